This design comes from an exercise in tuning for small area on the open sky130 flow, not from production work.
At most, simulation tests tie the RTL to the original design; equivalence was not proved.
Order is by start time. A run may have started before the one above it ended, and the first run may already hold edits.
Some runs may be left out. An edit can pass the tests and still lose a function that they never use.
Only the layout flow was run in runs 2 to 5; the RTL was not checked for function there.

`design/flow/run.sh`:
```
#!/bin/bash
# synth_recipe.tcl (not shown) runs the flow's synth.tcl, then flattens the netlist and writes it again
# the make line also repeats each setting of config.mk as NAME=value (left out here)
make -C /OpenROAD-flow-scripts/flow DESIGN_CONFIG=/design/flow/config.mk WORK_HOME=/design/flow/orfs CLKGATE_MAP_FILE= SYNTH_SCRIPT=/design/flow/synth_recipe.tcl finish
```
`design/flow/config.mk`:
```
export PLATFORM = sky130hd
export DESIGN_NAME = sdh_top
export DESIGN_NICKNAME = sdh_top
export VERILOG_FILES = /design/flow/design.v
export SDC_FILE = /design/flow/constraint.sdc
export NUM_CORES = 4
export LEC_CHECK = 0
export CAP_MARGIN = 20
export CORE_MARGIN = 2
export CORE_UTILIZATION = 40
export SLEW_MARGIN = 20
```
`design/flow/constraint.sdc`:
```
create_clock -name core_clock -period 10.0 [get_ports {clk}]
set_input_delay 2.0000 -clock core_clock [delete_from_list [all_inputs] [get_ports {clk}]]
set_output_delay 2.0000 -clock core_clock [all_outputs]
set_load 0.01 [all_outputs]
```
`design/flow/design.v`:
```
module sdh_xchg (
    input  wire        clk,
    input  wire        rst,
    input  wire        start,
    input  wire [2:0]  kind,
    input  wire [7:0]  b,        
    input  wire [15:0] a,        
    output reg         done,
    output reg         err,      
    output reg  [7:0]  cap,      
    output wire        tx_valid,
    output wire [7:0]  tx_data,
    input  wire        tx_ready,
    input  wire        rx_valid,
    input  wire [7:0]  rx_data,
    output wire        rx_ready
);
    localparam X_FLUSH   = 3'd0,
               X_CFGWR   = 3'd1,
               X_CFGRD   = 3'd2,
               X_SETADDR = 3'd3,
               X_WRHDR   = 3'd4,
               X_WRDATA  = 3'd5,
               X_RDHDR   = 3'd6,
               X_RDDATA  = 3'd7;
    localparam FLUSH_REQ = 8'h55,
               FLUSH_ACK = 8'hAA;
    localparam S_IDLE = 2'd0, S_SEND = 2'd1, S_RECV = 2'd2;
    reg [1:0]  state;
    reg [2:0]  k;
    reg [7:0]  kb;
    reg [15:0] ka;
    reg [1:0]  idx;
    reg        mism;
    function [1:0] tx_len(input [2:0] kd);
        case (kd)
            X_FLUSH:   tx_len = 2'd1;
            X_CFGWR:   tx_len = 2'd2;
            X_CFGRD:   tx_len = 2'd1;
            X_SETADDR: tx_len = 2'd3;
            X_WRHDR:   tx_len = 2'd2;
            X_WRDATA:  tx_len = 2'd1;
            X_RDHDR:   tx_len = 2'd2;
            default:   tx_len = 2'd0;
        endcase
    endfunction
    function [1:0] rx_len(input [2:0] kd);
        case (kd)
            X_CFGRD:   rx_len = 2'd2;
            X_SETADDR: rx_len = 2'd3;
            default:   rx_len = 2'd1;
        endcase
    endfunction
    function [7:0] tx_byte(input [2:0] kd, input [1:0] i, input [7:0] bb, input [15:0] aa);
        case (kd)
            X_FLUSH:   tx_byte = FLUSH_REQ;
            X_CFGWR:   tx_byte = (i == 2'd0) ? 8'h04 : bb;
            X_CFGRD:   tx_byte = 8'h02;
            X_SETADDR: tx_byte = (i == 2'd0) ? 8'h10 : (i == 2'd1) ? aa[15:8] : aa[7:0];
            X_WRHDR:   tx_byte = (i == 2'd0) ? 8'h30 : 8'h00;
            X_WRDATA:  tx_byte = bb;
            X_RDHDR:   tx_byte = (i == 2'd0) ? 8'h20 : 8'h00;
            default:   tx_byte = 8'h00;
        endcase
    endfunction
    function [7:0] rx_exp(input [2:0] kd, input [1:0] i, input [7:0] bb, input [15:0] aa);
        case (kd)
            X_FLUSH:   rx_exp = FLUSH_ACK;
            X_CFGWR:   rx_exp = 8'h05;
            X_CFGRD:   rx_exp = 8'h03;
            X_SETADDR: rx_exp = (i == 2'd0) ? 8'h11 : (i == 2'd1) ? aa[15:8] : aa[7:0];
            X_WRHDR:   rx_exp = 8'h31;
            X_WRDATA:  rx_exp = bb;
            X_RDHDR:   rx_exp = 8'h21;
            default:   rx_exp = 8'h00;
        endcase
    endfunction
    function rx_any(input [2:0] kd, input [1:0] i);
        rx_any = (kd == X_RDDATA) || (kd == X_CFGRD && i == 2'd1);
    endfunction
    assign tx_valid = (state == S_SEND);
    assign tx_data  = tx_byte(k, idx, kb, ka);
    assign rx_ready = (state == S_RECV);
    always @(posedge clk) begin
        if (rst) begin
            state <= S_IDLE;
            done  <= 1'b0;
            err   <= 1'b0;
            cap   <= 8'h00;
            k     <= 3'd0;
            kb    <= 8'h00;
            ka    <= 16'h0000;
            idx   <= 2'd0;
            mism  <= 1'b0;
        end else begin
            done <= 1'b0;
            case (state)
                S_IDLE: begin
                    if (start) begin
                        k    <= kind;
                        kb   <= b;
                        ka   <= a;
                        idx  <= 2'd0;
                        mism <= 1'b0;
                        state <= (tx_len(kind) == 2'd0) ? S_RECV : S_SEND;
                    end
                end
                S_SEND: begin
                    if (tx_ready) begin
                        if (idx == tx_len(k) - 2'd1) begin
                            idx   <= 2'd0;
                            state <= S_RECV;
                        end else begin
                            idx <= idx + 2'd1;
                        end
                    end
                end
                S_RECV: begin
                    if (rx_valid) begin
                        if (rx_any(k, idx))
                            cap <= rx_data;
                        else if (rx_data != rx_exp(k, idx, kb, ka))
                            mism <= 1'b1;
                        if (idx == rx_len(k) - 2'd1) begin
                            done  <= 1'b1;
                            err   <= mism || (!rx_any(k, idx) && rx_data != rx_exp(k, idx, kb, ka));
                            state <= S_IDLE;
                        end else begin
                            idx <= idx + 2'd1;
                        end
                    end
                end
                default: state <= S_IDLE;
            endcase
        end
    end
endmodule
module sdh_seq (
    input  wire        clk,
    input  wire        rst,
    input  wire        start,
    input  wire [2:0]  op,
    input  wire [7:0]  b,
    input  wire [15:0] a,
    output reg         done,
    output reg         err,
    output wire [7:0]  rdata,
    output wire        ex_done,
    output wire        ex_err,
    output wire [2:0]  ex_kind,
    output wire [7:0]  ex_b,
    output wire [15:0] ex_a,
    output wire        tx_valid,
    output wire [7:0]  tx_data,
    input  wire        tx_ready,
    input  wire        rx_valid,
    input  wire [7:0]  rx_data,
    output wire        rx_ready
);
    localparam Q_FLUSH   = 3'd0,   
               Q_CFGWR   = 3'd1,   
               Q_CFGRD   = 3'd2,   
               Q_SETADDR = 3'd3,   
               Q_SELECT  = 3'd4,   
               Q_WRBYTE  = 3'd5,   
               Q_XCHG    = 3'd6;   
    localparam X_FLUSH   = 3'd0,
               X_CFGWR   = 3'd1,
               X_CFGRD   = 3'd2,
               X_SETADDR = 3'd3,
               X_WRHDR   = 3'd4,
               X_WRDATA  = 3'd5,
               X_RDHDR   = 3'd6,
               X_RDDATA  = 3'd7;
    reg        busy;
    reg        waiting;
    reg [2:0]  q;
    reg [7:0]  qb;
    reg [15:0] qa;
    reg [2:0]  step;
    reg        x_start;
    reg [2:0]  x_kind;
    reg [7:0]  x_b;
    reg [15:0] x_a;
    wire       x_done, x_err;
    wire [7:0] x_cap;
    function [2:0] n_steps(input [2:0] o);
        case (o)
            Q_SELECT: n_steps = 3'd4;
            Q_WRBYTE: n_steps = 3'd3;
            Q_XCHG:   n_steps = 3'd5;
            default:  n_steps = 3'd1;
        endcase
    endfunction
    always @(*) begin
        x_kind = X_CFGWR;
        x_b    = qb;
        x_a    = qa;
        case (q)
            Q_FLUSH:   x_kind = X_FLUSH;
            Q_CFGWR:   x_kind = X_CFGWR;
            Q_CFGRD:   x_kind = X_CFGRD;
            Q_SETADDR: x_kind = X_SETADDR;
            Q_SELECT: begin
                case (step)
                    3'd0: begin x_kind = X_CFGWR; x_b = 8'h01; end
                    3'd1: begin x_kind = X_SETADDR; x_a = 16'hA602; end
                    3'd2: x_kind = X_WRHDR;
                    default: x_kind = X_WRDATA;
                endcase
            end
            Q_WRBYTE: begin
                case (step)
                    3'd0: x_kind = X_SETADDR;
                    3'd1: x_kind = X_WRHDR;
                    default: x_kind = X_WRDATA;
                endcase
            end
            default: begin  
                case (step)
                    3'd0: begin x_kind = X_SETADDR; x_a = 16'hA603; end
                    3'd1: x_kind = X_WRHDR;
                    3'd2: x_kind = X_WRDATA;
                    3'd3: x_kind = X_RDHDR;
                    default: x_kind = X_RDDATA;
                endcase
            end
        endcase
    end
    sdh_xchg u_xchg (
        .clk(clk), .rst(rst),
        .start(x_start), .kind(x_kind), .b(x_b), .a(x_a),
        .done(x_done), .err(x_err), .cap(x_cap),
        .tx_valid(tx_valid), .tx_data(tx_data), .tx_ready(tx_ready),
        .rx_valid(rx_valid), .rx_data(rx_data), .rx_ready(rx_ready)
    );
    reg [2:0]  cur_kind;
    reg [7:0]  cur_b;
    reg [15:0] cur_a;
    assign ex_done = x_done;
    assign ex_err  = x_err;
    assign ex_kind = cur_kind;
    assign ex_b    = cur_b;
    assign ex_a    = cur_a;
    assign rdata   = x_cap;
    always @(posedge clk) begin
        if (rst) begin
            busy     <= 1'b0;
            waiting  <= 1'b0;
            done     <= 1'b0;
            err      <= 1'b0;
            q        <= 3'd0;
            qb       <= 8'h00;
            qa       <= 16'h0000;
            step     <= 3'd0;
            x_start  <= 1'b0;
            cur_kind <= 3'd0;
            cur_b    <= 8'h00;
            cur_a    <= 16'h0000;
        end else begin
            done    <= 1'b0;
            x_start <= 1'b0;
            if (!busy) begin
                if (start) begin
                    busy    <= 1'b1;
                    waiting <= 1'b0;
                    q       <= op;
                    qb      <= b;
                    qa      <= a;
                    step    <= 3'd0;
                end
            end else if (!waiting) begin
                x_start  <= 1'b1;
                waiting  <= 1'b1;
                cur_kind <= x_kind;
                cur_b    <= x_b;
                cur_a    <= x_a;
            end else if (x_done) begin
                waiting <= 1'b0;
                if (x_err || step == n_steps(q) - 3'd1) begin
                    busy <= 1'b0;
                    done <= 1'b1;
                    err  <= x_err;
                end else begin
                    step <= step + 3'd1;
                end
            end
        end
    end
endmodule
module sdh_fdiv #(
    parameter integer F_CLK = 50000000
) (
    input  wire        clk,
    input  wire        rst,
    input  wire        start,
    input  wire [31:0] hz,       
    output reg         done,
    output reg  [7:0]  fdiv
);
    localparam [31:0] FCLK = F_CLK;
    localparam integer NB = 32;
    reg        busy;
    reg [31:0] d;        
    reg [31:0] num;      
    reg [32:0] rem;
    reg [31:0] quo;
    reg [5:0]  cnt;
    wire [32:0] rem_sh  = {rem[31:0], num[31]};
    wire        ge      = rem_sh >= {1'b0, d};
    wire [32:0] rem_nx  = ge ? rem_sh - {1'b0, d} : rem_sh;
    wire [31:0] quo_nx  = {quo[30:0], ge};
    wire [33:0] twice_r = {rem, 1'b0};
    wire        up      = (twice_r > {2'b00, d}) || ((twice_r == {2'b00, d}) && quo[0]);
    wire [32:0] qr      = {1'b0, quo} + {32'd0, up};
    always @(posedge clk) begin
        if (rst) begin
            busy <= 1'b0;
            done <= 1'b0;
            fdiv <= 8'h00;
            d    <= 32'd0;
            num  <= 32'd0;
            rem  <= 33'd0;
            quo  <= 32'd0;
            cnt  <= 6'd0;
        end else begin
            done <= 1'b0;
            if (!busy) begin
                if (start) begin
                    busy <= 1'b1;
                    d    <= hz;
                    num  <= FCLK;
                    rem  <= 33'd0;
                    quo  <= 32'd0;
                    cnt  <= 6'd0;
                end
            end else if (cnt != NB[5:0]) begin
                rem <= rem_nx;
                quo <= quo_nx;
                num <= {num[30:0], 1'b0};
                cnt <= cnt + 6'd1;
            end else begin
                busy <= 1'b0;
                done <= 1'b1;
                if (qr == 33'd0)
                    fdiv <= 8'd0;
                else if (qr > 33'd256)
                    fdiv <= 8'd255;
                else
                    fdiv <= qr[7:0] - 8'd1;
            end
        end
    end
endmodule
module sdh_crc7 (
    input  wire [39:0] data,    
    output reg  [6:0]  crc
);
    integer i;
    reg fb;
    always @(*) begin
        crc = 7'd0;
        for (i = 39; i >= 0; i = i - 1) begin
            fb  = crc[6] ^ data[i];
            crc = {crc[5:0], 1'b0};
            if (fb)
                crc = crc ^ 7'h09;
        end
    end
endmodule
module sdh_decode (
    input  wire [2:0]  shape,    
    input  wire [31:0] ext,
    output reg         busy,
    output reg         vdd_valid,
    output reg  [5:0]  vdd_low,
    output reg  [5:0]  vdd_high,
    output reg  [1:0]  va
);
    localparam SH_R1 = 3'd0, SH_R1B = 3'd1, SH_R2 = 3'd2, SH_R3 = 3'd3, SH_R7 = 3'd4;
    wire [8:0] vdd_map = ext[23:15];
    integer i;
    reg [3:0] lo, hi;
    always @(*) begin
        lo = 4'd0;
        hi = 4'd0;
        for (i = 8; i >= 0; i = i - 1)
            if (vdd_map[i]) lo = i[3:0];
        for (i = 0; i <= 8; i = i + 1)
            if (vdd_map[i]) hi = i[3:0];
        busy      = 1'b0;
        vdd_valid = 1'b0;
        vdd_low   = 6'd0;
        vdd_high  = 6'd0;
        va        = 2'd0;
        case (shape)
            SH_R1B: busy = (ext[7:0] == 8'h00);
            SH_R3: begin
                busy = ~ext[31];
                if (vdd_map != 9'd0) begin
                    vdd_valid = 1'b1;
                    vdd_low   = 6'd27 + {2'b00, lo};
                    vdd_high  = 6'd28 + {2'b00, hi};
                end
            end
            SH_R7: begin
                if (ext[11:8] == 4'b0001)
                    va = 2'd1;
                else if (ext[11:8] == 4'b0010)
                    va = 2'd2;
            end
            default: ;
        endcase
    end
endmodule
module sdh_top #(
    parameter integer F_CLK = 50000000
) (
    input  wire        clk,
    input  wire        rst,
    input  wire        req_valid,
    output wire        req_ready,
    input  wire [3:0]  req_op,
    input  wire [31:0] req_arg,
    input  wire [5:0]  req_cmd,
    input  wire        req_keep,
    output reg         rsp_valid,
    output reg  [3:0]  rsp_status,
    output reg  [7:0]  rsp_data,
    output reg  [5:0]  rsp_cmd,
    output reg  [2:0]  rsp_shape,
    output reg  [7:0]  rsp_token,
    output reg  [31:0] rsp_ext,
    output reg  [3:0]  rsp_npoll,
    output wire        rsp_busy,
    output wire        rsp_vdd_valid,
    output wire [5:0]  rsp_vdd_low,
    output wire [5:0]  rsp_vdd_high,
    output wire [1:0]  rsp_va,
    output reg         sh_link,
    output reg         sh_en,
    output reg         sh_ai,
    output reg  [15:0] sh_addr,
    output reg  [2:0]  sh_cs,
    output reg         sh_fdiv_valid,
    output reg  [7:0]  sh_fdiv,
    output wire        tx_valid,
    output wire [7:0]  tx_data,
    input  wire        tx_ready,
    input  wire        rx_valid,
    input  wire [7:0]  rx_data,
    output wire        rx_ready
);
    localparam OP_INIT = 4'd0, OP_CLOSE = 4'd1, OP_ENABLE = 4'd2, OP_DISABLE = 4'd3,
               OP_SETADDR = 4'd4, OP_SETAI = 4'd5, OP_RDCFG = 4'd6, OP_SPEED = 4'd7,
               OP_SELECT = 4'd8, OP_XCHG = 4'd9, OP_SDCMD = 4'd10, OP_SDACMD = 4'd11;
    localparam ST_OK = 4'd0, ST_RANGE = 4'd1, ST_VALUE = 4'd2, ST_STATE = 4'd3,
               ST_PROTO = 4'd4, ST_NOTOKEN = 4'd5, ST_R1ERR = 4'd6, ST_EXTERR = 4'd7,
               ST_BADOP = 4'd8;
    localparam CS_FLASH = 3'd0, CS_RTC = 3'd1, CS_SD = 3'd2, CS_NONE = 3'd3, CS_UNKNOWN = 3'd4;
    localparam SH_R1 = 3'd0, SH_R1B = 3'd1, SH_R2 = 3'd2, SH_R3 = 3'd3, SH_R7 = 3'd4;
    localparam Q_FLUSH = 3'd0, Q_CFGWR = 3'd1, Q_CFGRD = 3'd2, Q_SETADDR = 3'd3,
               Q_SELECT = 3'd4, Q_WRBYTE = 3'd5, Q_XCHG = 3'd6;
    localparam X_CFGWR = 3'd1, X_SETADDR = 3'd3, X_WRDATA = 3'd5, X_RDDATA = 3'd7;
    localparam S_IDLE     = 5'd0,
               S_CHECK    = 5'd1,
               S_INIT     = 5'd2,
               S_SINGLE   = 5'd3,
               S_DIV      = 5'd4,
               S_SPEED    = 5'd5,
               S_SELECT   = 5'd6,
               S_XCHG     = 5'd7,
               S_SD_SEL   = 5'd8,
               S_SD_FRAME = 5'd9,
               S_SD_POLL  = 5'd10,
               S_SD_EXT   = 5'd11,
               S_SD_FLUSH = 5'd12,
               S_SD_DESEL = 5'd13,
               S_SD_END   = 5'd14;
    function [2:0] extra(input [2:0] sh);
        case (sh)
            SH_R1B, SH_R2: extra = 3'd1;
            SH_R3, SH_R7:  extra = 3'd4;
            default:       extra = 3'd0;
        endcase
    endfunction
    function [7:0] cs_mask(input [1:0] t);
        case (t)
            2'd0: cs_mask = 8'hFE;
            2'd1: cs_mask = 8'hFD;
            2'd2: cs_mask = 8'hFB;
            default: cs_mask = 8'hFF;
        endcase
    endfunction
    reg [4:0]  state;
    reg        issued;
    reg [3:0]  r_op;
    reg [31:0] r_arg;
    reg [5:0]  r_cmd;
    reg        r_keep;
    reg        c_first;      
    reg [5:0]  c_cmd;
    reg [31:0] c_arg;
    reg        c_keep;
    reg [2:0]  c_shape;
    reg [2:0]  cnt;
    reg [3:0]  err_code;
    reg        q_start;
    reg [2:0]  q_op;
    reg [7:0]  q_b;
    reg [15:0] q_a;
    wire       q_done, q_err;
    wire [7:0] q_rdata;
    wire       ex_done, ex_err;
    wire [2:0] ex_kind;
    wire [7:0] ex_b;
    wire [15:0] ex_a;
    sdh_seq u_seq (
        .clk(clk), .rst(rst),
        .start(q_start), .op(q_op), .b(q_b), .a(q_a),
        .done(q_done), .err(q_err), .rdata(q_rdata),
        .ex_done(ex_done), .ex_err(ex_err), .ex_kind(ex_kind), .ex_b(ex_b), .ex_a(ex_a),
        .tx_valid(tx_valid), .tx_data(tx_data), .tx_ready(tx_ready),
        .rx_valid(rx_valid), .rx_data(rx_data), .rx_ready(rx_ready)
    );
    reg        div_start;
    wire       div_done;
    wire [7:0] div_fdiv;
    sdh_fdiv #(.F_CLK(F_CLK)) u_fdiv (
        .clk(clk), .rst(rst),
        .start(div_start), .hz(r_arg),
        .done(div_done), .fdiv(div_fdiv)
    );
    wire [39:0] hdr = {2'b01, c_cmd, c_arg};
    wire [6:0]  crc;
    sdh_crc7 u_crc (.data(hdr), .crc(crc));
    wire [47:0] frame = {hdr, crc, 1'b1};
    reg  [7:0]  frame_byte;
    always @(*) begin
        case (cnt)
            3'd0: frame_byte = frame[47:40];
            3'd1: frame_byte = frame[39:32];
            3'd2: frame_byte = frame[31:24];
            3'd3: frame_byte = frame[23:16];
            3'd4: frame_byte = frame[15:8];
            default: frame_byte = frame[7:0];
        endcase
    end
    sdh_decode u_dec (
        .shape(rsp_shape), .ext(rsp_ext),
        .busy(rsp_busy), .vdd_valid(rsp_vdd_valid),
        .vdd_low(rsp_vdd_low), .vdd_high(rsp_vdd_high), .va(rsp_va)
    );
    assign req_ready = (state == S_IDLE);
    reg [3:0] r_cmd_shape;
    reg [3:0] r_acmd_shape;
    always @(*) begin
        case (r_cmd)
            6'd0, 6'd1, 6'd6, 6'd9, 6'd10, 6'd16, 6'd17, 6'd18, 6'd24, 6'd25, 6'd27,
            6'd30, 6'd32, 6'd33, 6'd42, 6'd55, 6'd56, 6'd59:
                r_cmd_shape = {1'b1, SH_R1};
            6'd12, 6'd28, 6'd29, 6'd38:
                r_cmd_shape = {1'b1, SH_R1B};
            6'd13:  r_cmd_shape = {1'b1, SH_R2};
            6'd58:  r_cmd_shape = {1'b1, SH_R3};
            6'd8:   r_cmd_shape = {1'b1, SH_R7};
            default: r_cmd_shape = 4'b0000;
        endcase
        case (r_cmd)
            6'd22, 6'd23, 6'd41, 6'd42, 6'd51: r_acmd_shape = {1'b1, SH_R1};
            6'd13:   r_acmd_shape = {1'b1, SH_R2};
            default: r_acmd_shape = 4'b0000;
        endcase
    end
    always @(posedge clk) begin
        if (rst) begin
            state         <= S_IDLE;
            issued        <= 1'b0;
            r_op          <= 4'd0;
            r_arg         <= 32'd0;
            r_cmd         <= 6'd0;
            r_keep        <= 1'b0;
            c_first       <= 1'b0;
            c_cmd         <= 6'd0;
            c_arg         <= 32'd0;
            c_keep        <= 1'b0;
            c_shape       <= SH_R1;
            cnt           <= 3'd0;
            err_code      <= ST_OK;
            q_start       <= 1'b0;
            q_op          <= Q_FLUSH;
            q_b           <= 8'h00;
            q_a           <= 16'h0000;
            div_start     <= 1'b0;
            rsp_valid     <= 1'b0;
            rsp_status    <= ST_OK;
            rsp_data      <= 8'h00;
            rsp_cmd       <= 6'd0;
            rsp_shape     <= SH_R1;
            rsp_token     <= 8'h00;
            rsp_ext       <= 32'd0;
            rsp_npoll     <= 4'd0;
            sh_link       <= 1'b0;
            sh_en         <= 1'b0;
            sh_ai         <= 1'b0;
            sh_addr       <= 16'h0000;
            sh_cs         <= CS_UNKNOWN;
            sh_fdiv_valid <= 1'b0;
            sh_fdiv       <= 8'h00;
        end else begin
            rsp_valid <= 1'b0;
            q_start   <= 1'b0;
            div_start <= 1'b0;
            if (ex_done && !ex_err) begin
                case (ex_kind)
                    X_CFGWR: begin
                        sh_en <= ex_b[0];
                        sh_ai <= ex_b[1];
                    end
                    X_SETADDR: sh_addr <= ex_a;
                    X_WRDATA, X_RDDATA: if (sh_ai) sh_addr <= sh_addr + 16'd1;
                    default: ;
                endcase
            end
            case (state)
                S_IDLE: begin
                    if (req_valid) begin
                        r_op   <= req_op;
                        r_arg  <= req_arg;
                        r_cmd  <= req_cmd;
                        r_keep <= req_keep;
                        state  <= S_CHECK;
                    end
                end
                S_CHECK: begin
                    issued   <= 1'b0;
                    cnt      <= 3'd0;
                    err_code <= ST_OK;
                    case (r_op)
                        OP_INIT: begin
                            if (sh_link) begin
                                rsp_status <= ST_STATE;
                                rsp_valid  <= 1'b1;
                                state      <= S_IDLE;
                            end else begin
                                sh_link <= 1'b1;
                                state   <= S_INIT;
                            end
                        end
                        OP_CLOSE: begin
                            sh_link       <= 1'b0;
                            sh_en         <= 1'b0;
                            sh_ai         <= 1'b0;
                            sh_addr       <= 16'h0000;
                            sh_cs         <= CS_UNKNOWN;
                            sh_fdiv_valid <= 1'b0;
                            rsp_status    <= ST_OK;
                            rsp_valid     <= 1'b1;
                            state         <= S_IDLE;
                        end
                        OP_ENABLE, OP_DISABLE, OP_SETADDR, OP_SETAI, OP_RDCFG: begin
                            if (!sh_link || (r_op == OP_ENABLE && sh_en) ||
                                (r_op != OP_ENABLE && r_op != OP_RDCFG && !sh_en)) begin
                                rsp_status <= ST_STATE;
                                rsp_valid  <= 1'b1;
                                state      <= S_IDLE;
                            end else begin
                                case (r_op)
                                    OP_ENABLE:  begin q_op <= Q_CFGWR; q_b <= {6'd0, sh_ai, 1'b1}; end
                                    OP_DISABLE: begin q_op <= Q_CFGWR; q_b <= {6'd0, sh_ai, 1'b0}; end
                                    OP_SETADDR: begin q_op <= Q_SETADDR; q_a <= r_arg[15:0]; end
                                    OP_SETAI:   begin q_op <= Q_CFGWR; q_b <= {6'd0, r_arg[0], 1'b1}; end
                                    default:    q_op <= Q_CFGRD;
                                endcase
                                state <= S_SINGLE;
                            end
                        end
                        OP_SPEED: begin
                            if (r_arg == 32'd0) begin
                                rsp_status <= ST_RANGE;
                                rsp_valid  <= 1'b1;
                                state      <= S_IDLE;
                            end else if (!sh_link || !sh_en) begin
                                rsp_status <= ST_STATE;
                                rsp_valid  <= 1'b1;
                                state      <= S_IDLE;
                            end else begin
                                state <= S_DIV;
                            end
                        end
                        OP_SELECT, OP_XCHG: begin
                            if (!sh_link || !sh_en) begin
                                rsp_status <= ST_STATE;
                                rsp_valid  <= 1'b1;
                                state      <= S_IDLE;
                            end else begin
                                state <= (r_op == OP_SELECT) ? S_SELECT : S_XCHG;
                            end
                        end
                        OP_SDCMD, OP_SDACMD: begin
                            if ((r_op == OP_SDCMD) ? !r_cmd_shape[3] : !r_acmd_shape[3]) begin
                                rsp_status <= ST_VALUE;
                                rsp_valid  <= 1'b1;
                                state      <= S_IDLE;
                            end else if (!sh_link || !sh_en) begin
                                rsp_status <= ST_STATE;
                                rsp_valid  <= 1'b1;
                                state      <= S_IDLE;
                            end else begin
                                if (r_op == OP_SDACMD) begin
                                    c_first <= 1'b1;
                                    c_cmd   <= 6'd55;
                                    c_arg   <= 32'd0;
                                    c_keep  <= 1'b0;
                                    c_shape <= SH_R1;
                                end else begin
                                    c_first <= 1'b0;
                                    c_cmd   <= r_cmd;
                                    c_arg   <= r_arg;
                                    c_keep  <= r_keep;
                                    c_shape <= r_cmd_shape[2:0];
                                end
                                rsp_token <= 8'h00;
                                rsp_ext   <= 32'd0;
                                rsp_npoll <= 4'd0;
                                state     <= S_SD_SEL;
                            end
                        end
                        default: begin
                            rsp_status <= ST_BADOP;
                            rsp_valid  <= 1'b1;
                            state      <= S_IDLE;
                        end
                    endcase
                end
                S_INIT: begin
                    if (!issued) begin
                        issued  <= 1'b1;
                        q_start <= 1'b1;
                        case (cnt)
                            3'd0: q_op <= Q_FLUSH;
                            3'd1: begin q_op <= Q_CFGWR; q_b <= 8'h01; end
                            3'd2: begin q_op <= Q_SETADDR; q_a <= 16'h0000; end
                            default: begin q_op <= Q_CFGWR; q_b <= 8'h00; end
                        endcase
                    end else if (q_done) begin
                        issued <= 1'b0;
                        if (q_err || cnt == 3'd3) begin
                            sh_link       <= !q_err;
                            sh_en         <= 1'b0;
                            sh_ai         <= 1'b0;
                            sh_addr       <= 16'h0000;
                            sh_cs         <= CS_UNKNOWN;
                            sh_fdiv_valid <= 1'b0;
                            rsp_status    <= q_err ? ST_PROTO : ST_OK;
                            rsp_valid     <= 1'b1;
                            state         <= S_IDLE;
                        end else begin
                            cnt <= cnt + 3'd1;
                        end
                    end
                end
                S_SINGLE: begin
                    if (!issued) begin
                        issued  <= 1'b1;
                        q_start <= 1'b1;
                    end else if (q_done) begin
                        issued     <= 1'b0;
                        rsp_status <= q_err ? ST_PROTO : ST_OK;
                        rsp_data   <= q_rdata;
                        rsp_valid  <= 1'b1;
                        state      <= S_IDLE;
                    end
                end
                S_DIV: begin
                    if (!issued) begin
                        issued    <= 1'b1;
                        div_start <= 1'b1;
                    end else if (div_done) begin
                        issued <= 1'b0;
                        state  <= S_SPEED;
                    end
                end
                S_SPEED: begin
                    if (!issued) begin
                        issued  <= 1'b1;
                        q_start <= 1'b1;
                        q_op    <= Q_WRBYTE;
                        q_a     <= 16'hA601;
                        q_b     <= div_fdiv;
                    end else if (q_done) begin
                        issued <= 1'b0;
                        if (!q_err) begin
                            sh_fdiv_valid <= 1'b1;
                            sh_fdiv       <= div_fdiv;
                        end
                        rsp_status <= q_err ? ST_PROTO : ST_OK;
                        rsp_data   <= div_fdiv;
                        rsp_valid  <= 1'b1;
                        state      <= S_IDLE;
                    end
                end
                S_SELECT: begin
                    if (!issued) begin
                        issued  <= 1'b1;
                        q_start <= 1'b1;
                        q_op    <= Q_SELECT;
                        q_b     <= cs_mask(r_arg[1:0]);
                    end else if (q_done) begin
                        issued <= 1'b0;
                        if (!q_err)
                            sh_cs <= {1'b0, r_arg[1:0]};
                        rsp_status <= q_err ? ST_PROTO : ST_OK;
                        rsp_valid  <= 1'b1;
                        state      <= S_IDLE;
                    end
                end
                S_XCHG: begin
                    if (!issued) begin
                        issued  <= 1'b1;
                        q_start <= 1'b1;
                        q_op    <= Q_XCHG;
                        q_b     <= r_arg[7:0];
                    end else if (q_done) begin
                        issued     <= 1'b0;
                        rsp_status <= q_err ? ST_PROTO : ST_OK;
                        rsp_data   <= q_rdata;
                        rsp_valid  <= 1'b1;
                        state      <= S_IDLE;
                    end
                end
                S_SD_SEL: begin
                    if (!issued) begin
                        issued  <= 1'b1;
                        q_start <= 1'b1;
                        q_op    <= Q_SELECT;
                        q_b     <= 8'hFB;
                    end else if (q_done) begin
                        issued <= 1'b0;
                        cnt    <= 3'd0;
                        if (q_err) begin
                            err_code <= ST_PROTO;
                            state    <= S_SD_FLUSH;
                        end else begin
                            sh_cs <= CS_SD;
                            state <= S_SD_FRAME;
                        end
                    end
                end
                S_SD_FRAME: begin
                    if (!issued) begin
                        issued  <= 1'b1;
                        q_start <= 1'b1;
                        q_op    <= Q_XCHG;
                        q_b     <= frame_byte;
                    end else if (q_done) begin
                        issued <= 1'b0;
                        if (q_err) begin
                            err_code <= ST_PROTO;
                            cnt      <= 3'd0;
                            state    <= S_SD_FLUSH;
                        end else if (cnt == 3'd5) begin
                            cnt   <= 3'd0;
                            state <= S_SD_POLL;
                        end else begin
                            cnt <= cnt + 3'd1;
                        end
                    end
                end
                S_SD_POLL: begin
                    if (!issued) begin
                        issued  <= 1'b1;
                        q_start <= 1'b1;
                        q_op    <= Q_XCHG;
                        q_b     <= 8'hFF;
                    end else if (q_done) begin
                        issued <= 1'b0;
                        if (q_err) begin
                            err_code <= ST_PROTO;
                            cnt      <= 3'd0;
                            state    <= S_SD_FLUSH;
                        end else begin
                            rsp_npoll <= rsp_npoll + 4'd1;
                            if (!q_rdata[7]) begin
                                rsp_token <= q_rdata;
                                cnt       <= 3'd0;
                                if (q_rdata[6:1] != 6'd0) begin
                                    err_code <= ST_R1ERR;
                                    state    <= S_SD_FLUSH;
                                end else if (extra(c_shape) == 3'd0) begin
                                    state <= S_SD_FLUSH;
                                end else begin
                                    state <= S_SD_EXT;
                                end
                            end else if (cnt == 3'd7) begin
                                err_code <= ST_NOTOKEN;
                                cnt      <= 3'd0;
                                state    <= S_SD_FLUSH;
                            end else begin
                                cnt <= cnt + 3'd1;
                            end
                        end
                    end
                end
                S_SD_EXT: begin
                    if (!issued) begin
                        issued  <= 1'b1;
                        q_start <= 1'b1;
                        q_op    <= Q_XCHG;
                        q_b     <= 8'hFF;
                    end else if (q_done) begin
                        issued <= 1'b0;
                        if (q_err) begin
                            err_code <= ST_PROTO;
                            cnt      <= 3'd0;
                            state    <= S_SD_FLUSH;
                        end else begin
                            rsp_ext <= {rsp_ext[23:0], q_rdata};
                            if (cnt == extra(c_shape) - 3'd1) begin
                                if (c_shape == SH_R2 && (rsp_token[6:1] != 6'd0 || q_rdata[7:1] != 7'd0))
                                    err_code <= ST_EXTERR;
                                cnt   <= 3'd0;
                                state <= S_SD_FLUSH;
                            end else begin
                                cnt <= cnt + 3'd1;
                            end
                        end
                    end
                end
                S_SD_FLUSH: begin
                    if (!issued) begin
                        issued  <= 1'b1;
                        q_start <= 1'b1;
                        q_op    <= Q_XCHG;
                        q_b     <= 8'hFF;
                    end else if (q_done) begin
                        issued <= 1'b0;
                        if (q_err) begin
                            if (err_code == ST_OK)
                                err_code <= ST_PROTO;
                            state <= S_SD_DESEL;
                        end else if (cnt == 3'd1) begin
                            state <= (err_code != ST_OK || !c_keep) ? S_SD_DESEL : S_SD_END;
                        end else begin
                            cnt <= cnt + 3'd1;
                        end
                    end
                end
                S_SD_DESEL: begin
                    if (!issued) begin
                        issued  <= 1'b1;
                        q_start <= 1'b1;
                        q_op    <= Q_SELECT;
                        q_b     <= 8'hFF;
                    end else if (q_done) begin
                        issued <= 1'b0;
                        if (q_err) begin
                            if (err_code == ST_OK)
                                err_code <= ST_PROTO;
                        end else begin
                            sh_cs <= CS_NONE;
                        end
                        state <= S_SD_END;
                    end
                end
                S_SD_END: begin
                    if (c_first && err_code == ST_OK) begin
                        c_first   <= 1'b0;
                        c_cmd     <= r_cmd;
                        c_arg     <= r_arg;
                        c_keep    <= r_keep;
                        c_shape   <= r_acmd_shape[2:0];
                        cnt       <= 3'd0;
                        rsp_token <= 8'h00;
                        rsp_ext   <= 32'd0;
                        rsp_npoll <= 4'd0;
                        state     <= S_SD_SEL;
                    end else begin
                        rsp_status <= err_code;
                        rsp_cmd    <= c_cmd;
                        rsp_shape  <= c_shape;
                        rsp_valid  <= 1'b1;
                        state      <= S_IDLE;
                    end
                end
                default: state <= S_IDLE;
            endcase
        end
    end
endmodule
```
==> run notes, run 1 <==
status complete, no violations; die height 247 um; cell area after synthesis 0.0237 mm2; H-tree levels 2; PortBufs 178; largest net degree at the start of global routing around 110; initial antenna violation count 0; vias in the first global route approximately 21k; Layout Nets 3295; Die X 247 um; CTS tree built; clk buf depth 3; post-CTS resize count 0; EDFF count, synth 0; CORE AREA just under 0.06 mm2; Clock Latency Late Sink just over 600 ps; Arrival @ worst endpoint roughly 6300 ps; Setup crit end kind flip-flop; RSZ-0062 raised after global routing false; Detailed Routing Iterations Pass 1 6; gr usage total 0.233; Final Max Tran Viols 0; Cell variety after synth 78; vias post-DR approximately 22k; Synth top area share 0.390; Final ANT Viol Nets 0; FMAX about 170 MHz; Final period util 0.581; routability cong. approximately 0.9; setup TNS 0 ps; Final Hold Fails 0; sequential share of the synthesized area 0.390; final number of setup-violating endpoints 0; clock sinks around 460; number of DRC markers in iteration 0 1908; commonest cells after routing, fill and taps aside 542 x nand2_1, 462 x dfxtp_1, 393 x a21oi_1; final core utilization 0.472; Syn-to-layout area delta 17.1%; Clock Root Buffer clkbuf_16; R2R Setup Slk 4190 ps; Reg2Reg Depth 23; Max FO, Critical Path 9; routed length per instance 18.4 um; startpoint types flip-flop; Worst-Margin Slew 1080 ps; clk slew on worst S/H paths approximately 60 ps; I/O Pins 180; crit-path cells inv_1 -> ha_1 -> nand3_1 -> nor4_1 -> nand3_1 -> nor2_1 -> a21oi_1 -> o21a_1 -> o21ai_0 -> a311o_1 -> a21oi_1 -> o21ai_0 -> ha_1 -> ha_1 -> nand4_1 -> nor4_1 -> and4_1 -> o21a_1 -> o22ai_1 -> nor4_1 -> o21ai_1 -> o21ai_0 -> a21oi_1; setup repair bufs after CTS 0; Worst Clk Skew around 20 ps; total area of sequential cells between 0.009 and 0.01 mm2; Die ar. 0.0612 mm2; syn avg cell area 7.58 um2; Antenna Cells 0; Mapped Cells 3127; Filler cells 5825; worst hold path class reg2reg; final instance area 0.0278 mm2; hold_ws 452 ps; dominant synthesized flop cell dfxtp_1; Hold Startpoint rsp_ext[24]$_SDFFE_PP0P_; first-pass GRT wire length around 120000 um; Worst Path Required about 10000 ps; critical path's largest stage delay between 400 and 500 ps; commonest non-fill, non-tap cell in the layout nand2_1; FF-to-FF End u_fdiv.fdiv[7]$_SDFFE_PP0P_; hpwl dp 52000 um; Num CTS Buffers 51; Setup Crit Path Kind reg2reg; worst hold stages 2; GRT Residual Overflow 0; flops & latches, synth 462; Multi-input gate area 0.0134 mm2; drt total wl 73300 um; Worst Hold Path EP rsp_ext[24]$_SDFFE_PP0P_; max_cap viols 0; share of layout cells above drive strength 1 0.0482; slew margin rel. 0.282; post-synth top area cell dfxtp_1; placed cell area ~0.026 mm2; RR Startpoint u_fdiv.d[10]$_SDFFE_PP0P_; Tmin final 5810 ps; Ys Warns 6; post-DR vias/cell around 5.6; FFs w/ async S/R, synth 0; hold_buf cts 0; Initial Util 0.403; synth top area cells dfxtp_1 39%, nand2_1 8.6%, a21oi_1 8.3%, nor2_1 4.8%, nand3_1 3.6%; critical path's slowest cell nor4_1; # rows around 90; # DRC 0
[metal layers]
metal  part of all wire  track usage  vias to the layer above
met5                  0            0                        -
met4              0.023       0.0615                        0
met3              0.048       0.0324                      102
met2               0.46        0.380                      572
met1               0.47        0.324                    10700
li1                   -            -                    11000
[cells in the mapped netlist (all sizes together), types with 6 or more instances]
master	number
a2111oi	10
a211oi	41
a21o	26
a21oi	397
a221oi	6
a22o	9
a22oi	61
a311oi	11
a31oi	20
a32o	9
a32oi	6
and2	12
and3	22
buf	29
clkbuf	175
dfxtp	462
ha	60
inv	85
mux2	8
mux2i	60
nand2	542
nand2b	19
nand3	170
nand4	26
nor2	302
nor2b	26
nor3	91
nor3b	9
nor4	32
o2111ai	6
o211ai	9
o21a	16
o21ai	141
o21bai	8
o22ai	14
o31ai	7
or2	7
xnor2	93
xor2	38
[per-stage QoR]
step	setup WS (ps)	std cells
global placement	4390	3897
detailed placement	4210	3898
floorplan	5500	3127
finish	4190	3992
CTS	4190	3992
global route	3520	3992
[worst max-delay path by stage]
stage | from | slack (ps) | to | cells past startpoint
final | u_fdiv.d[10]$_SDFFE_PP0P_ | 4190 | u_fdiv.fdiv[7]$_SDFFE_PP0P_ | 23
after global routing | u_fdiv.d[10]$_SDFFE_PP0P_ | 3520 | u_fdiv.fdiv[7]$_SDFFE_PP0P_ | 23
after CTS | u_fdiv.d[10]$_SDFFE_PP0P_ | 4190 | u_fdiv.fdiv[7]$_SDFFE_PP0P_ | 23
after detailed placement | u_fdiv.d[10]$_SDFFE_PP0P_ | 4210 | u_fdiv.fdiv[7]$_SDFFE_PP0P_ | 23
after global placement | u_fdiv.d[10]$_SDFFE_PP0P_ | 4390 | u_fdiv.fdiv[5]$_SDFFE_PP0P_ | 23
after floorplan | u_fdiv.d[10]$_SDFFE_PP0P_ | 5500 | u_fdiv.fdiv[2]$_SDFFE_PP0P_ | 25
[layout make-up]
class | instances | area share
clock buffer | 75 | 0.0543
clock inverter | 19 | 0.0124
inverter | 87 | 0.0118
multi-input combinational | 2373 | 0.482
sequential | 462 | 0.333
tap | 773 | 0.0348
timing repair buffer | 203 | 0.0711
[cell families (layout without fill, tap and decap cells)]
logic type,count (synthesis),count (layout),synth area share
other,1,1,0.000158
AO/OA/AOI/OAI,830,830,0.211
flip-flops,462,462,0.390
multiplexers,68,68,0.0291
adder cells (fa/ha/maj),61,61,0.0325
XOR/XNOR,132,132,0.0522
buffers and inverters,292,384,0.0471
AND/OR/NAND/NOR,1281,1281,0.238
[critical path: cells and delay by family, from the launching register on]
kind            cells  cell delay, ps
simple gates        8            2470
compound gates     11            1880
buf+inv             1              50
fa+ha+maj           3             890
flops               1             330
[state kept, by name (all words and copies together) (netlist names), 16 cells and up]
name             count
u_seq.u_xchg.ka     16
q_a                 16
u_fdiv.d            32
u_fdiv.rem          33
rsp_ext             32
u_fdiv.quo          32
c_arg               32
sh_addr             16
u_seq.qa            16
u_seq.cur_a         16
u_fdiv.num          25
r_arg               32
Power of run 1 is not shown: the default activity estimate is doubtful for this run.
==> run 2, diff against run 1 <==
==> design/flow/design.v (replaced) <==
module sdh_top #(
    parameter integer F_CLK = 50000000
) (
    input  wire        clk,
    input  wire        rst,
    input  wire        req_valid,
    output wire        req_ready,
    input  wire [3:0]  req_op,
    input  wire [31:0] req_arg,
    input  wire [5:0]  req_cmd,
    input  wire        req_keep,
    output reg         rsp_valid,
    output reg  [3:0]  rsp_status,
    output wire [7:0]  rsp_data,
    output wire [5:0]  rsp_cmd,
    output reg  [2:0]  rsp_shape,
    output wire [7:0]  rsp_token,
    output reg  [31:0] rsp_ext,
    output reg  [3:0]  rsp_npoll,
    output reg         rsp_busy,
    output reg         rsp_vdd_valid,
    output reg  [5:0]  rsp_vdd_low,
    output reg  [5:0]  rsp_vdd_high,
    output reg  [1:0]  rsp_va,
    output reg         sh_link,
    output reg         sh_en,
    output reg         sh_ai,
    output reg  [15:0] sh_addr,
    output reg  [2:0]  sh_cs,
    output reg         sh_fdiv_valid,
    output reg  [7:0]  sh_fdiv,
    output wire        tx_valid,
    output reg  [7:0]  tx_data,
    input  wire        tx_ready,
    input  wire        rx_valid,
    input  wire [7:0]  rx_data,
    output wire        rx_ready
);
    localparam [26:0] TWO_F = 2 * F_CLK;
    localparam OP_INIT = 4'd0, OP_CLOSE = 4'd1, OP_ENABLE = 4'd2, OP_DISABLE = 4'd3,
               OP_SETADDR = 4'd4, OP_SETAI = 4'd5, OP_RDCFG = 4'd6, OP_SPEED = 4'd7,
               OP_SELECT = 4'd8, OP_XCHG = 4'd9, OP_SDCMD = 4'd10, OP_SDACMD = 4'd11;
    localparam ST_OK = 4'd0, ST_RANGE = 4'd1, ST_VALUE = 4'd2, ST_STATE = 4'd3,
               ST_PROTO = 4'd4, ST_NOTOKEN = 4'd5, ST_R1ERR = 4'd6, ST_EXTERR = 4'd7,
               ST_BADOP = 4'd8;
    localparam SH_R1 = 3'd0, SH_R1B = 3'd1, SH_R2 = 3'd2, SH_R3 = 3'd3, SH_R7 = 3'd4;
    localparam K_FLUSH = 3'd0, K_CFGWR = 3'd1, K_CFGRD = 3'd2, K_SETADDR = 3'd3,
               K_WRHDR = 3'd4, K_WRDATA = 3'd5, K_RDHDR = 3'd6, K_RDDATA = 3'd7;
    localparam M_IDLE = 3'd0, M_CHECK = 3'd1, M_INIT = 3'd2, M_SINGLE = 3'd3,
               M_BRIDGE = 3'd4, M_DIV = 3'd5, M_SDEND = 3'd6;
    localparam P_SEL = 3'd0, P_FRAME = 3'd1, P_POLL = 3'd2, P_EXT = 3'd3,
               P_FLUSH = 3'd4, P_DESEL = 3'd5;
    reg [2:0]  st;
    reg [3:0]  r_op;
    reg [5:0]  r_cmd;
    reg        r_keep;
    reg        first;        
    reg [2:0]  ss;           
    reg [2:0]  sdp;          
    reg [2:0]  cnt;          
    reg        xph;          
    reg [1:0]  idx;
    reg        mism;
    reg [6:0]  crc;
    reg [6:0]  tok;
    reg [26:0] dv;           
    reg [9:0]  rc;           
    assign req_ready = (st == M_IDLE);
    assign rsp_token = {1'b0, tok};
    assign rsp_data  = rsp_ext[7:0];
    wire is_sd = (r_op == OP_SDCMD) || (r_op == OP_SDACMD);
    reg       cmd_def;
    reg [2:0] cmd_shape;
    always @(*) begin
        cmd_def   = 1'b1;
        cmd_shape = SH_R1;
        if (r_op == OP_SDACMD) begin
            case (r_cmd)
                6'd22, 6'd23, 6'd41, 6'd42, 6'd51: cmd_shape = SH_R1;
                6'd13:   cmd_shape = SH_R2;
                default: cmd_def = 1'b0;
            endcase
        end else begin
            case (r_cmd)
                6'd0, 6'd1, 6'd6, 6'd9, 6'd10, 6'd16, 6'd17, 6'd18, 6'd24, 6'd25, 6'd27,
                6'd30, 6'd32, 6'd33, 6'd42, 6'd55, 6'd56, 6'd59: cmd_shape = SH_R1;
                6'd12, 6'd28, 6'd29, 6'd38: cmd_shape = SH_R1B;
                6'd13:   cmd_shape = SH_R2;
                6'd58:   cmd_shape = SH_R3;
                6'd8:    cmd_shape = SH_R7;
                default: cmd_def = 1'b0;
            endcase
        end
    end
    assign rsp_cmd = first ? 6'd55 : r_cmd;
    always @(*) rsp_shape = cmd_shape;
    wire [2:0] shape_eff = first ? SH_R1 : cmd_shape;
    wire       ext_none  = (shape_eff == SH_R1);
    wire       ext_four  = (shape_eff == SH_R3) || (shape_eff == SH_R7);
    wire       keep_eff  = r_keep & ~first;
    wire sel_comp = is_sd ? (sdp == P_SEL || sdp == P_DESEL) : (r_op == OP_SELECT);
    wire is_speed = !is_sd && (r_op == OP_SPEED);
    wire [2:0] ss_end = (sel_comp || is_speed) ? 3'd3 : 3'd5;
    wire [1:0] alo = sel_comp ? 2'd2 : is_speed ? 2'd1 : 2'd3;
    wire [7:0] frame_byte = (cnt == 3'd0) ? {2'b01, rsp_cmd} :
                            (cnt == 3'd5) ? {crc, 1'b1} :
                            first ? 8'h00 : rsp_ext[31:24];
    reg [2:0]  kind;
    reg [1:0]  cfg;
    reg [15:0] addr;
    reg [7:0]  wbyte;
    always @(*) begin
        kind = K_RDDATA;
        cfg  = 2'b01;
        addr = {14'h2980, alo};    
        case (st)
            M_INIT: begin
                case (ss[1:0])
                    2'd0: kind = K_FLUSH;
                    2'd1: kind = K_CFGWR;
                    2'd2: kind = K_SETADDR;
                    default: begin kind = K_CFGWR; cfg = 2'b00; end
                endcase
                addr = 16'h0000;
            end
            M_SINGLE: begin
                case (r_op)
                    OP_ENABLE:  begin kind = K_CFGWR; cfg = {sh_ai, 1'b1}; end
                    OP_DISABLE: begin kind = K_CFGWR; cfg = {sh_ai, 1'b0}; end
                    OP_SETAI:   begin kind = K_CFGWR; cfg = {rsp_ext[0], 1'b1}; end
                    OP_SETADDR: kind = K_SETADDR;
                    default:    kind = K_CFGRD;
                endcase
                addr = rsp_ext[15:0];
            end
            default: begin
                case (ss)
                    3'd0: kind = K_CFGWR;
                    3'd1: kind = K_SETADDR;
                    3'd2: kind = K_WRHDR;
                    3'd3: kind = K_WRDATA;
                    3'd4: kind = K_RDHDR;
                    default: kind = K_RDDATA;
                endcase
            end
        endcase
        if (sel_comp)
            wbyte = is_sd ? ((sdp == P_DESEL) ? 8'hFF : 8'hFB)
                          : {5'b11111, rsp_ext[1:0] != 2'd2, rsp_ext[1:0] != 2'd1, rsp_ext[1:0] != 2'd0};
        else
            wbyte = is_sd ? ((sdp == P_FRAME) ? frame_byte : 8'hFF) : rsp_ext[7:0];
    end
    always @(*) begin
        case (kind)
            K_FLUSH:   tx_data = 8'h55;
            K_CFGWR:   tx_data = (idx == 2'd0) ? 8'h04 : {6'd0, cfg};
            K_CFGRD:   tx_data = 8'h02;
            K_SETADDR: tx_data = (idx == 2'd0) ? 8'h10 : (idx == 2'd1) ? addr[15:8] : addr[7:0];
            K_WRHDR:   tx_data = (idx == 2'd0) ? 8'h30 : 8'h00;
            K_RDHDR:   tx_data = (idx == 2'd0) ? 8'h20 : 8'h00;
            default:   tx_data = wbyte;
        endcase
    end
    reg [1:0] tx_last, rx_last;
    always @(*) begin
        case (kind)
            K_CFGWR, K_WRHDR, K_RDHDR: tx_last = 2'd1;
            K_SETADDR:                 tx_last = 2'd2;
            default:                   tx_last = 2'd0;
        endcase
        case (kind)
            K_CFGRD:   rx_last = 2'd1;
            K_SETADDR: rx_last = 2'd2;
            default:   rx_last = 2'd0;
        endcase
    end
    wire active = (st == M_INIT) || (st == M_SINGLE) || (st == M_BRIDGE);
    wire no_tx  = (kind == K_RDDATA);
    assign tx_valid = active && !xph && !no_tx;
    assign rx_ready = active && xph;
    wire [7:0] fix    = (idx != 2'd0 || kind == K_WRDATA) ? 8'h00 :
                        (kind == K_FLUSH) ? 8'hFF : 8'h01;
    wire       capb   = (kind == K_RDDATA) || (kind == K_CFGRD && idx == 2'd1);
    wire       rx_go  = rx_ready && rx_valid;
    wire       bad    = !capb && (rx_data != (tx_data ^ fix));
    wire       xdone  = rx_go && (idx == rx_last);
    wire       xerr   = mism || bad;
    wire [27:0] dsub  = {1'b0, dv} - {1'b0, rsp_ext[26:0]};
    wire        dneg  = dsub[27] || (rsp_ext[31:27] != 5'd0);
    wire        dzero = (dsub[26:0] == 27'd0);
    wire        dtake = !dneg && (!dzero || (rc[1] ^ rc[0]));
    wire [9:0]  rc_n  = dtake ? rc + 10'd1 : rc;
    wire        dstop = !dtake || dzero || (rc_n == 10'd512);
    wire [7:0]  fdiv  = (rc_n[9] && rc_n[8]) ? 8'd0 : rc_n[9] ? 8'd255 : rc_n[8:1];
    wire r7 = rx_data[7];
    always @(posedge clk) begin
        rsp_valid <= 1'b0;
        if (active) begin
            if (!xph) begin
                if (no_tx) begin
                    xph <= 1'b1;
                end else if (tx_ready) begin
                    if (idx == tx_last) begin
                        xph <= 1'b1;
                        idx <= 2'd0;
                    end else
                        idx <= idx + 2'd1;
                end
            end else if (rx_valid) begin
                if (bad) mism <= 1'b1;
                idx <= idx + 2'd1;
                if (capb && (!is_sd || (sdp == P_EXT) || (sdp == P_FRAME && cnt != 3'd0 && cnt != 3'd5 && !first)))
                    rsp_ext <= {rsp_ext[23:0], (is_sd && sdp == P_FRAME) ? 8'h00 : rx_data};
                if (xdone) begin
                    xph  <= 1'b0;
                    idx  <= 2'd0;
                    mism <= 1'b0;
                end
            end
            if (tx_valid && tx_ready && is_sd && sdp == P_FRAME && kind == K_WRDATA && cnt != 3'd5)
                crc <= crc7_byte((cnt == 3'd0) ? 7'd0 : crc, tx_data);
        end
        if (xdone && !xerr) begin
            case (kind)
                K_CFGWR: begin
                    sh_en <= cfg[0];
                    sh_ai <= cfg[1];
                end
                K_SETADDR: sh_addr <= addr;
                K_WRDATA, K_RDDATA: if (sh_ai) sh_addr <= sh_addr + 16'd1;
                default: ;
            endcase
        end
        case (st)
            M_IDLE: begin
                if (req_valid) begin
                    r_op    <= req_op;
                    r_cmd   <= req_cmd;
                    r_keep  <= req_keep;
                    rsp_ext <= req_arg;
                    st      <= M_CHECK;
                end
            end
            M_CHECK: begin
                rsp_status <= ST_OK;
                ss    <= 3'd0;
                sdp   <= P_SEL;
                cnt   <= 3'd0;
                xph   <= 1'b0;
                idx   <= 2'd0;
                mism  <= 1'b0;
                first <= (r_op == OP_SDACMD);
                rsp_npoll <= 4'd0;
                if (r_op[3:2] == 2'b11) begin
                    rsp_status <= ST_BADOP;
                    rsp_valid  <= 1'b1;
                    st         <= M_IDLE;
                end else if (r_op == OP_CLOSE) begin
                    sh_link       <= 1'b0;
                    sh_en         <= 1'b0;
                    sh_ai         <= 1'b0;
                    sh_addr       <= 16'h0000;
                    sh_cs         <= 3'd4;
                    sh_fdiv_valid <= 1'b0;
                    rsp_valid     <= 1'b1;
                    st            <= M_IDLE;
                end else if (r_op == OP_SPEED && rsp_ext == 32'd0) begin
                    rsp_status <= ST_RANGE;
                    rsp_valid  <= 1'b1;
                    st         <= M_IDLE;
                end else if (is_sd && !cmd_def) begin
                    rsp_status <= ST_VALUE;
                    rsp_valid  <= 1'b1;
                    st         <= M_IDLE;
                end else if ((r_op == OP_INIT) ? sh_link :
                             (!sh_link || ((r_op == OP_ENABLE) ? sh_en : (r_op != OP_RDCFG && !sh_en)))) begin
                    rsp_status <= ST_STATE;
                    rsp_valid  <= 1'b1;
                    st         <= M_IDLE;
                end else if (r_op == OP_INIT) begin
                    st <= M_INIT;
                end else if (r_op == OP_ENABLE || r_op == OP_DISABLE || r_op == OP_SETADDR ||
                             r_op == OP_SETAI || r_op == OP_RDCFG) begin
                    st <= M_SINGLE;
                end else begin
                    st <= M_BRIDGE;
                    if (r_op != OP_SELECT && !is_sd) ss <= 3'd1;
                end
            end
            M_INIT: begin
                if (xdone) begin
                    if (xerr || ss == 3'd3) begin
                        sh_link       <= !xerr;
                        sh_en         <= 1'b0;
                        sh_ai         <= 1'b0;
                        sh_addr       <= 16'h0000;
                        sh_cs         <= 3'd4;
                        sh_fdiv_valid <= 1'b0;
                        rsp_status    <= xerr ? ST_PROTO : ST_OK;
                        rsp_valid     <= 1'b1;
                        st            <= M_IDLE;
                    end else
                        ss <= ss + 3'd1;
                end
            end
            M_SINGLE: begin
                if (xdone) begin
                    rsp_status <= xerr ? ST_PROTO : ST_OK;
                    rsp_valid  <= 1'b1;
                    st         <= M_IDLE;
                end
            end
            M_DIV: begin
                if (dtake) dv <= dsub[26:0];
                rc <= rc_n;
                if (dstop) begin
                    rsp_ext[7:0] <= fdiv;
                    st <= M_BRIDGE;
                end
            end
            M_SDEND: begin
                if (first && rsp_status == ST_OK) begin
                    first     <= 1'b0;
                    rsp_npoll <= 4'd0;
                    sdp       <= P_SEL;
                    ss        <= 3'd0;
                    st        <= M_BRIDGE;
                end else begin
                    rsp_valid <= 1'b1;
                    st        <= M_IDLE;
                end
            end
            M_BRIDGE: begin
                if (xdone) begin
                    if (!xerr && ss != ss_end) begin
                        ss <= ss + 3'd1;
                        if (is_speed && ss == 3'd2) begin
                            dv <= TWO_F;
                            rc <= 10'h3FF;
                            st <= M_DIV;
                        end
                    end else if (!is_sd) begin
                        rsp_status <= xerr ? ST_PROTO : ST_OK;
                        rsp_valid  <= 1'b1;
                        st         <= M_IDLE;
                        if (!xerr) begin
                            if (r_op == OP_SELECT) sh_cs <= {1'b0, rsp_ext[1:0]};
                            if (is_speed) begin
                                sh_fdiv_valid <= 1'b1;
                                sh_fdiv       <= rsp_ext[7:0];
                            end
                        end
                    end else begin
                        ss  <= 3'd1;
                        cnt <= 3'd0;
                        case (sdp)
                            P_SEL: begin
                                if (xerr) begin
                                    rsp_status <= ST_PROTO;
                                    sdp <= P_FLUSH;
                                end else begin
                                    sh_cs <= 3'd2;
                                    sdp   <= P_FRAME;
                                end
                            end
                            P_FRAME: begin
                                if (xerr) begin
                                    rsp_status <= ST_PROTO;
                                    sdp <= P_FLUSH;
                                end else if (cnt == 3'd5)
                                    sdp <= P_POLL;
                                else
                                    cnt <= cnt + 3'd1;
                            end
                            P_POLL: begin
                                if (xerr) begin
                                    rsp_status <= ST_PROTO;
                                    sdp <= P_FLUSH;
                                end else begin
                                    rsp_npoll <= rsp_npoll + 4'd1;
                                    if (!r7) begin
                                        tok <= rx_data[6:0];
                                        if (rx_data[6:1] != 6'd0) begin
                                            rsp_status <= ST_R1ERR;
                                            sdp <= P_FLUSH;
                                        end else
                                            sdp <= ext_none ? P_FLUSH : P_EXT;
                                    end else if (rsp_npoll == 4'd7) begin
                                        rsp_status <= ST_NOTOKEN;
                                        sdp <= P_FLUSH;
                                    end
                                end
                            end
                            P_EXT: begin
                                if (xerr) begin
                                    rsp_status <= ST_PROTO;
                                    sdp <= P_FLUSH;
                                end else if (cnt == (ext_four ? 3'd3 : 3'd0)) begin
                                    if (shape_eff == SH_R2 && rx_data[7:1] != 7'd0)
                                        rsp_status <= ST_EXTERR;
                                    sdp <= P_FLUSH;
                                end else
                                    cnt <= cnt + 3'd1;
                            end
                            P_FLUSH: begin
                                if (xerr) begin
                                    if (rsp_status == ST_OK) rsp_status <= ST_PROTO;
                                    sdp <= P_DESEL;
                                    ss  <= 3'd0;
                                end else if (cnt == 3'd1) begin
                                    if (rsp_status != ST_OK || !keep_eff) begin
                                        sdp <= P_DESEL;
                                        ss  <= 3'd0;
                                    end else
                                        st <= M_SDEND;
                                end else
                                    cnt <= cnt + 3'd1;
                            end
                            default: begin  
                                if (xerr) begin
                                    if (rsp_status == ST_OK) rsp_status <= ST_PROTO;
                                end else
                                    sh_cs <= 3'd3;
                                st <= M_SDEND;
                            end
                        endcase
                    end
                end
            end
            default: st <= M_IDLE;
        endcase
        if (rst) begin
            st            <= M_IDLE;
            rsp_valid     <= 1'b0;
            sh_link       <= 1'b0;
            sh_en         <= 1'b0;
            sh_ai         <= 1'b0;
            sh_addr       <= 16'h0000;
            sh_cs         <= 3'd4;
            sh_fdiv_valid <= 1'b0;
        end
    end
    function [6:0] crc7_byte(input [6:0] c, input [7:0] d);
        integer i;
        reg fb;
        begin
            crc7_byte = c;
            for (i = 7; i >= 0; i = i - 1) begin
                fb = crc7_byte[6] ^ d[i];
                crc7_byte = {crc7_byte[5:0], 1'b0} ^ (fb ? 7'h09 : 7'h00);
            end
        end
    endfunction
    wire [8:0] vdd_map = rsp_ext[23:15];
    integer j;
    reg [3:0] lo, hi;
    always @(*) begin
        lo = 4'd0;
        hi = 4'd0;
        for (j = 8; j >= 0; j = j - 1)
            if (vdd_map[j]) lo = j[3:0];
        for (j = 0; j <= 8; j = j + 1)
            if (vdd_map[j]) hi = j[3:0];
        rsp_busy      = 1'b0;
        rsp_vdd_valid = 1'b0;
        rsp_vdd_low   = 6'd0;
        rsp_vdd_high  = 6'd0;
        rsp_va        = 2'd0;
        case (rsp_shape)
            SH_R1B: rsp_busy = (rsp_ext[7:0] == 8'h00);
            SH_R3: begin
                rsp_busy = ~rsp_ext[31];
                if (vdd_map != 9'd0) begin
                    rsp_vdd_valid = 1'b1;
                    rsp_vdd_low   = 6'd27 + {2'b00, lo};
                    rsp_vdd_high  = 6'd28 + {2'b00, hi};
                end
            end
            SH_R7: begin
                if (rsp_ext[11:8] == 4'b0001)
                    rsp_va = 2'd1;
                else if (rsp_ext[11:8] == 4'b0010)
                    rsp_va = 2'd2;
            end
            default: ;
        endcase
    end
endmodule
==> run notes, run 2 <==
share of layout cells above drive strength 1 0.0815 (was 0.0482); EDFF count, synth 88 (was 0); clk slew on worst S/H paths 70 ps (was 60 ps); syn avg cell area 8.26 um2 (was 7.58 um2); Top reg by flops rsp_ext (was u_fdiv.rem); Arrival @ worst endpoint 4230 ps (was 6260 ps); CORE AREA 0.0305 mm2 (was 0.0588 mm2); CTS tree built (unchanged); Final Max Tran Viols 0 (unchanged); clock sinks 155 (was 462); first-pass GRT wire length 72800 um (was 116000 um); startpoint types flip-flop (unchanged); Clock Root Buffer clkbuf_16 (unchanged); RSZ-0062 raised after global routing false (unchanged); routed length per instance 23.3 um (was 18.4 um); commonest cells in the netlist 153 x nand2_1, 149 x nor2_1, 107 x o21ai_0 (was 542 x nand2_1, 462 x dfxtp_1, 395 x a21oi_1); Final ANT Viol Nets 0 (unchanged); die height 180 um (was 247 um); post-CTS resize count 0 (unchanged); Worst Path Required 8000 ps (was 10450 ps); dominant synthesized flop cell edfxtp_1 (was dfxtp_1); Syn-to-layout area delta 21.4% (was 17.1%); Setup Crit Path Kind reg2out (was reg2reg); worst hold path class reg2reg (unchanged); vias post-DR 12.6k (was 22.5k); clk buf depth 2 (was 3); Antenna Cells 0 (unchanged); Tmin final 6230 ps (was 5810 ps); commonest non-fill, non-tap cell in the layout clkdlybuf4s50_1 (was nand2_1); setup repair bufs after CTS 0 (unchanged); Filler cells 2999 (was 5825); # DRC 0 (unchanged); Final period util 0.623 (was 0.581); Detailed Routing Iterations Pass 1 8 (was 6); Initial Util 0.405 (was 0.403); Synth top area share 0.214 (was 0.390); top flop regs rsp_ext (32), dv (27), sh_addr (16); Max FO, Critical Path 22 (was 9); post-DR vias/cell 6.20 (was 5.63); Worst Clk Skew 17.0 ps (was 19.6 ps); drt total wl 47600 um (was 73300 um); Setup crit end kind primary output (was flip-flop); hpwl dp 36100 um (was 52000 um); commonest cells after routing, fill and taps aside 178 x clkdlybuf4s50_1, 153 x nand2_1, 147 x nor2_1 (was 542 x nand2_1, 462 x dfxtp_1, 393 x a21oi_1); Largest register FFs 32 (was 33); Cell variety after synth 107 (was 78); PortBufs 178 (unchanged); slew margin rel. 0.438 (was 0.282); cell area after synthesis 0.0124 mm2 (was 0.0237 mm2); # rows 64 (was 89); post-synth top area cell edfxtp_1 (was dfxtp_1); hold_buf cts 0 (unchanged); GRT Residual Overflow 0 (unchanged); Num CTS Buffers 17 (was 51); I/O Pins 180 (unchanged); vias in the first global route 12.0k (was 21.0k); Ys Warns 1 (was 6); H-tree levels 4 (was 2); Die X 180 um (was 247 um); FFs w/ async S/R, synth 0 (unchanged); largest net degree at the start of global routing 59 (was 111); routability cong. 1.00 (was 0.901); final core utilization 0.492 (was 0.472); Cell Count Post-Placement 2008 (was 3898); synth top area cells edfxtp_1 21%, dfxtp_1 11%, nand2_1 4.6%, nor2_1 4.5%, o21ai_0 4.3% (was dfxtp_1 39%, nand2_1 8.6%, a21oi_1 8.3%, nor2_1 4.8%, nand3_1 3.6%); number of DRC markers in iteration 0 1362 (was 1908); sequential share of the synthesized area 0.322 (was 0.390); FMAX 160 MHz (was 172 MHz); Mapped Cells 1497 (was 3127); Final Hold Fails 0 (unchanged); max_cap viols 0 (unchanged); status complete, no violations (unchanged); Non-Filler Instances 2040 (was 3992); setup TNS 0 ps (unchanged); Worst-Margin Slew 833 ps (was 1080 ps); initial antenna violation count 0 (unchanged); Die ar. 0.0323 mm2 (was 0.0612 mm2); flops & latches, synth 155 (was 462); Layout Nets 1730 (was 3295); count leader, synth nand2_1 (unchanged); Clock Latency Late Sink 440 ps (was 620 ps); gr usage total 0.288 (was 0.233); final number of setup-violating endpoints 0 (unchanged)
-- run 2: cell types whose count changed in the layout (fill, tap and decap cells not counted), moves of 40 or more --
cell / previous run / this run
nor3_1: 87 / 47
a22oi_1: 61 / 10
edfxtp_1: 0 / 88
nand2_1: 542 / 153
nand3_1: 170 / 42
dfxtp_1: 462 / 67
nor2_1: 300 / 147
a21oi_1: 393 / 90
-- run 2: worst paths after layout --
check | end | from | cells after the start | slack, ps
hold / removal | sh_cs[2]$_SDFFE_PP1P_ | sh_cs[2]$_SDFFE_PP1P_ | 1 | 470
setup reg to reg | rsp_ext[1]$_DFF_P_ | rsp_ext[3]$_DFF_P_ | 21 | 4260
setup / recovery | tx_data[1] | st[1]$_SDFFE_PP0P_ | 6 | 3770
hold reg to reg | sh_cs[2]$_SDFFE_PP1P_ | sh_cs[2]$_SDFFE_PP1P_ | 1 | 470
-- run 2: cells by family (layout without fill, tap and decap cells) --
| family | count (synthesis) | count (layout) | synth area share |
|---|---|---|---|
| compound gates | 440 | 440 | 0.250 |
| xor+xnor | 69 | 69 | 0.0489 |
| fa+ha+maj | 43 | 43 | 0.0441 |
| buf+inv | 152 | 299 | 0.0527 |
| flops | 155 | 155 | 0.322 |
| mux | 47 | 47 | 0.0388 |
| other cells | 1 | 1 | 0.000303 |
| simple gates | 590 | 590 | 0.243 |
-- run 2: area by class of cell --
class / instances / area, um2 / area share
multi-input cells: 1190 / 7770 / 0.517
well taps: 396 / 495 / 0.0330
clock inverters: 15 / 139 / 0.00925
repair buffers: 201 / 1950 / 0.130
inverters: 66 / 248 / 0.0165
flip-flops and latches: 155 / 3980 / 0.265
clock buffers: 17 / 425 / 0.0283
-- run 2: critical path, stage by stage, from the launching register on --
cell and delay, ps:
dfxtp_1 860, nor2b_2 800, a21oi_2 250, a2111oi_0 460, o21ai_0 130, a21boi_0 610
clkdlybuf4s50_1 680
-- run 2: metal layers --
layer	vias up	GRT usage	wire [um]
met5	-	0	0
met4	0	0.112	1920
met3	120	0.0423	3290
met2	610	0.475	22300
met1	6103	0.380	20100
li1	5808	-	-
-- run 2: metrics by stage --
stage	hold WS (ps)	setup WS, ps	area, um2
floorplan	459	3980	12400
global placement	444	4380	14400
detailed placement	448	4390	14400
CTS	465	3920	15000
global route	504	3600	15000
finish	467	3770	15000
Power of run 2 is not shown: the default activity estimate is doubtful for this run.
==> run 3, diff against run 2 <==
--- a/design/flow/config.mk
+++ b/design/flow/config.mk
@@ -6,4 +6,5 @@
 export NUM_CORES = 4
 export LEC_CHECK = 0
+export ABC_AREA = 1
 export CAP_MARGIN = 20
 export CORE_MARGIN = 2
==> run notes, run 3 <==
status complete, no violations (unchanged); commonest non-fill, non-tap cell in the layout nand2_1 (was clkdlybuf4s50_1); Bufs and invs on worst path 3 (was 1); total area of sequential cells 0.00398 mm2 (unchanged); Synth top area share 0.216 (was 0.214); max_cap viols 0 (unchanged); Filler cells 3115 (was 2999); RR Startpoint rsp_ext[1]$_DFF_P_ (was rsp_ext[3]$_DFF_P_); Mapped Cells 1865 (was 1497); commonest cells after routing, fill and taps aside 531 x nand2_1, 268 x inv_1, 210 x nor2_1 (was 178 x clkdlybuf4s50_1, 153 x nand2_1, 147 x nor2_1); synth top area cells edfxtp_1 22%, nand2_1 16%, dfxtp_1 11%, inv_1 8.2%, nor2_1 6.4% (was edfxtp_1 21%, dfxtp_1 11%, nand2_1 4.6%, nor2_1 4.5%, o21ai_0 4.3%); critical path's largest stage delay 530 ps (was 860 ps); clk slew on worst S/H paths 80 ps (was 70 ps); PortBufs 178 (unchanged); Die ar. 0.0320 mm2 (was 0.0323 mm2); flops & latches, synth 155 (unchanged); CP Launch Point cnt[0]$_SDFFCE_PN0P_ (was st[1]$_SDFFE_PP0P_); top flop regs rsp_ext (32), dv (27), sh_addr (16) (unchanged); Clock Latency Late Sink 450 ps (was 440 ps); vias post-DR 13.4k (was 12.6k); critical path's slowest cell clkdlybuf4s50_1 (was dfxtp_1); # DRC 0 (unchanged); Max FO, Critical Path 16 (was 22); FFs w/ async S/R, synth 0 (unchanged); Layout Nets 2123 (was 1730); Syn-to-layout area delta 21.9% (was 21.4%); Worst Clk Skew 15.4 ps (was 17.0 ps); startpoint types flip-flop (unchanged); Multi-input gate area 0.00693 mm2 (was 0.00777 mm2); CP top delay family compound AO/OA/AOI/OAI gates (unchanged); setup TNS 0 ps (unchanged); largest net degree at the start of global routing 45 (was 59); post-synth top area cell edfxtp_1 (unchanged); Arrival @ worst endpoint 3680 ps (was 4230 ps); Hold Startpoint sh_fdiv_valid$_SDFFE_PP0P_ (was sh_cs[2]$_SDFFE_PP1P_); FMAX 176 MHz (was 160 MHz); Setup Crit Path Kind reg2out (unchanged); GRT Residual Overflow 0 (unchanged); post-DR vias/cell 5.52 (was 6.20); vias in the first global route 12.5k (was 12.0k); first-pass GRT wire length 71300 um (was 72800 um); share of layout cells above drive strength 1 0.0506 (was 0.0815); syn avg cell area 6.57 um2 (was 8.26 um2); Antenna Cells 0 (unchanged); routability cong. 0.976 (was 1.00); sequential share of the synthesized area 0.325 (was 0.322); CORE AREA 0.0303 mm2 (was 0.0305 mm2); CTS tree built (unchanged); Detailed Routing Iterations Pass 1 7 (was 8); # rows 64 (unchanged); Clock Root Buffer clkbuf_16 (unchanged); post-CTS resize count 0 (unchanged); routed length per instance 19.4 um (was 23.3 um); slew margin rel. 0.262 (was 0.438); gr usage total 0.294 (was 0.288); dominant synthesized flop cell edfxtp_1 (unchanged); CP most frequent cell nand2_1; cell area after synthesis 0.0122 mm2 (was 0.0124 mm2); setup repair bufs after CTS 0 (unchanged); Top reg by flops rsp_ext (unchanged); count leader, synth nand2_1 (unchanged); Final Max Tran Viols 0 (unchanged); hpwl dp 37200 um (was 36100 um); Cell variety after synth 66 (was 107); Die X 179 um (was 180 um); Ys Warns 1 (unchanged); drt total wl 47200 um (was 47600 um); Setup crit end kind primary output (unchanged); initial antenna violation count 0 (unchanged); EDFF count, synth 88 (unchanged); crit-path cells inv_1 -> ha_1 -> nand2_1 -> nand2_1 -> o2111ai_1 -> o21ai_0 -> a21oi_1 -> nand2_1 -> inv_1 -> clkdlybuf4s50_1 (was nor2b_2 -> a21oi_2 -> a2111oi_0 -> o21ai_0 -> a21boi_0 -> clkdlybuf4s50_1); clk buf depth 2 (unchanged); clock sinks 155 (unchanged); Worst-Margin Slew 1100 ps (was 833 ps); final number of setup-violating endpoints 0 (unchanged); worst hold path class reg2reg (unchanged); Worst Path Required 8000 ps (about the same); number of DRC markers in iteration 0 1588 (was 1362); Tmin final 5680 ps (was 6230 ps); Final ANT Viol Nets 0 (unchanged); Initial Util 0.403 (was 0.405); Num CTS Buffers 17 (unchanged); hold_buf cts 0 (unchanged); commonest cells in the netlist 531 x nand2_1, 268 x inv_1, 210 x nor2_1 (was 153 x nand2_1, 149 x nor2_1, 107 x o21ai_0); Largest register FFs 32 (unchanged); I/O Pins 180 (unchanged); H-tree levels 4 (unchanged); Final Hold Fails 0 (unchanged); RSZ-0062 raised after global routing false (unchanged); Final period util 0.568 (was 0.623); die height 179 um (was 180 um)
[run 3: changes by cell type in the layout (fill, tap and decap cells not counted), sizes merged, moves of 22 or more]
cell / previous run / this run
nand3: 42 / 151
nor2b: 22 / 0
inv: 74 / 291
mux2i: 43 / 0
xnor2: 46 / 11
nor3: 53 / 29
nor2: 152 / 219
nand2: 154 / 545
a21o: 22 / 0
[run 3: worst paths after layout]
kind	to	slack, ps	cells past startpoint
setup / recovery	tx_data[2]	4320	10
hold reg to reg	sh_fdiv_valid$_SDFFE_PP0P_	460	2
setup reg to reg	st[0]$_SDFFE_PP0P_	5080	30
hold / removal	sh_fdiv_valid$_SDFFE_PP0P_	460	2
[run 3: stage by stage]
step                       util  std cells  instance area, um2  hold slack [ps]  setup WS [ps]
after global routing      0.492       2433               14900              476           4130
after global placement    0.473       2401               14300              445           4770
final                     0.492       2433               14900              456           4320
after floorplan               -       1865               12200              444           5270
after detailed placement  0.473       2401               14300              443           4870
after CTS                 0.492       2433               14900              456           4370
[run 3: worst min-delay path: stages (launching register included)]
cell and delay (ps):
dfxtp_1 320, inv_1 50, a21oi_1 50
[run 3: logic make-up (layout without fill, tap and decap cells)]
group           Yosys count  after routing  share of synthesized area
simple gates           1015           1015                      0.359
buf+inv                 334            506                      0.109
compound gates          279            279                      0.134
flops                   155            155                      0.325
fa+ha+maj                43             43                     0.0446
xor+xnor                 38             38                     0.0272
other cells               1              1                   0.000306
[run 3: area by class of cell]
class / instances / area share
inverter: 288 / 0.0729
clock buffer: 17 / 0.0285
sequential: 155 / 0.267
tap: 396 / 0.0332
clock inverter: 15 / 0.0103
timing repair buffer: 186 / 0.123
multi-input combinational: 1376 / 0.465
[run 3: metal layers]
metal,wire [um],vias up,global-route usage,share of wire
li1,-,6449,-,-
met1,19500,6328,0.380,0.41
met2,22500,566,0.499,0.48
met3,3700,90,0.0454,0.078
met4,1560,0,0.103,0.033
met5,0,-,0,0
Power of run 3 is not shown: the default activity estimate is doubtful for this run.
==> run 4, diff against run 3 <==
--- a/design/flow/design.v
+++ b/design/flow/design.v
@@ -37,5 +37,6 @@
     output wire        rx_ready
 );
-    localparam [26:0] TWO_F = 2 * F_CLK;
+    localparam [2:0] IW = 3'd4;
+    localparam [26:0] N2M1 = 2 * F_CLK - 1;
     localparam OP_INIT = 4'd0, OP_CLOSE = 4'd1, OP_ENABLE = 4'd2, OP_DISABLE = 4'd3,
                OP_SETADDR = 4'd4, OP_SETAI = 4'd5, OP_RDCFG = 4'd6, OP_SPEED = 4'd7,
@@ -60,10 +61,11 @@
     reg [2:0]  cnt;          
     reg        xph;          
-    reg [1:0]  idx;
+    reg [2:0]  idx;          
     reg        mism;
     reg [6:0]  crc;
     reg [6:0]  tok;
     reg [26:0] dv;           
-    reg [9:0]  rc;           
+    reg [9:0]  dq;           
+    reg [3:0]  dk;           
     assign req_ready = (st == M_IDLE);
     assign rsp_token = {1'b0, tok};
@@ -154,9 +156,9 @@
         case (kind)
             K_FLUSH:   tx_data = 8'h55;
-            K_CFGWR:   tx_data = (idx == 2'd0) ? 8'h04 : {6'd0, cfg};
+            K_CFGWR:   tx_data = (idx[1:0] == 2'd0) ? 8'h04 : {6'd0, cfg};
             K_CFGRD:   tx_data = 8'h02;
-            K_SETADDR: tx_data = (idx == 2'd0) ? 8'h10 : (idx == 2'd1) ? addr[15:8] : addr[7:0];
-            K_WRHDR:   tx_data = (idx == 2'd0) ? 8'h30 : 8'h00;
-            K_RDHDR:   tx_data = (idx == 2'd0) ? 8'h20 : 8'h00;
+            K_SETADDR: tx_data = (idx[1:0] == 2'd0) ? 8'h10 : (idx[1:0] == 2'd1) ? addr[15:8] : addr[7:0];
+            K_WRHDR:   tx_data = (idx[1:0] == 2'd0) ? 8'h30 : 8'h00;
+            K_RDHDR:   tx_data = (idx[1:0] == 2'd0) ? 8'h20 : 8'h00;
             default:   tx_data = wbyte;
         endcase
@@ -177,20 +179,40 @@
     wire active = (st == M_INIT) || (st == M_SINGLE) || (st == M_BRIDGE);
     wire no_tx  = (kind == K_RDDATA);
-    assign tx_valid = active && !xph && !no_tx;
+    assign tx_valid = active && !xph && !idx[2] && !no_tx;
     assign rx_ready = active && xph;
-    wire [7:0] fix    = (idx != 2'd0 || kind == K_WRDATA) ? 8'h00 :
+    wire [7:0] fix    = (idx[1:0] != 2'd0 || kind == K_WRDATA) ? 8'h00 :
                         (kind == K_FLUSH) ? 8'hFF : 8'h01;
     wire       capb   = (kind == K_RDDATA) || (kind == K_CFGRD && idx == 2'd1);
     wire       rx_go  = rx_ready && rx_valid;
     wire       bad    = !capb && (rx_data != (tx_data ^ fix));
-    wire       xdone  = rx_go && (idx == rx_last);
+    wire       xdone  = rx_go && (idx[1:0] == rx_last);
     wire       xerr   = mism || bad;
-    wire [27:0] dsub  = {1'b0, dv} - {1'b0, rsp_ext[26:0]};
-    wire        dneg  = dsub[27] || (rsp_ext[31:27] != 5'd0);
-    wire        dzero = (dsub[26:0] == 27'd0);
-    wire        dtake = !dneg && (!dzero || (rc[1] ^ rc[0]));
-    wire [9:0]  rc_n  = dtake ? rc + 10'd1 : rc;
-    wire        dstop = !dtake || dzero || (rc_n == 10'd512);
-    wire [7:0]  fdiv  = (rc_n[9] && rc_n[8]) ? 8'd0 : rc_n[9] ? 8'd255 : rc_n[8:1];
+    wire        dbig  = (rsp_ext[31:26] != 6'd0);
+    wire        dsmall = (rsp_ext[25:16] == 10'd0);
+    wire [27:0] dA    = {dv, N2M1[dk]};
+    reg  [27:0] dT;
+    reg         dbo;
+    integer     bi;
+    always @(*) begin
+        dbo = 1'b0;
+        for (bi = 0; bi < 28; bi = bi + 1) begin
+            dT[bi] = dA[bi] ^ (bi < 26 ? rsp_ext[bi] : 1'b0) ^ dbo;
+            dbo = (~dA[bi] & ((bi < 26 ? rsp_ext[bi] : 1'b0) | dbo)) | ((bi < 26 ? rsp_ext[bi] : 1'b0) & dbo);
+        end
+    end
+    wire        dqb   = ~dbo;
+    wire [10:0] dQ    = {dq, dqb};
+    reg  [7:0]  ddec;
+    reg         dbw;
+    integer     di;
+    always @(*) begin
+        dbw = ~dQ[0];
+        for (di = 0; di < 8; di = di + 1) begin
+            ddec[di] = dQ[di + 1] ^ dbw;
+            dbw = dbw & ~dQ[di + 1];
+        end
+    end
+    wire        dsat  = dQ[10] | dQ[9] | (dQ[8:0] == 9'h1FF);
+    wire [7:0]  fdiv  = dsat ? 8'd255 : ddec;
     wire r7 = rx_data[7];
     always @(posedge clk) begin
@@ -198,21 +220,23 @@
         if (active) begin
             if (!xph) begin
-                if (no_tx) begin
+                if (idx[2]) begin
+                    idx <= inc3(idx);
+                end else if (no_tx) begin
                     xph <= 1'b1;
                 end else if (tx_ready) begin
-                    if (idx == tx_last) begin
+                    if (idx[1:0] == tx_last) begin
                         xph <= 1'b1;
-                        idx <= 2'd0;
+                        idx <= 3'd0;
                     end else
-                        idx <= idx + 2'd1;
+                        idx <= inc3(idx);
                 end
             end else if (rx_valid) begin
                 if (bad) mism <= 1'b1;
-                idx <= idx + 2'd1;
+                idx <= inc3(idx);
                 if (capb && (!is_sd || (sdp == P_EXT) || (sdp == P_FRAME && cnt != 3'd0 && cnt != 3'd5 && !first)))
                     rsp_ext <= {rsp_ext[23:0], (is_sd && sdp == P_FRAME) ? 8'h00 : rx_data};
                 if (xdone) begin
                     xph  <= 1'b0;
-                    idx  <= 2'd0;
+                    idx  <= IW;
                     mism <= 1'b0;
                 end
@@ -228,5 +252,5 @@
                 end
                 K_SETADDR: sh_addr <= addr;
-                K_WRDATA, K_RDDATA: if (sh_ai) sh_addr <= sh_addr + 16'd1;
+                K_WRDATA, K_RDDATA: if (sh_ai) sh_addr[2:0] <= inc3(sh_addr[2:0]);
                 default: ;
             endcase
@@ -248,5 +272,5 @@
                 cnt   <= 3'd0;
                 xph   <= 1'b0;
-                idx   <= 2'd0;
+                idx   <= IW;
                 mism  <= 1'b0;
                 first <= (r_op == OP_SDACMD);
@@ -301,5 +325,5 @@
                         st            <= M_IDLE;
                     end else
-                        ss <= ss + 3'd1;
+                        ss <= inc3(ss);
                 end
             end
@@ -312,8 +336,9 @@
             end
             M_DIV: begin
-                if (dtake) dv <= dsub[26:0];
-                rc <= rc_n;
-                if (dstop) begin
-                    rsp_ext[7:0] <= fdiv;
+                dv <= dqb ? dT[26:0] : dA[26:0];
+                dq <= dQ[9:0];
+                dk <= dk - 4'd1;
+                if (dk == 4'd0 || dbig || dsmall) begin
+                    rsp_ext[7:0] <= dbig ? 8'd0 : dsmall ? 8'd255 : fdiv;
                     st <= M_BRIDGE;
                 end
@@ -334,8 +359,8 @@
                 if (xdone) begin
                     if (!xerr && ss != ss_end) begin
-                        ss <= ss + 3'd1;
+                        ss <= inc3(ss);
                         if (is_speed && ss == 3'd2) begin
-                            dv <= TWO_F;
-                            rc <= 10'h3FF;
+                            dv <= N2M1 >> 11;
+                            dk <= 4'd10;
                             st <= M_DIV;
                         end
@@ -371,5 +396,5 @@
                                     sdp <= P_POLL;
                                 else
-                                    cnt <= cnt + 3'd1;
+                                    cnt <= inc3(cnt);
                             end
                             P_POLL: begin
@@ -378,5 +403,5 @@
                                     sdp <= P_FLUSH;
                                 end else begin
-                                    rsp_npoll <= rsp_npoll + 4'd1;
+                                    rsp_npoll <= inc4(rsp_npoll);
                                     if (!r7) begin
                                         tok <= rx_data[6:0];
@@ -401,5 +426,5 @@
                                     sdp <= P_FLUSH;
                                 end else
-                                    cnt <= cnt + 3'd1;
+                                    cnt <= inc3(cnt);
                             end
                             P_FLUSH: begin
@@ -415,5 +440,5 @@
                                         st <= M_SDEND;
                                 end else
-                                    cnt <= cnt + 3'd1;
+                                    cnt <= inc3(cnt);
                             end
                             default: begin  
@@ -441,4 +466,43 @@
         end
     end
+    function [15:0] inc16(input [15:0] a);
+        integer i;
+        reg c;
+        begin
+            c = 1'b1;
+            for (i = 0; i < 16; i = i + 1) begin
+                inc16[i] = a[i] ^ c;
+                c = c & a[i];
+            end
+        end
+    endfunction
+    function [8:0] inc9(input [8:0] a);
+        integer i;
+        reg c;
+        begin
+            c = 1'b1;
+            for (i = 0; i < 9; i = i + 1) begin
+                inc9[i] = a[i] ^ c;
+                c = c & a[i];
+            end
+        end
+    endfunction
+    function [4:0] inc5(input [4:0] a);
+        integer i;
+        reg c;
+        begin
+            c = 1'b1;
+            for (i = 0; i < 5; i = i + 1) begin
+                inc5[i] = a[i] ^ c;
+                c = c & a[i];
+            end
+        end
+    endfunction
+    function [3:0] inc4(input [3:0] a);
+        inc4 = {a[3] ^ (a[2] & a[1] & a[0]), a[2] ^ (a[1] & a[0]), a[1] ^ a[0], ~a[0]};
+    endfunction
+    function [2:0] inc3(input [2:0] a);
+        inc3 = {a[2] ^ (a[1] & a[0]), a[1] ^ a[0], ~a[0]};
+    endfunction
     function [6:0] crc7_byte(input [6:0] c, input [7:0] d);
         integer i;
==> run notes, run 4 <==
status finished with violations (was complete, no violations); SO Viols setup timing; pre-CTS WS -1530 ps (was 4870 ps); CORE AREA 0.0259 mm2 (was 0.0303 mm2); startpoint types flip-flop (unchanged); top flop regs rsp_ext (32), dv (27), sh_addr (16) (unchanged); CP top delay family adder cells (was compound AO/OA/AOI/OAI gates); sequential share of the synthesized area 0.393 (was 0.325); Initial Util 0.405 (was 0.403); count leader, synth nand2_1 (unchanged); Hold Startpoint sh_cs[2]$_SDFFE_PP1P_ (was sh_fdiv_valid$_SDFFE_PP0P_); # rows 59 (was 64); post-synth top area cell edfxtp_1 (unchanged); hold_buf cts 0 (unchanged); hold_ws 462 ps (was 456 ps); post-DR vias/cell 5.51 (was 5.52); Mapped Cells 1366 (was 1865); gr usage total 0.257 (was 0.294); PortBufs 178 (unchanged); slew margin rel. 0.242 (was 0.262); Worst Hold Path EP sh_cs[2]$_SDFFE_PP1P_ (was sh_fdiv_valid$_SDFFE_PP0P_); vias post-DR 10.5k (was 13.4k); Bufs and invs on worst path 3 (unchanged); critical path's largest stage delay 370 ps (was 530 ps); CP most frequent cell fa_2 (was nand2_1); FFs w/ async S/R, synth 0 (unchanged); die height 166 um (was 179 um); clock sinks 160 (was 155); Final Max Tran Viols 0 (unchanged); Syn-to-layout area delta 33.8% (was 21.9%); R2R Setup Slk -1610 ps (was 5080 ps); Max FO, Critical Path 2 (was 16); final number of setup-violating endpoints 36 (was 0); Worst Path Required 10290 ps (was 8000 ps); Clock Latency Late Sink 450 ps (about the same); cell area after synthesis 0.0105 mm2 (was 0.0122 mm2); drt total wl 37000 um (was 47200 um); Largest register FFs 32 (unchanged); Final ANT Viol Nets 0 (unchanged); FF-to-FF End rsp_ext[7]$_DFF_P_ (was st[0]$_SDFFE_PP0P_); I/O Pins 180 (unchanged); Reg2Reg Depth 44 (was 30); Non-Filler Instances 1910 (was 2433); Tmin final 11610 ps (was 5680 ps); CP Launch Point dk[0]$_SDFFCE_PP0P_ (was cnt[0]$_SDFFCE_PN0P_); Setup crit end kind flip-flop (was primary output); RR Startpoint dk[0]$_SDFFCE_PP0P_ (was rsp_ext[1]$_DFF_P_); flops & latches, synth 160 (was 155); Final period util 1.16 (was 0.568); final worst slack -1610 ps (was 4320 ps); vias in the first global route 9864 (was 12.5k); largest net degree at the start of global routing 45 (unchanged); Clock Root Buffer clkbuf_16 (unchanged); Setup Crit Path Kind reg2reg (was reg2out); number of DRC markers in iteration 0 1006 (was 1588); Die X 166 um (was 179 um); commonest cells after routing, fill and taps aside 241 x nand2_1, 191 x inv_1, 178 x clkdlybuf4s50_1 (was 531 x nand2_1, 268 x inv_1, 210 x nor2_1); critical path's slowest cell edfxtp_1 (was clkdlybuf4s50_1); Cell variety after synth 55 (was 66); GRT Residual Overflow 0 (unchanged); Num CTS Buffers 17 (unchanged); Detailed Routing Iterations Pass 1 5 (was 7); Antenna Cells 0 (unchanged); initial antenna violation count 0 (unchanged); Worst Clk Skew 14.7 ps (was 15.4 ps); syn avg cell area 7.67 um2 (was 6.57 um2); Final Hold Fails 0 (unchanged); commonest cells in the netlist 253 x nand2_1, 198 x inv_1, 166 x nor2_1 (was 531 x nand2_1, 268 x inv_1, 210 x nor2_1); synth top area cells edfxtp_1 26%, dfxtp_1 13%, nand2_1 9.1%, inv_1 7.1%, nor2_1 5.9% (was edfxtp_1 22%, nand2_1 16%, dfxtp_1 11%, inv_1 8.2%, nor2_1 6.4%); Ys Warns 1 (unchanged); Arrival @ worst endpoint 11900 ps (was 3680 ps); worst hold path class reg2reg (unchanged); Worst-Margin Slew 1140 ps (was 1100 ps); commonest non-fill, non-tap cell in the layout nand2_1 (unchanged); Synth top area share 0.264 (was 0.216); FMAX 86.1 MHz (was 176 MHz); hpwl dp 26700 um (was 37200 um); share of layout cells above drive strength 1 0.142 (was 0.0506); RSZ-0062 raised after global routing true (was false); clk slew on worst S/H paths 80 ps (about the same); H-tree levels 4 (unchanged); Top reg by flops rsp_ext (unchanged); worst hold stages 2 (unchanged); # DRC 0 (unchanged); max_cap viols 0 (unchanged); dominant synthesized flop cell edfxtp_1 (unchanged); Cell Count Post-Placement 1857 (was 2401); Layout Nets 1669 (was 2123); EDFF count, synth 92 (was 88); routed length per instance 19.4 um (about the same); routability cong. 0.901 (was 0.976); clk buf depth 2 (unchanged); first-pass GRT wire length 55400 um (was 71300 um); CTS tree built (unchanged); Die ar. 0.0275 mm2 (was 0.0320 mm2)
## run 4: cell count changes after synthesis, sizes merged, moves of 7 or more
| cell | before | now |
|---|---|---|
| a31oi | 22 | 4 |
| nand2 | 545 | 262 |
| inv | 284 | 208 |
| nand3 | 151 | 82 |
| o21ai | 118 | 125 |
| ha | 42 | 26 |
| o211ai | 11 | 23 |
| xor2 | 27 | 18 |
| nor2 | 219 | 175 |
| nand4 | 34 | 15 |
| fa | 1 | 25 |
| nand3b | 11 | 1 |
## run 4: cell type report
class                   instances  area [um2]
fillers                      2409       11900
multi-input cells             945        5730
flip-flops and latches        160        4120
repair buffers                228        2330
inverters                     210         808
clock buffers                  17         425
well taps                     335         419
clock inverters                15         186
## run 4: repair_timing
action	4_1_cts	5_1_grt
pin swaps	3	9
resized for setup	12	87
cloned	1	4
setup buffers	2	14
setup endpoints to repair	36	36
## run 4: worst reg2reg max path, delay by kind of cell, from the launching register on
family	cells	cell delay, ps
adder cells (fa/ha/maj)	36	10430
flip-flops	1	370
AND/OR/NAND/NOR	3	210
buffers and inverters	3	160
XOR/XNOR	1	140
AO/OA/AOI/OAI	1	140
## run 4: metal layers
metal / track usage / routed length (um) / share of wire
met3: 0.0381 / 2390 / 0.064
met2: 0.427 / 17700 / 0.48
met4: 0.0756 / 930 / 0.025
met1: 0.349 / 16000 / 0.43
met5: 0 / 0 / 0
## run 4: cell families after synthesis
| family | share of synthesized area |
|---|---|
| and+or+nand+nor | 0.243 |
| AOI/OAI and AO/OA | 0.162 |
| buffers and inverters | 0.100 |
| DFF | 0.393 |
| adders and majority gates | 0.0788 |
| xor gates and xnor gates | 0.0209 |
| other | 0.000358 |
| muxes | 0.000955 |
## run 4: worst max path at each step
stage,endpoint,slack (ps),cells after the start
after detailed placement,rsp_ext[7]$_DFF_P_,-1530,44
after CTS,rsp_ext[7]$_DFF_P_,-1530,44
after floorplan,rsp_ext[7]$_DFF_P_,-1360,45
after global routing,rsp_ext[7]$_DFF_P_,-1830,44
after global placement,rsp_ext[7]$_DFF_P_,-1430,44
final,rsp_ext[7]$_DFF_P_,-1610,44
## run 4: metrics by stage
step / util / TNS [ps] / cell area [um2]
2_1_floorplan: - / -14950 / 10700
3_3_place_gp: 0.495 / -29000 / 12800
3_5_place_dp: 0.495 / -32600 / 12800
4_1_cts: 0.522 / -30700 / 13500
5_1_grt: 0.541 / -50650 / 14000
6_report: 0.541 / -43000 / 14000
Power of run 4 is not shown: the default activity estimate is doubtful for this run.
==> run 5, diff against run 4 <==
--- a/design/flow/design.v
+++ b/design/flow/design.v
@@ -68,4 +68,6 @@
     reg [9:0]  dq;           
     reg [3:0]  dk;           
+    reg [4:0]  bk;           
+    reg        pd, dc, sg, fi;
     assign req_ready = (st == M_IDLE);
     assign rsp_token = {1'b0, tok};
@@ -188,18 +190,15 @@
     wire       xdone  = rx_go && (idx[1:0] == rx_last);
     wire       xerr   = mism || bad;
-    wire        dbig  = (rsp_ext[31:26] != 6'd0);
+    wire        dbig   = (rsp_ext[31:26] != 6'd0);
     wire        dsmall = (rsp_ext[25:16] == 10'd0);
-    wire [27:0] dA    = {dv, N2M1[dk]};
-    reg  [27:0] dT;
-    reg         dbo;
-    integer     bi;
-    always @(*) begin
-        dbo = 1'b0;
-        for (bi = 0; bi < 28; bi = bi + 1) begin
-            dT[bi] = dA[bi] ^ (bi < 26 ? rsp_ext[bi] : 1'b0) ^ dbo;
-            dbo = (~dA[bi] & ((bi < 26 ? rsp_ext[bi] : 1'b0) | dbo)) | ((bi < 26 ? rsp_ext[bi] : 1'b0) & dbo);
-        end
-    end
-    wire        dqb   = ~dbo;
+    localparam [26:0] DR0 = N2M1 >> 11;
+    wire        dlast = (bk == 5'd26);
+    wire        dfst  = (bk == 5'd0);
+    wire        da    = dfst ? N2M1[dk] : fi ? DR0[bk - 5'd1] : pd;
+    wire        dbb   = rsp_ext[0] ^ ~sg;         
+    wire        dcin  = dfst ? ~sg : dc;
+    wire        dsum  = da ^ dbb ^ dcin;
+    wire        dco   = (da & dbb) | (da & dcin) | (dbb & dcin);
+    wire        dqb   = ~dsum;                    
     wire [10:0] dQ    = {dq, dqb};
     reg  [7:0]  ddec;
@@ -245,4 +244,22 @@
                 crc <= crc7_byte((cnt == 3'd0) ? 7'd0 : crc, tx_data);
         end
+        dv <= {dsum, dv[26:1]};
+        pd <= dv[0];
+        dc <= dco;
+        if (st != M_DIV) begin
+            bk <= 5'd0;
+            dk <= 4'd10;
+            sg <= 1'b0;
+            fi <= 1'b1;
+        end else begin
+            bk <= inc5(bk);
+            if (dlast) begin
+                bk <= 5'd0;
+                dk <= dk - 4'd1;
+                sg <= dsum;
+                fi <= 1'b0;
+                dq <= dQ[9:0];
+            end
+        end
         if (xdone && !xerr) begin
             case (kind)
@@ -336,9 +353,7 @@
             end
             M_DIV: begin
-                dv <= dqb ? dT[26:0] : dA[26:0];
-                dq <= dQ[9:0];
-                dk <= dk - 4'd1;
-                if (dk == 4'd0 || dbig || dsmall) begin
-                    rsp_ext[7:0] <= dbig ? 8'd0 : dsmall ? 8'd255 : fdiv;
+                rsp_ext[26:0] <= {rsp_ext[0], rsp_ext[26:1]};
+                if (dlast && dk == 4'd0) begin
+                    rsp_ext[7:0] <= fdiv;
                     st <= M_BRIDGE;
                 end
@@ -361,7 +376,9 @@
                         ss <= inc3(ss);
                         if (is_speed && ss == 3'd2) begin
-                            dv <= N2M1 >> 11;
-                            dk <= 4'd10;
                             st <= M_DIV;
+                            if (dbig || dsmall) begin
+                                rsp_ext[7:0] <= dbig ? 8'd0 : 8'd255;
+                                st <= M_BRIDGE;
+                            end
                         end
                     end else if (!is_sd) begin
==> run notes, run 5 <==
number of DRC markers in iteration 0 835 (was 1006); Max FO, Critical Path 11 (was 2); status complete, no violations (was finished with violations); Worst Clk Skew 16.0 ps (was 14.7 ps); max_cap viols 0 (unchanged); drt total wl 37000 um (about the same); gr usage total 0.277 (was 0.257); Antenna Cells 0 (unchanged); Initial Util 0.408 (was 0.405); Tmin final 5580 ps (was 11610 ps); post-synth top area cell dfxtp_1 (was edfxtp_1); # rows 58 (was 59); Final Max Tran Viols 0 (unchanged); Final ANT Viol Nets 0 (unchanged); Worst Path Required 8000 ps (was 10290 ps); hpwl dp 28700 um (was 26700 um); Clock Root Buffer clkbuf_16 (unchanged); vias post-DR 10.4k (was 10.5k); die height 164 um (was 166 um); EDFF count, synth 61 (was 92); clk slew on worst S/H paths 80 ps (about the same); top flop regs rsp_ext (32), dv (27), sh_addr (16) (unchanged); setup repair bufs after CTS 0 (was 2); CORE AREA 0.0252 mm2 (was 0.0259 mm2); count leader, synth nand2_1 (unchanged); Cell variety after synth 57 (was 55); PortBufs 178 (unchanged); first-pass GRT wire length 56600 um (was 55400 um); clock sinks 169 (was 160); worst hold path class reg2reg (unchanged); clk buf depth 2 (unchanged); Arrival @ worst endpoint 3580 ps (was 11900 ps); R2R Setup Slk 5250 ps (was -1610 ps); RSZ-0062 raised after global routing false (was true); flops & latches, synth 169 (was 160); commonest cells after routing, fill and taps aside 287 x nand2_1, 192 x inv_1, 178 x clkdlybuf4s50_1 (was 241 x nand2_1, 191 x inv_1, 178 x clkdlybuf4s50_1); I/O Pins 180 (unchanged); Final Hold Fails 0 (unchanged); FMAX 179 MHz (was 86.1 MHz); Num CTS Buffers 17 (unchanged); Setup Crit Path Kind reg2out (was reg2reg); setup TNS 0 ps (was -43000 ps); initial antenna violation count 0 (unchanged); CP top delay family buffers and inverters (was adder cells); critical path's slowest cell clkdlybuf4s50_1 (was edfxtp_1); Bufs and invs on worst path 4 (was 3); vias in the first global route 9838 (was 9864); Ys Warns 1 (unchanged); Setup crit end kind primary output (was flip-flop); Detailed Routing Iterations Pass 1 5 (unchanged); syn avg cell area 7.31 um2 (was 7.67 um2); commonest cells in the netlist 287 x nand2_1, 192 x inv_1, 167 x nor2_1 (was 253 x nand2_1, 198 x inv_1, 166 x nor2_1); Layout Nets 1656 (was 1669); Die X 164 um (was 166 um); final number of setup-violating endpoints 0 (was 36); crit-path cells ha_1 -> o21ai_0 -> o211ai_1 -> nand2_1 -> inv_1 -> nand2_4 -> inv_2 -> a22oi_1 -> nand2_1 -> inv_1 -> clkdlybuf4s50_1; dominant synthesized flop cell dfxtp_1 (was edfxtp_1); Worst-Margin Slew 1060 ps (was 1140 ps); CTS tree built (unchanged); Final period util 0.558 (was 1.16); # DRC 0 (unchanged); startpoint types flip-flop (unchanged); critical path's largest stage delay 540 ps (was 370 ps); H-tree levels 4 (unchanged); slew margin rel. 0.289 (was 0.242); cell area after synthesis 0.0103 mm2 (was 0.0105 mm2); synth top area cells dfxtp_1 21%, edfxtp_1 18%, nand2_1 10%, inv_1 7.0%, nor2_1 6.1% (was edfxtp_1 26%, dfxtp_1 13%, nand2_1 9.1%, inv_1 7.1%, nor2_1 5.9%); hold_buf cts 0 (unchanged); post-DR vias/cell 5.46 (was 5.51); GRT Residual Overflow 0 (unchanged); routed length per instance 19.4 um (about the same); post-CTS resize count 0 (was 12); routability cong. 0.968 (was 0.901); Largest register FFs 32 (unchanged); FFs w/ async S/R, synth 0 (unchanged); share of layout cells above drive strength 1 0.0664 (was 0.142); Clock Latency Late Sink 440 ps (was 450 ps); largest net degree at the start of global routing 56 (was 45); Die ar. 0.0270 mm2 (was 0.0275 mm2); Syn-to-layout area delta 25.6% (was 33.8%); Synth top area share 0.210 (was 0.264); sequential share of the synthesized area 0.389 (was 0.393); commonest non-fill, non-tap cell in the layout nand2_1 (unchanged); Top reg by flops rsp_ext (unchanged); Mapped Cells 1405 (was 1366)
==> run 5: per-layer routing <==
layer  share of wire  GRT usage  vias up  routed length, um
met4           0.033      0.100        0               1210
met1            0.44      0.383     4865              16300
met2            0.44      0.425      479              16300
met5               0          0        -                  0
met3           0.087     0.0591       67               3220
li1                -          -     5026                  -
==> run 5: final cells by class <==
cell class | count | area [um2]
inverters | 211 | 803
fillers | 2466 | 12300
clock inverters | 15 | 190
repair buffers | 183 | 1820
clock buffers | 17 | 425
well taps | 330 | 413
flip-flops and latches | 169 | 3990
multi-input cells | 986 | 5260
==> run 5: final timing paths <==
path	from	to	cells after the start
worst max-delay path	ss[0]$_DFFE_PP_	tx_data[0]	11
worst min-delay path	dv[13]$_DFF_P_	dv[12]$_DFF_P_	0
worst max register to register	ss[0]$_DFFE_PP_	sh_fdiv[1]$_DFFE_PP_	20
worst min register to register	dv[13]$_DFF_P_	dv[12]$_DFF_P_	0
==> run 5: logic make-up after synthesis <==
kind of cell    share of synthesized area
compound gates                      0.161
xor+xnor                           0.0213
fa+ha+maj                          0.0397
buf+inv                            0.0996
flops                               0.389
mux                              0.000974
other cells                      0.000365
simple gates                        0.288
==> run 5: through the flow <==
stage	instances	hold slack, ps	utilization	setup slack (ps)	cell area, um2
after floorplan	1405	310	-	6010	10300
after global placement	1879	311	0.488	4960	12300
after detailed placement	1879	313	0.488	4870	12300
after CTS	1911	331	0.512	4450	12900
after global routing	1911	331	0.512	4070	12900
final	1911	330	0.512	4420	12900
Power of run 5 is not shown: the default activity estimate is doubtful for this run.
==> run 6, diff against run 5 <==
--- a/design/flow/design.v
+++ b/design/flow/design.v
@@ -65,6 +65,6 @@
     reg [6:0]  crc;
     reg [6:0]  tok;
-    reg [26:0] dv;           
-    reg [9:0]  dq;           
+    reg [25:0] dv;           
+    reg [8:0]  dq;           
     reg [3:0]  dk;           
     reg [4:0]  bk;           
@@ -190,8 +190,8 @@
     wire       xdone  = rx_go && (idx[1:0] == rx_last);
     wire       xerr   = mism || bad;
-    wire        dbig   = (rsp_ext[31:26] != 6'd0);
-    wire        dsmall = (rsp_ext[25:16] == 10'd0);
-    localparam [26:0] DR0 = N2M1 >> 11;
-    wire        dlast = (bk == 5'd26);
+    wire        dbig   = (rsp_ext[31:25] != 7'd0);
+    wire        dsmall = (rsp_ext[24:17] == 8'd0);
+    localparam [25:0] DR0 = N2M1 >> 10;
+    wire        dlast = (bk == 5'd25);
     wire        dfst  = (bk == 5'd0);
     wire        da    = dfst ? N2M1[dk] : fi ? DR0[bk - 5'd1] : pd;
@@ -201,5 +201,5 @@
     wire        dco   = (da & dbb) | (da & dcin) | (dbb & dcin);
     wire        dqb   = ~dsum;                    
-    wire [10:0] dQ    = {dq, dqb};
+    wire [9:0]  dQ    = {dq, dqb};
     reg  [7:0]  ddec;
     reg         dbw;
@@ -212,5 +212,5 @@
         end
     end
-    wire        dsat  = dQ[10] | dQ[9] | (dQ[8:0] == 9'h1FF);
+    wire        dsat  = dQ[9] | (dQ[8:0] == 9'h1FF);
     wire [7:0]  fdiv  = dsat ? 8'd255 : ddec;
     wire r7 = rx_data[7];
@@ -244,10 +244,10 @@
                 crc <= crc7_byte((cnt == 3'd0) ? 7'd0 : crc, tx_data);
         end
-        dv <= {dsum, dv[26:1]};
+        dv <= {dsum, dv[25:1]};
         pd <= dv[0];
         dc <= dco;
         if (st != M_DIV) begin
             bk <= 5'd0;
-            dk <= 4'd10;
+            dk <= 4'd9;
             sg <= 1'b0;
             fi <= 1'b1;
@@ -259,5 +259,5 @@
                 sg <= dsum;
                 fi <= 1'b0;
-                dq <= dQ[9:0];
+                dq <= dQ[8:0];
             end
         end
@@ -353,5 +353,5 @@
             end
             M_DIV: begin
-                rsp_ext[26:0] <= {rsp_ext[0], rsp_ext[26:1]};
+                rsp_ext[25:0] <= {rsp_ext[0], rsp_ext[25:1]};
                 if (dlast && dk == 4'd0) begin
                     rsp_ext[7:0] <= fdiv;
==> design/flow/flow/run.sh (new file) <==
#!/bin/bash
# The standard layout, with the smallest buffer on every input and output port
# instead of the one buffer_ports picks by default.
set -euo pipefail
export BUFFER_PORTS_ARGS="-buffer_cell sky130_fd_sc_hd__buf_1"
bash standard.sh > standard_flow.log 2>&1
==> design/flow/standard.sh (new file) <==
#!/bin/bash
# synth_recipe.tcl (not shown) runs the flow's synth.tcl, then flattens the netlist and writes it again
# the make line also repeats each setting of config.mk as NAME=value (left out here)
make -C /OpenROAD-flow-scripts/flow DESIGN_CONFIG=/design/flow/config.mk WORK_HOME=/design/flow/orfs CLKGATE_MAP_FILE= SYNTH_SCRIPT=/design/flow/synth_recipe.tcl "${@:-finish}"
removed: design/flow/run.sh
==> run notes, run 6 <==
# rows 57 (was 58); H-tree levels 4 (unchanged); die height 162 um (was 164 um); dominant synthesized flop cell dfxtp_1 (unchanged); Non-Filler Instances 1870 (was 1911); commonest cells in the netlist 283 x nand2_1, 195 x inv_1, 163 x nor2_1 (was 287 x nand2_1, 192 x inv_1, 167 x nor2_1); final instance area 0.0116 mm2 (was 0.0129 mm2); Top reg by flops rsp_ext (unchanged); post-CTS resize count 0 (unchanged); Arrival @ worst endpoint 3400 ps (was 3580 ps); Final Hold Fails 0 (unchanged); Hold Startpoint dv[14]$_DFF_P_ (was dv[13]$_DFF_P_); routability cong. 1.00 (was 0.968); clk slew on worst S/H paths 70 ps (was 80 ps); hold_buf cts 0 (unchanged); worst hold path class reg2reg (unchanged); syn avg cell area 7.30 um2 (was 7.31 um2); CTS tree built (unchanged); setup TNS 0 ps (unchanged); commonest non-fill, non-tap cell in the layout nand2_1 (unchanged); Cell Count Post-Placement 1839 (was 1879); Clock Root Buffer clkbuf_16 (unchanged); Mapped Cells 1374 (was 1405); Num CTS Buffers 17 (unchanged); Max FO, Critical Path 16 (was 11); Layout Nets 1622 (was 1656); Detailed Routing Iterations Pass 1 6 (was 5); I/O Pins 180 (unchanged); Final period util 0.540 (was 0.558); Reg2Reg Depth 19 (was 20); FFs w/ async S/R, synth 0 (unchanged); Cell variety after synth 56 (was 57); FMAX 185 MHz (was 179 MHz); initial antenna violation count 0 (unchanged); post-synth top area cell dfxtp_1 (unchanged); hpwl dp 27500 um (was 28700 um); setup repair bufs after CTS 0 (unchanged); Die ar. 0.0264 mm2 (was 0.0270 mm2); Worst Clk Skew 14.0 ps (was 16.0 ps); top flop regs rsp_ext (32), dv (26), sh_addr (16) (was rsp_ext (32), dv (27), sh_addr (16)); Setup Crit Path Kind reg2out (unchanged); CORE AREA 0.0245 mm2 (was 0.0252 mm2); Worst-Margin Slew 1010 ps (was 1060 ps); worst hold stages 0 (unchanged); GRT Residual Overflow 0 (unchanged); vias in the first global route 9486 (was 9838); RR Startpoint r_op[2]$_DFFE_PP_ (was ss[0]$_DFFE_PP_); number of DRC markers in iteration 0 979 (was 835); RSZ-0062 raised after global routing false (unchanged); Die X 162 um (was 164 um); Largest register FFs 32 (unchanged); startpoint types flip-flop (unchanged); Antenna Cells 0 (unchanged); Synth top area share 0.214 (was 0.210); share of layout cells above drive strength 1 0.0627 (was 0.0664); FF-to-FF End sh_fdiv[7]$_DFFE_PP_ (was sh_fdiv[1]$_DFFE_PP_); commonest cells after routing, fill and taps aside 283 x nand2_1, 195 x inv_1, 178 x buf_1 (was 287 x nand2_1, 192 x inv_1, 178 x clkdlybuf4s50_1); Final ANT Viol Nets 0 (unchanged); status complete, no violations (unchanged); Ys Warns 1 (unchanged); final number of setup-violating endpoints 0 (unchanged); hold_ws 329 ps (was 330 ps); sequential share of the synthesized area 0.393 (was 0.389); gr usage total 0.266 (was 0.277); first-pass GRT wire length 54000 um (was 56600 um); # DRC 0 (unchanged); flops & latches, synth 167 (was 169); slew margin rel. 0.318 (was 0.289); R2R Setup Slk 5070 ps (was 5250 ps); synth top area cells dfxtp_1 21%, edfxtp_1 18%, nand2_1 11%, inv_1 7.3%, nor2_1 6.1% (was dfxtp_1 21%, edfxtp_1 18%, nand2_1 10%, inv_1 7.0%, nor2_1 6.1%); clock sinks 167 (was 169); largest net degree at the start of global routing 58 (was 56); PortBufs 178 (unchanged); Setup crit end kind primary output (unchanged); Final Max Tran Viols 0 (unchanged); Tmin final 5400 ps (was 5580 ps); Worst Path Required 8000 ps (about the same); Worst Hold Path EP dv[13]$_DFF_P_ (was dv[12]$_DFF_P_); clk buf depth 2 (unchanged); placed cell area 0.0109 mm2 (was 0.0123 mm2); routed length per instance 18.7 um (was 19.4 um); Initial Util 0.410 (was 0.408); cell area after synthesis 0.0100 mm2 (was 0.0103 mm2); Clock Latency Late Sink 440 ps (about the same); max_cap viols 0 (unchanged); count leader, synth nand2_1 (unchanged); vias post-DR 10.2k (was 10.4k); Syn-to-layout area delta 15.2% (was 25.6%); EDFF count, synth 60 (was 61); drt total wl 35000 um (was 37000 um); post-DR vias/cell 5.44 (was 5.46)
run 6: changes by cell type in the layout (fill, tap and decap cells not counted), sizes merged, moves of 6 or more:
cell	before	now
o22ai	6	13
a21oi	69	54
o211ai	25	13
nor2	193	177
nor3	30	23
buf	5	186
clkdlybuf4s50	178	0
nand4	23	29
run 6: how the worst max path moves through the flow:
| stage | from | depth (start not counted) | slack (ps) | to |
|---|---|---|---|---|
| 6_report | r_op[2]$_DFFE_PP_ | 14 | 4600 | tx_data[0] |
| 5_1_grt | r_op[2]$_DFFE_PP_ | 14 | 4360 | tx_data[0] |
| 4_1_cts | r_op[2]$_DFFE_PP_ | 14 | 4660 | tx_data[0] |
| 3_5_place_dp | r_op[2]$_DFFE_PP_ | 14 | 5130 | tx_data[0] |
| 3_3_place_gp | r_op[2]$_DFFE_PP_ | 14 | 5220 | tx_data[0] |
| 2_1_floorplan | rx_data[4] | 14 | 5840 | sh_fdiv[0]$_DFFE_PP_ |
run 6: area by class of cell:
type / instances / area [um2]
well taps: 324 / 405
multi-input cells: 950 / 5060
flip-flops and latches: 167 / 3940
fillers: 2529 / 12900
repair buffers: 186 / 728
clock buffers: 22 / 533
clock inverters: 9 / 88.8
inverters: 212 / 800
run 6: worst max-delay path, stage by stage, from the launching register on:
cell and delay (ps):
edfxtp_1 440, inv_1 100, nand3_1 550, inv_1 550, nand3_1 140, nand2_1 260
nand2_1 110, nand3_1 80, nand2_1 50, nor2_1 80, nand2_1 70, nand3_2 90
nand2_1 120, inv_1 140, buf_1 170
run 6: cell families after synthesis:
| group | Yosys count | share of synthesized area |
|---|---|---|
| adders and majority gates | 32 | 0.0407 |
| xor gates and xnor gates | 27 | 0.0236 |
| and+or+nand+nor | 628 | 0.278 |
| other | 1 | 0.000374 |
| buffers and inverters | 257 | 0.104 |
| AOI/OAI and AO/OA | 260 | 0.158 |
| muxes | 2 | 0.00200 |
| DFF | 167 | 0.393 |
run 6: per-layer routing:
metal / wire length, um / track usage
met3: 3050 / 0.0530
met4: 1050 / 0.0833
met2: 15200 / 0.414
met5: 0 / 0
met1: 15700 / 0.373
run 6: stage by stage:
step / util / setup WS, ps
after CTS: 0.472 / 4660
after global routing: 0.472 / 4360
after floorplan: - / 5840
after detailed placement: 0.447 / 5130
after global placement: 0.447 / 5220
final: 0.472 / 4600
Power of run 6 is not shown: the default activity estimate is doubtful for this run.
==> run 7, diff against run 6 <==
==> design/flow/run.sh (new file) <==
#!/bin/bash
# synth_recipe.tcl (not shown) runs the flow's synth.tcl, then flattens the netlist and writes it again
# the make line also repeats each setting of config.mk as NAME=value (left out here)
make -C /OpenROAD-flow-scripts/flow DESIGN_CONFIG=/design/flow/config.mk WORK_HOME=/design/flow/orfs CLKGATE_MAP_FILE= SYNTH_SCRIPT=/design/flow/synth_recipe.tcl finish
removed: design/flow/flow/run.sh
removed: design/flow/standard.sh
==> run notes, run 7 <==
setup TNS 0 ps (unchanged); FFs w/ async S/R, synth 0 (unchanged); worst hold stages 0 (unchanged); number of DRC markers in iteration 0 911 (was 979); commonest cells after routing, fill and taps aside 283 x nand2_1, 195 x inv_1, 178 x clkdlybuf4s50_1 (was 283 x nand2_1, 195 x inv_1, 178 x buf_1); hpwl dp 27400 um (was 27500 um); routability cong. 0.968 (was 1.00); clk buf depth 2 (unchanged); Clock Root Buffer clkbuf_16 (unchanged); initial antenna violation count 0 (unchanged); Detailed Routing Iterations Pass 1 6 (unchanged); drt total wl 35100 um (was 35000 um); Arrival @ worst endpoint 3710 ps (was 3400 ps); Worst-Margin Slew 1070 ps (was 1010 ps); commonest non-fill, non-tap cell in the layout nand2_1 (unchanged); Antenna Cells 0 (unchanged); Final period util 0.571 (was 0.540); vias in the first global route 9569 (was 9486); Setup crit end kind primary output (unchanged); Final ANT Viol Nets 0 (unchanged); Setup Crit Path Kind reg2out (unchanged); Cell variety after synth 56 (unchanged); routed length per instance 18.8 um (was 18.7 um); Worst Path Required 8000 ps (about the same); setup repair bufs after CTS 0 (unchanged); RSZ-0062 raised after global routing false (unchanged); Largest register FFs 32 (unchanged); slew margin rel. 0.280 (was 0.318); dominant synthesized flop cell dfxtp_1 (unchanged); Final Max Tran Viols 0 (unchanged); status complete, no violations (unchanged); share of layout cells above drive strength 1 0.0633 (was 0.0627); clock sinks 167 (unchanged); post-CTS resize count 0 (unchanged); sequential share of the synthesized area 0.393 (unchanged); final number of setup-violating endpoints 0 (unchanged); Initial Util 0.410 (unchanged); Syn-to-layout area delta 26.3% (was 15.2%); Clock Latency Late Sink 440 ps (about the same); clk slew on worst S/H paths 80 ps (was 70 ps); Top reg by flops rsp_ext (unchanged); Final Hold Fails 0 (unchanged); H-tree levels 4 (unchanged); # rows 57 (unchanged); Reg2Reg Depth 20 (was 19); I/O Pins 180 (unchanged); max_cap viols 0 (unchanged); post-DR vias/cell 5.40 (was 5.44); Num CTS Buffers 17 (unchanged); Mapped Cells 1374 (unchanged); Synth top area share 0.214 (unchanged); flops & latches, synth 167 (unchanged); PortBufs 178 (unchanged); Ys Warns 1 (unchanged); Layout Nets 1622 (unchanged); Die X 162 um (unchanged); cell area after synthesis 0.0100 mm2 (unchanged); count leader, synth nand2_1 (unchanged); worst hold path class reg2reg (unchanged); synth top area cells dfxtp_1 21%, edfxtp_1 18%, nand2_1 11%, inv_1 7.3%, nor2_1 6.1% (unchanged); syn avg cell area 7.30 um2 (unchanged); post-synth top area cell dfxtp_1 (unchanged); hold_ws 329 ps (about the same); startpoint types flip-flop (unchanged); top flop regs rsp_ext (32), dv (26), sh_addr (16) (unchanged); first-pass GRT wire length 54000 um (about the same); EDFF count, synth 60 (unchanged); largest net degree at the start of global routing 58 (unchanged); FMAX 175 MHz (was 185 MHz); Die ar. 0.0264 mm2 (unchanged); die height 162 um (unchanged); gr usage total 0.267 (was 0.266); CTS tree built (unchanged); # DRC 0 (unchanged); Max FO, Critical Path 16 (unchanged); Worst Clk Skew 10.6 ps (was 14.0 ps); hold_buf cts 0 (unchanged); CORE AREA 0.0245 mm2 (unchanged); GRT Residual Overflow 0 (unchanged); vias post-DR 10.1k (was 10.2k); Tmin final 5710 ps (was 5400 ps); commonest cells in the netlist 283 x nand2_1, 195 x inv_1, 163 x nor2_1 (unchanged)
## run 7: final cells by class
class | count | area (um2)
fill | 2403 | 11800
tap | 324 | 405
clock buffer | 18 | 439
clock inverter | 14 | 180
inverter | 212 | 800
sequential | 167 | 3940
multi-input combinational | 950 | 5060
timing repair buffer | 186 | 1840
## run 7: cell families (layout without fill, tap and decap cells)
logic type,Yosys count,after routing,share of synthesized area
fa+ha+maj,32,32,0.0407
xor+xnor,27,27,0.0236
compound gates,260,260,0.158
buf+inv,257,430,0.104
flops,167,167,0.393
simple gates,628,628,0.278
mux,2,2,0.00200
other cells,1,1,0.000374
## run 7: routing by layer
metal  track usage  wire length, um
met3        0.0570             2840
met1         0.367            15800
met2         0.423            15700
met4        0.0792              777
met5             0                0
## run 7: path summary, 6_finish.rpt
| check | startpoint | endpoint | slack, ps |
|---|---|---|---|
| setup / recovery | r_op[2]$_DFFE_PP_ | tx_data[0] | 4290 |
| hold / removal | dv[17]$_DFF_P_ | dv[16]$_DFF_P_ | 330 |
| hold reg to reg | dv[17]$_DFF_P_ | dv[16]$_DFF_P_ | 330 |
| setup reg to reg | st[1]$_SDFFE_PP0P_ | sh_fdiv[0]$_DFFE_PP_ | 5030 |
## run 7: stage by stage
stage,area [um2],cells,utilization,setup WS (ps)
after detailed placement,12000,1839,0.493,4740
after global routing,12700,1871,0.518,3960
after floorplan,10000,1374,-,5840
after global placement,12000,1839,0.493,4810
final,12700,1871,0.518,4290
after CTS,12700,1871,0.518,4340
## run 7: worst max-delay path, cell delays in order, from the launching register on
cell and delay (ps):
edfxtp_1 440, inv_1 100, nand3_1 540, inv_1 530, nand3_1 120, nand2_1 230, nand2_1 120, nand3_1 100
nand2_1 60, nor2_1 80, nand2_1 70, nand3_2 80, nand2_1 120, inv_1 120, clkdlybuf4s50_1 540
Power of run 7 is not shown: the default activity estimate is doubtful for this run.
==> run 8, diff against run 7 <==
==> design/flow/flow/run.sh (new file) <==
#!/bin/bash
# The standard layout, with the smallest buffer on every input and output port
# instead of the one buffer_ports picks by default, and a clock tree of small
# buffers under one strong root buffer, without dummy loads.
set -euo pipefail
export BUFFER_PORTS_ARGS="-buffer_cell sky130_fd_sc_hd__buf_1"
export CTS_ARGS="-sink_clustering_enable -dont_use_dummy_load -buf_list sky130_fd_sc_hd__clkbuf_8 -root_buf sky130_fd_sc_hd__clkbuf_16"
bash standard.sh > standard_flow.log 2>&1
==> design/flow/standard.sh (new file) <==
#!/bin/bash
# synth_recipe.tcl (not shown) runs the flow's synth.tcl, then flattens the netlist and writes it again
# the make line also repeats each setting of config.mk as NAME=value (left out here)
make -C /OpenROAD-flow-scripts/flow DESIGN_CONFIG=/design/flow/config.mk WORK_HOME=/design/flow/orfs CLKGATE_MAP_FILE= SYNTH_SCRIPT=/design/flow/synth_recipe.tcl "${@:-finish}"
removed: design/flow/run.sh
==> run notes, run 8 <==
status complete, no violations (unchanged); Filler cells 2566 (was 2403); clock sinks 167 (unchanged); post-DR vias/cell 5.47 (was 5.40); hpwl dp 27500 um (was 27400 um); Cell variety after synth 56 (unchanged); Worst-Margin Slew 997 ps (was 1070 ps); # rows 57 (unchanged); dominant synthesized flop cell dfxtp_1 (unchanged); GRT Residual Overflow 0 (unchanged); sequential share of the synthesized area 0.393 (unchanged); H-tree levels 4 (unchanged); final number of setup-violating endpoints 0 (unchanged); Arrival @ worst endpoint 3310 ps (was 3710 ps); clk buf depth 2 (unchanged); GR Util met3 0.0598 (was 0.0570); clk slew on worst S/H paths 90 ps (was 80 ps); FMAX 188 MHz (was 175 MHz); Clock Latency Late Sink 400 ps (was 440 ps); Synth top area share 0.214 (unchanged); Final ANT Viol Nets 0 (unchanged); CP top delay family simple AND/OR/NAND/NOR gates (unchanged); Top reg by flops rsp_ext (unchanged); EDFF count, synth 60 (unchanged); CP most frequent cell nand2_1 (unchanged); GR Util met1 0.370 (was 0.367); Tmin final 5310 ps (was 5710 ps); R2R Setup Slk 5080 ps (was 5030 ps); Syn-to-layout area delta 11.5% (was 26.3%); Num CTS Buffers 17 (unchanged); initial antenna violation count 0 (unchanged); Initial Util 0.410 (unchanged); Die ar. 0.0264 mm2 (unchanged); Ys Warns 1 (unchanged); critical path's largest stage delay 550 ps (was 540 ps); final core utilization 0.457 (was 0.518); largest net degree at the start of global routing 58 (unchanged); vias post-DR 10.2k (was 10.1k); first-pass GRT wire length 53800 um (was 54000 um); setup TNS 0 ps (unchanged); startpoint types flip-flop (unchanged); syn avg cell area 7.30 um2 (unchanged); post-CTS resize count 0 (unchanged); routability cong. 1.00 (was 0.968); Die X 162 um (unchanged); crit-path cells inv_1 -> nand3_1 -> inv_1 -> nand3_1 -> nand2_1 -> nand2_1 -> nand3_1 -> nand2_1 -> nor2_1 -> nand2_1 -> nand3_2 -> nand2_1 -> inv_1 -> buf_1 (was inv_1 -> nand3_1 -> inv_1 -> nand3_1 -> nand2_1 -> nand2_1 -> nand3_1 -> nand2_1 -> nor2_1 -> nand2_1 -> nand3_2 -> nand2_1 -> inv_1 -> clkdlybuf4s50_1); Detailed Routing Iterations Pass 1 6 (unchanged); routed length per instance 18.8 um (about the same); Worst Path Required 8000 ps (about the same); worst hold path class reg2reg (unchanged); slew margin rel. 0.330 (was 0.280); worst hold stages 0 (unchanged); Antenna Cells 0 (unchanged); GRT busiest layer met2 (unchanged); critical path's slowest cell nand3_1 (unchanged); count leader, synth nand2_1 (unchanged); die height 162 um (unchanged); RSZ-0062 raised after global routing false (unchanged); number of DRC markers in iteration 0 1008 (was 911); Final Hold Fails 0 (unchanged); Mapped Cells 1374 (unchanged); gr usage total 0.266 (was 0.267); Final Max Tran Viols 0 (unchanged); Worst Clk Skew 41.6 ps (was 10.6 ps); cell area after synthesis 0.0100 mm2 (unchanged); commonest cells in the netlist 283 x nand2_1, 195 x inv_1, 163 x nor2_1 (unchanged); setup repair bufs after CTS 0 (unchanged); top flop regs rsp_ext (32), dv (26), sh_addr (16) (unchanged); FFs w/ async S/R, synth 0 (unchanged); # DRC 0 (unchanged); commonest cells after routing, fill and taps aside 283 x nand2_1, 195 x inv_1, 178 x buf_1 (was 283 x nand2_1, 195 x inv_1, 178 x clkdlybuf4s50_1); I/O Pins 180 (unchanged); drt total wl 35000 um (was 35100 um); vias in the first global route 9494 (was 9569); Setup Crit Path Kind reg2out (unchanged); post-synth top area cell dfxtp_1 (unchanged); flops & latches, synth 167 (unchanged); CTS tree built (unchanged); Bufs and invs on worst path 4 (unchanged); synth top area cells dfxtp_1 21%, edfxtp_1 18%, nand2_1 11%, inv_1 7.3%, nor2_1 6.1% (unchanged); GR Layer Usage met2 0.411 (was 0.423); max_cap viols 0 (unchanged); Reg2Reg Depth 19 (was 20); Final period util 0.531 (was 0.571); Largest register FFs 32 (unchanged); Layout Nets 1622 (unchanged); share of layout cells above drive strength 1 0.0542 (was 0.0633); Clock Root Buffer clkbuf_16 (unchanged); PortBufs 178 (unchanged); CORE AREA 0.0245 mm2 (unchanged); hold_buf cts 0 (unchanged); Max FO, Critical Path 16 (unchanged); commonest non-fill, non-tap cell in the layout nand2_1 (unchanged); Setup crit end kind primary output (unchanged); WP depth 14 (unchanged)
[run 8: changes by cell type in the layout (fill, tap and decap cells not counted), moves of 2 or more]
cell	previous run	this run
buf_1	0	178
inv_6	2	0
clkbuf_16	17	1
inv_8	4	0
clkbuf_8	1	16
clkdlybuf4s50_1	178	0
clkinv_8	4	0
[run 8: worst register-to-register path: cells and delay by family (launching register included)]
| family | cells | cell delay [ps] |
|---|---|---|
| buf+inv | 4 | 880 |
| flops | 1 | 450 |
| simple gates | 15 | 3220 |
[run 8: kinds of logic after synthesis]
group / count (synthesis) / share of synthesized area
other cells: 1 / 0.000374
buf+inv: 257 / 0.104
compound gates: 260 / 0.158
fa+ha+maj: 32 / 0.0407
xor+xnor: 27 / 0.0236
flops: 167 / 0.393
mux: 2 / 0.00200
simple gates: 628 / 0.278
[run 8: routing by layer]
layer	vias up	routed length (um)
met5	-	0
met4	0	972
met3	62	3010
met2	467	15100
met1	4736	15800
li1	4892	-
[run 8: worst paths after layout]
path / from / to
worst max-delay path: r_op[2]$_DFFE_PP_ / tx_data[0]
worst min-delay path: dv[20]$_DFF_P_ / dv[19]$_DFF_P_
worst max register to register: r_op[2]$_DFFE_PP_ / sh_fdiv[6]$_DFFE_PP_
worst min register to register: dv[20]$_DFF_P_ / dv[19]$_DFF_P_
[run 8: cell type report]
class	instances	area, um2	area share
Timing Repair Buffer	186	728	0.0651
Sequential cell	167	3940	0.353
Clock buffer	17	245	0.0219
Multi-Input combinational cell	950	5060	0.452
Inverter	212	800	0.0715
Tap cell	324	405	0.0363
[run 8: per-stage QoR]
stage	cell area [um2]	hold WS [ps]	worst slack (ps)	std cells
2_1_floorplan	10000	310	5840	1374
3_3_place_gp	10900	312	5220	1839
3_5_place_dp	10900	313	5130	1839
4_1_cts	11200	331	4710	1856
5_1_grt	11200	324	4400	1856
6_report	11200	325	4690	1856
Power of run 8 is not shown: the default activity estimate is doubtful for this run.
==> run 9, diff against run 8 <==
--- a/design/flow/design.v
+++ b/design/flow/design.v
@@ -66,5 +66,5 @@
     reg [6:0]  tok;
     reg [25:0] dv;           
-    reg [8:0]  dq;           
+    reg [2:0]  dq;           
     reg [3:0]  dk;           
     reg [4:0]  bk;           
@@ -201,5 +201,5 @@
     wire        dco   = (da & dbb) | (da & dcin) | (dbb & dcin);
     wire        dqb   = ~dsum;                    
-    wire [9:0]  dQ    = {dq, dqb};
+    wire [9:0]  dQ    = {rsp_ext[31:26], dq, dqb};
     reg  [7:0]  ddec;
     reg         dbw;
@@ -259,5 +259,5 @@
                 sg <= dsum;
                 fi <= 1'b0;
-                dq <= dQ[8:0];
+                dq <= dQ[2:0];
             end
         end
@@ -354,4 +354,6 @@
             M_DIV: begin
                 rsp_ext[25:0] <= {rsp_ext[0], rsp_ext[25:1]};
+                if (dlast)
+                    rsp_ext[31:26] <= dQ[8:3];
                 if (dlast && dk == 4'd0) begin
                     rsp_ext[7:0] <= fdiv;
==> run notes, run 9 <==
Setup crit end kind primary output (unchanged); gr usage total 0.261 (was 0.266); drt total wl 34400 um (was 35000 um); syn avg cell area 7.14 um2 (was 7.30 um2); Num CTS Buffers 17 (unchanged); initial antenna violation count 0 (unchanged); Clock Latency Late Sink 400 ps (about the same); Antenna Cells 0 (unchanged); Detailed Routing Iterations Pass 1 6 (unchanged); Clock Root Buffer clkbuf_16 (unchanged); largest net degree at the start of global routing 44 (was 58); number of DRC markers in iteration 0 1021 (was 1008); Max FO, Critical Path 12 (was 16); RSZ-0062 raised after global routing false (unchanged); flops & latches, synth 161 (was 167); Tmin final 4850 ps (was 5310 ps); Multi-input gate area 0.00505 mm2 (was 0.00506 mm2); Die X 161 um (was 162 um); commonest cells in the netlist 292 x nand2_1, 187 x inv_1, 155 x nor2_1 (was 283 x nand2_1, 195 x inv_1, 163 x nor2_1); Final Max Tran Viols 0 (unchanged); Die ar. 0.0259 mm2 (was 0.0264 mm2); post-DR vias/cell 5.38 (was 5.47); routability cong. 1.05 (was 1.00); Worst Path Required 8000 ps (about the same); FFs w/ async S/R, synth 0 (unchanged); setup repair bufs after CTS 0 (unchanged); I/O Pins 180 (unchanged); Top reg by flops rsp_ext (unchanged); routed length per instance 18.5 um (was 18.8 um); startpoint types flip-flop (unchanged); Worst-Margin Slew 751 ps (was 997 ps); clock sinks 161 (was 167); final number of setup-violating endpoints 0 (unchanged); Mapped Cells 1378 (was 1374); count leader, synth nand2_1 (unchanged); dominant synthesized flop cell dfxtp_1 (unchanged); GRT Residual Overflow 0 (unchanged); top flop regs rsp_ext (32), dv (26), sh_addr (16) (unchanged); setup TNS 0 ps (unchanged); Ys Warns 1 (unchanged); Worst Clk Skew 40.7 ps (was 41.6 ps); hpwl dp 27000 um (was 27500 um); hold_buf cts 0 (unchanged); commonest non-fill, non-tap cell in the layout nand2_1 (unchanged); die height 161 um (was 162 um); worst hold path class reg2reg (unchanged); H-tree levels 4 (unchanged); FMAX 206 MHz (was 188 MHz); Final ANT Viol Nets 0 (unchanged); Setup Crit Path Kind reg2out (unchanged); # DRC 0 (unchanged); synth top area cells dfxtp_1 22%, edfxtp_1 16%, nand2_1 11%, inv_1 7.1%, nor2_1 5.9% (was dfxtp_1 21%, edfxtp_1 18%, nand2_1 11%, inv_1 7.3%, nor2_1 6.1%); sequential share of the synthesized area 0.382 (was 0.393); Filler cells 2607 (was 2566); first-pass GRT wire length 51900 um (was 53800 um); Syn-to-layout area delta 11.3% (was 11.5%); Synth top area share 0.218 (was 0.214); EDFF count, synth 54 (was 60); final core utilization 0.452 (was 0.457); vias post-DR 9998 (was 10.2k); Initial Util 0.406 (was 0.410); Largest register FFs 32 (unchanged); CTS tree built (unchanged); clk slew on worst S/H paths 90 ps (about the same); share of layout cells above drive strength 1 0.0522 (was 0.0542); Final period util 0.485 (was 0.531); Final Hold Fails 0 (unchanged); post-synth top area cell dfxtp_1 (unchanged); status complete, no violations (unchanged); post-CTS resize count 0 (unchanged); PortBufs 178 (unchanged); max_cap viols 0 (unchanged); clk buf depth 2 (unchanged); Layout Nets 1624 (was 1622); Arrival @ worst endpoint 2850 ps (was 3310 ps); Cell variety after synth 55 (was 56); commonest cells after routing, fill and taps aside 292 x nand2_1, 187 x inv_1, 178 x buf_1 (was 283 x nand2_1, 195 x inv_1, 178 x buf_1); cell area after synthesis 0.00984 mm2 (was 0.0100 mm2); total area of sequential cells 0.00376 mm2 (was 0.00394 mm2); slew margin rel. 0.497 (was 0.330); # rows 57 (unchanged); CORE AREA 0.0242 mm2 (was 0.0245 mm2); vias in the first global route 9154 (was 9494)
## run 9: cell type report
type / instances / area share
flip-flops and latches: 161 / 0.344
repair buffers: 184 / 0.0651
clock buffers: 17 / 0.0224
well taps: 324 / 0.0370
multi-input cells: 967 / 0.461
inverters: 205 / 0.0705
## run 9: path summary, 6_finish.rpt
check | start | endpoint | slack [ps] | cells past startpoint
worst max-delay path | st[1]$_SDFFE_PP0P_ | tx_data[2] | 5150 | 12
worst min-delay path | dv[3]$_DFF_P_ | dv[2]$_DFF_P_ | 300 | 0
worst max register to register | ss[0]$_DFFE_PP_ | sh_addr[14]$_SDFF_PP0_ | 5360 | 25
worst min register to register | dv[3]$_DFF_P_ | dv[2]$_DFF_P_ | 300 | 0
## run 9: worst max-delay path, stage by stage (launching register included)
cell	delay (ps)
dfxtp_1	590
nand2_1	130
nor2_2	440
nand3_1	140
nand2_1	140
nand2_2	120
nand3_1	120
nand2_1	120
inv_1	100
nand3_1	160
nand2_1	210
inv_1	70
buf_1	130
## run 9: routing by layer
| metal | share of wire | wire [um] | GRT usage | up-vias |
|---|---|---|---|---|
| met1 | 0.45 | 15300 | 0.370 | 4565 |
| met5 | 0 | 0 | 0 | - |
| li1 | - | - | - | 4881 |
| met4 | 0.037 | 1290 | 0.101 | 0 |
| met3 | 0.086 | 2950 | 0.0418 | 66 |
| met2 | 0.43 | 14800 | 0.399 | 486 |
## run 9: stage by stage
stage	worst slack, ps	hold WS, ps	instances	cell area (um2)
after detailed placement	5200	312	1841	10700
after CTS	5200	295	1858	10900
after global placement	5280	310	1841	10700
final	5150	297	1858	10900
after floorplan	5940	310	1378	9840
after global routing	4820	296	1858	10900
## run 9: kinds of logic after synthesis
group	count (synthesis)	synth area share
mux	1	0.00102
simple gates	625	0.279
xor+xnor	26	0.0231
other cells	1	0.000381
compound gates	282	0.168
buf+inv	250	0.104
fa+ha+maj	32	0.0414
flops	161	0.382
Power of run 9 is not shown: the default activity estimate is doubtful for this run.
==> run 10, diff against run 9 <==
--- a/design/flow/flow/run.sh
+++ b/design/flow/flow/run.sh
@@ -5,4 +5,5 @@
 set -euo pipefail
 export BUFFER_PORTS_ARGS="-buffer_cell sky130_fd_sc_hd__buf_1"
+export REMOVE_ABC_BUFFERS=1
 export CTS_ARGS="-sink_clustering_enable -dont_use_dummy_load -buf_list sky130_fd_sc_hd__clkbuf_8 -root_buf sky130_fd_sc_hd__clkbuf_16"
 bash standard.sh > standard_flow.log 2>&1
==> run notes, run 10 <==
Num CTS Buffers 17 (unchanged); RR Startpoint ss[0]$_DFFE_PP_ (unchanged); Tmin final 4860 ps (was 4850 ps); I/O Pins 180 (unchanged); Die X 161 um (unchanged); count leader, synth nand2_1 (unchanged); CTS tree built (unchanged); sequential share of the synthesized area 0.382 (unchanged); post-CTS resize count 0 (unchanged); hpwl dp 27400 um (was 27000 um); Worst Path Required 8000 ps (about the same); final worst slack 5140 ps (was 5150 ps); setup TNS 0 ps (unchanged); setup repair bufs after CTS 0 (unchanged); clock sinks 161 (unchanged); # DRC 0 (unchanged); CP top delay family simple AND/OR/NAND/NOR gates (unchanged); Setup crit end kind primary output (unchanged); GRT Residual Overflow 0 (unchanged); Mapped Cells 1378 (unchanged); Die ar. 0.0259 mm2 (unchanged); hold_buf cts 0 (unchanged); post-DR vias/cell 5.50 (was 5.38); critical path's largest stage delay 600 ps (was 590 ps); Detailed Routing Iterations Pass 1 6 (unchanged); Ys Warns 1 (unchanged); Bufs and invs on worst path 3 (unchanged); clk buf depth 2 (unchanged); EDFF count, synth 54 (unchanged); first-pass GRT wire length 52300 um (was 51900 um); largest net degree at the start of global routing 44 (unchanged); cell area after synthesis 0.00984 mm2 (unchanged); Antenna Cells 0 (unchanged); Setup Crit Path Kind reg2out (unchanged); number of DRC markers in iteration 0 1056 (was 1021); Syn-to-layout area delta 11.3% (unchanged); top flop regs rsp_ext (32), dv (26), sh_addr (16) (unchanged); flops & latches, synth 161 (unchanged); Cell variety after synth 55 (unchanged); Worst Hold Path EP dv[10]$_DFF_P_ (was dv[2]$_DFF_P_); worst hold path class reg2reg (unchanged); Largest register FFs 32 (unchanged); Reg2Reg Depth 25 (unchanged); Layout Nets 1624 (unchanged); Final Max Tran Viols 0 (unchanged); Synth top area share 0.218 (unchanged); FF-to-FF End sh_addr[14]$_SDFF_PP0_ (unchanged); commonest cells in the netlist 292 x nand2_1, 187 x inv_1, 155 x nor2_1 (unchanged); gr usage total 0.264 (was 0.261); synth top area cells dfxtp_1 22%, edfxtp_1 16%, nand2_1 11%, inv_1 7.1%, nor2_1 5.9% (unchanged); routability cong. 0.983 (was 1.05); PortBufs 178 (unchanged); max_cap viols 0 (unchanged); Clock Root Buffer clkbuf_16 (unchanged); FMAX 206 MHz (about the same); CP most frequent cell nand2_1 (unchanged); die height 161 um (unchanged); Final Hold Fails 0 (unchanged); dominant synthesized flop cell dfxtp_1 (unchanged); vias post-DR 10.2k (was 9998); crit-path cells nand2_1 -> nor2_2 -> nand2_1 -> nand2_1 -> nand2_4 -> inv_2 -> nand2_1 -> nor2_2 -> nand2_1 -> nand3_1 -> nand2_1 -> inv_1 -> buf_1 (was nand2_1 -> nor2_2 -> nand3_1 -> nand2_1 -> nand2_2 -> nand3_1 -> nand2_1 -> inv_1 -> nand3_1 -> nand2_1 -> inv_1 -> buf_1); share of layout cells above drive strength 1 0.0522 (unchanged); Worst Clk Skew 38.0 ps (was 40.7 ps); CORE AREA 0.0242 mm2 (unchanged); status complete, no violations (unchanged); initial antenna violation count 0 (unchanged); slew margin rel. 0.475 (was 0.497); # rows 57 (unchanged); clk slew on worst S/H paths 110 ps (was 90 ps); RSZ-0062 raised after global routing false (unchanged); post-synth top area cell dfxtp_1 (unchanged); Max FO, Critical Path 12 (unchanged); commonest cells after routing, fill and taps aside 292 x nand2_1, 187 x inv_1, 178 x buf_1 (unchanged); Arrival @ worst endpoint 2860 ps (was 2850 ps); critical path's slowest cell dfxtp_1 (unchanged); FFs w/ async S/R, synth 0 (unchanged); Clock Latency Late Sink 410 ps (was 400 ps); R2R Setup Slk 5350 ps (was 5360 ps); pre-CTS WS 5220 ps (was 5200 ps); Worst-Margin Slew 784 ps (was 751 ps); final core utilization 0.452 (unchanged); Final period util 0.486 (was 0.485); H-tree levels 4 (unchanged); hold_ws 285 ps (was 297 ps); Top reg by flops rsp_ext (unchanged); Initial Util 0.406 (unchanged); worst hold stages 0 (unchanged); Hold Startpoint dv[11]$_DFF_P_ (was dv[3]$_DFF_P_); final number of setup-violating endpoints 0 (unchanged); Final ANT Viol Nets 0 (unchanged); drt total wl 35000 um (was 34400 um); syn avg cell area 7.14 um2 (unchanged); commonest non-fill, non-tap cell in the layout nand2_1 (unchanged); vias in the first global route 9143 (was 9154); routed length per instance 18.8 um (was 18.5 um); startpoint types flip-flop (unchanged)
==> run 10: layer usage <==
layer | global-route usage | up-vias | part of all wire
met5 | 0 | - | 0
met4 | 0.0998 | 0 | 0.034
met3 | 0.0498 | 77 | 0.084
met2 | 0.401 | 508 | 0.44
met1 | 0.371 | 4730 | 0.44
li1 | - | 4898 | -
==> run 10: how the worst max path moves through the flow <==
stage | depth (start not counted) | endpoint | from
6_report | 13 | tx_data[2] | st[1]$_SDFFE_PP0P_
4_1_cts | 13 | tx_data[2] | st[1]$_SDFFE_PP0P_
3_5_place_dp | 16 | sh_addr[14]$_SDFF_PP0_ | rx_data[7]
3_3_place_gp | 18 | sh_addr[14]$_SDFF_PP0_ | rx_data[6]
5_1_grt | 25 | sh_addr[14]$_SDFF_PP0_ | ss[0]$_DFFE_PP_
2_1_floorplan | 15 | sh_addr[14]$_SDFF_PP0_ | rx_data[0]
==> run 10: through the flow <==
stage	cells	area [um2]
floorplan	1333	9590
global placement	1841	10700
detailed placement	1841	10700
CTS	1858	10900
global route	1858	10900
finish	1858	10900
==> run 10: worst reg2reg max path: stages (launching register included) <==
cell and delay, ps:
edfxtp_1 460, ha_1 280, ha_1 220, inv_1 90
nand2_1 60, nor2_1 150, nand2_1 110, nand2_2 190
inv_2 140, nand2_1 110, nand2_1 140, or2_1 260
nand2_1 70, inv_1 50, nand3_1 70, nand2_1 60
nor2_1 90, nand3_1 140, nand2_2 140, nand2_2 240
nor2_1 560, nand2_1 400, inv_2 280, o21ai_0 120
o21ai_0 90, nor2_1 50
==> run 10: final cells by class <==
type,count,area (um2)
inverter,205,772
tap,324,405
multi-input combinational,967,5050
timing repair buffer,184,713
sequential,161,3760
fill,2616,13300
clock buffer,17,245
==> run 10: logic make-up after synthesis <==
family          synth area share
buf+inv                    0.104
simple gates               0.279
mux                      0.00102
flops                      0.382
other cells             0.000381
compound gates             0.168
xor+xnor                  0.0231
fa+ha+maj                 0.0414
Power of run 10 is not shown: the default activity estimate is doubtful for this run.
==> run 11, diff against run 10 <==
--- a/design/flow/flow/run.sh
+++ b/design/flow/flow/run.sh
@@ -6,4 +6,5 @@
 export BUFFER_PORTS_ARGS="-buffer_cell sky130_fd_sc_hd__buf_1"
 export REMOVE_ABC_BUFFERS=1
+export RECOVER_POWER=100
 export CTS_ARGS="-sink_clustering_enable -dont_use_dummy_load -buf_list sky130_fd_sc_hd__clkbuf_8 -root_buf sky130_fd_sc_hd__clkbuf_16"
 bash standard.sh > standard_flow.log 2>&1
==> run notes, run 11 <==
Clock Root Buffer clkbuf_16 (unchanged); # rows 57 (unchanged); post-synth top area cell dfxtp_1 (unchanged); # DRC 0 (unchanged); cell area after synthesis 0.00984 mm2 (unchanged); max_cap viols 1 (was 0); commonest cells after routing, fill and taps aside 299 x nand2_1, 196 x inv_1, 177 x buf_1 (was 292 x nand2_1, 187 x inv_1, 178 x buf_1); Worst Clk Skew 38.7 ps (was 38.0 ps); clock sinks 161 (unchanged); Die ar. 0.0259 mm2 (unchanged); vias in the first global route 9143 (unchanged); Cell Count Post-Placement 1841 (unchanged); hold_buf cts 0 (unchanged); EDFF count, synth 54 (unchanged); Top reg by flops rsp_ext (unchanged); status finished with violations (was complete, no violations); Worst Path Required 10320 ps (was 8000 ps); count leader, synth nand2_1 (unchanged); CP most frequent cell inv_1 (was nand2_1); CTS tree built (unchanged); syn avg cell area 7.14 um2 (unchanged); slew margin rel. -0.476 (was 0.475); Ys Warns 1 (unchanged); setup repair bufs after CTS 0 (unchanged); Clock Latency Late Sink 400 ps (was 410 ps); clk buf depth 2 (unchanged); critical path's largest stage delay 990 ps (was 600 ps); top flop regs rsp_ext (32), dv (26), sh_addr (16) (unchanged); commonest non-fill, non-tap cell in the layout nand2_1 (unchanged); FMAX 162 MHz (was 206 MHz); critical path's slowest cell clkbuf_1 (was dfxtp_1); Reg2Reg Depth 17 (was 25); number of DRC markers in iteration 0 995 (was 1056); dominant synthesized flop cell dfxtp_1 (unchanged); die height 161 um (unchanged); gr usage total 0.264 (unchanged); Max FO, Critical Path 35 (was 12); Non-Filler Instances 1858 (unchanged); initial antenna violation count 0 (unchanged); Syn-to-layout area delta 10.6% (was 11.3%); Tmin final 6160 ps (was 4860 ps); Num CTS Buffers 17 (unchanged); worst hold stages 0 (unchanged); setup TNS 0 ps (unchanged); clk slew on worst S/H paths 110 ps (about the same); Worst-Margin Slew 2210 ps (was 784 ps); commonest cells in the netlist 292 x nand2_1, 187 x inv_1, 155 x nor2_1 (unchanged); Bufs and invs on worst path 7 (was 3); Cell variety after synth 55 (unchanged); Antenna Cells 0 (unchanged); first-pass GRT wire length 52300 um (unchanged); crit-path cells inv_1 -> nor2_1 -> inv_1 -> nor2_1 -> clkbuf_1 -> inv_1 -> nand2_1 -> nand2_1 -> inv_1 -> nand2_1 -> a31oi_1 -> and2_0 -> clkbuf_1 -> inv_1 -> o31ai_1 -> o21ai_0 -> nand3_1 (was nand2_1 -> nor2_2 -> nand2_1 -> nand2_1 -> nand2_4 -> inv_2 -> nand2_1 -> nor2_2 -> nand2_1 -> nand3_1 -> nand2_1 -> inv_1 -> buf_1); FFs w/ async S/R, synth 0 (unchanged); routability cong. 0.983 (unchanged); synth top area cells dfxtp_1 22%, edfxtp_1 16%, nand2_1 11%, inv_1 7.1%, nor2_1 5.9% (unchanged); sequential share of the synthesized area 0.382 (unchanged); vias post-DR 10.2k (about the same); startpoint types flip-flop (unchanged); CORE AREA 0.0242 mm2 (unchanged); Final Max Tran Viols 44 (was 0); SO Viols capacitance limit, slew limit; CP top delay family buffers and inverters (was simple AND/OR/NAND/NOR gates); PortBufs 178 (unchanged); I/O Pins 180 (unchanged); flops & latches, synth 161 (unchanged); post-CTS resize count 0 (unchanged); hpwl dp 27400 um (unchanged); worst hold path class reg2reg (unchanged); Synth top area share 0.218 (unchanged); Largest register FFs 32 (unchanged); GRT Residual Overflow 0 (unchanged); Mapped Cells 1378 (unchanged); Layout Nets 1624 (unchanged); Setup Crit Path Kind reg2reg (was reg2out); Final ANT Viol Nets 0 (unchanged); WP depth 17 (was 13); Die X 161 um (unchanged); Initial Util 0.406 (unchanged); H-tree levels 4 (unchanged); Filler cells 2632 (was 2616); Final Hold Fails 0 (unchanged); routed length per instance 18.9 um (was 18.8 um); Detailed Routing Iterations Pass 1 6 (unchanged); largest net degree at the start of global routing 44 (unchanged); Setup crit end kind flip-flop (was primary output); post-DR vias/cell 5.48 (was 5.50); RSZ-0062 raised after global routing false (unchanged); Final period util 0.616 (was 0.486); final number of setup-violating endpoints 0 (unchanged); drt total wl 35100 um (was 35000 um); share of layout cells above drive strength 1 0.0346 (was 0.0522); Arrival @ worst endpoint 6470 ps (was 2860 ps)
==> run 11: cell counts after synthesis <==
Identical to the previous run, type by type.
==> run 11: path summary, 6_finish.rpt <==
check                           from                 end  slack, ps
setup / recovery  st[2]$_SDFFE_PP0P_  rsp_ext[7]$_DFF_P_       3840
hold / removal        dv[11]$_DFF_P_      dv[10]$_DFF_P_        280
setup reg to reg  st[2]$_SDFFE_PP0P_  rsp_ext[7]$_DFF_P_       3840
hold reg to reg       dv[11]$_DFF_P_      dv[10]$_DFF_P_        280
==> run 11: per-stage QoR <==
step                utilization  worst slack (ps)  area [um2]  hold WS, ps
finish                    0.449              3840       10900          284
global route              0.449              3470       10900          279
CTS                       0.452              5190       10900          283
detailed placement        0.441              5220       10700          312
global placement          0.441              5310       10700          310
floorplan                     -              6010        9590          310
==> run 11: cell type report <==
| class | instances | area, um2 | share of cell area |
|---|---|---|---|
| Clock buffer | 17 | 245 | 0.0225 |
| Sequential cell | 161 | 3760 | 0.346 |
| Multi-Input combinational cell | 967 | 5000 | 0.460 |
| Inverter | 205 | 772 | 0.0709 |
| Tap cell | 324 | 405 | 0.0373 |
| Timing Repair Buffer | 184 | 694 | 0.0638 |
==> run 11: worst register-to-register path, cell delays in order (launching register included) <==
cell	delay, ps
dfxtp_1	430
inv_1	190
nor2_1	150
inv_1	130
nor2_1	110
clkbuf_1	630
inv_1	550
nand2_1	390
nand2_1	80
inv_1	150
nand2_1	130
a31oi_1	150
and2_0	140
clkbuf_1	990
inv_1	910
o31ai_1	660
o21ai_0	190
nand3_1	120
==> run 11: logic make-up after synthesis <==
family,count (synthesis),share of synthesized area
AO/OA/AOI/OAI,282,0.168
XOR/XNOR,26,0.0231
adder cells (fa/ha/maj),32,0.0414
buffers and inverters,250,0.104
flip-flops,161,0.382
multiplexers,1,0.00102
other,1,0.000381
AND/OR/NAND/NOR,625,0.279
==> run 11: per-layer routing <==
layer	vias up	track usage	share of wire
li1	4895	-	-
met1	4748	0.371	0.44
met2	465	0.401	0.44
met3	82	0.0498	0.084
met4	0	0.0998	0.037
met5	-	0	0
Power of run 11 is not shown: the default activity estimate is doubtful for this run.
==> run 12, diff against run 11 <==
==> design/flow/flow/run.sh (replaced) <==
#!/bin/bash
# The standard layout with three changes to how it is made:
#  - after the standard synthesis, its combinational logic is mapped again for
#    area by Yosys/ABC (flow/remap.sh); every register keeps its name and cell;
#  - every input and output port gets the smallest buffer (buf_1);
#  - the clock tree uses clkbuf_8 under one clkbuf_16 root, without dummy loads.
# Each tool writes its full output to a log file in this folder (and ORFS's
# own logs under orfs/logs).
set -euo pipefail
export BUFFER_PORTS_ARGS="-buffer_cell sky130_fd_sc_hd__buf_1"
export REMOVE_ABC_BUFFERS=1
export CTS_ARGS="-sink_clustering_enable -dont_use_dummy_load -buf_list sky130_fd_sc_hd__clkbuf_8 -root_buf sky130_fd_sc_hd__clkbuf_16"
RES="$PWD/orfs/results/$FLOW_PLATFORM/sdh_top/base"
bash standard.sh "$RES/1_2_yosys.v" > synth_flow.log 2>&1
bash flow/remap.sh "$RES/1_2_yosys.v" > remap.log 2>&1
bash standard.sh > standard_flow.log 2>&1
==> design/flow/flow/remap.sh (new file) <==
#!/bin/bash
# Map the combinational logic of a synthesized netlist again, for area, with
# Yosys's ABC; registers (and tie cells) are kept as they are, as black boxes.
set -euo pipefail
NET="$1"
LIB="$FLOW_HOME/platforms/sky130hd/lib/sky130_fd_sc_hd__tt_025C_1v80.lib"
DONT_USE="sky130_fd_sc_hd__probe_p_8 sky130_fd_sc_hd__probec_p_8 sky130_fd_sc_hd__lpflow_bleeder_1
 sky130_fd_sc_hd__lpflow_clkbufkapwr_1 sky130_fd_sc_hd__lpflow_clkbufkapwr_16
 sky130_fd_sc_hd__lpflow_clkbufkapwr_2 sky130_fd_sc_hd__lpflow_clkbufkapwr_4
 sky130_fd_sc_hd__lpflow_clkbufkapwr_8 sky130_fd_sc_hd__lpflow_clkinvkapwr_1
 sky130_fd_sc_hd__lpflow_clkinvkapwr_16 sky130_fd_sc_hd__lpflow_clkinvkapwr_2
 sky130_fd_sc_hd__lpflow_clkinvkapwr_4 sky130_fd_sc_hd__lpflow_clkinvkapwr_8
 sky130_fd_sc_hd__lpflow_decapkapwr_12 sky130_fd_sc_hd__lpflow_decapkapwr_3
 sky130_fd_sc_hd__lpflow_decapkapwr_4 sky130_fd_sc_hd__lpflow_decapkapwr_6
 sky130_fd_sc_hd__lpflow_decapkapwr_8 sky130_fd_sc_hd__lpflow_inputiso0n_1
 sky130_fd_sc_hd__lpflow_inputiso0p_1 sky130_fd_sc_hd__lpflow_inputiso1n_1
 sky130_fd_sc_hd__lpflow_inputiso1p_1 sky130_fd_sc_hd__lpflow_inputisolatch_1
 sky130_fd_sc_hd__lpflow_isobufsrc_1 sky130_fd_sc_hd__lpflow_isobufsrc_16
 sky130_fd_sc_hd__lpflow_isobufsrc_2 sky130_fd_sc_hd__lpflow_isobufsrc_4
 sky130_fd_sc_hd__lpflow_isobufsrc_8 sky130_fd_sc_hd__lpflow_isobufsrckapwr_16
 sky130_fd_sc_hd__lpflow_lsbuf_lh_hl_isowell_tap_1 sky130_fd_sc_hd__lpflow_lsbuf_lh_hl_isowell_tap_2
 sky130_fd_sc_hd__lpflow_lsbuf_lh_hl_isowell_tap_4 sky130_fd_sc_hd__lpflow_lsbuf_lh_isowell_4
 sky130_fd_sc_hd__lpflow_lsbuf_lh_isowell_tap_1 sky130_fd_sc_hd__lpflow_lsbuf_lh_isowell_tap_2
 sky130_fd_sc_hd__lpflow_lsbuf_lh_isowell_tap_4"
DU=""
for c in $DONT_USE; do DU="$DU -dont_use $c"; done
# cells kept whole: flip-flops, latches and tie cells
KEEP=$(grep -o 'sky130_fd_sc_hd__[a-z0-9_]*' "$NET" | sort -u | grep -E '__(e?s?df|dl|conb)' | tr '\n' ' ')
cp "$NET" remap_in.v
cat > remap.ys <<EOS
read_liberty -ignore_miss_func $LIB
read_verilog remap_in.v
hierarchy -top $FLOW_TOP
setattr -mod -set keep_hierarchy 1 $KEEP
flatten
opt_clean -purge
abc -liberty $LIB $DU
opt_clean -purge
hilomap -singleton -hicell sky130_fd_sc_hd__conb_1 HI -locell sky130_fd_sc_hd__conb_1 LO
insbuf -buf sky130_fd_sc_hd__buf_1 A X
splitnets
opt_clean -purge
select $FLOW_TOP
stat -liberty $LIB
write_verilog -selected -noattr -nohex -nodec remap_out.v
EOS
yosys -l remap_yosys.log -q remap.ys
# the registers must be exactly the ones of the standard synthesis
regs() { grep -oE 'sky130_fd_sc_hd__(e?s?df|dl)[a-z0-9_]* +[^ (]+' "$1" | sort; }
if [[ "$(regs remap_in.v)" != "$(regs remap_out.v)" ]]; then
  echo "remap changed the registers; keeping the standard netlist"
  exit 0
fi
cp remap_out.v "$NET"
echo "remapped"
==> run notes, run 12 <==
Setup crit end kind flip-flop (unchanged); Worst Path Required 10010 ps (was 10320 ps); PortBufs 178 (unchanged); hold_buf cts 0 (unchanged); Layout Nets 1267 (was 1624); I/O Pins 180 (unchanged); share of layout cells above drive strength 1 0.0306 (was 0.0346); Final period util 0.599 (was 0.616); Largest register FFs 32 (unchanged); drt total wl 33700 um (was 35100 um); Worst Clk Skew 48.0 ps (was 38.7 ps); GRT Residual Overflow 0 (unchanged); clk buf depth 2 (unchanged); final number of setup-violating endpoints 0 (unchanged); Worst-Margin Slew 1060 ps (was 2210 ps); Final Hold Fails 0 (unchanged); CP endpoint sh_fdiv[7]$_DFFE_PP_ (was rsp_ext[7]$_DFF_P_); worst hold path class reg2reg (unchanged); FMAX 167 MHz (was 162 MHz); setup TNS 0 ps (unchanged); critical path's slowest cell nor3_1 (was clkbuf_1); clock sinks 161 (unchanged); post-CTS resize count 0 (unchanged); # rows 54 (was 57); Syn-to-layout area delta 12.7% (was 10.6%); Final Max Tran Viols 0 (was 44); post-DR vias/cell 6.22 (was 5.48); status complete, no violations (was finished with violations); CORE AREA 0.0218 mm2 (was 0.0242 mm2); Die ar. 0.0235 mm2 (was 0.0259 mm2); crit-path cells or3b_1 -> nor3_1 -> nor3_1 -> nand3_1 -> o31ai_1 -> o21ai_0 -> a2111o_1 -> o31ai_1 -> a21oi_1 -> nor3_1 -> and4_1 (was inv_1 -> nor2_1 -> inv_1 -> nor2_1 -> clkbuf_1 -> inv_1 -> nand2_1 -> nand2_1 -> inv_1 -> nand2_1 -> a31oi_1 -> and2_0 -> clkbuf_1 -> inv_1 -> o31ai_1 -> o21ai_0 -> nand3_1); pre-CTS WS 4110 ps (was 5220 ps); CP Launch Point st[0]$_SDFFE_PP0P_ (was st[2]$_SDFFE_PP0P_); Hold Startpoint dv[4]$_DFF_P_ (was dv[11]$_DFF_P_); # DRC 0 (unchanged); die height 153 um (was 161 um); final worst slack 4010 ps (was 3840 ps); commonest cells after routing, fill and taps aside 178 x buf_1, 127 x nor2_1, 117 x nand2_1 (was 299 x nand2_1, 196 x inv_1, 177 x buf_1); Clock Root Buffer clkbuf_16 (unchanged); gr usage total 0.279 (was 0.264); top flop regs rsp_ext (32), dv (26), sh_addr (16) (unchanged); H-tree levels 4 (unchanged); routed length per instance 22.6 um (was 18.9 um); setup repair bufs after CTS 0 (unchanged); CTS tree built (unchanged); FF-to-FF End sh_fdiv[7]$_DFFE_PP_ (was rsp_ext[7]$_DFF_P_); clk slew on worst S/H paths 90 ps (was 110 ps); Clock Latency Late Sink 400 ps (about the same); Initial Util 0.408 (was 0.406); Detailed Routing Iterations Pass 1 5 (was 6); syn avg cell area 8.33 um2 (was 7.14 um2); max_cap viols 0 (was 1); R2R Setup Slk 4010 ps (was 3840 ps); Arrival @ worst endpoint 6000 ps (was 6470 ps); Filler cells 2215 (was 2632); Setup Crit Path Kind reg2reg (unchanged); Ys Warns 1 (unchanged); vias in the first global route 8402 (was 9143); vias post-DR 9269 (was 10.2k); Antenna Cells 0 (unchanged); initial antenna violation count 0 (unchanged); critical path's largest stage delay 700 ps (was 990 ps); Final ANT Viol Nets 0 (unchanged); first-pass GRT wire length 50700 um (was 52300 um); Num CTS Buffers 17 (unchanged); Die X 153 um (was 161 um); slew margin rel. 0.290 (was -0.476); Tmin final 5990 ps (was 6160 ps); number of DRC markers in iteration 0 824 (was 995); largest net degree at the start of global routing 53 (was 44); Top reg by flops rsp_ext (unchanged); cell area after synthesis 0.00890 mm2 (was 0.00984 mm2); startpoint types flip-flop (unchanged); routability cong. 0.988 (was 0.983); RR Startpoint st[0]$_SDFFE_PP0P_ (was st[2]$_SDFFE_PP0P_); Reg2Reg Depth 11 (was 17); Mapped Cells 1069 (was 1378); RSZ-0062 raised after global routing false (unchanged); commonest non-fill, non-tap cell in the layout buf_1 (was nand2_1); CP most frequent cell nor3_1 (was inv_1); Max FO, Critical Path 15 (was 35); hpwl dp 25300 um (was 27400 um)
## run 12: layer usage
layer	global-route usage	wire length, um
met2	0.417	14600
met5	0	0
met4	0.0882	851
met1	0.405	15200
met3	0.0527	3000
## run 12: layout make-up
| class | count | area, um2 | area share |
|---|---|---|---|
| Clock buffer | 17 | 245 | 0.0244 |
| Sequential cell | 161 | 3760 | 0.375 |
| Tap cell | 280 | 350 | 0.0349 |
| Multi-Input combinational cell | 815 | 4820 | 0.480 |
| Timing Repair Buffer | 191 | 766 | 0.0763 |
| Inverter | 25 | 93.8 | 0.00935 |
## run 12: worst min path at each step
| stage | cells past startpoint | endpoint | slack, ps |
|---|---|---|---|
| finish | 0 | dv[3]$_DFF_P_ | 320 |
| floorplan | 0 | dv[0]$_DFF_P_ | 310 |
| global route | 0 | dv[5]$_DFF_P_ | 330 |
| detailed placement | 0 | dv[4]$_DFF_P_ | 310 |
| CTS | 0 | dv[3]$_DFF_P_ | 320 |
| global placement | 0 | dv[16]$_DFF_P_ | 310 |
## run 12: stage by stage
| stage | util | std cells | hold WS (ps) | area, um2 |
|---|---|---|---|---|
| final | 0.460 | 1489 | 322 | 10000 |
| after global routing | 0.460 | 1489 | 330 | 10000 |
| after CTS | 0.459 | 1489 | 320 | 10000 |
| after detailed placement | 0.448 | 1472 | 312 | 9780 |
| after global placement | 0.448 | 1472 | 312 | 9780 |
| after floorplan | - | 1001 | 310 | 8650 |
## run 12: critical path, delay by kind of cell (launching register included)
kind,cells,cell delay (ps)
simple gates,6,2960
flops,1,600
compound gates,5,2060
Power of run 12 is not shown: the default activity estimate is doubtful for this run.
==> run 13, diff against run 12 <==
--- a/design/flow/flow/remap.sh
+++ b/design/flow/flow/remap.sh
@@ -34,6 +34,8 @@
 setattr -mod -set keep_hierarchy 1 $KEEP
 flatten
+# the pins of the flattened cells are wires of their own; drop those names
+rename -hide w:*.*
 opt_clean -purge
-abc -liberty $LIB $DU
+abc -liberty $LIB $DU -script +strash;dc2;&get,-n;&dch,-f;&nf,-R,1000;&put
 opt_clean -purge
 hilomap -singleton -hicell sky130_fd_sc_hd__conb_1 HI -locell sky130_fd_sc_hd__conb_1 LO
==> run notes, run 13 <==
Die X 150 um (was 153 um); # DRC 0 (unchanged); largest net degree at the start of global routing 45 (was 53); Hold Startpoint dv[2]$_DFF_P_ (was dv[4]$_DFF_P_); clk buf depth 2 (unchanged); FMAX 160 MHz (was 167 MHz); CTS tree built (unchanged); commonest non-fill, non-tap cell in the layout buf_1 (unchanged); hold_ws 311 ps (was 322 ps); slew margin rel. 0.210 (was 0.290); final number of setup-violating endpoints 0 (unchanged); # rows 53 (was 54); Final Hold Fails 0 (unchanged); routability cong. 1.00 (was 0.988); Initial Util 0.406 (was 0.408); commonest cells after routing, fill and taps aside 178 x buf_1, 128 x nand2_1, 123 x nor2_1 (was 178 x buf_1, 127 x nor2_1, 117 x nand2_1); Largest register FFs 32 (unchanged); post-DR vias/cell 5.89 (was 6.22); hold_buf cts 0 (unchanged); Worst-Margin Slew 1170 ps (was 1060 ps); post-CTS resize count 0 (unchanged); Final ANT Viol Nets 0 (unchanged); Filler cells 2138 (was 2215); H-tree levels 4 (unchanged); die height 150 um (was 153 um); Worst Clk Skew 31.9 ps (was 48.0 ps); Layout Nets 1259 (was 1267); Tmin final 6240 ps (was 5990 ps); top flop regs rsp_ext (32), dv (26), sh_addr (16) (unchanged); startpoint types flip-flop (unchanged); Final Max Tran Viols 0 (unchanged); Clock Root Buffer clkbuf_16 (unchanged); setup TNS 0 ps (unchanged); vias in the first global route 7904 (was 8402); routed length per instance 20.4 um (was 22.6 um); cell area after synthesis 0.00849 mm2 (was 0.00890 mm2); Top reg by flops rsp_ext (unchanged); drt total wl 30000 um (was 33700 um); initial antenna violation count 0 (unchanged); setup repair bufs after CTS 0 (unchanged); CP Launch Point r_op[2]$_DFFE_PP_ (was st[0]$_SDFFE_PP0P_); Num CTS Buffers 17 (unchanged); Setup crit end kind flip-flop (unchanged); max_cap viols 0 (unchanged); number of DRC markers in iteration 0 903 (was 824); Max FO, Critical Path 16 (was 15); first-pass GRT wire length 45200 um (was 50700 um); Setup Crit Path Kind reg2reg (unchanged); Antenna Cells 0 (unchanged); clk slew on worst S/H paths 70 ps (was 90 ps); CORE AREA 0.0209 mm2 (was 0.0218 mm2); RSZ-0062 raised after global routing false (unchanged); hpwl dp 22300 um (was 25300 um); RR Startpoint r_op[2]$_DFFE_PP_ (was st[0]$_SDFFE_PP0P_); Clock Latency Late Sink 390 ps (was 400 ps); worst hold path class reg2reg (unchanged); I/O Pins 180 (unchanged); gr usage total 0.266 (was 0.279); Arrival @ worst endpoint 6550 ps (was 6000 ps); clock sinks 161 (unchanged); GRT Residual Overflow 0 (unchanged); Worst Path Required 10310 ps (was 10010 ps); share of layout cells above drive strength 1 0.0275 (was 0.0306); vias post-DR 8701 (was 9269); Ys Warns 1 (unchanged); status complete, no violations (unchanged); Detailed Routing Iterations Pass 1 5 (unchanged); syn avg cell area 8.40 um2 (was 8.33 um2); Final period util 0.624 (was 0.599); Syn-to-layout area delta 15.4% (was 12.7%); PortBufs 178 (unchanged); Die ar. 0.0224 mm2 (was 0.0235 mm2); Mapped Cells 1010 (was 1069)
-- run 13: layout make-up --
cell class | instances | area (um2) | area share
Clock buffer | 17 | 245 | 0.0250
Inverter | 17 | 63.8 | 0.00652
Multi-Input combinational cell | 817 | 4620 | 0.472
Sequential cell | 161 | 3760 | 0.384
Tap cell | 275 | 344 | 0.0351
Timing Repair Buffer | 189 | 751 | 0.0767
-- run 13: path summary, 6_finish.rpt --
path | end | slack, ps | depth (start not counted)
setup / recovery | sh_cs[0]$_SDFFE_PP0P_ | 3760 | 22
hold / removal | dv[1]$_DFF_P_ | 310 | 0
setup reg to reg | sh_cs[0]$_SDFFE_PP0P_ | 3760 | 22
hold reg to reg | dv[1]$_DFF_P_ | 310 | 0
-- run 13: worst max-delay path, cell delays in order, from the launching register on --
cell	delay [ps]
edfxtp_1	440
nor2b_1	210
and2_0	660
o21ai_0	250
nor2_1	190
or2_0	290
nor2_1	70
o311ai_0	880
xnor2_1	150
a21oi_1	150
o211ai_1	100
a2111oi_0	370
nand4_1	210
a21o_1	430
or2_0	460
nor2_1	370
clkinv_1	160
nand2_1	190
or3_1	160
nor3_1	80
nor2_1	180
nand2_1	80
a21oi_1	110
-- run 13: metal layers --
layer,routed length [um],vias up,global-route usage
li1,-,4108,-
met1,12700,4079,0.359
met2,13500,444,0.416
met3,2740,70,0.0616
met4,1060,0,0.0995
met5,0,-,0
-- run 13: through the flow --
step | instance area [um2] | utilization | cells | setup WS, ps
CTS | 9790 | 0.469 | 1476 | 3910
floorplan | 8430 | - | 995 | 3320
finish | 9790 | 0.469 | 1476 | 3760
detailed placement | 9540 | 0.457 | 1459 | 3950
global route | 9790 | 0.469 | 1476 | 3280
global placement | 9540 | 0.457 | 1459 | 4210
Power of run 13 is not shown: the default activity estimate is doubtful for this run.
==> run 14, diff against run 13 <==
--- a/design/flow/config.mk
+++ b/design/flow/config.mk
@@ -7,6 +7,6 @@
 export LEC_CHECK = 0
 export ABC_AREA = 1
-export CAP_MARGIN = 20
+export CAP_MARGIN = 10
 export CORE_MARGIN = 2
-export CORE_UTILIZATION = 40
-export SLEW_MARGIN = 20
+export CORE_UTILIZATION = 50
+export SLEW_MARGIN = 10
==> run notes, run 14 <==
hold_buf cts 0 (unchanged); drt total wl 29600 um (was 30000 um); Layout Nets 1256 (was 1259); final instance area 0.00970 mm2 (was 0.00979 mm2); Syn-to-layout area delta 14.3% (was 15.4%); routability cong. 1.03 (was 1.00); status complete, no violations (unchanged); routed length per instance 20.9 um (was 20.4 um); syn avg cell area 8.40 um2 (unchanged); clk slew on worst S/H paths 90 ps (was 70 ps); FMAX 163 MHz (was 160 MHz); Worst Clk Skew 28.0 ps (was 31.9 ps); Clock Latency Late Sink 390 ps (about the same); commonest non-fill, non-tap cell in the layout buf_1 (unchanged); Mapped Cells 1010 (unchanged); Top reg by flops rsp_ext (unchanged); CORE AREA 0.0166 mm2 (was 0.0209 mm2); RSZ-0062 raised after global routing false (unchanged); setup repair bufs after CTS 0 (unchanged); startpoint types flip-flop (unchanged); gr usage total 0.325 (was 0.266); Detailed Routing Iterations Pass 1 5 (unchanged); top flop regs rsp_ext (32), dv (26), sh_addr (16) (unchanged); I/O Pins 180 (unchanged); clk buf depth 2 (unchanged); Tmin final 6140 ps (was 6240 ps); post-DR vias/cell 6.23 (was 5.89); # rows 47 (was 53); Setup crit end kind flip-flop (unchanged); Worst Path Required 10210 ps (was 10310 ps); share of layout cells above drive strength 1 0.0242 (was 0.0275); Final Hold Fails 0 (unchanged); hold_ws 323 ps (was 311 ps); PortBufs 178 (unchanged); initial antenna violation count 1 (was 0); Final period util 0.614 (was 0.624); hpwl dp 21900 um (was 22300 um); number of DRC markers in iteration 0 897 (was 903); Setup Crit Path Kind reg2reg (unchanged); Num CTS Buffers 17 (unchanged); CTS tree built (unchanged); final number of setup-violating endpoints 0 (unchanged); vias in the first global route 7987 (was 7904); Initial Util 0.512 (was 0.406); Arrival @ worst endpoint 6360 ps (was 6550 ps); # DRC 0 (unchanged); Antenna Cells 0 (unchanged); Clock Root Buffer clkbuf_16 (unchanged); clock sinks 161 (unchanged); die height 134 um (was 150 um); Max FO, Critical Path 20 (was 16); cell area after synthesis 0.00849 mm2 (unchanged); max_cap viols 0 (unchanged); slew margin rel. 0.167 (was 0.210); largest net degree at the start of global routing 46 (was 45); setup TNS 0 ps (unchanged); Ys Warns 1 (unchanged); Largest register FFs 32 (unchanged); GRT Residual Overflow 0 (unchanged); first-pass GRT wire length 45000 um (was 45200 um); Worst-Margin Slew 1240 ps (was 1170 ps); Die ar. 0.0180 mm2 (was 0.0224 mm2); post-CTS resize count 0 (unchanged); final core utilization 0.585 (was 0.469); worst hold path class reg2reg (unchanged); H-tree levels 4 (unchanged); vias post-DR 8831 (was 8701); Final Max Tran Viols 0 (unchanged); Final ANT Viol Nets 0 (unchanged); commonest cells after routing, fill and taps aside 178 x buf_1, 128 x nand2_1, 123 x nor2_1 (unchanged); Die X 134 um (was 150 um); placed cell area 0.00945 mm2 (was 0.00954 mm2)
run 14: path summary, 6_finish.rpt:
path	start	endpoint	slack, ps	cells past startpoint
setup / recovery	r_op[2]$_DFFE_PP_	sh_addr[7]$_SDFF_PP0_	3860	18
setup reg to reg	r_op[2]$_DFFE_PP_	sh_addr[7]$_SDFF_PP0_	3860	18
hold / removal	dv[20]$_DFF_P_	dv[19]$_DFF_P_	320	0
hold reg to reg	dv[20]$_DFF_P_	dv[19]$_DFF_P_	320	0
run 14: per-layer routing:
layer	vias up	routed length (um)	track usage
met2	466	13700	0.518
met5	-	0	0
met1	4194	12400	0.445
met3	68	2620	0.0639
met4	0	924	0.106
li1	4103	-	-
run 14: area by class of cell:
cell class                 instances  area [um2]
fill                            1633        6890
clock buffer                      17         245
tap                              220         275
timing repair buffer             186         728
sequential                       161        3760
multi-input combinational        817        4620
inverter                          17        63.8
run 14: through the flow:
| stage | worst slack [ps] | instances |
|---|---|---|
| final | 3860 | 1418 |
| after global routing | 3300 | 1418 |
| after CTS | 3980 | 1418 |
| after detailed placement | 3990 | 1401 |
| after global placement | 4310 | 1401 |
| after floorplan | 3320 | 995 |
run 14: worst max-delay path, stage by stage, from the launching register on:
cell and delay, ps:
edfxtp_1 450, nor2b_1 210, and2_0 540, o21ai_0 270, nor2_1 180, or2_0 300
nor2_1 70, o311ai_0 820, xnor2_1 160, a21oi_1 160, o211ai_1 110, a2111oi_0 380
nand4_1 150, a21o_1 440, nand2_1 210, nand4_1 120, nor3_1 310, or2_0 950
nor3_1 150
Power of run 14 is not shown: the default activity estimate is doubtful for this run.
==> run 15, diff against run 14 <==
--- a/design/flow/design.v
+++ b/design/flow/design.v
@@ -63,7 +63,6 @@
     reg [2:0]  idx;          
     reg        mism;
-    reg [6:0]  crc;
-    reg [6:0]  tok;
-    reg [25:0] dv;           
+    reg [6:0]  tok;          
+    reg [6:0]  dvx;          
     reg [2:0]  dq;           
     reg [3:0]  dk;           
@@ -108,5 +107,5 @@
     wire [1:0] alo = sel_comp ? 2'd2 : is_speed ? 2'd1 : 2'd3;
     wire [7:0] frame_byte = (cnt == 3'd0) ? {2'b01, rsp_cmd} :
-                            (cnt == 3'd5) ? {crc, 1'b1} :
+                            (cnt == 3'd5) ? {tok, 1'b1} :
                             first ? 8'h00 : rsp_ext[31:24];
     reg [2:0]  kind;
@@ -190,4 +189,5 @@
     wire       xdone  = rx_go && (idx[1:0] == rx_last);
     wire       xerr   = mism || bad;
+    wire [25:0] dv = {r_cmd[4:0], cnt, rsp_npoll, tok, dvx};
     wire        dbig   = (rsp_ext[31:25] != 7'd0);
     wire        dsmall = (rsp_ext[24:17] == 8'd0);
@@ -242,8 +242,8 @@
             end
             if (tx_valid && tx_ready && is_sd && sdp == P_FRAME && kind == K_WRDATA && cnt != 3'd5)
-                crc <= crc7_byte((cnt == 3'd0) ? 7'd0 : crc, tx_data);
+                tok <= crc7_byte((cnt == 3'd0) ? 7'd0 : tok, tx_data);
         end
-        dv <= {dsum, dv[25:1]};
         pd <= dv[0];
+        dvx <= dv[7:1];
         dc <= dco;
         if (st != M_DIV) begin
@@ -354,4 +354,5 @@
             M_DIV: begin
                 rsp_ext[25:0] <= {rsp_ext[0], rsp_ext[25:1]};
+                {r_cmd[4:0], cnt, rsp_npoll, tok} <= {dsum, dv[25:8]};
                 if (dlast)
                     rsp_ext[31:26] <= dQ[8:3];
--- a/design/flow/config.mk
+++ b/design/flow/config.mk
@@ -7,6 +7,6 @@
 export LEC_CHECK = 0
 export ABC_AREA = 1
-export CAP_MARGIN = 10
+export CAP_MARGIN = 20
 export CORE_MARGIN = 2
-export CORE_UTILIZATION = 50
-export SLEW_MARGIN = 10
+export CORE_UTILIZATION = 40
+export SLEW_MARGIN = 20
==> run notes, run 15 <==
status complete, no violations (unchanged); Setup crit end kind flip-flop (unchanged); first-pass GRT wire length 47500 um (was 45000 um); Final ANT Viol Nets 0 (unchanged); Arrival @ worst endpoint 6640 ps (was 6360 ps); Tmin final 6390 ps (was 6140 ps); die height 145 um (was 134 um); FF-to-FF End rsp_ext[1]$_DFF_P_ (was sh_addr[7]$_SDFF_PP0_); DR top layer met4 (unchanged); CTS tree built (unchanged); commonest non-fill, non-tap cell in the layout buf_1 (unchanged); RSZ-0062 raised after global routing false (unchanged); CORE AREA 0.0195 mm2 (was 0.0166 mm2); largest net degree at the start of global routing 47 (was 46); Largest register FFs 32 (unchanged); Final Max Tran Viols 0 (unchanged); routed length per instance 21.3 um (was 20.9 um); cell area after synthesis 0.00792 mm2 (was 0.00849 mm2); critical path's slowest cell a21oi_1 (was or2_0); crit-path cells nor2_1 -> and2_0 -> nor2_1 -> a31oi_1 -> nor2_1 -> and2_0 -> nor2b_1 -> nand3_1 -> a32oi_1 -> xnor2_1 -> nor3_1 -> nand4_1 -> a21oi_1 -> and2_0 -> nand3_1 -> nand2_1 -> or2_0 -> a21oi_1 -> or3_1 (was nor2b_1 -> and2_0 -> o21ai_0 -> nor2_1 -> or2_0 -> nor2_1 -> o311ai_0 -> xnor2_1 -> a21oi_1 -> o211ai_1 -> a2111oi_0 -> nand4_1 -> a21o_1 -> nand2_1 -> nand4_1 -> nor3_1 -> or2_0 -> nor3_1); Die X 145 um (was 134 um); vias in the first global route 7963 (was 7987); final number of setup-violating endpoints 0 (unchanged); gr usage total 0.302 (was 0.325); share of layout cells above drive strength 1 0.0255 (was 0.0242); PortBufs 178 (unchanged); RR Startpoint st[2]$_SDFFE_PP0P_ (was r_op[2]$_DFFE_PP_); met3 wire len 2730 um (was 2620 um); Mapped Cells 1033 (was 1010); Reg2Reg Depth 19 (was 18); Ys Warns 1 (unchanged); Antenna Cells 0 (unchanged); critical path's largest stage delay 930 ps (was 950 ps); Detailed Routing Iterations Pass 1 5 (unchanged); top flop regs rsp_ext (32), sh_addr (16), sh_fdiv (8) (was rsp_ext (32), dv (26), sh_addr (16)); hold_buf cts 0 (unchanged); routability cong. 0.949 (was 1.03); slew margin rel. 0.218 (was 0.167); Worst Hold Path EP dvx[1]$_DFF_P_ (was dv[19]$_DFF_P_); vias post-DR 8945 (was 8831); initial antenna violation count 0 (was 1); worst hold stages 0 (unchanged); Hold Startpoint dvx[2]$_DFF_P_ (was dv[20]$_DFF_P_); clk buf depth 2 (unchanged); commonest cells after routing, fill and taps aside 178 x buf_1, 170 x nand2_1, 123 x nor2_1 (was 178 x buf_1, 128 x nand2_1, 123 x nor2_1); syn avg cell area 7.67 um2 (was 8.40 um2); DR WL met2 13600 um (was 13700 um); Syn-to-layout area delta 15.7% (was 14.3%); I/O Pins 180 (unchanged); clock sinks 131 (was 161); Worst Clk Skew 25.8 ps (was 28.0 ps); M1 WL 14000 um (was 12400 um); Setup Crit Path Kind reg2reg (unchanged); drt total wl 31500 um (was 29600 um); max_cap viols 0 (unchanged); Worst-Margin Slew 1170 ps (was 1240 ps); Clock Latency Late Sink 380 ps (was 390 ps); Die ar. 0.0209 mm2 (was 0.0180 mm2); post-DR vias/cell 6.05 (was 6.23); R2R Setup Slk 3610 ps (was 3860 ps); Num CTS Buffers 17 (unchanged); worst hold path class reg2reg (unchanged); Initial Util 0.407 (was 0.512); Worst Path Required 10250 ps (was 10210 ps); clk slew on worst S/H paths 80 ps (was 90 ps); hpwl dp 23300 um (was 21900 um); Final period util 0.639 (was 0.614); setup repair bufs after CTS 0 (unchanged); # DRC 0 (unchanged); H-tree levels 4 (unchanged); # rows 51 (was 47); post-CTS resize count 0 (unchanged); GRT Residual Overflow 0 (unchanged); startpoint types flip-flop (unchanged); setup TNS 0 ps (unchanged); Clock Root Buffer clkbuf_16 (unchanged); Max FO, Critical Path 13 (was 20); FMAX 156 MHz (was 163 MHz); Final Hold Fails 0 (unchanged); Top reg by flops rsp_ext (unchanged); Layout Nets 1272 (was 1256); number of DRC markers in iteration 0 1029 (was 897)
==> run 15: critical path: cells and delay by family (launching register included) <==
family	cells	cell delay, ps
and+or+nand+nor	14	3880
AOI/OAI and AO/OA	4	1750
DFF	1	480
xor gates and xnor gates	1	140
==> run 15: per-layer routing <==
metal / up-vias / global-route usage
met5: - / 0
met3: 78 / 0.0737
li1: 4211 / -
met4: 0 / 0.108
met1: 4216 / 0.433
met2: 440 / 0.443
==> run 15: through the flow <==
stage | setup slack [ps] | cells | utilization | hold WS, ps | area [um2]
after floorplan | 4400 | 1007 | - | 310 | 7820
after global placement | 4060 | 1462 | 0.458 | 311 | 8920
after detailed placement | 3950 | 1462 | 0.458 | 314 | 8920
after CTS | 3910 | 1479 | 0.471 | 314 | 9160
after global routing | 3080 | 1479 | 0.471 | 317 | 9160
final | 3610 | 1479 | 0.471 | 321 | 9160
==> run 15: final cells by class <==
| cell class | count | area [um2] |
|---|---|---|
| Timing Repair Buffer | 190 | 758 |
| Clock buffer | 17 | 245 |
| Tap cell | 265 | 332 |
| Multi-Input combinational cell | 862 | 4750 |
| Sequential cell | 131 | 3020 |
| Fill cell | 2026 | 10300 |
| Inverter | 14 | 52.6 |
==> run 15: how the worst max path moves through the flow <==
stage	cells past startpoint	start	to	slack [ps]
floorplan	15	st[0]$_SDFFE_PP0P_	sh_fdiv[0]$_DFFE_PP_	4400
global placement	19	st[0]$_SDFFE_PP0P_	rsp_ext[1]$_DFF_P_	4060
detailed placement	19	st[0]$_SDFFE_PP0P_	rsp_ext[1]$_DFF_P_	3950
CTS	19	st[0]$_SDFFE_PP0P_	rsp_ext[1]$_DFF_P_	3910
global route	20	st[0]$_SDFFE_PP0P_	rsp_ext[3]$_DFF_P_	3080
finish	19	st[2]$_SDFFE_PP0P_	rsp_ext[1]$_DFF_P_	3610
Power of run 15 is not shown: the default activity estimate is doubtful for this run.
==> run 16, diff against run 15 <==
--- a/design/flow/flow/run.sh
+++ b/design/flow/flow/run.sh
@@ -10,5 +10,5 @@
 export BUFFER_PORTS_ARGS="-buffer_cell sky130_fd_sc_hd__buf_1"
 export REMOVE_ABC_BUFFERS=1
-export CTS_ARGS="-sink_clustering_enable -dont_use_dummy_load -buf_list sky130_fd_sc_hd__clkbuf_8 -root_buf sky130_fd_sc_hd__clkbuf_16"
+export CTS_ARGS="-sink_clustering_enable -dont_use_dummy_load -buf_list sky130_fd_sc_hd__clkbuf_8 -root_buf sky130_fd_sc_hd__clkbuf_8 -sink_clustering_size 24"
 RES="$PWD/orfs/results/$FLOW_PLATFORM/sdh_top/base"
 bash standard.sh "$RES/1_2_yosys.v" > synth_flow.log 2>&1
==> run notes, run 16 <==
Clock Root Buffer clkbuf_8 (was clkbuf_16); die height 145 um (unchanged); CP top delay family simple AND/OR/NAND/NOR gates (unchanged); number of DRC markers in iteration 0 1091 (was 1029); Ys Warns 1 (unchanged); syn avg cell area 7.67 um2 (unchanged); worst hold path class reg2reg (unchanged); I/O Pins 180 (unchanged); final number of setup-violating endpoints 0 (unchanged); Final Hold Fails 0 (unchanged); setup repair bufs after CTS 0 (unchanged); commonest cells after routing, fill and taps aside 178 x buf_1, 170 x nand2_1, 123 x nor2_1 (unchanged); Final ANT Viol Nets 0 (unchanged); share of layout cells above drive strength 1 0.0255 (unchanged); Bufs and invs on worst path 0 (unchanged); commonest non-fill, non-tap cell in the layout buf_1 (unchanged); Detailed Routing Iterations Pass 1 8 (was 5); Mapped Cells 1033 (unchanged); CTS tree built (unchanged); hold_buf cts 0 (unchanged); pre-CTS WS 3950 ps (unchanged); # DRC 0 (unchanged); Setup crit end kind flip-flop (unchanged); critical path's largest stage delay 950 ps (was 930 ps); gr usage total 0.302 (about the same); met3 wire len 2920 um (was 2730 um); clock sinks 131 (unchanged); status complete, no violations (unchanged); Setup Crit Path Kind reg2reg (unchanged); Worst-Margin Slew 1190 ps (was 1170 ps); hpwl dp 23300 um (unchanged); FMAX 157 MHz (was 156 MHz); GRT Residual Overflow 0 (unchanged); Worst Path Required 10070 ps (was 10250 ps); vias in the first global route 7949 (was 7963); slew margin rel. 0.209 (was 0.218); post-CTS resize count 0 (unchanged); drt total wl 31500 um (about the same); # rows 51 (unchanged); Largest register FFs 32 (unchanged); initial antenna violation count 0 (unchanged); top flop regs rsp_ext (32), sh_addr (16), sh_fdiv (8) (unchanged); setup TNS 0 ps (unchanged); Final Max Tran Viols 0 (unchanged); DR top layer met4 (unchanged); cell area after synthesis 0.00792 mm2 (unchanged); Layout Nets 1272 (unchanged); PortBufs 178 (unchanged); Tmin final 6360 ps (was 6390 ps); first-pass GRT wire length 47600 um (was 47500 um); Die ar. 0.0209 mm2 (unchanged); routed length per instance 21.3 um (about the same); Antenna Cells 0 (unchanged); H-tree levels 4 (unchanged); final worst slack 3640 ps (was 3610 ps); Syn-to-layout area delta 15.6% (was 15.7%); Arrival @ worst endpoint 6420 ps (was 6640 ps); RSZ-0062 raised after global routing false (unchanged); R2R Setup Slk 3640 ps (was 3610 ps); clk buf depth 2 (unchanged); Num CTS Buffers 17 (unchanged); vias post-DR 8872 (was 8945); Clock Latency Late Sink 460 ps (was 380 ps); crit-path cells nor2_1 -> and2_0 -> nor2_1 -> a31oi_1 -> nor2_1 -> and2_0 -> nor2b_1 -> nand3_1 -> a32oi_1 -> xnor2_1 -> nor3_1 -> nand4_1 -> a21oi_1 -> and2_0 -> nor3_1 -> nor4_1 (was nor2_1 -> and2_0 -> nor2_1 -> a31oi_1 -> nor2_1 -> and2_0 -> nor2b_1 -> nand3_1 -> a32oi_1 -> xnor2_1 -> nor3_1 -> nand4_1 -> a21oi_1 -> and2_0 -> nand3_1 -> nand2_1 -> or2_0 -> a21oi_1 -> or3_1); largest net degree at the start of global routing 47 (unchanged); Die X 145 um (unchanged); routability cong. 0.949 (unchanged); post-DR vias/cell 6.00 (was 6.05); Top reg by flops rsp_ext (unchanged); Initial Util 0.407 (unchanged); CORE AREA 0.0195 mm2 (unchanged); DR WL met2 13900 um (was 13600 um); Max FO, Critical Path 13 (unchanged); max_cap viols 0 (unchanged); Final period util 0.636 (was 0.639); M1 WL 13800 um (was 14000 um); clk slew on worst S/H paths 80 ps (about the same); Worst Clk Skew 28.3 ps (was 25.8 ps); critical path's slowest cell a21oi_1 (unchanged); startpoint types flip-flop (unchanged)
## run 16: final timing paths
kind,startpoint,endpoint,depth (start not counted)
max,st[2]$_SDFFE_PP0P_,ss[1]$_DFFE_PP_,16
max reg2reg,st[2]$_SDFFE_PP0P_,ss[1]$_DFFE_PP_,16
min reg2reg,dvx[2]$_DFF_P_,dvx[1]$_DFF_P_,0
min,dvx[2]$_DFF_P_,dvx[1]$_DFF_P_,0
## run 16: routing by layer
metal / GRT usage / up-vias
li1: - / 4206
met1: 0.436 / 4118
met2: 0.446 / 486
met3: 0.0625 / 62
met4: 0.110 / 0
met5: 0 / -
## run 16: area by class of cell
| type | count | area (um2) |
|---|---|---|
| fill | 2027 | 10300 |
| multi-input combinational | 862 | 4750 |
| sequential | 131 | 3020 |
| timing repair buffer | 190 | 758 |
| tap | 265 | 332 |
| clock buffer | 17 | 234 |
| inverter | 14 | 52.6 |
## run 16: worst register-to-register path: stages (launching register included)
cell	delay, ps
dfxtp_1	480
nor2_1	140
and2_0	330
nor2_1	420
a31oi_1	310
nor2_1	220
and2_0	340
nor2b_1	410
nand3_1	120
a32oi_1	430
xnor2_1	140
nor3_1	230
nand4_1	150
a21oi_1	950
and2_0	550
nor3_1	120
nor4_1	630
## run 16: metrics by stage
stage / hold slack (ps) / area, um2 / utilization / cells
CTS: 314 / 9150 / 0.470 / 1479
global placement: 311 / 8920 / 0.458 / 1462
detailed placement: 314 / 8920 / 0.458 / 1462
finish: 321 / 9150 / 0.470 / 1479
floorplan: 310 / 7820 / - / 1007
global route: 318 / 9150 / 0.470 / 1479
Power of run 16 is not shown: the default activity estimate is doubtful for this run.
==> run 17, diff against run 16 <==
--- a/design/flow/design.v
+++ b/design/flow/design.v
@@ -64,9 +64,5 @@
     reg        mism;
     reg [6:0]  tok;          
-    reg [6:0]  dvx;          
     reg [2:0]  dq;           
-    reg [3:0]  dk;           
-    reg [4:0]  bk;           
-    reg        pd, dc, sg, fi;
     assign req_ready = (st == M_IDLE);
     assign rsp_token = {1'b0, tok};
@@ -189,5 +185,12 @@
     wire       xdone  = rx_go && (idx[1:0] == rx_last);
     wire       xerr   = mism || bad;
-    wire [25:0] dv = {r_cmd[4:0], cnt, rsp_npoll, tok, dvx};
+    wire [26:0] dch = {r_cmd[4:0], cnt, rsp_npoll, tok, sh_addr[7:0]};
+    wire [25:0] dv = dch[26:1];                        
+    wire        pd = dch[0];                           
+    wire        dc = sh_addr[8];                       
+    wire [4:0]  bk = {idx, xph, mism};                   
+    wire [3:0]  dk = {sdp, first};                       
+    wire        sg = r_keep;                             
+    wire        fi = r_cmd[5];                           
     wire        dbig   = (rsp_ext[31:25] != 7'd0);
     wire        dsmall = (rsp_ext[24:17] == 8'd0);
@@ -244,22 +247,6 @@
                 tok <= crc7_byte((cnt == 3'd0) ? 7'd0 : tok, tx_data);
         end
-        pd <= dv[0];
-        dvx <= dv[7:1];
-        dc <= dco;
-        if (st != M_DIV) begin
-            bk <= 5'd0;
-            dk <= 4'd9;
-            sg <= 1'b0;
-            fi <= 1'b1;
-        end else begin
-            bk <= inc5(bk);
-            if (dlast) begin
-                bk <= 5'd0;
-                dk <= dk - 4'd1;
-                sg <= dsum;
-                fi <= 1'b0;
-                dq <= dQ[2:0];
-            end
-        end
+        if (st == M_DIV && dlast)
+            dq <= dQ[2:0];
         if (xdone && !xerr) begin
             case (kind)
@@ -354,10 +341,22 @@
             M_DIV: begin
                 rsp_ext[25:0] <= {rsp_ext[0], rsp_ext[25:1]};
-                {r_cmd[4:0], cnt, rsp_npoll, tok} <= {dsum, dv[25:8]};
+                {idx, xph, mism} <= inc5(bk);
+                if (dlast) begin
+                    {idx, xph, mism} <= 5'd0;
+                    {sdp, first} <= dk - 4'd1;
+                    r_keep <= dsum;
+                    r_cmd[5] <= 1'b0;
+                end
+                {r_cmd[4:0], cnt, rsp_npoll, tok, sh_addr[7:0]} <= {dsum, dch[26:1]};
+                sh_addr[8] <= dco;
                 if (dlast)
                     rsp_ext[31:26] <= dQ[8:3];
                 if (dlast && dk == 4'd0) begin
                     rsp_ext[7:0] <= fdiv;
-                    st <= M_BRIDGE;
+                    sh_addr <= addr;     
+                    st   <= M_BRIDGE;
+                    idx  <= IW;
+                    xph  <= 1'b0;
+                    mism <= 1'b0;
                 end
             end
@@ -379,8 +378,12 @@
                         ss <= inc3(ss);
                         if (is_speed && ss == 3'd2) begin
-                            st <= M_DIV;
                             if (dbig || dsmall) begin
                                 rsp_ext[7:0] <= dbig ? 8'd0 : 8'd255;
-                                st <= M_BRIDGE;
+                            end else begin
+                                st <= M_DIV;
+                                {idx, xph, mism} <= 5'd0;
+                                {sdp, first} <= 4'd9;
+                                r_keep   <= 1'b0;
+                                r_cmd[5] <= 1'b1;
                             end
                         end
--- a/design/flow/flow/run.sh
+++ b/design/flow/flow/run.sh
@@ -4,5 +4,5 @@
 #    area by Yosys/ABC (flow/remap.sh); every register keeps its name and cell;
 #  - every input and output port gets the smallest buffer (buf_1);
-#  - the clock tree uses clkbuf_8 under one clkbuf_16 root, without dummy loads.
+#  - the clock tree uses clkbuf_8 buffers only, without dummy loads.
 # Each tool writes its full output to a log file in this folder (and ORFS's
 # own logs under orfs/logs).
==> run notes, run 17 <==
status complete, no violations (unchanged); GRT Residual Overflow 0 (unchanged); Largest register FFs 32 (unchanged); R2R Setup Slk 2310 ps (was 3640 ps); top flop regs rsp_ext (32), sh_addr (16), sh_fdiv (8) (unchanged); RR Startpoint st[2]$_SDFFE_PP0P_ (unchanged); routability cong. 1.03 (was 0.949); CP Launch Point st[2]$_SDFFE_PP0P_ (unchanged); Final Hold Fails 0 (unchanged); final number of setup-violating endpoints 0 (unchanged); clk slew on worst S/H paths 100 ps (was 80 ps); Worst Path Required 10280 ps (was 10070 ps); RSZ-0062 raised after global routing false (unchanged); FMAX 130 MHz (was 157 MHz); critical path's largest stage delay 900 ps (was 950 ps); post-DR vias/cell 6.25 (was 6.00); max_cap viols 0 (unchanged); cell area after synthesis 0.00779 mm2 (was 0.00792 mm2); Setup Crit Path Kind reg2reg (unchanged); Final period util 0.769 (was 0.636); Filler cells 2085 (was 2027); clock sinks 111 (was 131); number of DRC markers in iteration 0 1039 (was 1091); Arrival @ worst endpoint 7970 ps (was 6420 ps); Initial Util 0.404 (was 0.407); largest net degree at the start of global routing 46 (was 47); commonest non-fill, non-tap cell in the layout nand2_1 (was buf_1); share of layout cells above drive strength 1 0.0252 (was 0.0255); gr usage total 0.328 (was 0.302); Die X 144 um (was 145 um); pre-CTS WS 2610 ps (was 3950 ps); commonest cells after routing, fill and taps aside 180 x nand2_1, 178 x buf_1, 138 x nor2_1 (was 178 x buf_1, 170 x nand2_1, 123 x nor2_1); CP endpoint tok[3]$_DFF_P_ (was ss[1]$_DFFE_PP_); Layout Nets 1288 (was 1272); CORE AREA 0.0193 mm2 (was 0.0195 mm2); final core utilization 0.464 (was 0.470); clk buf depth 2 (unchanged); Detailed Routing Iterations Pass 1 6 (was 8); drt total wl 34500 um (was 31500 um); total area of sequential cells 0.00262 mm2 (was 0.00302 mm2); hold_ws 456 ps (was 321 ps); Top reg by flops rsp_ext (unchanged); setup repair bufs after CTS 0 (unchanged); setup TNS 0 ps (unchanged); Max FO, Critical Path 21 (was 13); FF-to-FF End tok[3]$_DFF_P_ (was ss[1]$_DFFE_PP_); die height 144 um (was 145 um); # DRC 0 (unchanged); hold_buf cts 0 (unchanged); Tmin final 7690 ps (was 6360 ps); Syn-to-layout area delta 14.8% (was 15.6%); startpoint types flip-flop (unchanged); # rows 51 (unchanged); Multi-input gate area 0.00498 mm2 (was 0.00475 mm2); Worst-Margin Slew 1130 ps (was 1190 ps); routed length per instance 23.1 um (was 21.3 um); Ys Warns 1 (unchanged); I/O Pins 180 (unchanged); hpwl dp 26000 um (was 23300 um); Final ANT Viol Nets 0 (unchanged); first-pass GRT wire length 50800 um (was 47600 um); Antenna Cells 0 (unchanged); post-CTS resize count 0 (unchanged); Clock Latency Late Sink 410 ps (was 460 ps); final worst slack 2310 ps (was 3640 ps); crit-path cells nand2b_1 -> nor2_1 -> buf_4 -> a21oi_1 -> nor2_1 -> a221oi_1 -> nand2_1 -> nor2_1 -> clkinv_1 -> a222oi_1 -> nor2_1 -> a21oi_1 -> xnor2_1 -> nand3_1 -> o31a_1 -> nor2_1 -> nand2_1 -> nor3_1 -> or2_0 -> nor2_1 -> a221o_1 (was nor2_1 -> and2_0 -> nor2_1 -> a31oi_1 -> nor2_1 -> and2_0 -> nor2b_1 -> nand3_1 -> a32oi_1 -> xnor2_1 -> nor3_1 -> nand4_1 -> a21oi_1 -> and2_0 -> nor3_1 -> nor4_1); PortBufs 178 (unchanged); Worst Clk Skew 37.1 ps (was 28.3 ps); syn avg cell area 7.37 um2 (was 7.67 um2); initial antenna violation count 1 (was 0); Reg2Reg Depth 21 (was 16); slew margin rel. 0.246 (was 0.209); Setup crit end kind flip-flop (unchanged); vias post-DR 9350 (was 8872); vias in the first global route 8428 (was 7949); worst hold path class reg2reg (unchanged); Mapped Cells 1058 (was 1033); CP most frequent cell nor2_1; CTS tree built (unchanged); Die ar. 0.0206 mm2 (was 0.0209 mm2); H-tree levels 3 (was 4); Clock Root Buffer clkbuf_8 (unchanged); critical path's slowest cell nor2_1 (was a21oi_1); Num CTS Buffers 9 (was 17); Final Max Tran Viols 0 (unchanged)
## run 17: metal layers
| layer | GRT usage | part of all wire | vias to the layer above |
|---|---|---|---|
| li1 | - | - | 4290 |
| met1 | 0.443 | 0.42 | 4451 |
| met2 | 0.502 | 0.45 | 529 |
| met3 | 0.0730 | 0.098 | 80 |
| met4 | 0.143 | 0.039 | 0 |
| met5 | 0 | 0 | - |
## run 17: cell type report
cell class,instances,share of cell area
Multi-Input combinational cell,892,0.556
Sequential cell,111,0.293
Timing Repair Buffer,198,0.0915
Tap cell,265,0.0371
Clock buffer,9,0.0138
Inverter,20,0.00839
## run 17: per-stage QoR
stage | instances | instance area, um2
2_1_floorplan | 1023 | 7660
5_1_grt | 1495 | 8950
3_3_place_gp | 1486 | 8820
3_5_place_dp | 1486 | 8820
6_report | 1495 | 8950
4_1_cts | 1495 | 8950
## run 17: how the worst min path moves through the flow
stage / slack [ps] / endpoint / cells after the start / startpoint
after floorplan: 480 / sh_cs[2]$_SDFFE_PP1P_ / 2 / sh_cs[2]$_SDFFE_PP1P_
after global placement: 440 / sh_cs[2]$_SDFFE_PP1P_ / 2 / sh_cs[2]$_SDFFE_PP1P_
after detailed placement: 440 / sh_cs[2]$_SDFFE_PP1P_ / 2 / sh_cs[2]$_SDFFE_PP1P_
after CTS: 460 / sh_cs[2]$_SDFFE_PP1P_ / 2 / sh_cs[2]$_SDFFE_PP1P_
after global routing: 500 / sh_cs[2]$_SDFFE_PP1P_ / 2 / sh_cs[2]$_SDFFE_PP1P_
final: 460 / sh_cs[2]$_SDFFE_PP1P_ / 2 / sh_cs[2]$_SDFFE_PP1P_
## run 17: worst max-delay path: cells and delay by family (launching register included)
family,cells,cell delay (ps)
and+or+nand+nor,12,4090
AOI/OAI and AO/OA,6,2220
buffers and inverters,2,560
DFF,1,520
xor gates and xnor gates,1,160
Power of run 17 is not shown: the default activity estimate is doubtful for this run.
==> run 18, diff against run 17 <==
--- a/design/flow/design.v
+++ b/design/flow/design.v
@@ -64,5 +64,4 @@
     reg        mism;
     reg [6:0]  tok;          
-    reg [2:0]  dq;           
     assign req_ready = (st == M_IDLE);
     assign rsp_token = {1'b0, tok};
@@ -189,4 +188,5 @@
     wire        pd = dch[0];                           
     wire        dc = sh_addr[8];                       
+    wire [2:0]  dq = sh_addr[11:9];                    
     wire [4:0]  bk = {idx, xph, mism};                   
     wire [3:0]  dk = {sdp, first};                       
@@ -247,6 +247,4 @@
                 tok <= crc7_byte((cnt == 3'd0) ? 7'd0 : tok, tx_data);
         end
-        if (st == M_DIV && dlast)
-            dq <= dQ[2:0];
         if (xdone && !xerr) begin
             case (kind)
@@ -351,4 +349,6 @@
                 sh_addr[8] <= dco;
                 if (dlast)
+                    sh_addr[11:9] <= dQ[2:0];
+                if (dlast)
                     rsp_ext[31:26] <= dQ[8:3];
                 if (dlast && dk == 4'd0) begin
==> design/flow/flow/run.sh (replaced) <==
#!/bin/bash
# The standard layout with three changes to how it is made:
#  - after the standard synthesis, its combinational logic is mapped again for
#    area by Yosys/ABC (flow/remap.sh); every register keeps its name and cell;
#  - every input and output port gets the smallest buffer (buf_1);
#  - the clock tree uses clkbuf_8 leaf buffers under a clkbuf_16 root, without dummy loads.
# Each tool writes its full output to a log file in this folder (and ORFS's
# own logs under orfs/logs).
set -euo pipefail
export BUFFER_PORTS_ARGS="-buffer_cell sky130_fd_sc_hd__buf_1"
export REMOVE_ABC_BUFFERS=1
export CTS_ARGS="-sink_clustering_enable -dont_use_dummy_load -buf_list sky130_fd_sc_hd__clkbuf_8 -root_buf sky130_fd_sc_hd__clkbuf_16 -sink_clustering_size 24"
RES="$PWD/orfs/results/$FLOW_PLATFORM/sdh_top/base"
bash standard.sh "$RES/1_2_yosys.v" > synth_flow.log 2>&1
bash flow/remap.sh "$RES/1_2_yosys.v" > remap.log 2>&1
bash standard.sh > standard_flow.log 2>&1
==> run notes, run 18 <==
status complete, no violations (unchanged); I/O Pins 180 (unchanged); Detailed Routing Iterations Pass 1 5 (was 6); setup TNS 0 ps (unchanged); commonest non-fill, non-tap cell in the layout buf_1 (was nand2_1); Setup crit end kind flip-flop (unchanged); routability cong. 0.984 (was 1.03); final core utilization 0.470 (was 0.464); hold_buf cts 0 (unchanged); Worst Path Required 10000 ps (was 10280 ps); Clock Root Buffer clkbuf_16 (was clkbuf_8); RSZ-0062 raised after global routing false (unchanged); hpwl dp 27700 um (was 26000 um); Reg2Reg Depth 18 (was 21); Final Hold Fails 0 (unchanged); hold_ws 473 ps (was 456 ps); slew margin rel. 0.220 (was 0.246); Clock Latency Late Sink 370 ps (was 410 ps); Tmin final 6870 ps (was 7690 ps); Syn-to-layout area delta 16.4% (was 14.8%); Top reg by flops rsp_ext (unchanged); GRT Residual Overflow 0 (unchanged); worst hold stages 2 (unchanged); clock sinks 108 (was 111); vias in the first global route 8814 (was 8428); RR Startpoint st[0]$_SDFFE_PP0P_ (was st[2]$_SDFFE_PP0P_); Final period util 0.687 (was 0.769); Hold Startpoint sh_cs[2]$_SDFFE_PP1P_ (unchanged); Worst-Margin Slew 1160 ps (was 1130 ps); final number of setup-violating endpoints 0 (unchanged); R2R Setup Slk 3130 ps (was 2310 ps); largest net degree at the start of global routing 40 (was 46); die height 144 um (about the same); Ys Warns 1 (unchanged); drt total wl 37100 um (was 34500 um); max_cap viols 0 (unchanged); Arrival @ worst endpoint 6860 ps (was 7970 ps); routed length per instance 24.4 um (was 23.1 um); Num CTS Buffers 9 (unchanged); vias post-DR 9596 (was 9350); commonest cells after routing, fill and taps aside 178 x buf_1, 169 x nand2_1, 144 x nor2_1 (was 180 x nand2_1, 178 x buf_1, 138 x nor2_1); first-pass GRT wire length 54800 um (was 50800 um); startpoint types flip-flop (unchanged); Final ANT Viol Nets 0 (unchanged); post-CTS resize count 0 (unchanged); FF-to-FF End rsp_status[1]$_DFFE_PP_ (was tok[3]$_DFF_P_); cell area after synthesis 0.00781 mm2 (was 0.00779 mm2); share of layout cells above drive strength 1 0.0254 (was 0.0252); Initial Util 0.404 (about the same); Worst Clk Skew 26.1 ps (was 37.1 ps); Worst Hold Path EP sh_cs[2]$_SDFFE_PP1P_ (unchanged); syn avg cell area 7.23 um2 (was 7.37 um2); Largest register FFs 32 (unchanged); Layout Nets 1316 (was 1288); Setup Crit Path Kind reg2reg (unchanged); H-tree levels 3 (unchanged); CORE AREA 0.0193 mm2 (about the same); clk buf depth 2 (unchanged); Max FO, Critical Path 24 (was 21); Mapped Cells 1081 (was 1058); setup repair bufs after CTS 0 (unchanged); CTS tree built (unchanged); Die ar. 0.0207 mm2 (was 0.0206 mm2); total area of sequential cells 0.00253 mm2 (was 0.00262 mm2); Filler cells 2070 (was 2085); clk slew on worst S/H paths 70 ps (was 100 ps); Antenna Cells 0 (unchanged); number of DRC markers in iteration 0 1023 (was 1039); initial antenna violation count 0 (was 1); gr usage total 0.356 (was 0.328); Multi-input gate area 0.00511 mm2 (was 0.00498 mm2); # DRC 0 (unchanged); PortBufs 178 (unchanged); post-DR vias/cell 6.30 (was 6.25); top flop regs rsp_ext (32), sh_addr (16), sh_fdiv (8) (unchanged); Final Max Tran Viols 0 (unchanged); # rows 51 (unchanged); Die X 144 um (about the same); FMAX 146 MHz (was 130 MHz); worst hold path class reg2reg (unchanged)
run 18: worst max-delay path by stage:
stage,from,end,slack (ps),cells past startpoint
floorplan,st[0]$_SDFFE_PP0P_,sdp[0]$_DFFE_PP_,3870,17
global placement,st[0]$_SDFFE_PP0P_,rsp_status[0]$_DFFE_PP_,3390,20
global route,st[0]$_SDFFE_PP0P_,rsp_status[3]$_DFFE_PP_,2720,20
finish,st[0]$_SDFFE_PP0P_,rsp_status[1]$_DFFE_PP_,3130,18
detailed placement,st[0]$_SDFFE_PP0P_,rsp_status[2]$_DFFE_PP_,3360,20
CTS,st[0]$_SDFFE_PP0P_,rsp_status[3]$_DFFE_PP_,3330,20
run 18: through the flow:
step / setup slack [ps] / instance area [um2] / cells
after floorplan: 3870 / 7700 / 1051
after CTS: 3330 / 9090 / 1522
after global routing: 2720 / 9090 / 1523
final: 3130 / 9090 / 1523
after detailed placement: 3360 / 8860 / 1513
after global placement: 3390 / 8860 / 1513
run 18: layer usage:
metal / GRT usage / wire, um / vias up
li1: - / - / 4381
met1: 0.502 / 16200 / 4608
met2: 0.547 / 16300 / 533
met3: 0.0663 / 3390 / 74
met4: 0.119 / 1120 / 0
met5: 0 / 0 / -
run 18: cell type report:
class	instances	share of cell area
Clock buffer	9	0.0248
Sequential cell	108	0.278
Multi-Input combinational cell	922	0.562
Timing Repair Buffer	198	0.0897
Inverter	21	0.00867
Tap cell	265	0.0365
run 18: critical path, cell delays in order, from the launching register on:
cell and delay (ps):
dfxtp_1 740, clkinv_1 440, nor2_1 190, buf_4 310
and3_1 270, a21oi_1 80, o21ai_0 160, nor2_1 190
nor2_1 670, a21oi_1 150, a22oi_1 430, a21oi_1 120
nand3_1 110, a2111oi_0 60, a21boi_0 840, nor3_1 270
o21ai_0 560, nand2_1 100, nor4b_1 800
Power of run 18 is not shown: the default activity estimate is doubtful for this run.
==> run 19, diff against run 18 <==
--- a/design/flow/config.mk
+++ b/design/flow/config.mk
@@ -10,3 +10,4 @@
 export CORE_MARGIN = 2
 export CORE_UTILIZATION = 40
+export GPL_TIMING_DRIVEN = 0
 export SLEW_MARGIN = 20
==> run notes, run 19 <==
initial antenna violation count 0 (unchanged); setup repair bufs after CTS 0 (unchanged); # DRC 0 (unchanged); Antenna Cells 0 (unchanged); Die ar. 0.0207 mm2 (unchanged); hold_buf cts 0 (unchanged); commonest non-fill, non-tap cell in the layout buf_1 (unchanged); hpwl dp 25300 um (was 27700 um); Reg2Reg Depth 17 (was 18); CTS tree built (unchanged); commonest cells after routing, fill and taps aside 177 x buf_1, 169 x nand2_1, 142 x nor2_1 (was 178 x buf_1, 169 x nand2_1, 144 x nor2_1); top flop regs rsp_ext (32), sh_addr (16), sh_fdiv (8) (unchanged); placed cell area 0.00882 mm2 (was 0.00886 mm2); final instance area 0.00905 mm2 (was 0.00909 mm2); clk slew on worst S/H paths 70 ps (about the same); Detailed Routing Iterations Pass 1 6 (was 5); vias post-DR 9464 (was 9596); Setup crit end kind flip-flop (unchanged); I/O Pins 180 (unchanged); Initial Util 0.404 (unchanged); drt total wl 33800 um (was 37100 um); number of DRC markers in iteration 0 1219 (was 1023); PortBufs 178 (unchanged); Setup Crit Path Kind reg2reg (unchanged); final number of setup-violating endpoints 0 (unchanged); Arrival @ worst endpoint 7310 ps (was 6860 ps); slew margin rel. 0.248 (was 0.220); share of layout cells above drive strength 1 0.0201 (was 0.0254); worst hold path class reg2reg (unchanged); hold_ws 480 ps (was 473 ps); Syn-to-layout area delta 15.8% (was 16.4%); post-DR vias/cell 6.27 (was 6.30); largest net degree at the start of global routing 38 (was 40); Worst-Margin Slew 1130 ps (was 1160 ps); Worst Path Required 9990 ps (was 10000 ps); setup TNS 0 ps (unchanged); routability cong. 1.02 (was 0.984); Final ANT Viol Nets 0 (unchanged); routed length per instance 22.4 um (was 24.4 um); GRT Residual Overflow 0 (unchanged); CORE AREA 0.0193 mm2 (unchanged); vias in the first global route 8450 (was 8814); Mapped Cells 1081 (unchanged); Num CTS Buffers 9 (unchanged); clk buf depth 2 (unchanged); Die X 144 um (unchanged); Top reg by flops rsp_ext (unchanged); Final Hold Fails 0 (unchanged); RSZ-0062 raised after global routing false (unchanged); Clock Root Buffer clkbuf_16 (unchanged); status complete, no violations (unchanged); Layout Nets 1303 (was 1316); max_cap viols 0 (unchanged); Ys Warns 1 (unchanged); worst hold stages 2 (unchanged); # rows 51 (unchanged); first-pass GRT wire length 50800 um (was 54800 um); die height 144 um (unchanged); Largest register FFs 32 (unchanged); Worst Clk Skew 25.4 ps (was 26.1 ps); Final Max Tran Viols 0 (unchanged); startpoint types flip-flop (unchanged); clock sinks 108 (unchanged); cell area after synthesis 0.00781 mm2 (unchanged); H-tree levels 3 (unchanged); Clock Latency Late Sink 370 ps (about the same); Final period util 0.732 (was 0.687); post-CTS resize count 0 (unchanged); syn avg cell area 7.23 um2 (unchanged); Max FO, Critical Path 18 (was 24); FMAX 137 MHz (was 146 MHz); gr usage total 0.323 (was 0.356); Tmin final 7320 ps (was 6870 ps)
-- run 19: cell types whose count changed in the layout (fill, tap and decap cells not counted), moves of 2 or more --
cell,change
buf_6,+2
nor2_2,+2
nor2_1,-2
buf_12,+2
buf_4,-17
-- run 19: path summary, 6_finish.rpt --
| path | endpoint | start | slack [ps] |
|---|---|---|---|
| min | sh_cs[2]$_SDFFE_PP1P_ | sh_cs[2]$_SDFFE_PP1P_ | 480 |
| max | sdp[1]$_DFFE_PP_ | st[0]$_SDFFE_PP0P_ | 2680 |
| min reg2reg | sh_cs[2]$_SDFFE_PP1P_ | sh_cs[2]$_SDFFE_PP1P_ | 480 |
| max reg2reg | sdp[1]$_DFFE_PP_ | st[0]$_SDFFE_PP0P_ | 2680 |
-- run 19: final cells by class --
cell class / instances / area [um2]
fillers: 2030 / 10300
multi-input cells: 922 / 5130
flip-flops and latches: 108 / 2530
repair buffers: 185 / 752
well taps: 265 / 332
clock buffers: 9 / 225
inverters: 21 / 78.8
-- run 19: per-layer routing --
layer	global-route usage	wire length (um)	up-vias
li1	-	-	4354
met1	0.460	14600	4486
met2	0.495	14800	560
met3	0.0573	3310	64
met4	0.105	1000	0
met5	0	0	-
-- run 19: per-stage QoR --
step	setup WS (ps)	cells	util
finish	2680	1510	0.468
global route	2200	1510	0.468
CTS	2310	1510	0.468
detailed placement	2340	1501	0.456
global placement	1100	1494	0.450
floorplan	3870	1051	-
-- run 19: worst max-delay path, stage by stage (launching register included) --
cell	delay [ps]
dfxtp_1	770
clkinv_1	500
nor2_2	400
and3_1	270
a21oi_1	100
o21ai_0	200
nor2_1	190
nor2_1	680
nand4_1	170
a32oi_1	490
xnor2_1	150
a2111oi_0	420
a21boi_1	340
nor2_2	610
nand2_1	390
nand2_1	360
o21ai_0	200
nor4_1	690
Power of run 19 is not shown: the default activity estimate is doubtful for this run.
==> run 20, diff against run 19 <==
--- a/design/flow/design.v
+++ b/design/flow/design.v
@@ -64,4 +64,5 @@
     reg        mism;
     reg [6:0]  tok;          
+    reg [2:0]  dq;           
     assign req_ready = (st == M_IDLE);
     assign rsp_token = {1'b0, tok};
@@ -188,5 +189,4 @@
     wire        pd = dch[0];                           
     wire        dc = sh_addr[8];                       
-    wire [2:0]  dq = sh_addr[11:9];                    
     wire [4:0]  bk = {idx, xph, mism};                   
     wire [3:0]  dk = {sdp, first};                       
@@ -247,4 +247,6 @@
                 tok <= crc7_byte((cnt == 3'd0) ? 7'd0 : tok, tx_data);
         end
+        if (st == M_DIV && dlast)
+            dq <= dQ[2:0];
         if (xdone && !xerr) begin
             case (kind)
@@ -349,6 +351,4 @@
                 sh_addr[8] <= dco;
                 if (dlast)
-                    sh_addr[11:9] <= dQ[2:0];
-                if (dlast)
                     rsp_ext[31:26] <= dQ[8:3];
                 if (dlast && dk == 4'd0) begin
==> design/flow/flow/run.sh (replaced) <==
#!/bin/bash
# The standard layout with three changes to how it is made:
#  - after the standard synthesis, its combinational logic is mapped again for
#    area by Yosys/ABC (flow/remap.sh); every register keeps its name and cell;
#  - every input and output port gets the smallest buffer (buf_1);
#  - the clock tree uses clkbuf_8 buffers only, without dummy loads.
# Each tool writes its full output to a log file in this folder (and ORFS's
# own logs under orfs/logs).
set -euo pipefail
export BUFFER_PORTS_ARGS="-buffer_cell sky130_fd_sc_hd__buf_1"
export REMOVE_ABC_BUFFERS=1
export CTS_ARGS="-sink_clustering_enable -dont_use_dummy_load -buf_list sky130_fd_sc_hd__clkbuf_8 -root_buf sky130_fd_sc_hd__clkbuf_8 -sink_clustering_size 24"
RES="$PWD/orfs/results/$FLOW_PLATFORM/sdh_top/base"
bash standard.sh "$RES/1_2_yosys.v" > synth_flow.log 2>&1
bash flow/remap.sh "$RES/1_2_yosys.v" > remap.log 2>&1
bash standard.sh > standard_flow.log 2>&1
--- a/design/flow/config.mk
+++ b/design/flow/config.mk
@@ -7,7 +7,6 @@
 export LEC_CHECK = 0
 export ABC_AREA = 1
-export CAP_MARGIN = 20
+export CAP_MARGIN = 0
 export CORE_MARGIN = 2
 export CORE_UTILIZATION = 40
-export GPL_TIMING_DRIVEN = 0
-export SLEW_MARGIN = 20
+export SLEW_MARGIN = 0
==> run notes, run 20 <==
vias in the first global route 8428 (was 8450); # rows 51 (unchanged); GRT Residual Overflow 0 (unchanged); clock sinks 111 (was 108); CP most frequent cell nor2_1; final number of setup-violating endpoints 0 (unchanged); post-DR vias/cell 6.25 (was 6.27); routability cong. 1.03 (was 1.02); status complete, no violations (unchanged); cell area after synthesis 0.00779 mm2 (was 0.00781 mm2); Num CTS Buffers 9 (unchanged); routed length per instance 23.1 um (was 22.4 um); first-pass GRT wire length 50800 um (about the same); clk slew on worst S/H paths 100 ps (was 70 ps); I/O Pins 180 (unchanged); hold_buf cts 0 (unchanged); Largest register FFs 32 (unchanged); final worst slack 2310 ps (was 2680 ps); top flop regs rsp_ext (32), sh_addr (16), sh_fdiv (8) (unchanged); Detailed Routing Iterations Pass 1 6 (unchanged); Final period util 0.769 (was 0.732); FMAX 130 MHz (was 137 MHz); PortBufs 178 (unchanged); Die X 144 um (about the same); hpwl dp 26000 um (was 25300 um); commonest cells after routing, fill and taps aside 180 x nand2_1, 178 x buf_1, 138 x nor2_1 (was 177 x buf_1, 169 x nand2_1, 142 x nor2_1); die height 144 um (about the same); Worst Path Required 10280 ps (was 9990 ps); CORE AREA 0.0193 mm2 (about the same); # DRC 0 (unchanged); critical path's largest stage delay 900 ps (was 770 ps); vias post-DR 9350 (was 9464); Final ANT Viol Nets 0 (unchanged); Filler cells 2085 (was 2030); Final Hold Fails 0 (unchanged); Bufs and invs on worst path 2 (was 1); Mapped Cells 1058 (was 1081); H-tree levels 3 (unchanged); Worst Clk Skew 37.1 ps (was 25.4 ps); Worst-Margin Slew 1130 ps (about the same); Clock Latency Late Sink 410 ps (was 370 ps); commonest non-fill, non-tap cell in the layout nand2_1 (was buf_1); startpoint types flip-flop (unchanged); Layout Nets 1288 (was 1303); post-CTS resize count 0 (unchanged); Clock Root Buffer clkbuf_8 (was clkbuf_16); Setup crit end kind flip-flop (unchanged); slew margin rel. 0.246 (was 0.248); gr usage total 0.328 (was 0.323); final core utilization 0.464 (was 0.468); share of layout cells above drive strength 1 0.0252 (was 0.0201); worst hold path class reg2reg (unchanged); max_cap viols 0 (unchanged); initial antenna violation count 1 (was 0); critical path's slowest cell nor2_1 (was dfxtp_1); setup TNS 0 ps (unchanged); largest net degree at the start of global routing 46 (was 38); CP top delay family simple AND/OR/NAND/NOR gates (unchanged); drt total wl 34500 um (was 33800 um); Top reg by flops rsp_ext (unchanged); Die ar. 0.0206 mm2 (was 0.0207 mm2); Final Max Tran Viols 0 (unchanged); Arrival @ worst endpoint 7970 ps (was 7310 ps); Initial Util 0.404 (about the same); number of DRC markers in iteration 0 1039 (was 1219); Antenna Cells 0 (unchanged); setup repair bufs after CTS 0 (unchanged); Setup Crit Path Kind reg2reg (unchanged); Tmin final 7690 ps (was 7320 ps); Syn-to-layout area delta 14.8% (was 15.8%); Ys Warns 1 (unchanged); clk buf depth 2 (unchanged); pre-CTS WS 2610 ps (was 2340 ps); crit-path cells nand2b_1 -> nor2_1 -> buf_4 -> a21oi_1 -> nor2_1 -> a221oi_1 -> nand2_1 -> nor2_1 -> clkinv_1 -> a222oi_1 -> nor2_1 -> a21oi_1 -> xnor2_1 -> nand3_1 -> o31a_1 -> nor2_1 -> nand2_1 -> nor3_1 -> or2_0 -> nor2_1 -> a221o_1 (was clkinv_1 -> nor2_2 -> and3_1 -> a21oi_1 -> o21ai_0 -> nor2_1 -> nor2_1 -> nand4_1 -> a32oi_1 -> xnor2_1 -> a2111oi_0 -> a21boi_1 -> nor2_2 -> nand2_1 -> nand2_1 -> o21ai_0 -> nor4_1); syn avg cell area 7.37 um2 (was 7.23 um2); CTS tree built (unchanged); RSZ-0062 raised after global routing false (unchanged); Max FO, Critical Path 21 (was 18)
==> run 20: layout make-up <==
class | count | area [um2] | share of cell area
Inverter | 20 | 75.1 | 0.00839
Sequential cell | 111 | 2620 | 0.293
Multi-Input combinational cell | 892 | 4980 | 0.556
Timing Repair Buffer | 198 | 818 | 0.0915
Tap cell | 265 | 332 | 0.0371
Clock buffer | 9 | 124 | 0.0138
==> run 20: per-stage QoR <==
stage | instances | area, um2 | hold slack, ps
after floorplan | 1023 | 7660 | 477
after global placement | 1486 | 8820 | 441
after detailed placement | 1486 | 8820 | 444
after CTS | 1495 | 8950 | 460
after global routing | 1495 | 8950 | 500
final | 1495 | 8950 | 456
==> run 20: path summary, 6_finish.rpt <==
| kind | slack [ps] | from | endpoint | cells past startpoint |
|---|---|---|---|---|
| max | 2310 | st[2]$_SDFFE_PP0P_ | tok[3]$_DFF_P_ | 21 |
| min | 460 | sh_cs[2]$_SDFFE_PP1P_ | sh_cs[2]$_SDFFE_PP1P_ | 2 |
| max reg2reg | 2310 | st[2]$_SDFFE_PP0P_ | tok[3]$_DFF_P_ | 21 |
| min reg2reg | 460 | sh_cs[2]$_SDFFE_PP1P_ | sh_cs[2]$_SDFFE_PP1P_ | 2 |
==> run 20: routing by layer <==
metal | GRT usage | share of wire | up-vias
met3 | 0.0730 | 0.098 | 80
met5 | 0 | 0 | -
met4 | 0.143 | 0.039 | 0
met2 | 0.502 | 0.45 | 529
li1 | - | - | 4290
met1 | 0.443 | 0.42 | 4451
==> run 20: worst register-to-register path: stages (launching register included) <==
cell and delay (ps):
dfxtp_1 520, nand2b_1 420, nor2_1 70, buf_4 220, a21oi_1 240, nor2_1 80, a221oi_1 620, nand2_1 200
nor2_1 790, clkinv_1 340, a222oi_1 390, nor2_1 90, a21oi_1 290, xnor2_1 160, nand3_1 90, o31a_1 440
nor2_1 900, nand2_1 230, nor3_1 720, or2_0 410, nor2_1 100, a221o_1 260
Power of run 20 is not shown: the default activity estimate is doubtful for this run.
==> run 21, diff against run 20 <==
--- a/design/flow/flow/run.sh
+++ b/design/flow/flow/run.sh
@@ -10,5 +10,5 @@
 export BUFFER_PORTS_ARGS="-buffer_cell sky130_fd_sc_hd__buf_1"
 export REMOVE_ABC_BUFFERS=1
-export CTS_ARGS="-sink_clustering_enable -dont_use_dummy_load -buf_list sky130_fd_sc_hd__clkbuf_8 -root_buf sky130_fd_sc_hd__clkbuf_8 -sink_clustering_size 24"
+export CTS_ARGS="-sink_clustering_enable -dont_use_dummy_load -buf_list sky130_fd_sc_hd__clkbuf_8 -root_buf sky130_fd_sc_hd__clkbuf_8 -sink_clustering_size 24 -sink_clustering_max_diameter 60"
 RES="$PWD/orfs/results/$FLOW_PLATFORM/sdh_top/base"
 bash standard.sh "$RES/1_2_yosys.v" > synth_flow.log 2>&1
--- a/design/flow/config.mk
+++ b/design/flow/config.mk
@@ -7,6 +7,6 @@
 export LEC_CHECK = 0
 export ABC_AREA = 1
-export CAP_MARGIN = 0
+export CAP_MARGIN = 20
 export CORE_MARGIN = 2
 export CORE_UTILIZATION = 40
-export SLEW_MARGIN = 0
+export SLEW_MARGIN = 20
==> run notes, run 21 <==
status complete, no violations (unchanged); RSZ-0062 raised after global routing false (unchanged); Non-Filler Instances 1495 (unchanged); Arrival @ worst endpoint 7970 ps (about the same); CTS tree built (unchanged); Mapped Cells 1058 (unchanged); final core utilization 0.464 (unchanged); Cell Count Post-Placement 1486 (unchanged); H-tree levels 3 (unchanged); final number of setup-violating endpoints 0 (unchanged); syn avg cell area 7.37 um2 (unchanged); commonest non-fill, non-tap cell in the layout nand2_1 (unchanged); hpwl dp 26000 um (unchanged); gr usage total 0.328 (unchanged); Clock Latency Late Sink 410 ps (about the same); Final period util 0.769 (unchanged); Worst Path Required 10280 ps (about the same); startpoint types flip-flop (unchanged); routability cong. 1.03 (unchanged); vias in the first global route 8428 (unchanged); Largest register FFs 32 (unchanged); CORE AREA 0.0193 mm2 (unchanged); Setup Crit Path Kind reg2reg (unchanged); CP most frequent cell nor2_1 (unchanged); Die ar. 0.0206 mm2 (unchanged); routed length per instance 23.1 um (unchanged); first-pass GRT wire length 50800 um (unchanged); share of layout cells above drive strength 1 0.0252 (unchanged); critical path's largest stage delay 900 ps (about the same); # rows 51 (unchanged); FMAX 130 MHz (unchanged); PortBufs 178 (unchanged); Initial Util 0.404 (unchanged); Die X 144 um (unchanged); number of DRC markers in iteration 0 1039 (unchanged); Worst-Margin Slew 1130 ps (unchanged); setup TNS 0 ps (unchanged); vias post-DR 9350 (unchanged); Final ANT Viol Nets 0 (unchanged); Max FO, Critical Path 21 (unchanged); Final Max Tran Viols 0 (unchanged); setup repair bufs after CTS 0 (unchanged); clk buf depth 2 (unchanged); initial antenna violation count 1 (unchanged); Top reg by flops rsp_ext (unchanged); Setup crit end kind flip-flop (unchanged); Antenna Cells 0 (unchanged); Syn-to-layout area delta 14.8% (unchanged); Worst Clk Skew 37.1 ps (unchanged); clock sinks 111 (unchanged); crit-path cells nand2b_1 -> nor2_1 -> buf_4 -> a21oi_1 -> nor2_1 -> a221oi_1 -> nand2_1 -> nor2_1 -> clkinv_1 -> a222oi_1 -> nor2_1 -> a21oi_1 -> xnor2_1 -> nand3_1 -> o31a_1 -> nor2_1 -> nand2_1 -> nor3_1 -> or2_0 -> nor2_1 -> a221o_1 (unchanged); Clock Root Buffer clkbuf_8 (unchanged); commonest cells after routing, fill and taps aside 180 x nand2_1, 178 x buf_1, 138 x nor2_1 (unchanged); GRT Residual Overflow 0 (unchanged); clk slew on worst S/H paths 100 ps (about the same); hold_buf cts 0 (unchanged); drt total wl 34500 um (unchanged); cell area after synthesis 0.00779 mm2 (unchanged); Ys Warns 1 (unchanged); I/O Pins 180 (unchanged); top flop regs rsp_ext (32), sh_addr (16), sh_fdiv (8) (unchanged); max_cap viols 0 (unchanged); largest net degree at the start of global routing 46 (unchanged); post-DR vias/cell 6.25 (unchanged); worst hold path class reg2reg (unchanged); Detailed Routing Iterations Pass 1 6 (unchanged); Num CTS Buffers 9 (unchanged); critical path's slowest cell nor2_1 (unchanged); die height 144 um (unchanged); post-CTS resize count 0 (unchanged); Final Hold Fails 0 (unchanged); Tmin final 7690 ps (unchanged); # DRC 0 (unchanged); Layout Nets 1288 (unchanged); slew margin rel. 0.246 (unchanged)
==> run 21: cell counts in the layout (fill, tap and decap cells not counted) <==
Identical to the previous run, type by type.
==> run 21: cell type report <==
class                   instances  area, um2
well taps                     265        332
inverters                      20       75.1
clock buffers                   9        124
fillers                      2085      10300
repair buffers                198        818
multi-input cells             892       4980
flip-flops and latches        111       2620
==> run 21: worst max-delay path: cells and delay by family (launching register included) <==
| family | cells | cell delay (ps) |
|---|---|---|
| AO/OA/AOI/OAI | 6 | 2220 |
| XOR/XNOR | 1 | 160 |
| buffers and inverters | 2 | 560 |
| flip-flops | 1 | 520 |
| AND/OR/NAND/NOR | 12 | 4090 |
==> run 21: final timing paths <==
kind / startpoint / end / slack, ps / depth (start not counted)
max: st[2]$_SDFFE_PP0P_ / tok[3]$_DFF_P_ / 2310 / 21
min: sh_cs[2]$_SDFFE_PP1P_ / sh_cs[2]$_SDFFE_PP1P_ / 460 / 2
max reg2reg: st[2]$_SDFFE_PP0P_ / tok[3]$_DFF_P_ / 2310 / 21
min reg2reg: sh_cs[2]$_SDFFE_PP1P_ / sh_cs[2]$_SDFFE_PP1P_ / 460 / 2
==> run 21: metrics by stage <==
stage | hold WS [ps] | cell area [um2] | worst slack [ps]
floorplan | 477 | 7660 | 3850
global placement | 441 | 8820 | 2800
detailed placement | 444 | 8820 | 2610
CTS | 460 | 8950 | 2590
global route | 500 | 8950 | 1740
finish | 456 | 8950 | 2310
==> run 21: per-layer routing <==
metal,part of all wire,track usage
met1,0.42,0.443
met2,0.45,0.502
met3,0.098,0.0730
met4,0.039,0.143
met5,0,0
Power of run 21 is not shown: the default activity estimate is doubtful for this run.
==> run 22, diff against run 21 <==
--- a/design/flow/flow/run.sh
+++ b/design/flow/flow/run.sh
@@ -10,5 +10,5 @@
 export BUFFER_PORTS_ARGS="-buffer_cell sky130_fd_sc_hd__buf_1"
 export REMOVE_ABC_BUFFERS=1
-export CTS_ARGS="-sink_clustering_enable -dont_use_dummy_load -buf_list sky130_fd_sc_hd__clkbuf_8 -root_buf sky130_fd_sc_hd__clkbuf_8 -sink_clustering_size 24 -sink_clustering_max_diameter 60"
+export CTS_ARGS="-sink_clustering_enable -dont_use_dummy_load -buf_list sky130_fd_sc_hd__clkbuf_8 -root_buf sky130_fd_sc_hd__clkbuf_8 -sink_clustering_size 16"
 RES="$PWD/orfs/results/$FLOW_PLATFORM/sdh_top/base"
 bash standard.sh "$RES/1_2_yosys.v" > synth_flow.log 2>&1
==> run notes, run 22 <==
Final ANT Viol Nets 0 (unchanged); Multi-input gate area 0.00498 mm2 (unchanged); Max FO, Critical Path 21 (unchanged); die height 144 um (unchanged); hold_buf cts 0 (unchanged); post-CTS resize count 0 (unchanged); Die ar. 0.0206 mm2 (unchanged); first-pass GRT wire length 50800 um (unchanged); max_cap viols 0 (unchanged); critical path's largest stage delay 900 ps (about the same); PortBufs 178 (unchanged); CP endpoint tok[3]$_DFF_P_ (unchanged); Tmin final 7690 ps (unchanged); Arrival @ worst endpoint 7970 ps (about the same); WP depth 21 (unchanged); GRT busiest layer met2 (unchanged); Largest register FFs 32 (unchanged); CP top delay family simple AND/OR/NAND/NOR gates (unchanged); gr usage total 0.328 (unchanged); Final period util 0.769 (unchanged); largest net degree at the start of global routing 46 (unchanged); Initial Util 0.404 (unchanged); Filler cells 2085 (unchanged); setup repair bufs after CTS 0 (unchanged); Reg2Reg Depth 21 (unchanged); commonest non-fill, non-tap cell in the layout nand2_1 (unchanged); CTS tree built (unchanged); startpoint types flip-flop (unchanged); I/O Pins 180 (unchanged); cell area after synthesis 0.00779 mm2 (unchanged); Clock Latency Late Sink 410 ps (about the same); FMAX 130 MHz (unchanged); worst hold path class reg2reg (unchanged); RR Startpoint st[2]$_SDFFE_PP0P_ (unchanged); clk buf depth 2 (unchanged); slew margin rel. 0.246 (unchanged); Top reg by flops rsp_ext (unchanged); GRT Residual Overflow 0 (unchanged); status complete, no violations (unchanged); GR Util met3 0.0730 (unchanged); Die X 144 um (unchanged); Mapped Cells 1058 (unchanged); top flop regs rsp_ext (32), sh_addr (16), sh_fdiv (8) (unchanged); post-DR vias/cell 6.25 (unchanged); H-tree levels 3 (unchanged); crit-path cells nand2b_1 -> nor2_1 -> buf_4 -> a21oi_1 -> nor2_1 -> a221oi_1 -> nand2_1 -> nor2_1 -> clkinv_1 -> a222oi_1 -> nor2_1 -> a21oi_1 -> xnor2_1 -> nand3_1 -> o31a_1 -> nor2_1 -> nand2_1 -> nor3_1 -> or2_0 -> nor2_1 -> a221o_1 (unchanged); Detailed Routing Iterations Pass 1 6 (unchanged); syn avg cell area 7.37 um2 (unchanged); vias post-DR 9350 (unchanged); hpwl dp 26000 um (unchanged); Layout Nets 1288 (unchanged); CP most frequent cell nor2_1 (unchanged); Worst Path Required 10280 ps (about the same); Worst Clk Skew 37.1 ps (unchanged); number of DRC markers in iteration 0 1039 (unchanged); GR Layer Usage met2 0.502 (unchanged); CORE AREA 0.0193 mm2 (unchanged); clk slew on worst S/H paths 100 ps (about the same); # rows 51 (unchanged); GR Util met1 0.443 (unchanged); Setup crit end kind flip-flop (unchanged); Ys Warns 1 (unchanged); Clock Root Buffer clkbuf_8 (unchanged); share of layout cells above drive strength 1 0.0252 (unchanged); Bufs and invs on worst path 2 (unchanged); Syn-to-layout area delta 14.8% (unchanged); routed length per instance 23.1 um (unchanged); CP Launch Point st[2]$_SDFFE_PP0P_ (unchanged); Antenna Cells 0 (unchanged); Final Hold Fails 0 (unchanged); # DRC 0 (unchanged); RSZ-0062 raised after global routing false (unchanged); clock sinks 111 (unchanged); total area of sequential cells 0.00262 mm2 (unchanged); vias in the first global route 8428 (unchanged); Worst-Margin Slew 1130 ps (unchanged); FF-to-FF End tok[3]$_DFF_P_ (unchanged); drt total wl 34500 um (unchanged); Num CTS Buffers 9 (unchanged); R2R Setup Slk 2310 ps (about the same); routability cong. 1.03 (unchanged); Final Max Tran Viols 0 (unchanged); final number of setup-violating endpoints 0 (unchanged); critical path's slowest cell nor2_1 (unchanged); setup TNS 0 ps (unchanged); Setup Crit Path Kind reg2reg (unchanged); commonest cells after routing, fill and taps aside 180 x nand2_1, 178 x buf_1, 138 x nor2_1 (unchanged); initial antenna violation count 1 (unchanged)
run 22: tightest hold or removal path: stages, from the launching register on:
cell	delay (ps)
dfxtp_1	320
clkinv_1	40
o21bai_1	60
run 22: stage by stage:
stage / std cells / hold WS (ps) / util / instance area [um2] / worst slack (ps)
after floorplan: 1023 / 477 / - / 7660 / 3850
after global placement: 1486 / 441 / 0.458 / 8820 / 2800
after detailed placement: 1486 / 444 / 0.458 / 8820 / 2610
after CTS: 1495 / 460 / 0.464 / 8950 / 2590
after global routing: 1495 / 500 / 0.464 / 8950 / 1740
final: 1495 / 456 / 0.464 / 8950 / 2310
run 22: area by class of cell:
cell class,count,share of cell area
Multi-Input combinational cell,892,0.556
Timing Repair Buffer,198,0.0915
Clock buffer,9,0.0138
Sequential cell,111,0.293
Inverter,20,0.00839
Tap cell,265,0.0371
run 22: how the worst min path moves through the flow:
stage / cells after the start / to / start
final: 2 / sh_cs[2]$_SDFFE_PP1P_ / sh_cs[2]$_SDFFE_PP1P_
after global placement: 2 / sh_cs[2]$_SDFFE_PP1P_ / sh_cs[2]$_SDFFE_PP1P_
after detailed placement: 2 / sh_cs[2]$_SDFFE_PP1P_ / sh_cs[2]$_SDFFE_PP1P_
after floorplan: 2 / sh_cs[2]$_SDFFE_PP1P_ / sh_cs[2]$_SDFFE_PP1P_
after CTS: 2 / sh_cs[2]$_SDFFE_PP1P_ / sh_cs[2]$_SDFFE_PP1P_
after global routing: 2 / sh_cs[2]$_SDFFE_PP1P_ / sh_cs[2]$_SDFFE_PP1P_
run 22: metal layers:
metal	part of all wire	vias up
li1	-	4290
met1	0.42	4451
met2	0.45	529
met3	0.098	80
met4	0.039	0
met5	0	-
Power of run 22 is not shown: the default activity estimate is doubtful for this run.
==> run 23, diff against run 22 <==
==> design/flow/flow/run.sh (replaced) <==
#!/bin/bash
# The standard layout with three changes to how it is made:
#  - after the standard synthesis, its combinational logic is mapped again for
#    area by Yosys/ABC (flow/remap.sh); every register keeps its name and cell;
#  - every input and output port gets the smallest buffer (buf_1);
#  - the clock tree uses clkbuf_8 leaf buffers under a clkbuf_16 root, without dummy loads.
# Each tool writes its full output to a log file in this folder (and ORFS's
# own logs under orfs/logs).
set -euo pipefail
export BUFFER_PORTS_ARGS="-buffer_cell sky130_fd_sc_hd__buf_1"
export REMOVE_ABC_BUFFERS=1
export CTS_ARGS="-sink_clustering_enable -dont_use_dummy_load -buf_list sky130_fd_sc_hd__clkbuf_8 -root_buf sky130_fd_sc_hd__clkbuf_16 -sink_clustering_buffer sky130_fd_sc_hd__clkbuf_8 -sink_clustering_size 24"
RES="$PWD/orfs/results/$FLOW_PLATFORM/sdh_top/base"
bash standard.sh "$RES/1_2_yosys.v" > synth_flow.log 2>&1
bash flow/remap.sh "$RES/1_2_yosys.v" > remap.log 2>&1
bash standard.sh > standard_flow.log 2>&1
==> run notes, run 23 <==
Ys Warns 1 (unchanged); Tmin final 7700 ps (was 7690 ps); Multi-input gate area 0.00498 mm2 (unchanged); setup TNS 0 ps (unchanged); Filler cells 2067 (was 2085); gr usage total 0.328 (about the same); Layout Nets 1288 (unchanged); initial antenna violation count 1 (unchanged); clock sinks 111 (unchanged); post-CTS resize count 0 (unchanged); syn avg cell area 7.37 um2 (unchanged); Clock Latency Late Sink 370 ps (was 410 ps); GRT Residual Overflow 0 (unchanged); Initial Util 0.404 (unchanged); Arrival @ worst endpoint 7940 ps (was 7970 ps); hold_buf cts 0 (unchanged); Worst-Margin Slew 1150 ps (was 1130 ps); Detailed Routing Iterations Pass 1 5 (was 6); commonest cells after routing, fill and taps aside 180 x nand2_1, 178 x buf_1, 138 x nor2_1 (unchanged); hpwl dp 26000 um (unchanged); Die X 144 um (unchanged); Worst Clk Skew 27.1 ps (was 37.1 ps); R2R Setup Slk 2300 ps (was 2310 ps); Bufs and invs on worst path 2 (unchanged); DR top layer met4 (unchanged); Worst Path Required 10230 ps (was 10280 ps); die height 144 um (unchanged); Clock Root Buffer clkbuf_16 (was clkbuf_8); first-pass GRT wire length 50800 um (about the same); Final Max Tran Viols 0 (unchanged); # rows 51 (unchanged); Reg2Reg Depth 21 (unchanged); Final Hold Fails 0 (unchanged); final number of setup-violating endpoints 0 (unchanged); cell area after synthesis 0.00779 mm2 (unchanged); Setup Crit Path Kind reg2reg (unchanged); routed length per instance 23.1 um (about the same); met3 wire len 3570 um (was 3390 um); setup repair bufs after CTS 0 (unchanged); Max FO, Critical Path 21 (unchanged); max_cap viols 0 (unchanged); top flop regs rsp_ext (32), sh_addr (16), sh_fdiv (8) (unchanged); I/O Pins 180 (unchanged); Top reg by flops rsp_ext (unchanged); Mapped Cells 1058 (unchanged); crit-path cells nand2b_1 -> nor2_1 -> buf_4 -> a21oi_1 -> nor2_1 -> a221oi_1 -> nand2_1 -> nor2_1 -> clkinv_1 -> a222oi_1 -> nor2_1 -> a21oi_1 -> xnor2_1 -> nand3_1 -> o31a_1 -> nor2_1 -> nand2_1 -> nor3_1 -> or2_0 -> nor2_1 -> a221o_1 (unchanged); largest net degree at the start of global routing 46 (unchanged); vias in the first global route 8419 (was 8428); status complete, no violations (unchanged); critical path's slowest cell nor2_1 (unchanged); Worst Hold Path EP sh_cs[2]$_SDFFE_PP1P_ (unchanged); worst hold stages 2 (unchanged); final core utilization 0.470 (was 0.464); Antenna Cells 0 (unchanged); Syn-to-layout area delta 16.1% (was 14.8%); Largest register FFs 32 (unchanged); vias post-DR 9396 (was 9350); FMAX 130 MHz (about the same); CTS tree built (unchanged); # DRC 0 (unchanged); slew margin rel. 0.225 (was 0.246); Final period util 0.770 (was 0.769); Setup crit end kind flip-flop (unchanged); H-tree levels 3 (unchanged); share of layout cells above drive strength 1 0.0252 (unchanged); commonest non-fill, non-tap cell in the layout nand2_1 (unchanged); total area of sequential cells 0.00262 mm2 (unchanged); worst hold path class reg2reg (unchanged); Hold Startpoint sh_cs[2]$_SDFFE_PP1P_ (unchanged); CP most frequent cell nor2_1 (unchanged); startpoint types flip-flop (unchanged); Num CTS Buffers 9 (unchanged); FF-to-FF End tok[1]$_DFF_P_ (was tok[3]$_DFF_P_); DR WL met2 15300 um (was 15400 um); RSZ-0062 raised after global routing false (unchanged); routability cong. 1.03 (unchanged); clk slew on worst S/H paths 70 ps (was 100 ps); drt total wl 34500 um (about the same); CORE AREA 0.0193 mm2 (unchanged); CP top delay family simple AND/OR/NAND/NOR gates (unchanged); Final ANT Viol Nets 0 (unchanged); number of DRC markers in iteration 0 946 (was 1039); Die ar. 0.0206 mm2 (unchanged); clk buf depth 2 (unchanged); PortBufs 178 (unchanged); post-DR vias/cell 6.28 (was 6.25); RR Startpoint st[2]$_SDFFE_PP0P_ (unchanged); M1 WL 14200 um (was 14400 um); critical path's largest stage delay 900 ps (about the same)
-- run 23: metal layers --
metal	global-route usage	up-vias
met5	0	-
met3	0.0770	92
li1	-	4290
met1	0.444	4427
met4	0.129	0
met2	0.505	587
-- run 23: through the flow --
step	cell area [um2]	cells	hold WS [ps]	worst slack (ps)
global placement	8820	1486	441	2800
floorplan	7660	1023	477	3850
global route	9050	1495	494	1750
detailed placement	8820	1486	444	2610
CTS	9050	1495	455	2590
finish	9050	1495	451	2300
-- run 23: worst max-delay path by stage --
stage | start | end | slack, ps | depth (start not counted)
global placement | st[2]$_SDFFE_PP0P_ | tok[0]$_DFF_P_ | 2800 | 21
detailed placement | st[2]$_SDFFE_PP0P_ | tok[3]$_DFF_P_ | 2610 | 21
CTS | st[2]$_SDFFE_PP0P_ | tok[3]$_DFF_P_ | 2590 | 21
floorplan | st[0]$_SDFFE_PP0P_ | sh_addr[11]$_SDFF_PP0_ | 3850 | 20
global route | st[2]$_SDFFE_PP0P_ | tok[2]$_DFF_P_ | 1750 | 21
finish | st[2]$_SDFFE_PP0P_ | tok[1]$_DFF_P_ | 2300 | 21
-- run 23: worst reg2reg max path: stages (launching register included) --
cell and delay [ps]:
dfxtp_1 510, nand2b_1 430, nor2_1 80, buf_4 220, a21oi_1 240, nor2_1 80, a221oi_1 620, nand2_1 200
nor2_1 780, clkinv_1 340, a222oi_1 390, nor2_1 90, a21oi_1 290, xnor2_1 160, nand3_1 90, o31a_1 430
nor2_1 910, nand2_1 230, nor3_1 700, or2_0 420, nor2_1 100, a221o_1 270
-- run 23: layout make-up --
cell class | count | area share
timing repair buffer | 198 | 0.0904
sequential | 111 | 0.290
tap | 265 | 0.0366
multi-input combinational | 892 | 0.550
inverter | 20 | 0.00830
clock buffer | 9 | 0.0249
Power of run 23 is not shown: the default activity estimate is doubtful for this run.

-- afterwards: timing with drivers on the ports --
Ports are ideal in the flow. The routed layouts listed here were re-timed in OpenROAD. Step 1 sets driving cells, clkbuf_16 on the clock port and buf_2 on the other inputs (assumed; they add their load-dependent delay and slew). Step 2 also shifts input and output timing later by t, the mid clock arrival at the registers, as if the neighbouring blocks saw the same clock. Slacks: ideal / step 1 / step 2; pairs: ideal / step 1.
| run | t (ns) | slack for setup (ns) | hold slack, ns | worst data-port slew with drivers (ns) |
|---|---|---|---|---|
| run 1 | 0.673 | 4.194 / 4.194 / 4.194 | 0.452 / 0.452 / 0.452 | 0.05 |
| run 2 | 0.483 | 3.766 / 3.715 / 4.198 | 0.467 / 0.467 / 0.467 | 0.06 |
| run 3 | 0.492 | 4.317 / 4.268 / 4.760 | 0.456 / 0.456 / 0.456 | 0.06 |
| run 4 | 0.492 | -1.610 / -1.610 / -1.610 | 0.462 / 0.462 / 0.462 | 0.05 |
| run 5 | 0.487 | 4.424 / 4.373 / 4.819 | 0.330 / 0.330 / 0.330 | 0.05 |
| run 6 | 0.477 | 4.605 / 4.558 / 5.035 | 0.329 / 0.329 / 0.329 | 0.06 |
| run 7 | 0.482 | 4.293 / 4.246 / 4.728 | 0.329 / 0.329 / 0.329 | 0.05 |
| run 8 | 0.424 | 4.690 / 4.641 / 5.066 | 0.325 / 0.325 / 0.325 | 0.06 |
| run 9 | 0.423 | 5.153 / 5.107 / 5.125 | 0.297 / 0.297 / 0.297 | 0.04 |
| run 10 | 0.432 | 5.136 / 5.090 / 5.148 | 0.285 / 0.285 / 0.285 | 0.04 |
| run 11 | 0.431 | 3.845 / 3.845 / 3.845 | 0.284 / 0.284 / 0.284 | 0.04 |
| run 12 | 0.421 | 4.008 / 4.008 / 4.008 | 0.322 / 0.322 / 0.322 | 0.04 |
| run 13 | 0.418 | 3.757 / 3.757 / 3.757 | 0.311 / 0.311 / 0.311 | 0.07 |
| run 14 | 0.422 | 3.856 / 3.856 / 3.856 | 0.323 / 0.323 / 0.323 | 0.06 |
| run 15 | 0.419 | 3.608 / 3.608 / 3.608 | 0.321 / 0.321 / 0.321 | 0.06 |
| run 16 | 0.487 | 3.641 / 3.641 / 3.641 | 0.321 / 0.321 / 0.321 | 0.06 |
| run 17 | 0.436 | 2.307 / 2.307 / 2.307 | 0.456 / 0.456 / 0.456 | 0.04 |
| run 18 | 0.412 | 3.132 / 3.132 / 3.132 | 0.473 / 0.473 / 0.473 | 0.05 |
| run 19 | 0.400 | 2.679 / 2.679 / 2.679 | 0.480 / 0.480 / 0.480 | 0.06 |
| run 20 | 0.436 | 2.307 / 2.307 / 2.307 | 0.456 / 0.456 / 0.456 | 0.04 |
| run 21 | 0.436 | 2.307 / 2.307 / 2.307 | 0.456 / 0.456 / 0.456 | 0.04 |
| run 22 | 0.436 | 2.307 / 2.307 / 2.307 | 0.456 / 0.456 / 0.456 | 0.04 |
| run 23 | 0.401 | 2.297 / 2.297 / 2.297 | 0.451 / 0.451 / 0.451 | 0.05 |
For run 9, which loses most, drivers alone change the setup slack by -0.046 ns; drivers and shift together by -0.028 ns.
